What follows belongs to an exercise in optimizing a design on an open flow for small area, a short achievable clock period and few clock cycles; a production flow would make more cautious choices.
RTL that was checked went through simulation tests only; none was proved equivalent to the original.
The runs stand in the order in which they began. Some may have run side by side, so a run need not build on the results above it, and the first need not be the original design.
Some runs may be left out. An edit can pass the tests and still lose a function that they never use.
No functional check of the RTL was part of runs 3 to 6, 12 and 16.

==> flow/design.v <==
module debounce_ctl (
    input  wire        clk,
    input  wire        rst,
    input  wire        in_valid,
    output wire        in_ready,
    input  wire [7:0]  op,
    input  wire [31:0] period,
    input  wire [9:0]  sample,
    input  wire [31:0] num,
    input  wire [31:0] den,
    input  wire        pin_init,
    output reg         resp_valid,
    output reg         resp_ok,
    output reg         ev_reset,
    output reg         ev_reset_warm,
    output reg         ev_persist,
    output reg  [7:0]  persist_val,
    output reg         ev_pulse,
    output reg         ev_diag_liveness,
    output reg         ev_diag_count,
    output reg  [8:0]  diag_n,
    output reg         ev_diag_lockdown,
    output reg         ev_act,
    output reg         ev_ind,
    output reg         ev_rearm,
    output reg         act,
    output reg         ind,
    output reg         locked,
    output reg         pwm_valid,
    output reg  [31:0] pwm_on,
    output reg  [31:0] pwm_off
);
    localparam [8:0]  WDT_MAX         = 9'd5;
    localparam        DEB_TARGET      = 3;
    localparam        LIV_TARGET      = 2;
    localparam [31:0] PWM_PERIOD_INIT = 32'd1000;
    localparam        DEB_W           = $clog2(DEB_TARGET + 1);
    localparam        LIV_W           = $clog2(LIV_TARGET + 1);
    localparam [1:0] FG_IDLE = 2'd0, FG_READY = 2'd1, FG_ON = 2'd2, FG_OFF = 2'd3;
    localparam [1:0] V_EDGE = 2'd0, V_DEB = 2'd1, V_LIV = 2'd2, V_WDT = 2'd3;
    localparam [1:0] S_IDLE = 2'd0, S_MUL = 2'd1, S_DIV = 2'd2, S_FIN = 2'd3;
    reg              booted;
    reg              pin_level;
    reg              edge_en, edge_pend;
    reg              deb_armed, deb_pend;
    reg [DEB_W-1:0]  deb_count;
    reg [8:0]        timeout_count;
    reg              wdt_pend;
    reg              liv_armed, liv_pend;
    reg [LIV_W-1:0]  liv_count;
    reg              pwm_enabled;
    reg [31:0]       pwm_period;
    reg [1:0]        fg;
    reg              frame_valid;
    reg [1:0]        frame_vec;
    reg [3:0]        frame_pc;
    reg [8:0]        frame_n;
    reg              store_valid;
    reg [7:0]        store_val;
    reg [1:0]        state;
    reg [31:0]       mul_a;
    reg [31:0]       div_d;
    reg [63:0]       div_q;
    reg [32:0]       div_r;
    reg [6:0]        div_cnt;
    assign in_ready = (state == S_IDLE);
    wire take = in_valid && in_ready;
    reg              n_booted, n_pin_level, n_edge_en, n_edge_pend;
    reg              n_deb_armed, n_deb_pend;
    reg [DEB_W-1:0]  n_deb_count;
    reg [8:0]        n_timeout_count;
    reg              n_locked, n_wdt_pend;
    reg              n_liv_armed, n_liv_pend;
    reg [LIV_W-1:0]  n_liv_count;
    reg              n_ind, n_act, n_pwm_enabled, n_pwm_valid;
    reg [31:0]       n_pwm_period;
    reg [1:0]        n_fg;
    reg              n_frame_valid;
    reg [1:0]        n_frame_vec;
    reg [3:0]        n_frame_pc;
    reg [8:0]        n_frame_n;
    reg              n_store_valid;
    reg [7:0]        n_store_val;
    reg              m_ok, m_reset, m_reset_warm, m_persist, m_pulse, m_diag_liveness;
    reg              m_diag_count, m_diag_lockdown, m_act, m_ind, m_rearm;
    reg [7:0]        m_persist_val;
    reg [8:0]        m_diag_n;
    reg              m_start_div;
    reg [31:0]       m_div_a, m_div_d;
    wire fg_idle_free = !frame_valid && (fg == FG_IDLE);
    wire duty_in_range = (den != 32'd0) && !num[31] && (num <= den);
    reg [DEB_W:0] deb_inc;
    reg [LIV_W:0] liv_inc;
    reg [9:0]     wdt_inc;
    always @* begin
        n_booted        = booted;
        n_pin_level     = pin_level;
        n_edge_en       = edge_en;
        n_edge_pend     = edge_pend;
        n_deb_armed     = deb_armed;
        n_deb_pend      = deb_pend;
        n_deb_count     = deb_count;
        n_timeout_count = timeout_count;
        n_locked        = locked;
        n_wdt_pend      = wdt_pend;
        n_liv_armed     = liv_armed;
        n_liv_pend      = liv_pend;
        n_liv_count     = liv_count;
        n_ind           = ind;
        n_act           = act;
        n_pwm_enabled   = pwm_enabled;
        n_pwm_valid     = pwm_valid;
        n_pwm_period    = pwm_period;
        n_fg            = fg;
        n_frame_valid   = frame_valid;
        n_frame_vec     = frame_vec;
        n_frame_pc      = frame_pc;
        n_frame_n       = frame_n;
        n_store_valid   = store_valid;
        n_store_val     = store_val;
        m_ok = 1'b0; m_reset = 1'b0; m_reset_warm = 1'b0; m_persist = 1'b0;
        m_pulse = 1'b0; m_diag_liveness = 1'b0; m_diag_count = 1'b0;
        m_diag_lockdown = 1'b0; m_act = 1'b0; m_ind = 1'b0; m_rearm = 1'b0;
        m_persist_val = 8'd0; m_diag_n = 9'd0;
        m_start_div = 1'b0; m_div_a = 32'd0; m_div_d = 32'd0;
        deb_inc = {1'b0, deb_count} + 1'b1;
        liv_inc = {1'b0, liv_count} + 1'b1;
        wdt_inc = {1'b0, timeout_count} + 1'b1;
        if (op == 8'h00 || op == 8'h01) begin
            m_ok          = 1'b1;
            m_reset       = 1'b1;
            m_reset_warm  = op[0];
            n_booted      = 1'b1;
            n_pin_level   = pin_init;
            n_edge_en     = 1'b1;
            n_edge_pend   = 1'b0;
            n_deb_armed   = 1'b0;
            n_deb_count   = {DEB_W{1'b0}};
            n_deb_pend    = 1'b0;
            n_locked      = 1'b0;
            n_wdt_pend    = 1'b0;
            n_liv_armed   = 1'b0;
            n_liv_count   = {LIV_W{1'b0}};
            n_liv_pend    = 1'b0;
            n_ind         = 1'b0;
            n_pwm_enabled = 1'b1;
            n_pwm_period  = PWM_PERIOD_INIT;
            n_pwm_valid   = 1'b0;
            n_act         = 1'b0;
            n_fg          = FG_IDLE;
            n_frame_valid = 1'b0;
            if (!op[0]) begin
                n_timeout_count = 9'd0;
                n_store_valid   = 1'b1;
                n_store_val     = 8'd0;
                m_persist       = 1'b1;
                m_persist_val   = 8'd0;
            end else begin
                n_timeout_count = store_valid ? {1'b0, store_val} : 9'd0;
            end
        end else if (booted) begin
            case (op)
            8'h10, 8'h18: begin                       
                m_ok        = 1'b1;
                n_pin_level = !pin_level;
                if (edge_en || op[3])
                    n_edge_pend = 1'b1;
            end
            8'h11: begin m_ok = 1'b1; n_deb_pend = 1'b1; end       
            8'h12: begin m_ok = 1'b1; n_liv_pend = 1'b1; end       
            8'h13: begin m_ok = 1'b1; n_wdt_pend = 1'b1; end       
            8'h14: begin m_ok = 1'b1; n_store_valid = 1'b0; end    
            8'h20: if (fg_idle_free) begin                         
                m_ok         = 1'b1;
                n_pwm_period = period;
                n_pwm_valid  = 1'b0;
            end
            8'h21: if (fg_idle_free) begin                         
                m_ok          = 1'b1;
                n_pwm_enabled = 1'b1;
            end
            8'h22: if (fg_idle_free) begin                         
                m_ok          = 1'b1;
                n_pwm_enabled = 1'b0;
                n_act         = 1'b0;
                m_act         = 1'b1;
            end
            8'h23: if (fg_idle_free) begin                         
                m_ok = 1'b1;
                if (pwm_enabled) begin
                    n_pwm_enabled = 1'b0;
                    n_act         = 1'b0;
                    m_act         = 1'b1;
                end else begin
                    n_pwm_enabled = 1'b1;
                end
            end
            8'h24: if (fg_idle_free) begin                         
                m_ok = 1'b1;
                if (pwm_enabled) begin
                    m_start_div = 1'b1;
                    m_div_a     = {22'd0, sample};
                    m_div_d     = 32'd1023;
                end
            end
            8'h25: if (fg_idle_free) begin                         
                m_ok = 1'b1;
                if (pwm_enabled && duty_in_range) begin
                    m_start_div = 1'b1;
                    m_div_a     = num;
                    m_div_d     = den;
                end
            end
            8'h26: if (!frame_valid && fg == FG_READY) begin       
                m_ok  = 1'b1;
                n_act = 1'b1;
                m_act = 1'b1;
                n_fg  = FG_ON;
            end
            8'h27: if (!frame_valid && fg == FG_ON) begin          
                m_ok  = 1'b1;
                n_act = 1'b0;
                m_act = 1'b1;
                n_fg  = FG_OFF;
            end
            8'h28: if (!frame_valid && fg == FG_OFF) begin         
                m_ok = 1'b1;
                n_fg = FG_IDLE;
            end
            8'h30: if (edge_pend && edge_en && !frame_valid) begin    
                m_ok          = 1'b1;
                n_edge_pend   = 1'b0;
                n_frame_valid = 1'b1;
                n_frame_vec   = V_EDGE;
                n_frame_pc    = 4'd0;
                n_frame_n     = 9'd0;
            end
            8'h31: if (deb_pend && deb_armed && !frame_valid) begin   
                m_ok          = 1'b1;
                n_deb_pend    = 1'b0;
                n_frame_valid = 1'b1;
                n_frame_vec   = V_DEB;
                n_frame_pc    = 4'd0;
                n_frame_n     = 9'd0;
            end
            8'h32: if (liv_pend && liv_armed && !frame_valid) begin   
                m_ok          = 1'b1;
                n_liv_pend    = 1'b0;
                n_frame_valid = 1'b1;
                n_frame_vec   = V_LIV;
                n_frame_pc    = 4'd0;
                n_frame_n     = 9'd0;
            end
            8'h33: if (wdt_pend && !frame_valid) begin                
                m_ok          = 1'b1;
                n_wdt_pend    = 1'b0;
                n_frame_valid = 1'b1;
                n_frame_vec   = V_WDT;
                n_frame_pc    = 4'd0;
                n_frame_n     = 9'd0;
            end
            8'h3F: if (frame_valid) begin                             
                m_ok = 1'b1;
                case (frame_vec)
                V_EDGE: case (frame_pc)
                    4'd0: begin
                        n_edge_en  = 1'b0;
                        n_frame_pc = 4'd1;
                    end
                    4'd1: begin
                        n_deb_armed = 1'b1;
                        n_deb_count = {DEB_W{1'b0}};
                        n_frame_pc  = 4'd2;
                    end
                    default: begin
                        if (pin_level) begin
                            m_pulse         = 1'b1;
                            m_diag_liveness = 1'b1;
                        end
                        n_frame_valid = 1'b0;
                    end
                endcase
                V_DEB: case (frame_pc)
                    4'd0: begin
                        if (deb_inc >= DEB_TARGET) begin
                            n_deb_count = {DEB_W{1'b0}};
                            n_frame_pc  = 4'd1;
                        end else begin
                            n_deb_count   = deb_inc[DEB_W-1:0];
                            n_frame_valid = 1'b0;
                        end
                    end
                    4'd1: begin
                        n_edge_en  = 1'b1;
                        n_frame_pc = 4'd2;
                    end
                    default: begin
                        n_deb_armed   = 1'b0;
                        n_frame_valid = 1'b0;
                    end
                endcase
                V_LIV: begin
                    if (liv_inc >= LIV_TARGET) begin
                        n_liv_count = {LIV_W{1'b0}};
                        n_ind       = !ind;
                        m_ind       = 1'b1;
                    end else begin
                        n_liv_count = liv_inc[LIV_W-1:0];
                    end
                    n_frame_valid = 1'b0;
                end
                default: case (frame_pc)                              
                    4'd0: begin
                        if (locked) begin
                            n_frame_pc = 4'd8;
                        end else begin
                            n_frame_n       = wdt_inc[8:0];
                            n_timeout_count = wdt_inc[8:0];
                            n_frame_pc      = 4'd1;
                        end
                    end
                    4'd1: begin
                        m_diag_count = 1'b1;
                        m_diag_n     = frame_n;
                        n_frame_pc   = 4'd2;
                    end
                    4'd2: begin
                        if (frame_n < WDT_MAX) begin
                            n_store_valid = 1'b1;
                            n_store_val   = frame_n[7:0];
                            m_persist     = 1'b1;
                            m_persist_val = frame_n[7:0];
                            n_frame_pc    = 4'd8;
                        end else begin
                            n_locked   = 1'b1;
                            n_frame_pc = 4'd3;
                        end
                    end
                    4'd3: begin
                        m_diag_lockdown = 1'b1;
                        n_frame_pc      = 4'd4;
                    end
                    4'd4: begin
                        n_edge_en  = 1'b0;
                        n_frame_pc = 4'd5;
                    end
                    4'd5: begin
                        n_deb_armed = 1'b0;
                        n_deb_count = {DEB_W{1'b0}};
                        n_frame_pc  = 4'd6;
                    end
                    4'd6: begin
                        n_pwm_enabled = 1'b0;
                        n_act         = 1'b0;
                        m_act         = 1'b1;
                        n_frame_pc    = 4'd7;
                    end
                    4'd7: begin
                        n_liv_armed = 1'b1;
                        n_liv_count = {LIV_W{1'b0}};
                        n_frame_pc  = 4'd8;
                    end
                    default: begin
                        m_rearm       = 1'b1;
                        n_frame_valid = 1'b0;
                    end
                endcase
                endcase
            end
            default: ;                                                
            endcase
        end
    end
    wire [32:0] rem_shift = {div_r[31:0], div_q[63]};
    wire        rem_ge    = rem_shift >= {1'b0, div_d};
    wire [33:0] rem_twice = {div_r, 1'b0};
    wire [31:0] on_time   = div_q[31:0] + {31'd0, (rem_twice >= {2'b00, div_d})};
    always @(posedge clk) begin
        if (rst) begin
            state            <= S_IDLE;
            booted           <= 1'b0;
            pin_level        <= 1'b0;
            edge_en          <= 1'b1;
            edge_pend        <= 1'b0;
            deb_armed        <= 1'b0;
            deb_pend         <= 1'b0;
            deb_count        <= {DEB_W{1'b0}};
            timeout_count    <= 9'd0;
            locked           <= 1'b0;
            wdt_pend         <= 1'b0;
            liv_armed        <= 1'b0;
            liv_pend         <= 1'b0;
            liv_count        <= {LIV_W{1'b0}};
            ind              <= 1'b0;
            act              <= 1'b0;
            pwm_enabled      <= 1'b1;
            pwm_valid        <= 1'b0;
            pwm_period       <= PWM_PERIOD_INIT;
            fg               <= FG_IDLE;
            frame_valid      <= 1'b0;
            frame_vec        <= 2'd0;
            frame_pc         <= 4'd0;
            frame_n          <= 9'd0;
            store_valid      <= 1'b0;
            store_val        <= 8'd0;
            resp_valid       <= 1'b0;
            resp_ok          <= 1'b0;
            ev_reset         <= 1'b0;
            ev_reset_warm    <= 1'b0;
            ev_persist       <= 1'b0;
            persist_val      <= 8'd0;
            ev_pulse         <= 1'b0;
            ev_diag_liveness <= 1'b0;
            ev_diag_count    <= 1'b0;
            diag_n           <= 9'd0;
            ev_diag_lockdown <= 1'b0;
            ev_act           <= 1'b0;
            ev_ind           <= 1'b0;
            ev_rearm         <= 1'b0;
        end else begin
            resp_valid       <= 1'b0;
            resp_ok          <= 1'b0;
            ev_reset         <= 1'b0;
            ev_reset_warm    <= 1'b0;
            ev_persist       <= 1'b0;
            persist_val      <= 8'd0;
            ev_pulse         <= 1'b0;
            ev_diag_liveness <= 1'b0;
            ev_diag_count    <= 1'b0;
            diag_n           <= 9'd0;
            ev_diag_lockdown <= 1'b0;
            ev_act           <= 1'b0;
            ev_ind           <= 1'b0;
            ev_rearm         <= 1'b0;
            case (state)
            S_IDLE: if (take) begin
                if (m_start_div) begin
                    mul_a <= m_div_a;
                    div_d <= m_div_d;
                    state <= S_MUL;
                end else begin
                    booted        <= n_booted;
                    pin_level     <= n_pin_level;
                    edge_en       <= n_edge_en;
                    edge_pend     <= n_edge_pend;
                    deb_armed     <= n_deb_armed;
                    deb_pend      <= n_deb_pend;
                    deb_count     <= n_deb_count;
                    timeout_count <= n_timeout_count;
                    locked        <= n_locked;
                    wdt_pend      <= n_wdt_pend;
                    liv_armed     <= n_liv_armed;
                    liv_pend      <= n_liv_pend;
                    liv_count     <= n_liv_count;
                    ind           <= n_ind;
                    act           <= n_act;
                    pwm_enabled   <= n_pwm_enabled;
                    pwm_valid     <= n_pwm_valid;
                    pwm_period    <= n_pwm_period;
                    fg            <= n_fg;
                    frame_valid   <= n_frame_valid;
                    frame_vec     <= n_frame_vec;
                    frame_pc      <= n_frame_pc;
                    frame_n       <= n_frame_n;
                    store_valid   <= n_store_valid;
                    store_val     <= n_store_val;
                    resp_valid       <= 1'b1;
                    resp_ok          <= m_ok;
                    ev_reset         <= m_reset;
                    ev_reset_warm    <= m_reset_warm;
                    ev_persist       <= m_persist;
                    persist_val      <= m_persist_val;
                    ev_pulse         <= m_pulse;
                    ev_diag_liveness <= m_diag_liveness;
                    ev_diag_count    <= m_diag_count;
                    diag_n           <= m_diag_n;
                    ev_diag_lockdown <= m_diag_lockdown;
                    ev_act           <= m_act;
                    ev_ind           <= m_ind;
                    ev_rearm         <= m_rearm;
                end
            end
            S_MUL: begin
                div_q   <= mul_a * pwm_period;
                div_r   <= 33'd0;
                div_cnt <= 7'd0;
                state   <= S_DIV;
            end
            S_DIV: begin
                if (rem_ge)
                    div_r <= rem_shift - {1'b0, div_d};
                else
                    div_r <= rem_shift;
                div_q   <= {div_q[62:0], rem_ge};
                div_cnt <= div_cnt + 7'd1;
                if (div_cnt == 7'd63)
                    state <= S_FIN;
            end
            default: begin                                    
                pwm_on     <= on_time;
                pwm_off    <= pwm_period - on_time;
                pwm_valid  <= 1'b1;
                fg         <= FG_READY;
                resp_valid <= 1'b1;
                resp_ok    <= 1'b1;
                state      <= S_IDLE;
            end
            endcase
        end
    end
endmodule
==> flow/run.sh <==
#!/bin/bash
# synth_recipe.tcl (not shown) runs the flow's synth.tcl, then flattens the netlist and writes it again
# the make line also repeats each setting of config.mk as NAME=value (left out here)
make -C /OpenROAD-flow-scripts/flow DESIGN_CONFIG=/design/flow/config.mk WORK_HOME=/design/flow/orfs CLKGATE_MAP_FILE= SYNTH_SCRIPT=/design/flow/synth_recipe.tcl finish
==> flow/config.mk <==
export PLATFORM = sky130hd
export DESIGN_NAME = debounce_ctl
export DESIGN_NICKNAME = debounce_ctl
export VERILOG_FILES = /design/flow/design.v
export SDC_FILE = /design/flow/constraint.sdc
export NUM_CORES = 4
export LEC_CHECK = 0
export CAP_MARGIN = 20
export CORE_MARGIN = 2
export CORE_UTILIZATION = 40
export SLEW_MARGIN = 20
==> flow/constraint.sdc <==
create_clock -name core_clock -period 10.0 [get_ports {clk}]
set_input_delay 2.0000 -clock core_clock [delete_from_list [all_inputs] [get_ports {clk}]]
set_output_delay 2.0000 -clock core_clock [all_outputs]
set_load 0.01 [all_outputs]
==> flow_summary.json, run 1 <==
{
  "ys_ff_latch": 348,
  "antenna_found_initial": 21,
  "nNetsFinal": 7076,
  "synth_area_um2": 52500,
  "slew_violations": 0,
  "first_pass_iters": 5,
  "die_y_um": 366,
  "path_class": "reg -> reg",
  "viasPerCell": 5.37,
  "place.gp.congestion": 0.924,
  "synthArstFlopShare": 0,
  "multi_input_area_um2": 38400,
  "skew_ns": 0.0384,
  "synth.avg_cell_area_um2": 9.34,
  "area_delta_synth_final_pct": 10.6,
  "fin_util": 0.447,
  "path_clk_slew_ns": 0.06,
  "crit_arrival_ns": 9.80,
  "min_from": "pwm_valid",
  "end_kind": "register",
  "crit_path_start_kind": "register",
  "grt_pass1_wl_mm": 253,
  "finalSetupTns_ns": 0,
  "core_um2": 130000,
  "cp.required_ns": 10.47,
  "fin_crit_sh": 0.933,
  "drt_iter0_markers": 3173,
  "synth_cell_type_count": 89,
  "syn_inst": 5619,
  "cap_violations": 0,
  "worstHoldPathCells": 2,
  "status": "finished clean",
  "clock_latency_ns": 0.67,
  "cts_root_buffer": "clkbuf_16",
  "rsz0062_at_grt": "false",
  "vias": 40200,
  "r2r_start": "mul_a[4]",
  "drive_gt1_frac": 0.0424,
  "grt_max_degree": 72,
  "setup_violations": 0,
  "tritoncts": "built",
  "regArea_um2": 9290,
  "worstRegToRegCells": 20,
  "worstMarginPinSlew_ns": 1.12,
  "cp_max_fo": 22,
  "synth_edf_count": 232,
  "grt_util_all_layers": 0.245,
  "hold_class": "reg -> reg",
  "yosysWarningCount": 1,
  "fmax_mhz": 107,
  "cts.htree.levels": 2,
  "start_util": 0.404,
  "grt_pass1_vias": 41500,
  "die_w_um": 366,
  "fin_crit_ns": 9.33,
  "synth_flop_cell": "edfxtp_1",
  "ys_seq_area_frac": 0.177,
  "dieArea_um2": 134000,
  "grt_overflow": 0,
  "relSlewSlack": 0.245,
  "hold_buffers": 0,
  "ant_nets": 0,
  "io_pins": 216,
  "cts-resized-gates": 0,
  "route.detailed.drc": 0,
  "clock-sinks": 348,
  "fill_cells": 12600,
  "dp_hpwl_mm": 133,
  "post_cts_buffers": 0,
  "crit_start": "mul_a[4]",
  "fp-row-count": 132,
  "clk_path_buf_depth": 3,
  "port_buffers": 215,
  "hold_violations": 0,
  "wl_per_cell_um": 22.0,
  "cts_made_buffers": 46,
  "wirelength_mm": 164
}
layout make-up:
class	count	area share
Clock buffer	72	0.0224
Inverter	987	0.0638
Clock inverter	14	0.00291
Tap cell	1742	0.0375
Multi-Input combinational cell	3971	0.660
Timing Repair Buffer	339	0.0530
Sequential cell	348	0.160
Antenna cell	2	0.0000862
flip-flops by register name, summed over array words and instances (netlist names), 2 cells and up:
register and count:
deb_count 2, diag_n 9, div_cnt 7, div_d 32
div_q 64, div_r 33, fg 2, frame_n 9
frame_pc 4, frame_vec 2, liv_count 2, mul_a 32
persist_val 8, pwm_off 32, pwm_on 32, pwm_period 32
state 2, store_val 8, timeout_count 9
worst max-delay path, stage by stage (launching register included):
cell and delay [ns]:
edfxtp_1 1.06, buf_4 0.38, nand2_1 0.10, fa_1 0.52
inv_1 0.07, fa_1 0.56, fa_1 0.45, fa_1 0.51
fa_1 0.57, fa_1 0.44, fa_1 0.51, fa_1 0.41
ha_1 0.47, nand4_1 0.22, or3_1 0.45, nor3_1 0.61
a31oi_1 0.47, o21ai_1 0.52, a41oi_1 0.30, o211a_1 0.28
a311oi_1 0.24
cells in the mapped netlist (27+ instances only):
| master | number | area, um2 |
|---|---|---|
| nand3_1 | 69 | 345 |
| and2_1 | 642 | 4020 |
| ha_1 | 367 | 4590 |
| inv_1 | 986 | 3700 |
| clkbuf_1 | 292 | 1100 |
| and3_1 | 31 | 194 |
| a21oi_1 | 168 | 841 |
| nor2_1 | 200 | 751 |
| xnor2_1 | 82 | 718 |
| nor3_1 | 56 | 280 |
| edfxtp_1 | 232 | 6970 |
| fa_1 | 898 | 18000 |
| nand2_1 | 610 | 2290 |
| xor2_1 | 71 | 622 |
| a31oi_1 | 29 | 181 |
| dfxtp_1 | 116 | 2320 |
| nand4_1 | 41 | 257 |
| o21ai_0 | 144 | 721 |
| a21o_1 | 94 | 706 |
| a211oi_1 | 30 | 225 |
| nor4_1 | 40 | 250 |
| mux2i_1 | 31 | 310 |
| nor2b_1 | 27 | 169 |
layout by cell type (no fill, tap or decap), types with 11 or more instances in the layout:
master | synthesis | final
or2_2 | 11 | 11
inv_1 | 986 | 986
and2_1 | 642 | 642
o21ai_0 | 144 | 142
o311a_1 | 24 | 24
nand4_1 | 41 | 41
a41o_1 | 24 | 24
a22oi_1 | 12 | 12
ha_1 | 367 | 366
dfxtp_1 | 116 | 116
o21a_1 | 23 | 23
xor2_1 | 71 | 71
clkbuf_1 | 292 | 22
nor3_1 | 56 | 55
o21bai_1 | 16 | 16
mux2i_1 | 31 | 31
nor2_1 | 200 | 198
or3_1 | 16 | 16
xnor2_1 | 82 | 80
nand3_1 | 69 | 69
a21o_1 | 94 | 94
fa_1 | 898 | 898
a21boi_0 | 16 | 16
clkdlybuf4s50_1 | 0 | 214
and3_1 | 31 | 31
nand2_1 | 610 | 610
buf_4 | 1 | 124
a31oi_1 | 29 | 29
edfxtp_1 | 232 | 232
nor2b_1 | 27 | 24
o31ai_1 | 15 | 15
nor4_1 | 40 | 40
nand2b_1 | 24 | 24
o211ai_1 | 16 | 16
clkbuf_16 | 0 | 47
a211oi_1 | 30 | 30
a21oi_1 | 168 | 168
routing by layer:
layer,global-route usage,vias to the layer above,share of wire
met3,0.0536,243,0.082
met1,0.333,20600,0.43
li1,-,17900,-
met2,0.397,1373,0.47
met4,0.0615,30,0.025
met5,0,-,0.0012
path summary, 6_finish.rpt:
| kind | slack [ns] | endpoint |
|---|---|---|
| worst max-delay path | 0.67 | div_q[61] |
| worst min-delay path | 0.46 | pwm_valid |
| worst max register to register | 0.67 | div_q[61] |
| worst min register to register | 0.46 | pwm_valid |
cells by family (layout without fill, tap and decap cells):
family / count (synthesis) / count (layout) / share of synthesized area
AND/OR/NAND/NOR: 1802 / 1802 / 0.175
multiplexers: 38 / 38 / 0.00741
AO/OA/AOI/OAI: 707 / 707 / 0.0913
other: 1 / 8 / 0.0000714
adder cells (fa/ha/maj): 1265 / 1265 / 0.430
buffers and inverters: 1305 / 1412 / 0.0942
flip-flops: 348 / 348 / 0.177
XOR/XNOR: 153 / 153 / 0.0255
metrics by stage:
stage / instance area (um2) / std cells / hold slack [ns] / worst slack [ns]
2_1_floorplan: 52500 / 5624 / 0.430 / 2.48
3_3_place_gp: 56600 / 7387 / 0.445 / 0.847
3_5_place_dp: 56600 / 7387 / 0.446 / 0.768
4_1_cts: 58100 / 7473 / 0.457 / 0.730
5_1_grt: 58100 / 7473 / 0.484 / 0.448
6_report: 58100 / 7475 / 0.457 / 0.672
Testbench counts, summed over its fixed seeds: cycles 135,176.
Power of run 1 is not shown: the default activity estimate is doubtful for this run.
==> inputs of run 2 (changes only) <==
==> flow/design.v (replaced) <==
module debounce_ctl (
    input  wire        clk,
    input  wire        rst,
    input  wire        in_valid,
    output wire        in_ready,
    input  wire [7:0]  op,
    input  wire [31:0] period,
    input  wire [9:0]  sample,
    input  wire [31:0] num,
    input  wire [31:0] den,
    input  wire        pin_init,
    output reg         resp_valid,
    output reg         resp_ok,
    output reg         ev_reset,
    output reg         ev_reset_warm,
    output reg         ev_persist,
    output wire [7:0]  persist_val,
    output reg         ev_pulse,
    output wire        ev_diag_liveness,
    output reg         ev_diag_count,
    output wire [8:0]  diag_n,
    output reg         ev_diag_lockdown,
    output reg         ev_act,
    output reg         ev_ind,
    output reg         ev_rearm,
    output reg         act,
    output reg         ind,
    output reg         locked,
    output reg         pwm_valid,
    output reg  [31:0] pwm_on,
    output reg  [31:0] pwm_off
);
    localparam [2:0]  WDT_MAX         = 3'd5;
    localparam [31:0] PWM_PERIOD_INIT = 32'd1000;
    localparam [1:0] FG_IDLE = 2'd0, FG_READY = 2'd1, FG_ON = 2'd2, FG_OFF = 2'd3;
    localparam [1:0] V_EDGE = 2'd0, V_DEB = 2'd1, V_LIV = 2'd2, V_WDT = 2'd3;
    reg              booted;
    reg              pin_level;
    reg              edge_en, edge_pend;
    reg              deb_armed, deb_pend;
    reg [1:0]        deb_count;
    reg [2:0]        timeout_count;
    reg              wdt_pend;
    reg              liv_armed, liv_pend;
    reg              liv_count;
    reg              pwm_enabled;
    reg [31:0]       pwm_period;
    reg [1:0]        fg;
    reg              frame_valid;
    reg [1:0]        frame_vec;
    reg [3:0]        frame_pc;
    reg              store_valid;
    reg [2:0]        store_val;
    reg [2:0]        ev_n;
    assign persist_val      = {5'd0, ev_n};
    assign diag_n           = {6'd0, ev_n};
    assign ev_diag_liveness = ev_pulse;
    reg              busy;           
    reg              fin;            
    reg [31:0]       sa;             
    reg [31:0]       sd;             
    reg [4:0]        bit_k;          
    assign in_ready = !(busy || fin);
    wire take = in_valid && in_ready;
    reg              n_booted, n_pin_level, n_edge_en, n_edge_pend;
    reg              n_deb_armed, n_deb_pend;
    reg [1:0]        n_deb_count;
    reg [2:0]        n_timeout_count;
    reg              n_locked, n_wdt_pend;
    reg              n_liv_armed, n_liv_pend;
    reg              n_liv_count;
    reg              n_ind, n_act, n_pwm_enabled, n_pwm_valid;
    reg              n_period_ld;
    reg [1:0]        n_fg;
    reg              n_frame_valid;
    reg [1:0]        n_frame_vec;
    reg [3:0]        n_frame_pc;
    reg              n_store_valid;
    reg [2:0]        n_store_val;
    reg              m_ok, m_reset, m_persist, m_pulse;
    reg              m_diag_count, m_diag_lockdown, m_act, m_ind, m_rearm;
    reg [2:0]        m_n;
    reg              m_start;
    wire fg_idle_free  = !frame_valid && (fg == FG_IDLE);
    wire duty_in_range = (den != 32'd0) && !num[31] && (num <= den);
    always @* begin
        n_booted        = booted;
        n_pin_level     = pin_level;
        n_edge_en       = edge_en;
        n_edge_pend     = edge_pend;
        n_deb_armed     = deb_armed;
        n_deb_pend      = deb_pend;
        n_deb_count     = deb_count;
        n_timeout_count = timeout_count;
        n_locked        = locked;
        n_wdt_pend      = wdt_pend;
        n_liv_armed     = liv_armed;
        n_liv_pend      = liv_pend;
        n_liv_count     = liv_count;
        n_ind           = ind;
        n_act           = act;
        n_pwm_enabled   = pwm_enabled;
        n_pwm_valid     = pwm_valid;
        n_period_ld     = 1'b0;
        n_fg            = fg;
        n_frame_valid   = frame_valid;
        n_frame_vec     = frame_vec;
        n_frame_pc      = frame_pc;
        n_store_valid   = store_valid;
        n_store_val     = store_val;
        m_ok = 1'b0; m_reset = 1'b0; m_persist = 1'b0;
        m_pulse = 1'b0; m_diag_count = 1'b0;
        m_diag_lockdown = 1'b0; m_act = 1'b0; m_ind = 1'b0; m_rearm = 1'b0;
        m_n = 3'd0;
        m_start = 1'b0;
        if (op == 8'h00 || op == 8'h01) begin
            m_ok          = 1'b1;
            m_reset       = 1'b1;
            n_booted      = 1'b1;
            n_pin_level   = pin_init;
            n_edge_en     = 1'b1;
            n_edge_pend   = 1'b0;
            n_deb_armed   = 1'b0;
            n_deb_count   = 2'd0;
            n_deb_pend    = 1'b0;
            n_locked      = 1'b0;
            n_wdt_pend    = 1'b0;
            n_liv_armed   = 1'b0;
            n_liv_count   = 1'b0;
            n_liv_pend    = 1'b0;
            n_ind         = 1'b0;
            n_pwm_enabled = 1'b1;
            n_pwm_valid   = 1'b0;
            n_act         = 1'b0;
            n_fg          = FG_IDLE;
            n_frame_valid = 1'b0;
            if (!op[0]) begin
                n_timeout_count = 3'd0;
                n_store_valid   = 1'b1;
                n_store_val     = 3'd0;
                m_persist       = 1'b1;
            end else begin
                n_timeout_count = store_valid ? store_val : 3'd0;
            end
        end else if (booted) begin
            case (op)
            8'h10, 8'h18: begin                       
                m_ok        = 1'b1;
                n_pin_level = !pin_level;
                if (edge_en || op[3])
                    n_edge_pend = 1'b1;
            end
            8'h11: begin m_ok = 1'b1; n_deb_pend = 1'b1; end       
            8'h12: begin m_ok = 1'b1; n_liv_pend = 1'b1; end       
            8'h13: begin m_ok = 1'b1; n_wdt_pend = 1'b1; end       
            8'h14: begin m_ok = 1'b1; n_store_valid = 1'b0; end    
            8'h20: if (fg_idle_free) begin                         
                m_ok        = 1'b1;
                n_period_ld = 1'b1;
                n_pwm_valid = 1'b0;
            end
            8'h21: if (fg_idle_free) begin                         
                m_ok          = 1'b1;
                n_pwm_enabled = 1'b1;
            end
            8'h22: if (fg_idle_free) begin                         
                m_ok          = 1'b1;
                n_pwm_enabled = 1'b0;
                n_act         = 1'b0;
                m_act         = 1'b1;
            end
            8'h23: if (fg_idle_free) begin                         
                m_ok = 1'b1;
                if (pwm_enabled) begin
                    n_pwm_enabled = 1'b0;
                    n_act         = 1'b0;
                    m_act         = 1'b1;
                end else begin
                    n_pwm_enabled = 1'b1;
                end
            end
            8'h24: if (fg_idle_free) begin                         
                m_ok = 1'b1;
                if (pwm_enabled) m_start = 1'b1;
            end
            8'h25: if (fg_idle_free) begin                         
                m_ok = 1'b1;
                if (pwm_enabled && duty_in_range) m_start = 1'b1;
            end
            8'h26: if (!frame_valid && fg == FG_READY) begin       
                m_ok  = 1'b1;
                n_act = 1'b1;
                m_act = 1'b1;
                n_fg  = FG_ON;
            end
            8'h27: if (!frame_valid && fg == FG_ON) begin          
                m_ok  = 1'b1;
                n_act = 1'b0;
                m_act = 1'b1;
                n_fg  = FG_OFF;
            end
            8'h28: if (!frame_valid && fg == FG_OFF) begin         
                m_ok = 1'b1;
                n_fg = FG_IDLE;
            end
            8'h30: if (edge_pend && edge_en && !frame_valid) begin    
                m_ok          = 1'b1;
                n_edge_pend   = 1'b0;
                n_frame_valid = 1'b1;
                n_frame_vec   = V_EDGE;
                n_frame_pc    = 4'd0;
            end
            8'h31: if (deb_pend && deb_armed && !frame_valid) begin   
                m_ok          = 1'b1;
                n_deb_pend    = 1'b0;
                n_frame_valid = 1'b1;
                n_frame_vec   = V_DEB;
                n_frame_pc    = 4'd0;
            end
            8'h32: if (liv_pend && liv_armed && !frame_valid) begin   
                m_ok          = 1'b1;
                n_liv_pend    = 1'b0;
                n_frame_valid = 1'b1;
                n_frame_vec   = V_LIV;
                n_frame_pc    = 4'd0;
            end
            8'h33: if (wdt_pend && !frame_valid) begin                
                m_ok          = 1'b1;
                n_wdt_pend    = 1'b0;
                n_frame_valid = 1'b1;
                n_frame_vec   = V_WDT;
                n_frame_pc    = 4'd0;
            end
            8'h3F: if (frame_valid) begin                             
                m_ok = 1'b1;
                case (frame_vec)
                V_EDGE: case (frame_pc)
                    4'd0: begin
                        n_edge_en  = 1'b0;
                        n_frame_pc = 4'd1;
                    end
                    4'd1: begin
                        n_deb_armed = 1'b1;
                        n_deb_count = 2'd0;
                        n_frame_pc  = 4'd2;
                    end
                    default: begin
                        if (pin_level)
                            m_pulse = 1'b1;
                        n_frame_valid = 1'b0;
                    end
                endcase
                V_DEB: case (frame_pc)
                    4'd0: begin
                        if (deb_count == 2'd2) begin
                            n_deb_count = 2'd0;
                            n_frame_pc  = 4'd1;
                        end else begin
                            n_deb_count   = deb_count + 2'd1;
                            n_frame_valid = 1'b0;
                        end
                    end
                    4'd1: begin
                        n_edge_en  = 1'b1;
                        n_frame_pc = 4'd2;
                    end
                    default: begin
                        n_deb_armed   = 1'b0;
                        n_frame_valid = 1'b0;
                    end
                endcase
                V_LIV: begin
                    if (liv_count) begin
                        n_liv_count = 1'b0;
                        n_ind       = !ind;
                        m_ind       = 1'b1;
                    end else begin
                        n_liv_count = 1'b1;
                    end
                    n_frame_valid = 1'b0;
                end
                default: case (frame_pc)                              
                    4'd0: begin
                        if (locked) begin
                            n_frame_pc = 4'd8;
                        end else begin
                            n_timeout_count = timeout_count + 3'd1;
                            n_frame_pc      = 4'd1;
                        end
                    end
                    4'd1: begin
                        m_diag_count = 1'b1;
                        m_n          = timeout_count;
                        n_frame_pc   = 4'd2;
                    end
                    4'd2: begin
                        if (timeout_count < WDT_MAX) begin
                            n_store_valid = 1'b1;
                            n_store_val   = timeout_count;
                            m_persist     = 1'b1;
                            m_n           = timeout_count;
                            n_frame_pc    = 4'd8;
                        end else begin
                            n_locked   = 1'b1;
                            n_frame_pc = 4'd3;
                        end
                    end
                    4'd3: begin
                        m_diag_lockdown = 1'b1;
                        n_frame_pc      = 4'd4;
                    end
                    4'd4: begin
                        n_edge_en  = 1'b0;
                        n_frame_pc = 4'd5;
                    end
                    4'd5: begin
                        n_deb_armed = 1'b0;
                        n_deb_count = 2'd0;
                        n_frame_pc  = 4'd6;
                    end
                    4'd6: begin
                        n_pwm_enabled = 1'b0;
                        n_act         = 1'b0;
                        m_act         = 1'b1;
                        n_frame_pc    = 4'd7;
                    end
                    4'd7: begin
                        n_liv_armed = 1'b1;
                        n_liv_count = 1'b0;
                        n_frame_pc  = 4'd8;
                    end
                    default: begin
                        m_rearm       = 1'b1;
                        n_frame_valid = 1'b0;
                    end
                endcase
                endcase
            end
            default: ;                                                
            endcase
        end
    end
    reg [4:0] p_msb;
    integer i;
    always @* begin
        p_msb = 5'd0;
        for (i = 1; i < 32; i = i + 1)
            if (pwm_period[i]) p_msb = i[4:0];
    end
    wire        p_bit = pwm_period[bit_k];
    wire [31:0] sa_g  = p_bit ? sa : 32'd0;
    wire [31:0] R     = pwm_off;
    wire [31:0] Q     = pwm_on;
    wire [33:0] x0   = {1'b0, R, 1'b0} + {2'b00, sa_g};
    wire [34:0] u1a  = {2'b00, R, 1'b0};
    wire [34:0] u1b  = {3'b000, sa_g};
    wire [34:0] u1c  = ~{3'b000, sd};
    wire [34:0] s1   = u1a ^ u1b ^ u1c;
    wire [34:0] c1   = (u1a & u1b) | (u1a & u1c) | (u1b & u1c);
    wire [34:0] x1   = s1 + {c1[33:0], 1'b1};
    wire [34:0] u2c  = ~{2'b00, sd, 1'b0};
    wire [34:0] s2   = u1a ^ u1b ^ u2c;
    wire [34:0] c2   = (u1a & u1b) | (u1a & u2c) | (u1b & u2c);
    wire [34:0] x2   = s2 + {c2[33:0], 1'b1};
    wire        ge2  = !x2[34];
    wire        ge1  = !x1[34];
    wire [31:0] r_nx = ge2 ? x2[31:0] : ge1 ? x1[31:0] : x0[31:0];
    wire [31:0] q_nx = {Q[30:0], 1'b0} + {30'd0, ge2, ge1 & !ge2};
    wire        rnd    = {R, 1'b0} >= {1'b0, sd};
    wire [31:0] on_nx  = Q + {31'd0, rnd};
    wire [31:0] off_nx = pwm_period + ~Q + {31'd0, !rnd};
    always @(posedge clk) begin
        if (rst) begin
            busy             <= 1'b0;
            fin              <= 1'b0;
            booted           <= 1'b0;
            pin_level        <= 1'b0;
            edge_en          <= 1'b1;
            edge_pend        <= 1'b0;
            deb_armed        <= 1'b0;
            deb_pend         <= 1'b0;
            deb_count        <= 2'd0;
            timeout_count    <= 3'd0;
            locked           <= 1'b0;
            wdt_pend         <= 1'b0;
            liv_armed        <= 1'b0;
            liv_pend         <= 1'b0;
            liv_count        <= 1'b0;
            ind              <= 1'b0;
            act              <= 1'b0;
            pwm_enabled      <= 1'b1;
            pwm_valid        <= 1'b0;
            pwm_period       <= PWM_PERIOD_INIT;
            fg               <= FG_IDLE;
            frame_valid      <= 1'b0;
            frame_vec        <= 2'd0;
            frame_pc         <= 4'd0;
            store_valid      <= 1'b0;
            store_val        <= 3'd0;
            resp_valid       <= 1'b0;
        end else begin
            resp_valid <= 1'b0;
            if (take) begin
                booted        <= n_booted;
                pin_level     <= n_pin_level;
                edge_en       <= n_edge_en;
                edge_pend     <= n_edge_pend;
                deb_armed     <= n_deb_armed;
                deb_pend      <= n_deb_pend;
                deb_count     <= n_deb_count;
                timeout_count <= n_timeout_count;
                locked        <= n_locked;
                wdt_pend      <= n_wdt_pend;
                liv_armed     <= n_liv_armed;
                liv_pend      <= n_liv_pend;
                liv_count     <= n_liv_count;
                ind           <= n_ind;
                act           <= n_act;
                pwm_enabled   <= n_pwm_enabled;
                pwm_valid     <= n_pwm_valid | m_start;
                if (m_reset)          pwm_period <= PWM_PERIOD_INIT;
                else if (n_period_ld) pwm_period <= period;
                if (m_start) fg <= FG_READY;
                else         fg <= n_fg;
                frame_valid   <= n_frame_valid;
                frame_vec     <= n_frame_vec;
                frame_pc      <= n_frame_pc;
                store_valid   <= n_store_valid;
                store_val     <= n_store_val;
                if (m_start) begin
                    busy  <= (pwm_period != 32'd0);
                    fin   <= (pwm_period == 32'd0);
                    bit_k <= p_msb;
                end else begin
                    resp_valid <= 1'b1;
                end
            end
            if (busy) begin
                bit_k <= bit_k - 5'd1;
                if (bit_k == 5'd0) begin
                    busy <= 1'b0;
                    fin  <= 1'b1;
                end
            end
            if (fin) begin
                fin        <= 1'b0;
                resp_valid <= 1'b1;
            end
        end
    end
    always @(posedge clk) begin
        if (take && m_start) begin
            sa      <= (op[0]) ? num : {22'd0, sample};
            sd      <= (op[0]) ? den : 32'd1023;
            pwm_on  <= 32'd0;
            pwm_off <= 32'd0;
        end else if (busy) begin
            pwm_on  <= q_nx;
            pwm_off <= r_nx;
        end else if (fin) begin
            pwm_on  <= on_nx;
            pwm_off <= off_nx;
        end
    end
    always @(posedge clk) begin
        if (take) begin
            resp_ok          <= m_ok;
            ev_reset         <= m_reset;
            ev_reset_warm    <= op[0];
            ev_persist       <= m_persist;
            ev_n             <= m_n;
            ev_pulse         <= m_pulse;
            ev_diag_count    <= m_diag_count;
            ev_diag_lockdown <= m_diag_lockdown;
            ev_act           <= m_act;
            ev_ind           <= m_ind;
            ev_rearm         <= m_rearm;
        end else if (fin) begin
            resp_ok          <= 1'b1;
            ev_reset         <= 1'b0;
            ev_persist       <= 1'b0;
            ev_pulse         <= 1'b0;
            ev_diag_count    <= 1'b0;
            ev_diag_lockdown <= 1'b0;
            ev_act           <= 1'b0;
            ev_ind           <= 1'b0;
            ev_rearm         <= 1'b0;
        end
    end
endmodule
==> run 2 against run 1 <==
Against the previous run:
- maximum frequency increased by 21%
- still clean
- clock skew about the same
- global-route usage up 2.2 points
- die area is 60% lower
==> flow_summary.json, run 2 <==
{
  "dp_hpwl_mm": 57.5,
  "start_util": 0.406,
  "wl_per_cell_um": 21.7,
  "grt_max_degree": 77,
  "cp.required_ns": 10.48,
  "rsz0062_at_grt": "false",
  "synthTopCellsByCount": "nor2_1 (245), a21oi_1 (203), ha_1 (196), nand2_1 (177), inv_1 (145)",
  "grt_pass1_vias": 19600,
  "end_kind": "register",
  "ys_ff_latch": 214,
  "drt_iter0_markers": 1524,
  "fmax_mhz": 129,
  "cts-resized-gates": 0,
  "die_w_um": 233,
  "vias": 19900,
  "synthArstFlopShare": 0,
  "skew_ns": 0.0382,
  "wirelength_mm": 73.1,
  "clk_path_buf_depth": 3,
  "io_pins": 216,
  "setup_violations": 0,
  "yosysMostFrequentCell": "nor2_1",
  "final_common_cell": "nor2_1",
  "synth_flop_cell": "dfxtp_1",
  "cp_max_fo": 32,
  "grt_overflow": 0,
  "status": "finished clean",
  "worstMarginPinSlew_ns": 1.03,
  "area_delta_synth_final_pct": 16.6,
  "cts_made_buffers": 28,
  "cp_slowest_cell": "edfxtp_1",
  "path_clk_slew_ns": 0.06,
  "port_buffers": 204,
  "regArea_um2": 5110,
  "die_y_um": 233,
  "fin_crit_ns": 7.74,
  "fin_crit_sh": 0.774,
  "synth_top_area_cell": "dfxtp_1",
  "cts_root_buffer": "clkbuf_16",
  "diodes": 0,
  "clock_latency_ns": 0.61,
  "synth_edf_count": 82,
  "cap_violations": 0,
  "ys_seq_area_frac": 0.244,
  "slew_violations": 0,
  "place.gp.congestion": 0.971,
  "post_cts_buffers": 0,
  "synth_area_um2": 20900,
  "first_pass_iters": 5,
  "yosysWarningCount": 1,
  "fill_cells": 5147,
  "hold_buffers": 0,
  "crit_path_start_kind": "register",
  "multi_input_area_um2": 14700,
  "synth_top_area_frac": 0.126,
  "yosys-top-cells-area": "dfxtp_1 (13%), edfxtp_1 (12%), ha_1 (12%)",
  "critPathMaxStageDelay_ns": 0.94,
  "finalSetupTns_ns": 0,
  "clock-sinks": 214,
  "setup_ws_ns": 2.26,
  "core_um2": 51500,
  "nNetsFinal": 3047,
  "cp_common_cell": "nand2_1",
  "dieArea_um2": 54100,
  "fp-row-count": 83,
  "drive_gt1_frac": 0.0435,
  "crit_arrival_ns": 8.22,
  "dp_slack_ns": 2.39,
  "synth.avg_cell_area_um2": 8.29,
  "antenna_found_initial": 1,
  "grt_pass1_wl_mm": 114,
  "route.detailed.drc": 0,
  "ant_nets": 0,
  "grt_util_all_layers": 0.267,
  "layout_common_cells": "nor2_1 (245), a21oi_1 (203), clkdlybuf4s50_1 (202), ha_1 (196), nand2_1 (177)",
  "path_class": "reg -> reg",
  "viasPerCell": 5.91,
  "hold_violations": 0,
  "synth_cell_type_count": 104,
  "tritoncts": "built",
  "syn_inst": 2523,
  "cts.htree.levels": 1,
  "relSlewSlack": 0.303,
  "hold_class": "reg -> reg"
}
## run 2: cell types whose count changed after synthesis, sizes merged, moves of 53 or more
cell / previous run / this run
a211oi: 32 / 85
and2: 642 / 62
clkbuf: 293 / 77
edfxtp: 232 / 82
fa: 898 / 67
ha: 367 / 196
inv: 986 / 149
nand2: 610 / 178
## run 2: through the flow
step           instance area (um2)  cells  utilization  hold WS [ns]
6_report                     24400   3368        0.474         0.472
5_1_grt                      24400   3368        0.474         0.486
4_1_cts                      24400   3368        0.473         0.476
3_5_place_dp                 23400   3316        0.455         0.463
3_3_place_gp                 23400   3315        0.454         0.457
2_1_floorplan                21000   2533            -         0.446
## run 2: layer usage
metal | vias up | share of wire | global-route usage
met5 | - | 0 | 0
li1 | 9434 | - | -
met2 | 696 | 0.45 | 0.430
met3 | 116 | 0.064 | 0.0393
met1 | 9664 | 0.46 | 0.374
met4 | 0 | 0.030 | 0.0703
## run 2: final timing paths
check,start,endpoint,slack (ns),cells after the start
max,bit_k[0],pwm_on[28],2.26,26
min,store_val[1],store_val[1],0.47,2
max reg2reg,bit_k[0],pwm_on[28],2.26,26
min reg2reg,store_val[1],store_val[1],0.47,2
## run 2: area by class of cell
cell class	instances	share of cell area
flip-flops and latches	214	0.209
repair buffers	217	0.0881
multi-input cells	2052	0.604
clock buffers	37	0.0323
clock inverters	15	0.00733
inverters	153	0.0236
well taps	680	0.0349
## run 2: cell families (layout without fill, tap and decap cells)
group	Yosys count	count (layout)	synth area share
AND/OR/NAND/NOR	851	851	0.203
AO/OA/AOI/OAI	725	725	0.230
buffers and inverters	267	422	0.0538
adder cells (fa/ha/maj)	263	263	0.181
flip-flops	214	214	0.244
XOR/XNOR	155	155	0.0649
multiplexers	47	47	0.0233
other	1	11	0.000179
## run 2: worst max-delay path, delay by kind of cell, from the launching register on
kind                       cells  cell delay, ns
buffers and inverters          2            0.71
DFF                            1            0.94
adders and majority gates      3            1.23
and+or+nand+nor               10            2.44
xor gates and xnor gates       1            0.07
AOI/OAI and AO/OA              9            1.92
muxes                          1            0.26
Testbench counts for the RTL of run 2, summed over its fixed seeds: cycles 45,326.
Power of run 2 is not shown: the default activity estimate is doubtful for this run.
==> inputs of run 3 (changes only) <==
--- a/flow/design.v
+++ b/flow/design.v
@@ -60,6 +60,8 @@
     reg [31:0]       sa;             
     reg [31:0]       sd;             
     reg [4:0]        bit_k;          
+    reg              p_bit;          
+    reg              first;          
     assign in_ready = !(busy || fin);
     wire take = in_valid && in_ready;
     reg              n_booted, n_pin_level, n_edge_en, n_edge_pend;
@@ -82,7 +84,6 @@
     reg [2:0]        m_n;
     reg              m_start;
     wire fg_idle_free  = !frame_valid && (fg == FG_IDLE);
-    wire duty_in_range = (den != 32'd0) && !num[31] && (num <= den);
     always @* begin
         n_booted        = booted;
         n_pin_level     = pin_level;
@@ -185,7 +186,7 @@
             end
             8'h25: if (fg_idle_free) begin                         
                 m_ok = 1'b1;
-                if (pwm_enabled && duty_in_range) m_start = 1'b1;
+                if (pwm_enabled) m_start = 1'b1;      
             end
             8'h26: if (!frame_valid && fg == FG_READY) begin       
                 m_ok  = 1'b1;
@@ -347,10 +348,11 @@
         for (i = 1; i < 32; i = i + 1)
             if (pwm_period[i]) p_msb = i[4:0];
     end
-    wire        p_bit = pwm_period[bit_k];
+    wire [31:0] p_sh  = {pwm_period[30:0], 1'b0};    
     wire [31:0] sa_g  = p_bit ? sa : 32'd0;
-    wire [31:0] R     = pwm_off;
-    wire [31:0] Q     = pwm_on;
+    wire [31:0] R     = first ? 32'd0 : pwm_off;
+    wire [31:0] Q     = first ? 32'd0 : pwm_on;
+    wire        in_range = (sd != 32'd0) && !sa[31] && (sa <= sd);
     wire [33:0] x0   = {1'b0, R, 1'b0} + {2'b00, sa_g};
     wire [34:0] u1a  = {2'b00, R, 1'b0};
     wire [34:0] u1b  = {3'b000, sa_g};
@@ -365,7 +367,8 @@
     wire        ge2  = !x2[34];
     wire        ge1  = !x1[34];
     wire [31:0] r_nx = ge2 ? x2[31:0] : ge1 ? x1[31:0] : x0[31:0];
-    wire [31:0] q_nx = {Q[30:0], 1'b0} + {30'd0, ge2, ge1 & !ge2};
+    wire [30:0] q_inc = Q[30:0] + 31'd1;
+    wire [31:0] q_nx  = {ge2 ? q_inc : Q[30:0], ge1 & !ge2};
     wire        rnd    = {R, 1'b0} >= {1'b0, sd};
     wire [31:0] on_nx  = Q + {31'd0, rnd};
     wire [31:0] off_nx = pwm_period + ~Q + {31'd0, !rnd};
@@ -417,44 +420,50 @@
                 ind           <= n_ind;
                 act           <= n_act;
                 pwm_enabled   <= n_pwm_enabled;
-                pwm_valid     <= n_pwm_valid | m_start;
+                pwm_valid     <= n_pwm_valid;
                 if (m_reset)          pwm_period <= PWM_PERIOD_INIT;
                 else if (n_period_ld) pwm_period <= period;
-                if (m_start) fg <= FG_READY;
-                else         fg <= n_fg;
+                fg            <= n_fg;
                 frame_valid   <= n_frame_valid;
                 frame_vec     <= n_frame_vec;
                 frame_pc      <= n_frame_pc;
                 store_valid   <= n_store_valid;
                 store_val     <= n_store_val;
                 if (m_start) begin
-                    busy  <= (pwm_period != 32'd0);
-                    fin   <= (pwm_period == 32'd0);
+                    busy  <= 1'b1;
+                    first <= 1'b1;
                     bit_k <= p_msb;
+                    p_bit <= (pwm_period != 32'd0);
                 end else begin
                     resp_valid <= 1'b1;
                 end
             end
             if (busy) begin
+                first <= 1'b0;
                 bit_k <= bit_k - 5'd1;
-                if (bit_k == 5'd0) begin
+                p_bit <= p_sh[bit_k];
+                if (first && !in_range) begin
+                    busy       <= 1'b0;
+                    resp_valid <= 1'b1;
+                end else if (bit_k == 5'd0) begin
                     busy <= 1'b0;
                     fin  <= 1'b1;
                 end
             end
             if (fin) begin
                 fin        <= 1'b0;
+                fg         <= FG_READY;
+                pwm_valid  <= 1'b1;
                 resp_valid <= 1'b1;
             end
         end
     end
     always @(posedge clk) begin
-        if (take && m_start) begin
-            sa      <= (op[0]) ? num : {22'd0, sample};
-            sd      <= (op[0]) ? den : 32'd1023;
-            pwm_on  <= 32'd0;
-            pwm_off <= 32'd0;
-        end else if (busy) begin
+        if (in_ready) begin
+            sa <= (op[0]) ? num : {22'd0, sample};
+            sd <= (op[0]) ? den : 32'd1023;
+        end
+        if (busy && (in_range || !first)) begin
             pwm_on  <= q_nx;
             pwm_off <= r_nx;
         end else if (fin) begin
@@ -475,16 +484,6 @@
             ev_act           <= m_act;
             ev_ind           <= m_ind;
             ev_rearm         <= m_rearm;
-        end else if (fin) begin
-            resp_ok          <= 1'b1;
-            ev_reset         <= 1'b0;
-            ev_persist       <= 1'b0;
-            ev_pulse         <= 1'b0;
-            ev_diag_count    <= 1'b0;
-            ev_diag_lockdown <= 1'b0;
-            ev_act           <= 1'b0;
-            ev_ind           <= 1'b0;
-            ev_rearm         <= 1'b0;
         end
     end
 endmodule
--- a/flow/config.mk
+++ b/flow/config.mk
@@ -5,7 +5,9 @@
 export SDC_FILE = /design/flow/constraint.sdc
 export NUM_CORES = 4
 export LEC_CHECK = 0
+export ABC_CLOCK_PERIOD_IN_PS = 3500
 export CAP_MARGIN = 20
 export CORE_MARGIN = 2
 export CORE_UTILIZATION = 40
+export SETUP_SLACK_MARGIN = 5
 export SLEW_MARGIN = 20
==> run 3 against run 2 <==
Against the previous run:
- still clean
- die area is 4.3% higher
- synthesized area is 4.4% higher
- design area is 8.9% higher
- final cell count is 5.8% higher
- synthesized cell count is 4.9% higher
- critical path depth is 2 higher
- sequential share of layout area is 0.91 points higher
- routed wire length is 2.8% higher
- via count is 1.9% higher
- highest routed layer unchanged
==> flow_summary.json, run 3 <==
{
  "cts.htree.levels": 1,
  "grt_pass1_wl_mm": 114,
  "place.gp.congestion": 0.961,
  "multi_input_area_um2": 15100,
  "area_delta_synth_final_pct": 21.6,
  "setup_ws_ns": 4.46,
  "hold_violations": 0,
  "dp_hpwl_mm": 56.8,
  "regArea_um2": 5810,
  "port_buffers": 204,
  "cts_made_buffers": 29,
  "slew_violations": 0,
  "fp-row-count": 85,
  "dp_cells": 3457,
  "worstMarginPinSlew_ns": 0.986,
  "io_pins": 216,
  "layout_common_cells": "inv_1 (274), nand2_1 (220), nor2_1 (219), a21oi_1 (205), clkdlybuf4s50_1 (202)",
  "critPathMaxStageDelay_ns": 0.42,
  "fmax_mhz": 181,
  "cp_common_cell": "o21a_1",
  "die_y_um": 238,
  "start_util": 0.405,
  "hold_class": "reg -> reg",
  "synth_top_area_frac": 0.203,
  "diodes": 0,
  "fin_hold_ws_ns": 0.487,
  "worstRegToRegCells": 28,
  "synth_area_um2": 21800,
  "cts_root_buffer": "clkbuf_16",
  "core_um2": 53900,
  "cp_slowest_cell": "edfxtp_1",
  "min_from": "store_val[0]",
  "drt_iter0_markers": 1691,
  "fin_crit_ns": 5.54,
  "ant_nets": 0,
  "antenna_found_initial": 1,
  "clock_latency_ns": 0.60,
  "skew_ns": 0.0184,
  "finalSetupTns_ns": 0,
  "final_cells": 3562,
  "final_common_cell": "inv_1",
  "crit_arrival_ns": 5.89,
  "ys_ff_latch": 216,
  "relSlewSlack": 0.338,
  "grt_max_degree": 83,
  "regToRegSetupSlack_ns": 4.46,
  "grt_overflow": 0,
  "grt_util_all_layers": 0.256,
  "vias": 20300,
  "hold_path_end": "store_val[0]",
  "crit_path_start_kind": "register",
  "cp_max_fo": 3,
  "synth.avg_cell_area_um2": 8.26,
  "first_pass_iters": 6,
  "path_clk_slew_ns": 0.06,
  "synth_flop_cell": "edfxtp_1",
  "fill_cells": 5188,
  "yosysWarningCount": 1,
  "cap_violations": 0,
  "setup_violations": 0,
  "nNetsFinal": 3223,
  "die_w_um": 238,
  "ys_seq_area_frac": 0.266,
  "dp_slack_ns": 3.56,
  "tritoncts": "built",
  "timing.rr.end": "pwm_off[26]",
  "fin_crit_sh": 0.554,
  "synth_top_area_cell": "edfxtp_1",
  "status": "finished clean",
  "synth_cell_type_count": 87,
  "synth_edf_count": 148,
  "worstHoldPathCells": 2,
  "viasPerCell": 5.70,
  "route.detailed.drc": 0,
  "grt_pass1_vias": 19800,
  "clk_path_buf_depth": 3,
  "syn_inst": 2646,
  "rsz0062_at_grt": "true",
  "clock-sinks": 216,
  "r2r_start": "first",
  "end_kind": "register",
  "synthArstFlopShare": 0,
  "cp.required_ns": 10.35,
  "synthTopCellsByCount": "inv_1 (281), nor2_1 (226), nand2_1 (221), a21oi_1 (212), ha_1 (195)",
  "path_class": "reg -> reg",
  "yosysMostFrequentCell": "inv_1",
  "wirelength_mm": 75.2,
  "yosys-top-cells-area": "edfxtp_1 (20%), ha_1 (11%), dfxtp_1 (6.2%)",
  "wl_per_cell_um": 21.1,
  "dieArea_um2": 56500,
  "drive_gt1_frac": 0.0928
}
run 3: changes by cell type in the layout (fill, tap and decap cells not counted), moves of 37 or more:
cell,change
a22oi_1,-37
nand2_1,+43
a211oi_1,-45
inv_1,+129
edfxtp_1,+66
dfxtp_1,-62
run 3: critical path, delay by kind of cell (launching register included):
kind | cells | cell delay [ns]
compound gates | 17 | 2.78
simple gates | 4 | 0.92
fa+ha+maj | 3 | 0.71
flops | 1 | 0.42
xor+xnor | 1 | 0.08
buf+inv | 3 | 0.36
run 3: cells by family (layout without fill, tap and decap cells):
family | count (synthesis) | count (layout) | share of synthesized area
multiplexers | 40 | 40 | 0.0243
AO/OA/AOI/OAI | 643 | 643 | 0.189
AND/OR/NAND/NOR | 929 | 930 | 0.211
flip-flops | 216 | 216 | 0.266
XOR/XNOR | 159 | 159 | 0.0638
other | 1 | 11 | 0.000172
buffers and inverters | 396 | 605 | 0.0726
adder cells (fa/ha/maj) | 262 | 262 | 0.173
run 3: metal layers:
layer	global-route usage	vias to the layer above	routed length, um
met1	0.362	9711	34200
met5	0	-	0
met3	0.0334	139	4890
li1	-	9715	-
met4	0.0680	0	2440
met2	0.411	727	33700
run 3: repair_timing:
item / 4_1_cts / 5_1_grt
gates cloned: 1 / 5
resized for setup: 79 / 53
setup endpoints to repair: 137 / 135
pin swaps: 21 / 30
setup buffers: 33 / 12
hold buffers: 0 / 0
run 3: metrics by stage:
stage / instance area [um2] / utilization
final: 26600 / 0.493
after floorplan: 22000 / -
after CTS: 26200 / 0.486
after global routing: 26600 / 0.493
after global placement: 24500 / 0.454
after detailed placement: 24500 / 0.455
run 3: worst max-delay path by stage:
| stage | start | slack [ns] | endpoint | cells after the start |
|---|---|---|---|---|
| global route | first | 4.23 | pwm_off[26] | 28 |
| global placement | first | 3.70 | pwm_off[30] | 23 |
| finish | first | 4.46 | pwm_off[26] | 28 |
| floorplan | first | 4.49 | pwm_off[29] | 31 |
| detailed placement | first | 3.56 | pwm_off[30] | 23 |
| CTS | first | 4.59 | pwm_off[30] | 26 |
run 3: cell type report:
type | count | share of cell area
multi-input cells | 2045 | 0.569
flip-flops and latches | 216 | 0.219
repair buffers | 269 | 0.102
inverters | 282 | 0.0403
well taps | 696 | 0.0328
clock buffers | 38 | 0.0305
clock inverters | 16 | 0.00711
Power of run 3 is not shown: the default activity estimate is doubtful for this run.
==> inputs of run 4 (changes only) <==
--- a/flow/design.v
+++ b/flow/design.v
@@ -61,7 +61,7 @@
     reg [31:0]       sd;             
     reg [4:0]        bit_k;          
     reg              p_bit;          
-    reg              first;          
+    reg              rneg;           
     assign in_ready = !(busy || fin);
     wire take = in_valid && in_ready;
     reg              n_booted, n_pin_level, n_edge_en, n_edge_pend;
@@ -84,6 +84,7 @@
     reg [2:0]        m_n;
     reg              m_start;
     wire fg_idle_free  = !frame_valid && (fg == FG_IDLE);
+    wire duty_in_range = (den != 32'd0) && !num[31] && (num <= den);
     always @* begin
         n_booted        = booted;
         n_pin_level     = pin_level;
@@ -186,7 +187,7 @@
             end
             8'h25: if (fg_idle_free) begin                         
                 m_ok = 1'b1;
-                if (pwm_enabled) m_start = 1'b1;      
+                if (pwm_enabled && duty_in_range) m_start = 1'b1;
             end
             8'h26: if (!frame_valid && fg == FG_READY) begin       
                 m_ok  = 1'b1;
@@ -349,29 +350,26 @@
             if (pwm_period[i]) p_msb = i[4:0];
     end
     wire [31:0] p_sh  = {pwm_period[30:0], 1'b0};    
+    wire        p_nz  = (pwm_period != 32'd0);
     wire [31:0] sa_g  = p_bit ? sa : 32'd0;
-    wire [31:0] R     = first ? 32'd0 : pwm_off;
-    wire [31:0] Q     = first ? 32'd0 : pwm_on;
-    wire        in_range = (sd != 32'd0) && !sa[31] && (sa <= sd);
-    wire [33:0] x0   = {1'b0, R, 1'b0} + {2'b00, sa_g};
-    wire [34:0] u1a  = {2'b00, R, 1'b0};
+    wire [31:0] Q    = pwm_on;
+    wire [34:0] u1a  = {rneg, rneg, pwm_off, 1'b0};
     wire [34:0] u1b  = {3'b000, sa_g};
-    wire [34:0] u1c  = ~{3'b000, sd};
+    wire [34:0] u1c  = rneg ? {3'b000, sd} : ~{3'b000, sd};
     wire [34:0] s1   = u1a ^ u1b ^ u1c;
     wire [34:0] c1   = (u1a & u1b) | (u1a & u1c) | (u1b & u1c);
-    wire [34:0] x1   = s1 + {c1[33:0], 1'b1};
-    wire [34:0] u2c  = ~{2'b00, sd, 1'b0};
+    wire [34:0] x1   = s1 + {c1[33:0], !rneg};
+    wire [34:0] u2c  = rneg ? 35'd0 : ~{2'b00, sd, 1'b0};
     wire [34:0] s2   = u1a ^ u1b ^ u2c;
     wire [34:0] c2   = (u1a & u1b) | (u1a & u2c) | (u1b & u2c);
-    wire [34:0] x2   = s2 + {c2[33:0], 1'b1};
+    wire [34:0] x2   = s2 + {c2[33:0], !rneg};
     wire        ge2  = !x2[34];
     wire        ge1  = !x1[34];
-    wire [31:0] r_nx = ge2 ? x2[31:0] : ge1 ? x1[31:0] : x0[31:0];
-    wire [30:0] q_inc = Q[30:0] + 31'd1;
-    wire [31:0] q_nx  = {ge2 ? q_inc : Q[30:0], ge1 & !ge2};
-    wire        rnd    = {R, 1'b0} >= {1'b0, sd};
-    wire [31:0] on_nx  = Q + {31'd0, rnd};
-    wire [31:0] off_nx = pwm_period + ~Q + {31'd0, !rnd};
+    wire [31:0] r_nx = ge2 ? x2[31:0] : x1[31:0];
+    wire [31:0] q_inc = Q + 32'd1;
+    wire [31:0] q_nx  = {ge2 ? q_inc[30:0] : Q[30:0], ge1 & !ge2};
+    wire [31:0] on_nx  = ge1 ? q_inc : Q;
+    wire [31:0] off_nx = pwm_period + ~Q + {31'd0, !ge1};
     always @(posedge clk) begin
         if (rst) begin
             busy             <= 1'b0;
@@ -430,31 +428,27 @@
                 store_valid   <= n_store_valid;
                 store_val     <= n_store_val;
                 if (m_start) begin
-                    busy  <= 1'b1;
-                    first <= 1'b1;
-                    bit_k <= p_msb;
-                    p_bit <= (pwm_period != 32'd0);
+                    busy  <= (p_msb != 5'd0);
+                    fin   <= (p_msb == 5'd0);
+                    bit_k <= p_msb - 5'd1;
+                    p_bit <= p_sh[p_msb];
                 end else begin
                     resp_valid <= 1'b1;
                 end
             end
             if (busy) begin
-                first <= 1'b0;
                 bit_k <= bit_k - 5'd1;
                 p_bit <= p_sh[bit_k];
-                if (first && !in_range) begin
-                    busy       <= 1'b0;
-                    resp_valid <= 1'b1;
-                end else if (bit_k == 5'd0) begin
+                if (bit_k == 5'd0) begin
                     busy <= 1'b0;
                     fin  <= 1'b1;
                 end
             end
             if (fin) begin
                 fin        <= 1'b0;
+                resp_valid <= 1'b1;
                 fg         <= FG_READY;
                 pwm_valid  <= 1'b1;
-                resp_valid <= 1'b1;
             end
         end
     end
@@ -463,9 +457,14 @@
             sa <= (op[0]) ? num : {22'd0, sample};
             sd <= (op[0]) ? den : 32'd1023;
         end
-        if (busy && (in_range || !first)) begin
+        if (take && m_start) begin
+            pwm_on  <= 32'd0;
+            pwm_off <= !p_nz ? 32'd0 : op[0] ? num : {22'd0, sample};
+            rneg    <= 1'b0;
+        end else if (busy) begin
             pwm_on  <= q_nx;
             pwm_off <= r_nx;
+            rneg    <= !ge1;
         end else if (fin) begin
             pwm_on  <= on_nx;
             pwm_off <= off_nx;
==> run 4 against run 3 <==
Against the previous run:
- still clean
- die area fell by 11%
- worst setup slack got worse by 0.089 ns
- clock skew barely moved
- sequential cell count did not move
- hold slack got worse by 0.014 ns
- register-to-register slack got worse by 0.09 ns
- design area fell by 7.6%
- synthesized cell count fell by 12%
- clock-buffer cell count rose by 4
- critical path type unchanged
- critical endpoint is now pwm_off[24]
- largest cell class unchanged
==> flow_summary.json, run 4 <==
{
  "core_um2": 47800,
  "finalSetupTns_ns": 0,
  "synthArstFlopShare": 0,
  "grt_overflow": 0,
  "start_util": 0.407,
  "io_pins": 216,
  "fin_util": 0.513,
  "ant_nets": 0,
  "hold_class": "reg -> reg",
  "cp_slowest_cell": "fa_1",
  "grt_util_all_layers": 0.270,
  "worstMarginPinSlew_ns": 1.01,
  "clk_path_buf_depth": 3,
  "viasPerCell": 5.83,
  "synth_edf_count": 115,
  "diodes": 0,
  "fin_crit_sh": 0.563,
  "synth_top_area_frac": 0.177,
  "drive_gt1_frac": 0.111,
  "critPathMaxStageDelay_ns": 0.50,
  "cp_max_fo": 7,
  "synth_flop_cell": "edfxtp_1",
  "grt_pass1_vias": 17900,
  "first_pass_iters": 8,
  "rsz0062_at_grt": "true",
  "synth_compound_area_frac": 0.189,
  "dpl_cell_area_um2": 22200,
  "antenna_found_initial": 0,
  "crit_path_start_kind": "register",
  "final_common_cell": "inv_1",
  "hold_violations": 0,
  "die_w_um": 225,
  "skew_ns": 0.0179,
  "tritoncts": "built",
  "dp_cells": 3064,
  "ys_ff_latch": 216,
  "cp.required_ns": 10.34,
  "cts.htree.levels": 1,
  "fmax_mhz": 178,
  "synth_top_area_cell": "edfxtp_1",
  "synth_cell_type_count": 93,
  "dp_hpwl_mm": 51.6,
  "port_buffers": 204,
  "place.gp.congestion": 0.934,
  "drt_iter0_markers": 1468,
  "synth-xor-area-share": 0.0625,
  "crit_arrival_ns": 5.97,
  "area_delta_synth_final_pct": 26.1,
  "layout_common_cells": "inv_1 (248), nand2_1 (207), a21oi_1 (179), clkdlybuf4s50_1 (165), nor2_1 (157)",
  "die_y_um": 225,
  "fp-row-count": 80,
  "route.detailed.drc": 0,
  "synth_fa_ha_area_frac": 0.175,
  "grt_pass1_wl_mm": 106,
  "fin_crit_ns": 5.63,
  "yosys-top-cells-area": "edfxtp_1 (18%), ha_1 (11%), dfxtp_1 (10%)",
  "clock-sinks": 216,
  "clock_latency_ns": 0.60,
  "synth.avg_cell_area_um2": 8.39,
  "wl_per_cell_um": 22.0,
  "vias": 18500,
  "cp_common_cell": "inv_2",
  "slew_violations": 0,
  "path_clk_slew_ns": 0.06,
  "ys_seq_area_frac": 0.281,
  "synth_mux_area_frac": 0.0247,
  "synth_area_um2": 19500,
  "wirelength_mm": 70.1,
  "stdcell_area_um2": 24500,
  "synthTopCellsByCount": "inv_1 (258), nand2_1 (211), a21oi_1 (189), ha_1 (164), nor2_1 (163)",
  "cts_made_buffers": 28,
  "path_class": "reg -> reg",
  "cap_violations": 0,
  "final_cells": 3183,
  "cts_root_buffer": "clkbuf_16",
  "dieArea_um2": 50500,
  "status": "finished clean",
  "yosysMostFrequentCell": "inv_1",
  "setup_violations": 0,
  "grt_max_degree": 69,
  "relSlewSlack": 0.323,
  "syn_inst": 2320,
  "nNetsFinal": 2896,
  "synth_comb_area_leader": "simple AND/OR/NAND/NOR gates",
  "synthSimpleGateAreaFrac": 0.191,
  "yosysWarningCount": 1,
  "end_kind": "register"
}
-- run 4: worst max-delay path: cells and delay by family, from the launching register on --
kind,cells,cell delay (ns)
compound gates,10,1.80
fa+ha+maj,5,1.56
simple gates,6,0.93
buf+inv,6,0.55
flops,1,0.36
xor+xnor,1,0.16
-- run 4: through the flow --
stage	worst slack [ns]	hold WS [ns]
after floorplan	4.16	0.446
after CTS	4.46	0.478
after global routing	4.07	0.495
final	4.37	0.474
after global placement	3.22	0.456
after detailed placement	3.26	0.467
-- run 4: final timing paths --
check | startpoint | to | slack (ns) | cells after the start
setup / recovery | rneg | pwm_off[24] | 4.37 | 28
hold / removal | store_val[0] | store_val[0] | 0.47 | 2
setup reg to reg | rneg | pwm_off[24] | 4.37 | 28
hold reg to reg | store_val[0] | store_val[0] | 0.47 | 2
-- run 4: layout make-up --
type                       instances  area [um2]
fill                            4488       23300
multi-input combinational       1755       13500
sequential                       216        5480
timing repair buffer             284        2880
inverter                         261         987
clock buffer                      42         835
tap                              615         769
clock inverter                    10         134
-- run 4: per-layer routing --
metal / share of wire / global-route usage / vias up
li1: - / - / 8657
met1: 0.43 / 0.364 / 8991
met2: 0.46 / 0.446 / 768
met3: 0.071 / 0.0364 / 126
met4: 0.038 / 0.0887 / 0
met5: 0 / 0 / -
-- run 4: cell families (layout without fill, tap and decap cells) --
family,count (synthesis),count (layout)
buffers and inverters,363,597
AND/OR/NAND/NOR,752,756
AO/OA/AOI/OAI,573,573
flip-flops,216,216
other,1,11
XOR/XNOR,139,139
adder cells (fa/ha/maj),232,232
multiplexers,44,44
-- run 4: timing repair --
item                                    in CTS  in global routing
resized for setup                           96                 77
hold buffers                                 0                  0
setup buffers                               33                 25
endpoints found under the setup margin     114                105
gates cloned                                 6                  3
pin swaps                                   46                 41
Power of run 4 is not shown: the default activity estimate is doubtful for this run.
==> inputs of run 5 (changes only) <==
--- a/flow/config.mk
+++ b/flow/config.mk
@@ -8,6 +8,6 @@
 export ABC_CLOCK_PERIOD_IN_PS = 3500
 export CAP_MARGIN = 20
 export CORE_MARGIN = 2
-export CORE_UTILIZATION = 40
+export CORE_UTILIZATION = 60
 export SETUP_SLACK_MARGIN = 5
 export SLEW_MARGIN = 20
==> run 5 against run 4 <==
Against the previous run:
- still clean on timing, DRC and antenna
- routed wire length down 3.8%
- hold slack got worse by 0.0042 ns
- sequential cell count did not move
- largest cell class unchanged
==> flow_summary.json, run 5 <==
{
  "cp.required_ns": 10.29,
  "dp_hpwl_mm": 48.3,
  "syn_inst": 2320,
  "port_buffers": 204,
  "cts.htree.levels": 1,
  "grt_pass1_vias": 18100,
  "synthTopCellsByCount": "inv_1 (258), nand2_1 (211), a21oi_1 (189), ha_1 (164), nor2_1 (163)",
  "path_class": "reg -> reg",
  "synth_fa_ha_area_frac": 0.175,
  "synthArstFlopShare": 0,
  "final_common_cell": "inv_1",
  "hold_class": "reg -> reg",
  "viasPerCell": 6.46,
  "core_um2": 31700,
  "synth.avg_cell_area_um2": 8.39,
  "cp_slowest_cell": "fa_1",
  "clock-sinks": 216,
  "antenna_found_initial": 4,
  "grt_util_all_layers": 0.380,
  "ys_seq_area_frac": 0.281,
  "vias": 19200,
  "synth_mux_area_frac": 0.0247,
  "fin_crit_ns": 5.92,
  "nNetsFinal": 2889,
  "synth_area_um2": 19500,
  "synth_comb_area_leader": "simple AND/OR/NAND/NOR gates",
  "synth-xor-area-share": 0.0625,
  "hold_violations": 0,
  "rsz0062_at_grt": "true",
  "synth_cell_type_count": 93,
  "hold_buffers": 0,
  "cp-endpoint": "pwm_off[24]",
  "r2r_start": "rneg",
  "slew_violations": 0,
  "worstMarginPinSlew_ns": 0.852,
  "die_y_um": 184,
  "crit_arrival_ns": 6.21,
  "crit_path_start_kind": "register",
  "critPathMaxStageDelay_ns": 0.50,
  "finalSetupTns_ns": 0,
  "worstRegToRegCells": 27,
  "end_kind": "register",
  "layout_common_cells": "inv_1 (247), nand2_1 (207), clkdlybuf4s50_1 (187), a21oi_1 (175), nor2_1 (154)",
  "yosys-top-cells-area": "edfxtp_1 (18%), ha_1 (11%), dfxtp_1 (10%)",
  "synth_compound_area_frac": 0.189,
  "synth_top_area_cell": "edfxtp_1",
  "synth_top_area_frac": 0.177,
  "ant_nets": 0,
  "cap_violations": 0,
  "io_pins": 216,
  "skew_ns": 0.0147,
  "grt_max_degree": 80,
  "relSlewSlack": 0.430,
  "synth_flop_cell": "edfxtp_1",
  "cts_made_buffers": 26,
  "yosysWarningCount": 1,
  "drt_iter0_markers": 2228,
  "clock_latency_ns": 0.56,
  "timing.rr.end": "pwm_off[24]",
  "ys_ff_latch": 216,
  "min_from": "store_val[0]",
  "cp_max_fo": 7,
  "status": "finished clean",
  "cts_root_buffer": "clkbuf_16",
  "synth_edf_count": 115,
  "grt_overflow": 0,
  "crit_start": "rneg",
  "setup_violations": 0,
  "clk_path_buf_depth": 3,
  "wirelength_mm": 67.5,
  "area_delta_synth_final_pct": 24.0,
  "dieArea_um2": 33900,
  "route.detailed.drc": 0,
  "fp-row-count": 65,
  "tritoncts": "built",
  "yosysMostFrequentCell": "inv_1",
  "first_pass_iters": 6,
  "grt_pass1_wl_mm": 99.9,
  "die_w_um": 184,
  "path_clk_slew_ns": 0.06,
  "regToRegSetupSlack_ns": 4.08,
  "wl_per_cell_um": 22.8,
  "drive_gt1_frac": 0.111,
  "synthSimpleGateAreaFrac": 0.191,
  "start_util": 0.614,
  "fin_crit_sh": 0.592,
  "fmax_mhz": 169,
  "place.gp.congestion": 0.994
}
-- run 5: per-stage QoR --
step,std cells,area [um2],hold slack (ns),setup WS (ns),utilization
finish,2964,24100,0.469,4.08,0.761
detailed placement,2852,21900,0.462,3.32,0.692
global route,2963,24100,0.482,3.91,0.761
global placement,2852,21900,0.457,3.49,0.692
floorplan,2330,19700,0.446,4.16,-
CTS,2933,23600,0.472,4.30,0.743
-- run 5: timing repair --
| item | CTS | global route |
|---|---|---|
| resized for setup | 97 | 63 |
| pin swaps | 60 | 53 |
| setup endpoints to repair | 138 | 103 |
| setup buffers | 30 | 24 |
| gates cloned | 3 | 3 |
-- run 5: worst min-delay path by stage --
stage,to,depth (start not counted)
after floorplan,store_val[1],2
after detailed placement,store_val[0],2
after global placement,store_val[0],2
final,store_val[0],2
after global routing,store_val[2],2
after CTS,store_val[0],2
-- run 5: metal layers --
metal | global-route usage | share of wire | wire length, um
met1 | 0.500 | 0.39 | 26100
met3 | 0.0721 | 0.10 | 6940
met4 | 0.175 | 0.049 | 3330
met5 | 0 | 0.00039 | 26
met2 | 0.606 | 0.46 | 31000
-- run 5: layout make-up --
class / count / area (um2)
multi-input combinational: 1753 / 13400
fill: 2290 / 7570
sequential: 216 / 5480
timing repair buffer: 281 / 2850
inverter: 261 / 987
clock buffer: 43 / 816
tap: 402 / 503
clock inverter: 5 / 48.8
antenna: 3 / 7.51
-- run 5: critical path, delay by kind of cell (launching register included) --
family | cells | cell delay (ns)
adders and majority gates | 5 | 1.61
DFF | 1 | 0.36
buffers and inverters | 6 | 0.67
AOI/OAI and AO/OA | 8 | 1.56
xor gates and xnor gates | 1 | 0.18
and+or+nand+nor | 7 | 1.29
-- run 5: logic make-up (layout without fill, tap and decap cells) --
group | after synthesis | after routing
fa+ha+maj | 232 | 232
flops | 216 | 216
xor+xnor | 139 | 139
mux | 44 | 44
other cells | 1 | 14
buf+inv | 363 | 590
compound gates | 573 | 573
simple gates | 752 | 754
Power of run 5 is not shown: the default activity estimate is doubtful for this run.
==> inputs of run 6 (changes only) <==
--- a/flow/design.v
+++ b/flow/design.v
@@ -62,7 +62,8 @@
     reg [4:0]        bit_k;          
     reg              p_bit;          
     reg              rneg;           
-    assign in_ready = !(busy || fin);
+    reg              rdy;            
+    assign in_ready = rdy;
     wire take = in_valid && in_ready;
     reg              n_booted, n_pin_level, n_edge_en, n_edge_pend;
     reg              n_deb_armed, n_deb_pend;
@@ -374,6 +375,7 @@
         if (rst) begin
             busy             <= 1'b0;
             fin              <= 1'b0;
+            rdy              <= 1'b1;
             booted           <= 1'b0;
             pin_level        <= 1'b0;
             edge_en          <= 1'b1;
@@ -428,6 +430,7 @@
                 store_valid   <= n_store_valid;
                 store_val     <= n_store_val;
                 if (m_start) begin
+                    rdy   <= 1'b0;
                     busy  <= (p_msb != 5'd0);
                     fin   <= (p_msb == 5'd0);
                     bit_k <= p_msb - 5'd1;
@@ -446,6 +449,7 @@
             end
             if (fin) begin
                 fin        <= 1'b0;
+                rdy        <= 1'b1;
                 resp_valid <= 1'b1;
                 fg         <= FG_READY;
                 pwm_valid  <= 1'b1;
==> run 6 against run 5 <==
Against the previous run:
- core utilization is 1.7 points higher
- sequential share of layout area shrank 0.36 points
- critical path type unchanged
- global-route usage is 2.8 points higher
- register-to-register slack lost 0.67 ns
- clock-buffer cell count is 6 lower
- final cell count up 1.8%
- largest cell class unchanged
- highest routed layer is now met4
- clock skew up 0.0012 ns
- synthesized area shrank 0.99%
- maximum frequency decreased by 10%
- design area rose by 2.0%
==> flow_summary.json, run 6 <==
{
  "status": "finished clean",
  "yosys-top-cells-area": "edfxtp_1 (18%), ha_1 (11%), dfxtp_1 (11%)",
  "setup_violations": 0,
  "clk_path_buf_depth": 3,
  "io_pins": 216,
  "viasPerCell": 6.50,
  "grt_pass1_wl_mm": 106,
  "grt_pass1_vias": 18900,
  "path_clk_slew_ns": 0.06,
  "cts.htree.levels": 1,
  "clock-sinks": 217,
  "slew_violations": 0,
  "synth_flop_cell": "edfxtp_1",
  "hold_violations": 0,
  "fmax_mhz": 152,
  "diodes": 0,
  "fin_crit_ns": 6.59,
  "worstMarginPinSlew_ns": 1.05,
  "cp_max_fo": 8,
  "port_buffers": 204,
  "drive_gt1_frac": 0.134,
  "dp_cells": 2838,
  "ant_nets": 0,
  "dp_slack_ns": 3.18,
  "layout_common_cells": "inv_1 (274), nand2_1 (232), clkdlybuf4s50_1 (181), nor2_1 (163), ha_1 (140)",
  "yosysMostFrequentCell": "inv_1",
  "yosysWarningCount": 1,
  "nNetsFinal": 2945,
  "dp_hpwl_mm": 47.2,
  "die_y_um": 183,
  "synth_top_area_frac": 0.179,
  "route.detailed.drc": 0,
  "dieArea_um2": 33600,
  "synth_cell_type_count": 86,
  "finalSetupTns_ns": 0,
  "critPathMaxStageDelay_ns": 0.55,
  "place.gp.congestion": 0.965,
  "area_delta_synth_final_pct": 27.7,
  "ys_ff_latch": 217,
  "cp.required_ns": 10.27,
  "antenna_found_initial": 0,
  "vias": 19600,
  "synth.avg_cell_area_um2": 8.38,
  "end_kind": "register",
  "grt_overflow": 0,
  "skew_ns": 0.0159,
  "rsz0062_at_grt": "true",
  "syn_inst": 2300,
  "core_um2": 31600,
  "hold_class": "reg -> reg",
  "fin_crit_sh": 0.659,
  "cp_top_family": "buffers and inverters",
  "start_util": 0.609,
  "synth_top_area_cell": "edfxtp_1",
  "drt_iter0_markers": 2581,
  "setup_ws_ns": 3.41,
  "synthTopCellsByCount": "inv_1 (287), nand2_1 (238), nor2_1 (169), ha_1 (165), a21oi_1 (151)",
  "cts_root_buffer": "clkbuf_16",
  "clock_latency_ns": 0.55,
  "grt_util_all_layers": 0.408,
  "cp_slowest_cell": "fa_1",
  "synth_area_um2": 19300,
  "path_class": "reg -> reg",
  "crit_arrival_ns": 6.85,
  "wirelength_mm": 72.1,
  "cts_made_buffers": 26,
  "synthArstFlopShare": 0,
  "wl_per_cell_um": 23.9,
  "synth_edf_count": 115,
  "cp_common_cell": "buf_6",
  "relSlewSlack": 0.277,
  "die_w_um": 183,
  "cp_num_buf_inv": 33,
  "final_common_cell": "inv_1",
  "ys_seq_area_frac": 0.285,
  "cap_violations": 0,
  "crit_path_start_kind": "register",
  "final_cells": 3016,
  "first_pass_iters": 8,
  "grt_max_degree": 71,
  "fp-row-count": 65,
  "tritoncts": "built"
}
-- run 6: what timing repair did --
action                     CTS  global route
pin swaps                   49            69
setup buffers               98            26
resized for setup          108           107
setup endpoints to repair  104            93
gates cloned                 5             1
hold endpoints to repair     0             0
hold buffers                 0             0
-- run 6: through the flow --
stage          hold WS [ns]  instance area (um2)   util
4_1_cts               0.469                24000  0.760
5_1_grt               0.490                24600  0.778
6_report              0.475                24600  0.778
3_3_place_gp          0.440                21800  0.691
2_1_floorplan         0.432                19600      -
3_5_place_dp          0.461                21800  0.691
-- run 6: cells by family (layout without fill, tap and decap cells) --
group	after synthesis	in the layout	share of synthesized area
adders and majority gates	233	233	0.178
and+or+nand+nor	752	756	0.188
buffers and inverters	381	681	0.0791
other	1	11	0.000195
muxes	32	32	0.0201
AOI/OAI and AO/OA	550	550	0.188
xor gates and xnor gates	134	134	0.0609
DFF	217	217	0.285
-- run 6: layout make-up --
cell class | count | area [um2]
Inverter | 287 | 1080
Timing Repair Buffer | 346 | 3450
Sequential cell | 217 | 5500
Multi-Input combinational cell | 1716 | 13200
Clock buffer | 37 | 776
Tap cell | 402 | 503
Fill cell | 2180 | 7010
Clock inverter | 11 | 100
-- run 6: worst paths after layout --
kind	depth (start not counted)	start	slack, ns	end
max reg2reg	41	rneg	3.41	pwm_off[6]
min reg2reg	2	store_val[0]	0.48	store_val[0]
max	41	rneg	3.41	pwm_off[6]
min	2	store_val[0]	0.48	store_val[0]
-- run 6: routing by layer --
layer | global-route usage | part of all wire
met1 | 0.508 | 0.37
met2 | 0.662 | 0.44
met3 | 0.0925 | 0.12
met4 | 0.219 | 0.069
met5 | 0 | 0
-- run 6: worst register-to-register path, delay by kind of cell, from the launching register on --
family | cells | cell delay, ns
AND/OR/NAND/NOR | 2 | 0.33
flip-flops | 1 | 0.35
AO/OA/AOI/OAI | 3 | 0.51
adder cells (fa/ha/maj) | 3 | 1.15
buffers and inverters | 33 | 3.97
Power of run 6 is not shown: the default activity estimate is doubtful for this run.
==> inputs of run 7 (changes only) <==
--- a/flow/design.v
+++ b/flow/design.v
@@ -62,6 +62,9 @@
     reg [4:0]        bit_k;          
     reg              p_bit;          
     reg              rneg;           
+    reg              smp;            
+    reg [3:0]        p_top;          
+    reg [13:0]       ps_p;           
     reg              rdy;            
     assign in_ready = rdy;
     wire take = in_valid && in_ready;
@@ -351,6 +354,17 @@
             if (pwm_period[i]) p_msb = i[4:0];
     end
     wire [31:0] p_sh  = {pwm_period[30:0], 1'b0};    
+    wire [4:0]  k_nx  = rdy ? p_msb : bit_k;
+    wire [2:0]  g_nx  = bit_k[2:0] - 3'd1;
+    wire        pbit_nx = p_sh[k_nx];
+    wire [3:0]  pgrp_nx = rdy ? p_top : pwm_period[{g_nx, 2'b00} +: 4];
+    reg  [3:0]  top_in;
+    integer j;
+    always @* begin
+        top_in = period[3:0];
+        for (j = 1; j < 8; j = j + 1)
+            if (period[4*j +: 4] != 4'd0) top_in = period[4*j +: 4];
+    end
     wire        p_nz  = (pwm_period != 32'd0);
     wire [31:0] sa_g  = p_bit ? sa : 32'd0;
     wire [31:0] Q    = pwm_on;
@@ -369,6 +383,31 @@
     wire [31:0] r_nx = ge2 ? x2[31:0] : x1[31:0];
     wire [31:0] q_inc = Q + 32'd1;
     wire [31:0] q_nx  = {ge2 ? q_inc[30:0] : Q[30:0], ge1 & !ge2};
+    wire [9:0]  s_op = rdy ? sample : sa[9:0];
+    wire [13:0] pg_s = ({14{pgrp_nx[0]}} & {4'd0, s_op})
+                     + ({14{pgrp_nx[1]}} & {3'd0, s_op, 1'b0})
+                     + ({14{pgrp_nx[2]}} & {2'd0, s_op, 2'b0})
+                     + ({14{pgrp_nx[3]}} & {1'd0, s_op, 3'b0});      
+    wire [11:0] sv_a = {2'b00, pwm_off[5:0], pwm_off[9:6]};
+    wire [11:0] sv_b = {2'b00, ps_p[9:0]};
+    wire [11:0] sv_c = {8'd0, ps_p[13:10]};
+    wire [11:0] sv_s = sv_a ^ sv_b ^ sv_c;
+    wire [11:0] sv_k = {(sv_a[10:0] & sv_b[10:0]) | (sv_a[10:0] & sv_c[10:0]) | (sv_b[10:0] & sv_c[10:0]), 1'b0};
+    wire [11:0] sr_0 = sv_s + sv_k;
+    wire [11:0] k1   = 12'hC01;
+    wire [11:0] k2   = 12'h802;
+    wire [11:0] t1_s = sv_s ^ sv_k ^ k1;
+    wire [11:0] t1_k = {(sv_s[10:0] & sv_k[10:0]) | (sv_s[10:0] & k1[10:0]) | (sv_k[10:0] & k1[10:0]), 1'b0};
+    wire [11:0] sr_1 = t1_s + t1_k;
+    wire [11:0] t2_s = sv_s ^ sv_k ^ k2;
+    wire [11:0] t2_k = {(sv_s[10:0] & sv_k[10:0]) | (sv_s[10:0] & k2[10:0]) | (sv_k[10:0] & k2[10:0]), 1'b0};
+    wire [11:0] sr_2 = t2_s + t2_k;
+    wire        sg1  = !sr_1[11];                                 
+    wire        sg2  = !sr_2[11];                                 
+    wire [9:0]  rs_nx = sg2 ? sr_2[9:0] : sg1 ? sr_1[9:0] : sr_0[9:0];
+    wire [4:0]  sr_v  = {1'b0, pwm_off[9:6]} + {1'b0, ps_p[13:10]};    
+    wire [4:0]  su    = sr_v + {3'd0, sg2, sg1 & !sg2};
+    wire [31:0] qs_nx = {su[4] ? q_inc[27:0] : Q[27:0], su[3:0]};
     wire [31:0] on_nx  = ge1 ? q_inc : Q;
     wire [31:0] off_nx = pwm_period + ~Q + {31'd0, !ge1};
     always @(posedge clk) begin
@@ -394,6 +433,7 @@
             pwm_enabled      <= 1'b1;
             pwm_valid        <= 1'b0;
             pwm_period       <= PWM_PERIOD_INIT;
+            p_top            <= PWM_PERIOD_INIT[11:8];
             fg               <= FG_IDLE;
             frame_valid      <= 1'b0;
             frame_vec        <= 2'd0;
@@ -421,8 +461,13 @@
                 act           <= n_act;
                 pwm_enabled   <= n_pwm_enabled;
                 pwm_valid     <= n_pwm_valid;
-                if (m_reset)          pwm_period <= PWM_PERIOD_INIT;
-                else if (n_period_ld) pwm_period <= period;
+                if (m_reset) begin
+                    pwm_period <= PWM_PERIOD_INIT;
+                    p_top      <= PWM_PERIOD_INIT[11:8];
+                end else if (n_period_ld) begin
+                    pwm_period <= period;
+                    p_top      <= top_in;
+                end
                 fg            <= n_fg;
                 frame_valid   <= n_frame_valid;
                 frame_vec     <= n_frame_vec;
@@ -431,17 +476,27 @@
                 store_val     <= n_store_val;
                 if (m_start) begin
                     rdy   <= 1'b0;
-                    busy  <= (p_msb != 5'd0);
-                    fin   <= (p_msb == 5'd0);
-                    bit_k <= p_msb - 5'd1;
-                    p_bit <= p_sh[p_msb];
+                    smp   <= !op[0];
+                    ps_p  <= pg_s;
+                    if (!op[0]) begin
+                        busy  <= 1'b1;
+                        fin   <= 1'b0;
+                        bit_k <= {2'b00, p_msb[4:2]};
+                        p_bit <= 1'b0;
+                    end else begin
+                        busy  <= (p_msb != 5'd0);
+                        fin   <= (p_msb == 5'd0);
+                        bit_k <= p_msb - 5'd1;
+                        p_bit <= pbit_nx;
+                    end
                 end else begin
                     resp_valid <= 1'b1;
                 end
             end
             if (busy) begin
                 bit_k <= bit_k - 5'd1;
-                p_bit <= p_sh[bit_k];
+                p_bit <= pbit_nx & !smp;
+                ps_p  <= pg_s;
                 if (bit_k == 5'd0) begin
                     busy <= 1'b0;
                     fin  <= 1'b1;
@@ -463,8 +518,11 @@
         end
         if (take && m_start) begin
             pwm_on  <= 32'd0;
-            pwm_off <= !p_nz ? 32'd0 : op[0] ? num : {22'd0, sample};
+            pwm_off <= (p_nz && op[0]) ? num : 32'd0;
             rneg    <= 1'b0;
+        end else if (busy && smp) begin
+            pwm_on  <= qs_nx;
+            pwm_off <= {22'd0, rs_nx};
         end else if (busy) begin
             pwm_on  <= q_nx;
             pwm_off <= r_nx;
--- a/flow/config.mk
+++ b/flow/config.mk
@@ -8,6 +8,6 @@
 export ABC_CLOCK_PERIOD_IN_PS = 3500
 export CAP_MARGIN = 20
 export CORE_MARGIN = 2
-export CORE_UTILIZATION = 60
+export CORE_UTILIZATION = 40
 export SETUP_SLACK_MARGIN = 5
 export SLEW_MARGIN = 20
==> run 7 against run 6 <==
Against the previous run:
- clock-buffer cell count decreased by 3
- core utilization shrank 27 points
- design area up 24%
- global-route usage is 12 points lower
- synthesized area up 27%
- hold slack improved by 0.0042 ns
- still clean on timing, DRC and antenna
- critical path depth is 15 lower
- sequential share of layout area decreased by 2.6 points
- critical path type unchanged
- worst setup slack better by 0.62 ns
- synthesized cell count rose by 30%
- first-iteration DRC count is 22% lower
==> flow_summary.json, run 7 <==
{
  "status": "finished clean",
  "place.gp.congestion": 1.03,
  "start_util": 0.404,
  "grt_overflow": 0,
  "end_kind": "register",
  "route.detailed.drc": 0,
  "vias": 24000,
  "yosysWarningCount": 1,
  "synthArstFlopShare": 0,
  "skew_ns": 0.0519,
  "area_delta_synth_final_pct": 25.2,
  "die_w_um": 251,
  "grt_pass1_wl_mm": 141,
  "crit_arrival_ns": 6.32,
  "syn_inst": 2979,
  "path_class": "reg -> reg",
  "layout_common_cells": "inv_1 (333), nand2_1 (269), nor2_1 (229), a21oi_1 (195), ha_1 (194)",
  "dieArea_um2": 63000,
  "slew_violations": 0,
  "yosys-top-cells-area": "edfxtp_1 (16%), ha_1 (11%), dfxtp_1 (8.7%)",
  "drive_gt1_frac": 0.146,
  "cp.required_ns": 10.35,
  "core_um2": 60400,
  "synth_area_um2": 24400,
  "dp_hpwl_mm": 70.6,
  "nNetsFinal": 3674,
  "antenna_found_initial": 0,
  "cp_top_family": "compound AO/OA/AOI/OAI gates",
  "setup_violations": 0,
  "fmax_mhz": 168,
  "multi_input_area_um2": 17900,
  "cts_root_buffer": "clkbuf_16",
  "hold_violations": 0,
  "port_buffers": 204,
  "io_pins": 216,
  "cap_violations": 0,
  "fill_cells": 5778,
  "synth.avg_cell_area_um2": 8.19,
  "synthTopCellsByCount": "inv_1 (347), nand2_1 (290), nor2_1 (240), a21oi_1 (215), ha_1 (215)",
  "clk_path_buf_depth": 3,
  "wirelength_mm": 94.6,
  "ant_nets": 0,
  "synth_cell_type_count": 91,
  "grt_util_all_layers": 0.290,
  "cp_num_buf_inv": 4,
  "diodes": 0,
  "tritoncts": "built",
  "fp-row-count": 90,
  "synth_edf_count": 130,
  "worstMarginPinSlew_ns": 1.06,
  "cp_max_fo": 11,
  "synth_flop_cell": "edfxtp_1",
  "cts_made_buffers": 31,
  "first_pass_iters": 6,
  "hold_class": "reg -> reg",
  "synth_top_area_frac": 0.160,
  "die_y_um": 251,
  "fin_crit_sh": 0.596,
  "clock-sinks": 236,
  "final_common_cell": "inv_1",
  "path_clk_slew_ns": 0.06,
  "ys_ff_latch": 236,
  "ys_seq_area_frac": 0.247,
  "crit_path_start_kind": "register",
  "fin_crit_ns": 5.96,
  "grt_max_degree": 77,
  "cts.htree.levels": 1,
  "viasPerCell": 5.93,
  "hold_buffers": 0,
  "drt_iter0_markers": 2005,
  "relSlewSlack": 0.275,
  "critPathMaxStageDelay_ns": 0.48,
  "regArea_um2": 6030,
  "grt_pass1_vias": 23600,
  "cp_slowest_cell": "fa_1",
  "wl_per_cell_um": 23.4,
  "clock_latency_ns": 0.62,
  "yosysMostFrequentCell": "inv_1",
  "rsz0062_at_grt": "true",
  "finalSetupTns_ns": 0,
  "synth_top_area_cell": "edfxtp_1"
}
[run 7: cell count changes in the layout (fill, tap and decap cells not counted), moves of 37 or more]
cell     delta
buf_6      -51
a21oi_1    +56
nor2_1     +66
inv_1      +59
nand2_1    +37
ha_1       +54
[run 7: area by class of cell]
| class | count | area share |
|---|---|---|
| inverters | 349 | 0.0434 |
| clock buffers | 34 | 0.0268 |
| repair buffers | 336 | 0.107 |
| well taps | 782 | 0.0320 |
| flip-flops and latches | 236 | 0.197 |
| multi-input cells | 2285 | 0.587 |
| clock inverters | 23 | 0.00688 |
[run 7: metal layers]
layer  part of all wire  up-vias  track usage  wire length, um
met5                  0        -            0                0
met2               0.47     1039        0.494            44900
li1                   -    11000            -                -
met1               0.41    11700        0.374            38600
met4              0.046        0        0.113             4380
met3              0.071      223       0.0366             6720
[run 7: worst register-to-register path, delay by kind of cell, from the launching register on]
family | cells | cell delay [ns]
buffers and inverters | 4 | 0.40
flip-flops | 1 | 0.35
AO/OA/AOI/OAI | 17 | 3.26
adder cells (fa/ha/maj) | 5 | 1.69
[run 7: logic make-up (layout without fill, tap and decap cells)]
group	count (synthesis)	count (layout)	synth area share
compound gates	761	761	0.201
xor+xnor	174	174	0.0625
fa+ha+maj	317	317	0.194
buf+inv	471	742	0.0767
flops	236	236	0.247
mux	57	57	0.0292
other cells	1	11	0.000154
simple gates	962	965	0.190
[run 7: worst paths after layout]
| check | cells past startpoint | slack, ns | startpoint | to |
|---|---|---|---|---|
| worst max register to register | 26 | 4.04 | rneg | pwm_off[28] |
| worst max-delay path | 26 | 4.04 | rneg | pwm_off[28] |
| worst min register to register | 2 | 0.48 | store_val[2] | store_val[2] |
| worst min-delay path | 2 | 0.48 | store_val[2] | store_val[2] |
[run 7: timing repair]
item,CTS,global route
setup endpoints to repair,163,152
pin swaps,80,103
gates resized for setup,150,164
setup buffers,78,24
gates cloned,4,4
[run 7: per-stage QoR]
stage	utilization	worst slack, ns	hold slack (ns)	instance area, um2	cells
floorplan	-	3.88	0.432	24700	2989
finish	0.506	4.04	0.480	30600	4045
detailed placement	0.453	3.09	0.458	27300	3878
global route	0.506	3.91	0.506	30600	4045
global placement	0.453	3.23	0.454	27300	3878
CTS	0.492	3.95	0.477	29700	4017
Testbench counts for the RTL of run 7, summed over its fixed seeds: cycles 33,671.
Power of run 7 is not shown: the default activity estimate is doubtful for this run.
==> inputs of run 8 (changes only) <==
--- a/flow/config.mk
+++ b/flow/config.mk
@@ -5,9 +5,8 @@
 export SDC_FILE = /design/flow/constraint.sdc
 export NUM_CORES = 4
 export LEC_CHECK = 0
-export ABC_CLOCK_PERIOD_IN_PS = 3500
 export CAP_MARGIN = 20
 export CORE_MARGIN = 2
-export CORE_UTILIZATION = 40
+export CORE_UTILIZATION = 50
 export SETUP_SLACK_MARGIN = 5
 export SLEW_MARGIN = 20
==> run 8 against run 7 <==
Against the previous run:
- synthesized cell count unchanged
- sequential cell count unchanged
- sequential share of layout area about the same
- non-clock buffer count up 34
- register-to-register slack better by 0.08 ns
- largest cell class unchanged
- global-route usage up 5.7 points
- critical endpoint unchanged
- design area about the same
- first-iteration DRC count up 9.6%
- still clean
- via count up 0.15%
- highest routed layer is now met5
==> flow_summary.json, run 8 <==
{
  "relSlewSlack": 0.108,
  "final_common_cell": "inv_1",
  "core_um2": 47900,
  "synthTopCellsByCount": "inv_1 (347), nand2_1 (290), nor2_1 (240), a21oi_1 (215), ha_1 (215)",
  "cts.htree.levels": 1,
  "cts_made_buffers": 31,
  "yosys-top-cells-area": "edfxtp_1 (16%), ha_1 (11%), dfxtp_1 (8.7%)",
  "fp-row-count": 80,
  "dp_cells": 3710,
  "io_pins": 216,
  "start_util": 0.509,
  "dieArea_um2": 50600,
  "syn_inst": 2979,
  "fin_crit_ns": 5.88,
  "rsz0062_at_grt": "true",
  "crit_path_start_kind": "register",
  "worstHoldPathCells": 2,
  "viasPerCell": 6.14,
  "r2r_start": "rneg",
  "wirelength_mm": 91.6,
  "ys_seq_area_frac": 0.247,
  "drt_iter0_markers": 2198,
  "drive_gt1_frac": 0.150,
  "route.detailed.drc": 0,
  "critPathMaxStageDelay_ns": 0.49,
  "gr-usage-met3": 0.0622,
  "grt_overflow": 0,
  "worstMarginPinSlew_ns": 1.33,
  "tritoncts": "built",
  "yosysWarningCount": 1,
  "grt_pass1_vias": 23000,
  "yosysMostFrequentCell": "inv_1",
  "grt_max_degree": 77,
  "end_kind": "register",
  "synth.avg_cell_area_um2": 8.19,
  "place.gp.congestion": 1.00,
  "clock_latency_ns": 0.63,
  "cp_num_buf_inv": 4,
  "ys_ff_latch": 236,
  "synthArstFlopShare": 0,
  "cts_root_buffer": "clkbuf_16",
  "synth_flop_cell": "edfxtp_1",
  "die_y_um": 225,
  "hold_violations": 0,
  "synth_area_um2": 24400,
  "path_clk_slew_ns": 0.07,
  "top_usage_layer": "met2",
  "fin_hold_ws_ns": 0.472,
  "port_buffers": 204,
  "finalSetupTns_ns": 0,
  "nNetsFinal": 3709,
  "synth_edf_count": 130,
  "synth_top_area_frac": 0.160,
  "hold_class": "reg -> reg",
  "use_met2": 0.564,
  "final_cells": 3913,
  "clock-sinks": 236,
  "fmax_mhz": 170,
  "slew_violations": 0,
  "crit_cells": 26,
  "hold_buffers": 0,
  "status": "finished clean",
  "cp_slowest_cell": "fa_1",
  "die_w_um": 225,
  "crit_start": "rneg",
  "wl_per_cell_um": 23.4,
  "cp_top_family": "compound AO/OA/AOI/OAI gates",
  "grt_pass1_wl_mm": 135,
  "ant_nets": 0,
  "setup_violations": 0,
  "vias": 24000,
  "skew_ns": 0.0156,
  "cap_violations": 0,
  "clk_path_buf_depth": 3,
  "layout_common_cells": "inv_1 (330), nand2_1 (270), nor2_1 (232), a21oi_1 (196), ha_1 (196)",
  "cp_max_fo": 8,
  "min_from": "store_val[1]",
  "met1_usage": 0.462,
  "synth_cell_type_count": 91,
  "grt_util_all_layers": 0.347,
  "area_delta_synth_final_pct": 25.3,
  "path_class": "reg -> reg",
  "synth_top_area_cell": "edfxtp_1",
  "crit_arrival_ns": 6.24,
  "dp_hpwl_mm": 67.4,
  "antenna_found_initial": 2,
  "first_pass_iters": 7,
  "fin_crit_sh": 0.588,
  "worstRegToRegCells": 26,
  "cp.required_ns": 10.36
}
[run 8: cell counts after synthesis]
No cell type changed its count.
[run 8: metrics by stage]
stage,util,worst slack [ns],cell area [um2]
global placement,0.565,3.01,27100
detailed placement,0.565,2.90,27100
floorplan,-,3.88,24700
global route,0.638,3.92,30600
CTS,0.621,4.12,29800
finish,0.638,4.12,30600
[run 8: cell families after synthesis]
group	after synthesis	synth area share
and+or+nand+nor	962	0.190
AOI/OAI and AO/OA	761	0.201
buffers and inverters	471	0.0767
adders and majority gates	317	0.194
DFF	236	0.247
xor gates and xnor gates	174	0.0625
muxes	57	0.0292
other	1	0.000154
[run 8: final timing paths]
check | end | slack, ns
max | pwm_off[28] | 4.12
min | store_val[1] | 0.47
max reg2reg | pwm_off[28] | 4.12
min reg2reg | store_val[1] | 0.47
[run 8: cell type report]
cell class	instances	area [um2]
Inverter	349	1330
Fill cell	4102	17400
Timing Repair inverter	1	7.51
Timing Repair Buffer	370	3570
Clock buffer	40	840
Clock inverter	16	171
Multi-Input combinational cell	2285	17900
Antenna cell	1	2.50
Sequential cell	236	6030
Tap cell	615	769
[run 8: what timing repair did]
action	4_1_cts	5_1_grt
endpoints found under the setup margin	123	122
pin swaps	110	87
gates cloned	4	1
setup buffers	104	37
gates resized for setup	199	120
[run 8: tightest hold or removal path, cell delays in order, from the launching register on]
cell,delay (ns)
dfxtp_1,0.30
nand2b_1,0.07
a21oi_1,0.05
[run 8: layer usage]
layer | up-vias | part of all wire
met4 | 2 | 0.042
met2 | 1108 | 0.46
met1 | 11600 | 0.42
met3 | 237 | 0.086
met5 | - | 0.00014
li1 | 11100 | -
Power of run 8 is not shown: the default activity estimate is doubtful for this run.
==> inputs of run 9 (changes only) <==
--- a/flow/config.mk
+++ b/flow/config.mk
@@ -8,5 +8,6 @@
 export CAP_MARGIN = 20
 export CORE_MARGIN = 2
 export CORE_UTILIZATION = 50
+export PLACE_DENSITY = 0.8
 export SETUP_SLACK_MARGIN = 5
 export SLEW_MARGIN = 20
==> run 9 against run 8 <==
Against the previous run:
- register-to-register slack worse by 0.07 ns
- design area down 1.5%
- non-clock buffer count down 37
- synthesized cell count unchanged
==> flow_summary.json, run 9 <==
{
  "status": "finished clean",
  "dieArea_um2": 50600,
  "port_buffers": 204,
  "drt_iter0_markers": 2626,
  "fin_crit_sh": 0.595,
  "clk_path_buf_depth": 3,
  "grt_util_all_layers": 0.317,
  "synthSimpleGateAreaFrac": 0.190,
  "final_common_cell": "inv_1",
  "vias": 24000,
  "setup_ws_ns": 4.05,
  "area_delta_synth_final_pct": 23.4,
  "cts_made_buffers": 28,
  "clock_latency_ns": 0.59,
  "viasPerCell": 6.21,
  "fp-row-count": 80,
  "clock-sinks": 236,
  "synth_edf_count": 130,
  "grt_overflow": 0,
  "r2r_start": "rneg",
  "end_kind": "register",
  "fin_util": 0.628,
  "nNetsFinal": 3666,
  "synth.avg_cell_area_um2": 8.19,
  "rsz0062_at_grt": "true",
  "grt_max_degree": 77,
  "fmax_mhz": 168,
  "yosysMostFrequentCell": "inv_1",
  "crit_start": "rneg",
  "path_clk_slew_ns": 0.06,
  "drive_gt1_frac": 0.139,
  "yosys-top-cells-area": "edfxtp_1 (16%), ha_1 (11%), dfxtp_1 (8.7%)",
  "wirelength_mm": 84.1,
  "core_um2": 47900,
  "synthTopCellsByCount": "inv_1 (347), nand2_1 (290), nor2_1 (240), a21oi_1 (215), ha_1 (215)",
  "relSlewSlack": 0.244,
  "synthArstFlopShare": 0,
  "crit_cells": 26,
  "io_pins": 216,
  "fin_crit_ns": 5.95,
  "dp_hpwl_mm": 62.0,
  "cp_max_fo": 24,
  "start_util": 0.509,
  "hold_class": "reg -> reg",
  "cap_violations": 0,
  "yosysWarningCount": 1,
  "place.gp.congestion": 0.987,
  "ys_ff_latch": 236,
  "crit_arrival_ns": 6.26,
  "synth_top_area_frac": 0.160,
  "synth_comb_area_leader": "compound AO/OA/AOI/OAI gates",
  "synth_area_um2": 24400,
  "hold_violations": 0,
  "cts_root_buffer": "clkbuf_16",
  "fill_cells": 3948,
  "setup_violations": 0,
  "antenna_found_initial": 1,
  "tritoncts": "built",
  "die_y_um": 225,
  "ys_seq_area_frac": 0.247,
  "critPathMaxStageDelay_ns": 0.53,
  "route.detailed.drc": 0,
  "first_pass_iters": 8,
  "worstMarginPinSlew_ns": 1.11,
  "synth_flop_cell": "edfxtp_1",
  "grt_pass1_wl_mm": 126,
  "cp_common_cell": "o21ai_1",
  "timing.rr.end": "pwm_off[28]",
  "crit_path_start_kind": "register",
  "cp.required_ns": 10.31,
  "diodes": 0,
  "layout_common_cells": "inv_1 (331), nand2_1 (272), nor2_1 (231), a21oi_1 (199), ha_1 (199)",
  "path_class": "reg -> reg",
  "grt_pass1_vias": 22400,
  "die_w_um": 225,
  "cp-endpoint": "pwm_off[28]",
  "syn_inst": 2979,
  "fin_hold_ws_ns": 0.468,
  "skew_ns": 0.0244,
  "finalSetupTns_ns": 0,
  "cp_top_family": "compound AO/OA/AOI/OAI gates",
  "cp_num_buf_inv": 4,
  "wl_per_cell_um": 21.7,
  "worstRegToRegCells": 26,
  "synth_cell_type_count": 91,
  "regToRegSetupSlack_ns": 4.05,
  "synth_fa_ha_area_frac": 0.194,
  "dp_slack_ns": 3.26,
  "ant_nets": 0,
  "synth_compound_area_frac": 0.201,
  "synth-xor-area-share": 0.0625,
  "cp_slowest_cell": "fa_1",
  "cts.htree.levels": 1,
  "slew_violations": 0,
  "synth_mux_area_frac": 0.0292,
  "synth_top_area_cell": "edfxtp_1"
}
-- run 9: cell types whose count changed in the layout (fill, tap and decap cells not counted), sizes merged, moves of 2 or more --
cell / before / now
buf: 167 / 132
clkbuf: 44 / 35
dlymetal6s2s: 6 / 0
clkdlybuf4s50: 192 / 196
dlygate4sd2: 0 / 2
-- run 9: worst min-delay path by stage --
stage	endpoint	slack, ns	startpoint	cells after the start
6_report	p_top[3]	0.47	p_top[3]	2
5_1_grt	p_top[3]	0.49	p_top[3]	2
4_1_cts	p_top[3]	0.47	p_top[3]	2
3_5_place_dp	store_val[0]	0.46	store_val[0]	2
3_3_place_gp	p_top[2]	0.45	p_top[2]	2
2_1_floorplan	p_top[2]	0.43	p_top[2]	2
-- run 9: per-layer routing --
metal | track usage | share of wire | vias to the layer above
met4 | 0.132 | 0.056 | 2
met2 | 0.525 | 0.46 | 1344
met5 | 0 | 0.00015 | -
met3 | 0.0442 | 0.094 | 308
li1 | - | - | 11000
met1 | 0.417 | 0.39 | 11400
-- run 9: layout make-up --
class | instances | area, um2 | share of cell area
clock buffer | 32 | 747 | 0.0248
clock inverter | 20 | 234 | 0.00777
inverter | 349 | 1320 | 0.0438
multi-input combinational | 2283 | 17800 | 0.590
sequential | 236 | 6030 | 0.200
tap | 615 | 769 | 0.0255
timing repair buffer | 333 | 3230 | 0.107
-- run 9: repair_timing --
action                     CTS  global route
hold buffers                 0             0
pin swaps                   84           120
gates resized for setup    140           158
setup buffers               77            28
setup endpoints to repair  124           128
hold endpoints to repair     0             0
cloned                       1             3
-- run 9: tightest hold or removal path: stages, from the launching register on --
cell and delay, ns:
dfxtp_1 0.32, nand2_1 0.06, a21oi_1 0.05
-- run 9: logic make-up after synthesis --
group,count (synthesis)
flops,236
xor+xnor,174
simple gates,962
buf+inv,471
mux,57
compound gates,761
fa+ha+maj,317
other cells,1
-- run 9: per-stage QoR --
step | cells | area (um2)
final | 3868 | 30100
after CTS | 3837 | 29200
after global routing | 3868 | 30100
after global placement | 3707 | 27100
after detailed placement | 3707 | 27100
after floorplan | 2989 | 24700
Power of run 9 is not shown: the default activity estimate is doubtful for this run.
==> inputs of run 10 (changes only) <==
--- a/flow/config.mk
+++ b/flow/config.mk
@@ -8,6 +8,5 @@
 export CAP_MARGIN = 20
 export CORE_MARGIN = 2
 export CORE_UTILIZATION = 50
-export PLACE_DENSITY = 0.8
-export SETUP_SLACK_MARGIN = 5
+export SETUP_SLACK_MARGIN = 4
 export SLEW_MARGIN = 20
==> run 10 against run 9 <==
Against the previous run:
- first-iteration DRC count is 15% lower
- still clean on timing, DRC and antenna
- via count is 1.7% lower
- synthesized area stayed put
- critical path type unchanged
- design area is 4.7% lower
- critical endpoint unchanged
==> flow_summary.json, run 10 <==
{
  "wirelength_mm": 90.0,
  "clock_latency_ns": 0.63,
  "io_pins": 216,
  "diodes": 0,
  "synth_edf_count": 130,
  "synth.avg_cell_area_um2": 8.19,
  "final_common_cell": "inv_1",
  "syn_inst": 2979,
  "fp-row-count": 80,
  "synth_flop_cell": "edfxtp_1",
  "cp_num_buf_inv": 4,
  "dp_hpwl_mm": 69.1,
  "stdcell_area_um2": 28700,
  "rsz0062_at_grt": "true",
  "area_delta_synth_final_pct": 17.7,
  "first_pass_iters": 7,
  "viasPerCell": 6.19,
  "wl_per_cell_um": 23.6,
  "slew_violations": 0,
  "cts_root_buffer": "clkbuf_16",
  "cp_slowest_cell": "fa_1",
  "end_kind": "register",
  "fill_cells": 4406,
  "status": "finished clean",
  "setup_violations": 0,
  "cap_violations": 0,
  "place.gp.congestion": 0.969,
  "antenna_found_initial": 3,
  "relSlewSlack": 0.218,
  "die_w_um": 225,
  "fin_crit_sh": 0.597,
  "multi_input_area_um2": 16900,
  "ys_ff_latch": 236,
  "worstMarginPinSlew_ns": 1.14,
  "clock-sinks": 236,
  "yosysWarningCount": 1,
  "core_um2": 47900,
  "drive_gt1_frac": 0.0791,
  "synth_top_area_frac": 0.160,
  "grt_pass1_vias": 22900,
  "synthTopCellsByCount": "inv_1 (347), nand2_1 (290), nor2_1 (240), a21oi_1 (215), ha_1 (215)",
  "layout_common_cells": "inv_1 (342), nand2_1 (289), nor2_1 (238), a21oi_1 (210), ha_1 (209)",
  "fin_crit_ns": 5.97,
  "vias": 23600,
  "port_buffers": 204,
  "critPathMaxStageDelay_ns": 0.52,
  "crit_arrival_ns": 6.30,
  "crit_path_start_kind": "register",
  "start_util": 0.509,
  "cts_made_buffers": 31,
  "hold_class": "reg -> reg",
  "dpl_cell_area_um2": 27000,
  "tritoncts": "built",
  "ant_nets": 0,
  "synthArstFlopShare": 0,
  "yosys-top-cells-area": "edfxtp_1 (16%), ha_1 (11%), dfxtp_1 (8.7%)",
  "nNetsFinal": 3608,
  "fin_util": 0.599,
  "cp_max_fo": 9,
  "dieArea_um2": 50600,
  "path_clk_slew_ns": 0.06,
  "hold_violations": 0,
  "route.detailed.drc": 0,
  "synth_top_area_cell": "edfxtp_1",
  "synth_area_um2": 24400,
  "cp.required_ns": 10.33,
  "die_y_um": 225,
  "finalSetupTns_ns": 0,
  "cts.htree.levels": 1,
  "skew_ns": 0.0186,
  "grt_util_all_layers": 0.349,
  "grt_overflow": 0,
  "clk_path_buf_depth": 3,
  "ys_seq_area_frac": 0.247,
  "yosysMostFrequentCell": "inv_1",
  "fmax_mhz": 168,
  "drt_iter0_markers": 2234,
  "fin_hold_ws_ns": 0.464,
  "cp_top_family": "compound AO/OA/AOI/OAI gates",
  "path_class": "reg -> reg",
  "grt_max_degree": 76,
  "grt_pass1_wl_mm": 136,
  "regArea_um2": 6030,
  "synth_cell_type_count": 91
}
run 10: cell types whose count changed in the layout (fill, tap and decap cells not counted), moves of 16 or more:
cell	before	now
o21ai_1	42	10
nand2_1	272	289
buf_6	21	1
o21ai_0	110	160
buf_4	95	62
o21ai_2	20	4
run 10: worst paths after layout:
| path | startpoint | end | slack (ns) | cells after the start |
|---|---|---|---|---|
| min reg2reg | p_top[2] | p_top[2] | 0.46 | 2 |
| min | p_top[2] | p_top[2] | 0.46 | 2 |
| max reg2reg | rneg | pwm_off[28] | 4.03 | 26 |
| max | rneg | pwm_off[28] | 4.03 | 26 |
run 10: area by class of cell:
type                       count  share of cell area
clock buffer                  34              0.0278
sequential                   236               0.210
tap                          615              0.0268
timing repair inverter         1            0.000262
inverter                     349              0.0460
clock inverter                24             0.00859
timing repair buffer         272              0.0905
multi-input combinational   2282               0.590
run 10: worst reg2reg max path, cell delays in order, from the launching register on:
cell and delay [ns]:
dfxtp_4 0.38, clkinvlp_4 0.11, buf_4 0.21, ha_1 0.32, fa_1 0.52, inv_1 0.04, ha_1 0.31, o21a_1 0.23
o21ai_1 0.27, a211oi_2 0.12, or3_1 0.34, o311a_4 0.16, a22oi_4 0.19, o21ai_4 0.12, fa_2 0.41, inv_2 0.07
fa_2 0.19, a21o_1 0.13, a21oi_2 0.08, o21ai_2 0.19, a21oi_4 0.10, o31ai_4 0.23, a21oi_4 0.12, o311a_1 0.40
o21a_1 0.19, o21ai_2 0.14, a22oi_1 0.10
run 10: metal layers:
layer / up-vias / part of all wire / global-route usage / routed length, um
met5: - / 0.00014 / 0 / 13
met4: 2 / 0.039 / 0.113 / 3490
met3: 201 / 0.083 / 0.0537 / 7480
met2: 1098 / 0.46 / 0.575 / 41400
met1: 11500 / 0.42 / 0.470 / 37700
li1: 10900 / - / - / -
run 10: per-stage QoR:
stage,setup slack [ns],cells
2_1_floorplan,3.87,2989
3_3_place_gp,2.95,3713
3_5_place_dp,2.70,3713
4_1_cts,4.00,3794
5_1_grt,3.83,3813
6_report,4.03,3813
run 10: logic make-up (layout without fill, tap and decap cells):
| kind of cell | count (synthesis) | in the layout | synth area share |
|---|---|---|---|
| multiplexers | 57 | 57 | 0.0292 |
| flip-flops | 236 | 236 | 0.247 |
| XOR/XNOR | 174 | 174 | 0.0625 |
| buffers and inverters | 471 | 680 | 0.0767 |
| other | 1 | 11 | 0.000154 |
| adder cells (fa/ha/maj) | 317 | 317 | 0.194 |
| AO/OA/AOI/OAI | 761 | 761 | 0.201 |
| AND/OR/NAND/NOR | 962 | 962 | 0.190 |
run 10: timing repair:
action,CTS,global route
endpoints found under the setup margin,66,85
cloned,1,0
pin swaps,13,27
resized for setup,26,40
setup buffers,22,19
hold buffers,0,0
Power of run 10 is not shown: the default activity estimate is doubtful for this run.
==> inputs of run 11 (changes only) <==
--- a/flow/config.mk
+++ b/flow/config.mk
@@ -8,5 +8,5 @@
 export CAP_MARGIN = 20
 export CORE_MARGIN = 2
 export CORE_UTILIZATION = 50
-export SETUP_SLACK_MARGIN = 4
+export SETUP_SLACK_MARGIN = 3
 export SLEW_MARGIN = 20
==> run 11 against run 10 <==
Against the previous run:
- final cell count is 0.81% lower
- critical path type unchanged
- maximum frequency is 11% lower
- global-route usage is 1.2 points lower
- register-to-register slack worse by 0.75 ns
- hold slack better by 0.011 ns
- synthesized area stayed put
- sequential cell count stayed put
- core utilization is 1.3 points lower
- first-iteration DRC count is 3.8% lower
- non-clock buffer count is 26 lower
==> flow_summary.json, run 11 <==
{
  "area_delta_synth_final_pct": 15.2,
  "hold_path_end": "store_val[2]",
  "crit_path_start_kind": "register",
  "top_layer": "met5",
  "skew_ns": 0.0192,
  "yosys-top-cells-area": "edfxtp_1 (16%), ha_1 (11%), dfxtp_1 (8.7%)",
  "cts_root_buffer": "clkbuf_16",
  "vias": 23300,
  "syn_inst": 2979,
  "io_pins": 216,
  "hold_class": "reg -> reg",
  "final_common_cell": "inv_1",
  "end_kind": "register",
  "drive_gt1_frac": 0.0575,
  "ys_seq_area_frac": 0.247,
  "viasPerCell": 6.15,
  "timing.rr.end": "pwm_off[30]",
  "die_w_um": 225,
  "finalSetupTns_ns": 0,
  "die_y_um": 225,
  "synth_top_area_cell": "edfxtp_1",
  "dieArea_um2": 50600,
  "regToRegSetupSlack_ns": 3.28,
  "clock_latency_ns": 0.60,
  "relSlewSlack": 0.239,
  "crit_arrival_ns": 7.07,
  "met3_length_mm": 7.35,
  "r2r_start": "rneg",
  "route.detailed.drc": 0,
  "fmax_mhz": 149,
  "routedLengthMet1_mm": 37.0,
  "hold_violations": 0,
  "ant_nets": 0,
  "ys_ff_latch": 236,
  "worstHoldPathCells": 2,
  "rsz0062_at_grt": "true",
  "min_from": "store_val[2]",
  "place.gp.congestion": 0.968,
  "drt_iter0_markers": 2148,
  "grt_pass1_wl_mm": 131,
  "grt_util_all_layers": 0.337,
  "first_pass_iters": 6,
  "synth_flop_cell": "edfxtp_1",
  "fin_crit_ns": 6.72,
  "port_buffers": 204,
  "tritoncts": "built",
  "synth_cell_type_count": 91,
  "diodes": 0,
  "cts_made_buffers": 29,
  "cap_violations": 0,
  "yosysMostFrequentCell": "inv_1",
  "path_class": "reg -> reg",
  "antenna_found_initial": 5,
  "dp_hpwl_mm": 67.7,
  "wl_per_cell_um": 22.9,
  "layout_common_cells": "inv_1 (345), nand2_1 (289), nor2_1 (239), ha_1 (215), a21oi_1 (214)",
  "cts.htree.levels": 1,
  "synthTopCellsByCount": "inv_1 (347), nand2_1 (290), nor2_1 (240), a21oi_1 (215), ha_1 (215)",
  "synth_area_um2": 24400,
  "synth_top_area_frac": 0.160,
  "clk_path_buf_depth": 3,
  "grt_pass1_vias": 22300,
  "core_um2": 47900,
  "cp_max_fo": 8,
  "worstMarginPinSlew_ns": 1.14,
  "grt_overflow": 0,
  "synthArstFlopShare": 0,
  "setup_violations": 0,
  "slew_violations": 0,
  "grt_max_degree": 76,
  "worstRegToRegCells": 25,
  "fp-row-count": 80,
  "synth_edf_count": 130,
  "start_util": 0.509,
  "synth.avg_cell_area_um2": 8.19,
  "wirelength_mm": 86.8,
  "fin_crit_sh": 0.672,
  "path_clk_slew_ns": 0.06,
  "status": "finished clean",
  "met2_length_mm": 39.7,
  "hold_buffers": 0,
  "yosysWarningCount": 1,
  "cp.required_ns": 10.35,
  "nNetsFinal": 3579,
  "clock-sinks": 236
}
==> run 11: cell types whose count changed in the layout (fill, tap and decap cells not counted), moves of 5 or more <==
cell / change
buf_4: -22
clkbuf_8: +5
fa_1: +8
fa_2: -8
ha_1: +6
ha_4: -6
o21ai_0: +6
==> run 11: layout make-up <==
type,instances,area (um2)
clock buffers,43,931
clock inverters,11,73.8
fillers,4407,19800
inverters,349,1320
multi-input cells,2282,16600
flip-flops and latches,236,6030
well taps,615,769
repair buffers,246,2360
==> run 11: cell families after synthesis <==
family                   synth area share
AND/OR/NAND/NOR                     0.190
multiplexers                       0.0292
XOR/XNOR                           0.0625
flip-flops                          0.247
other                            0.000154
adder cells (fa/ha/maj)             0.194
buffers and inverters              0.0767
AO/OA/AOI/OAI                       0.201
==> run 11: how the worst max path moves through the flow <==
stage          startpoint           to  slack [ns]  depth (start not counted)
3_5_place_dp         rneg  pwm_off[30]        2.62                         26
5_1_grt              rneg  pwm_off[28]        2.97                         25
6_report             rneg  pwm_off[30]        3.28                         25
4_1_cts              rneg  pwm_off[28]        3.00                         25
2_1_floorplan        rneg  pwm_off[30]        3.22                         25
3_3_place_gp         rneg  pwm_off[30]        2.85                         26
==> run 11: timing repair <==
action                     CTS  global route
gates resized for setup      7            10
setup endpoints to repair   12            19
pin swaps                    0             2
setup buffers                0            11
==> run 11: per-stage QoR <==
| step | cells | util | cell area [um2] | hold slack, ns | setup WS (ns) |
|---|---|---|---|---|---|
| after floorplan | 2989 | - | 24400 | 0.432 | 3.22 |
| after global placement | 3716 | 0.562 | 26900 | 0.452 | 2.85 |
| after detailed placement | 3716 | 0.562 | 26900 | 0.465 | 2.62 |
| after CTS | 3770 | 0.583 | 28000 | 0.472 | 3.00 |
| after global routing | 3782 | 0.586 | 28100 | 0.496 | 2.97 |
| final | 3782 | 0.586 | 28100 | 0.474 | 3.28 |
==> run 11: critical path: stages, from the launching register on <==
cell and delay (ns):
dfxtp_1 0.40, clkinvlp_4 0.24, ha_1 0.35, fa_1 0.48, inv_1 0.07, fa_1 0.45, a21o_1 0.17, a21o_1 0.23
a2111oi_4 0.44, o31ai_2 0.18, o311a_1 0.45, a22oi_4 0.24, o21ai_2 0.16, fa_1 0.41, inv_1 0.08, fa_1 0.20
a21o_1 0.12, a21oi_1 0.10, o21ai_0 0.16, a21oi_1 0.16, o31ai_4 0.36, a21oi_2 0.14, o31ai_2 0.34, nand4_1 0.17
mux2i_1 0.15, a22o_1 0.21
==> run 11: routing by layer <==
metal,up-vias,track usage
li1,10800,-
met1,11200,0.463
met2,1034,0.552
met3,165,0.0459
met4,8,0.100
met5,-,0
Power of run 11 is not shown: the default activity estimate is doubtful for this run.
==> inputs of run 12 (changes only) <==
==> flow/design.v: back to that of run 6 <==
--- a/flow/config.mk
+++ b/flow/config.mk
@@ -7,6 +7,6 @@
 export LEC_CHECK = 0
 export CAP_MARGIN = 20
 export CORE_MARGIN = 2
-export CORE_UTILIZATION = 50
-export SETUP_SLACK_MARGIN = 3
+export CORE_UTILIZATION = 40
+export SETUP_SLACK_MARGIN = 4
 export SLEW_MARGIN = 20
==> run 12 against run 11 <==
Against the previous run:
- still clean on timing, DRC and antenna
- sequential cell count fell by 19
- routed wire length down 23%
- clock-buffer cell count fell by 1
- clock skew up 0.0038 ns
- design area is 15% lower
- register-to-register slack improved by 0.62 ns
- critical path type unchanged
==> flow_summary.json, run 12 <==
{
  "critPathMaxStageDelay_ns": 0.51,
  "synth_cell_type_count": 86,
  "synth_comb_area_leader": "compound AO/OA/AOI/OAI gates",
  "status": "finished clean",
  "worstHoldPathCells": 2,
  "cap_violations": 0,
  "setup_violations": 0,
  "dieArea_um2": 50000,
  "yosysWarningCount": 1,
  "fin_crit_sh": 0.610,
  "fp-row-count": 80,
  "final_common_cell": "inv_1",
  "grt_pass1_wl_mm": 102,
  "synth_compound_area_frac": 0.188,
  "worstMarginPinSlew_ns": 0.992,
  "synth_area_um2": 19300,
  "synth_flop_cell": "edfxtp_1",
  "core_um2": 47600,
  "path_class": "reg -> reg",
  "start_util": 0.405,
  "drive_gt1_frac": 0.0942,
  "fin_crit_ns": 6.10,
  "yosys-top-cells-area": "edfxtp_1 (18%), ha_1 (11%), dfxtp_1 (11%)",
  "vias": 17900,
  "clk_path_buf_depth": 3,
  "skew_ns": 0.0231,
  "slew_violations": 0,
  "use_met2": 0.416,
  "cp_num_buf_inv": 7,
  "crit_path_start_kind": "register",
  "ys_seq_area_frac": 0.285,
  "ant_nets": 0,
  "finalSetupTns_ns": 0,
  "r2r_start": "rneg",
  "viasPerCell": 5.67,
  "hold_violations": 0,
  "wl_per_cell_um": 21.2,
  "cts_root_buffer": "clkbuf_16",
  "grt_overflow": 0,
  "die_w_um": 224,
  "rsz0062_at_grt": "true",
  "grt_pass1_vias": 17400,
  "cp_max_fo": 6,
  "place.gp.congestion": 0.903,
  "synthSimpleGateAreaFrac": 0.188,
  "min_from": "store_val[0]",
  "cts.htree.levels": 1,
  "path_clk_slew_ns": 0.07,
  "tritoncts": "built",
  "synth_edf_count": 115,
  "first_pass_iters": 5,
  "synth_mux_area_frac": 0.0201,
  "synth_top_area_frac": 0.179,
  "layout_common_cells": "inv_1 (276), nand2_1 (236), clkdlybuf4s50_1 (202), nor2_1 (167), ha_1 (141)",
  "clock-sinks": 217,
  "top_usage_layer": "met2",
  "synth-xor-area-share": 0.0609,
  "synthArstFlopShare": 0,
  "cts_made_buffers": 27,
  "drt_iter0_markers": 1620,
  "fill_cells": 4618,
  "wirelength_mm": 66.9,
  "yosysMostFrequentCell": "inv_1",
  "syn_inst": 2300,
  "synthTopCellsByCount": "inv_1 (287), nand2_1 (238), nor2_1 (169), ha_1 (165), a21oi_1 (151)",
  "crit_start": "rneg",
  "crit_cells": 31,
  "die_y_um": 224,
  "io_pins": 216,
  "crit_arrival_ns": 6.41,
  "clock_latency_ns": 0.57,
  "worstRegToRegCells": 31,
  "diodes": 0,
  "timing.rr.end": "pwm_off[28]",
  "grt_max_degree": 71,
  "port_buffers": 204,
  "antenna_found_initial": 0,
  "cp_slowest_cell": "fa_1",
  "hold_class": "reg -> reg",
  "synth.avg_cell_area_um2": 8.38,
  "fmax_mhz": 164,
  "cp.required_ns": 10.31,
  "nNetsFinal": 2867,
  "area_delta_synth_final_pct": 23.6,
  "met1_usage": 0.381,
  "synth_fa_ha_area_frac": 0.178,
  "dp_hpwl_mm": 50.3,
  "relSlewSlack": 0.332,
  "cp_common_cell": "inv_2",
  "cp-endpoint": "pwm_off[28]",
  "regToRegSetupSlack_ns": 3.90,
  "cp_top_family": "compound AO/OA/AOI/OAI gates",
  "synth_top_area_cell": "edfxtp_1",
  "multi_input_area_um2": 12900,
  "regArea_um2": 5500,
  "route.detailed.drc": 0,
  "end_kind": "register",
  "grt_util_all_layers": 0.261,
  "ys_ff_latch": 217,
  "gr-usage-met3": 0.0292
}
-- run 12: how the worst min path moves through the flow --
stage | endpoint | slack, ns
after floorplan | store_val[0] | 0.43
after global placement | store_val[0] | 0.44
after detailed placement | store_val[0] | 0.45
after CTS | store_val[0] | 0.46
after global routing | store_val[0] | 0.47
final | store_val[0] | 0.46
-- run 12: routing by layer --
metal / share of wire / vias up / wire (um)
met5: 0 / - / 0
met4: 0.019 / 0 / 1290
met3: 0.065 / 82 / 4360
met2: 0.45 / 660 / 30100
met1: 0.47 / 8637 / 31100
li1: - / 8474 / -
-- run 12: logic make-up (layout without fill, tap and decap cells) --
family | count (synthesis) | after routing
xor+xnor | 134 | 134
other cells | 1 | 11
mux | 32 | 32
fa+ha+maj | 233 | 233
buf+inv | 381 | 606
compound gates | 550 | 550
simple gates | 752 | 753
flops | 217 | 217
-- run 12: cell type report --
| class | count | area share |
|---|---|---|
| Multi-Input combinational cell | 1713 | 0.542 |
| Timing Repair Buffer | 270 | 0.111 |
| Inverter | 287 | 0.0454 |
| Clock inverter | 7 | 0.00184 |
| Tap cell | 615 | 0.0323 |
| Sequential cell | 217 | 0.231 |
| Clock buffer | 42 | 0.0364 |
-- run 12: repair_timing --
item                                    CTS  global route
endpoints found under the setup margin   58            51
hold buffers                              0             0
gates resized for setup                  28            42
pin swaps                                35            43
setup buffers                            31            15
cloned                                    1             1
-- run 12: worst register-to-register path, delay by kind of cell, from the launching register on --
kind | cells | cell delay [ns]
buf+inv | 7 | 0.72
fa+ha+maj | 5 | 1.58
xor+xnor | 1 | 0.10
simple gates | 7 | 0.86
compound gates | 11 | 2.23
flops | 1 | 0.35
-- run 12: metrics by stage --
step / setup slack (ns) / std cells / cell area, um2 / hold WS (ns) / utilization
after floorplan: 3.67 / 2310 / 19600 / 0.432 / -
after global placement: 3.24 / 3054 / 22100 / 0.443 / 0.464
after detailed placement: 3.12 / 3054 / 22100 / 0.446 / 0.464
after CTS: 3.83 / 3135 / 23500 / 0.455 / 0.493
after global routing: 3.51 / 3151 / 23800 / 0.470 / 0.500
final: 3.90 / 3151 / 23800 / 0.456 / 0.500
Power of run 12 is not shown: the default activity estimate is doubtful for this run.
==> inputs of run 13 (changes only) <==
--- a/flow/design.v
+++ b/flow/design.v
@@ -62,6 +62,9 @@
     reg [4:0]        bit_k;          
     reg              p_bit;          
     reg              rneg;           
+    reg              smp;            
+    reg [3:0]        p_top;          
+    reg [13:0]       ps_p;           
     reg              rdy;            
     assign in_ready = rdy;
     wire take = in_valid && in_ready;
@@ -351,6 +354,17 @@
             if (pwm_period[i]) p_msb = i[4:0];
     end
     wire [31:0] p_sh  = {pwm_period[30:0], 1'b0};    
+    wire [4:0]  k_nx  = rdy ? p_msb : bit_k;
+    wire [2:0]  g_nx  = bit_k[2:0] - 3'd1;
+    wire        pbit_nx = p_sh[k_nx];
+    wire [3:0]  pgrp_nx = rdy ? p_top : pwm_period[{g_nx, 2'b00} +: 4];
+    reg  [3:0]  top_in;
+    integer j;
+    always @* begin
+        top_in = period[3:0];
+        for (j = 1; j < 8; j = j + 1)
+            if (period[4*j +: 4] != 4'd0) top_in = period[4*j +: 4];
+    end
     wire        p_nz  = (pwm_period != 32'd0);
     wire [31:0] sa_g  = p_bit ? sa : 32'd0;
     wire [31:0] Q    = pwm_on;
@@ -369,6 +383,25 @@
     wire [31:0] r_nx = ge2 ? x2[31:0] : x1[31:0];
     wire [31:0] q_inc = Q + 32'd1;
     wire [31:0] q_nx  = {ge2 ? q_inc[30:0] : Q[30:0], ge1 & !ge2};
+    wire [9:0]  s_op = rdy ? sample : sa[9:0];
+    wire [13:0] pg_s = ({14{pgrp_nx[0]}} & {4'd0, s_op})
+                     + ({14{pgrp_nx[1]}} & {3'd0, s_op, 1'b0})
+                     + ({14{pgrp_nx[2]}} & {2'd0, s_op, 2'b0})
+                     + ({14{pgrp_nx[3]}} & {1'd0, s_op, 3'b0});      
+    wire [11:0] sv_a = {2'b00, pwm_off[5:0], pwm_off[9:6]};
+    wire [11:0] sv_b = {2'b00, ps_p[9:0]};
+    wire [11:0] sv_c = {8'd0, ps_p[13:10]};
+    wire [11:0] sv_s = sv_a ^ sv_b ^ sv_c;
+    wire [11:0] sv_k = {(sv_a[10:0] & sv_b[10:0]) | (sv_a[10:0] & sv_c[10:0]) | (sv_b[10:0] & sv_c[10:0]), 1'b0};
+    wire [11:0] sr_0 = sv_s + sv_k;
+    wire [9:0]  sr_1 = sr_0[9:0] + 10'd1;
+    wire [9:0]  sr_2 = {sr_0[9:1] + 9'd1, sr_0[0]};
+    wire        sg1  = sr_0[11] | sr_0[10] | (&sr_0[9:0]);        
+    wire        sg2  = sr_0[11] | (&sr_0[10:1]);                  
+    wire [9:0]  rs_nx = sg2 ? sr_2 : sg1 ? sr_1 : sr_0[9:0];
+    wire [4:0]  sr_v  = {1'b0, pwm_off[9:6]} + {1'b0, ps_p[13:10]};    
+    wire [4:0]  su    = sr_v + {3'd0, sg2, sg1 & !sg2};
+    wire [31:0] qs_nx = {su[4] ? q_inc[27:0] : Q[27:0], su[3:0]};
     wire [31:0] on_nx  = ge1 ? q_inc : Q;
     wire [31:0] off_nx = pwm_period + ~Q + {31'd0, !ge1};
     always @(posedge clk) begin
@@ -394,6 +427,7 @@
             pwm_enabled      <= 1'b1;
             pwm_valid        <= 1'b0;
             pwm_period       <= PWM_PERIOD_INIT;
+            p_top            <= PWM_PERIOD_INIT[11:8];
             fg               <= FG_IDLE;
             frame_valid      <= 1'b0;
             frame_vec        <= 2'd0;
@@ -421,8 +455,13 @@
                 act           <= n_act;
                 pwm_enabled   <= n_pwm_enabled;
                 pwm_valid     <= n_pwm_valid;
-                if (m_reset)          pwm_period <= PWM_PERIOD_INIT;
-                else if (n_period_ld) pwm_period <= period;
+                if (m_reset) begin
+                    pwm_period <= PWM_PERIOD_INIT;
+                    p_top      <= PWM_PERIOD_INIT[11:8];
+                end else if (n_period_ld) begin
+                    pwm_period <= period;
+                    p_top      <= top_in;
+                end
                 fg            <= n_fg;
                 frame_valid   <= n_frame_valid;
                 frame_vec     <= n_frame_vec;
@@ -431,17 +470,27 @@
                 store_val     <= n_store_val;
                 if (m_start) begin
                     rdy   <= 1'b0;
-                    busy  <= (p_msb != 5'd0);
-                    fin   <= (p_msb == 5'd0);
-                    bit_k <= p_msb - 5'd1;
-                    p_bit <= p_sh[p_msb];
+                    smp   <= !op[0];
+                    ps_p  <= pg_s;
+                    if (!op[0]) begin
+                        busy  <= 1'b1;
+                        fin   <= 1'b0;
+                        bit_k <= {2'b00, p_msb[4:2]};
+                        p_bit <= 1'b0;
+                    end else begin
+                        busy  <= (p_msb != 5'd0);
+                        fin   <= (p_msb == 5'd0);
+                        bit_k <= p_msb - 5'd1;
+                        p_bit <= pbit_nx;
+                    end
                 end else begin
                     resp_valid <= 1'b1;
                 end
             end
             if (busy) begin
                 bit_k <= bit_k - 5'd1;
-                p_bit <= p_sh[bit_k];
+                p_bit <= pbit_nx & !smp;
+                ps_p  <= pg_s;
                 if (bit_k == 5'd0) begin
                     busy <= 1'b0;
                     fin  <= 1'b1;
@@ -463,8 +512,11 @@
         end
         if (take && m_start) begin
             pwm_on  <= 32'd0;
-            pwm_off <= !p_nz ? 32'd0 : op[0] ? num : {22'd0, sample};
+            pwm_off <= (p_nz && op[0]) ? num : 32'd0;
             rneg    <= 1'b0;
+        end else if (busy && smp) begin
+            pwm_on  <= qs_nx;
+            pwm_off <= {22'd0, rs_nx};
         end else if (busy) begin
             pwm_on  <= q_nx;
             pwm_off <= r_nx;
--- a/flow/config.mk
+++ b/flow/config.mk
@@ -7,6 +7,6 @@
 export LEC_CHECK = 0
 export CAP_MARGIN = 20
 export CORE_MARGIN = 2
-export CORE_UTILIZATION = 40
+export CORE_UTILIZATION = 50
 export SETUP_SLACK_MARGIN = 4
 export SLEW_MARGIN = 20
==> run 13 against run 12 <==
Against the previous run:
- still clean on timing, DRC and antenna
- final cell count increased by 18%
- first-iteration DRC count rose by 34%
- global-route usage grew 7.9 points
- core utilization rose by 9.8 points
- routed wire length is 30% higher
- clock skew shrank 0.0041 ns
- highest routed layer unchanged
==> flow_summary.json, run 13 <==
{
  "status": "finished clean",
  "synthSimpleGateAreaFrac": 0.190,
  "synth_edf_count": 130,
  "synth_top_area_cell": "edfxtp_1",
  "yosysMostFrequentCell": "inv_1",
  "cts_root_buffer": "clkbuf_16",
  "dp_hpwl_mm": 65.5,
  "synth_mux_area_frac": 0.0272,
  "synth_flop_cell": "edfxtp_1",
  "route.detailed.drc": 0,
  "skew_ns": 0.0189,
  "crit_arrival_ns": 6.35,
  "setup_violations": 0,
  "fin_hold_ws_ns": 0.457,
  "synth.avg_cell_area_um2": 8.19,
  "synthArstFlopShare": 0,
  "die_w_um": 222,
  "core_um2": 46800,
  "dieArea_um2": 49400,
  "layout_common_cells": "inv_1 (301), nand2_1 (282), nor2_1 (243), a21oi_1 (220), clkdlybuf4s50_1 (202)",
  "drive_gt1_frac": 0.0771,
  "final_common_cell": "inv_1",
  "fin_crit_ns": 5.97,
  "synth-xor-area-share": 0.0618,
  "regToRegSetupSlack_ns": 4.03,
  "drt_iter0_markers": 2168,
  "diodes": 0,
  "clock_latency_ns": 0.63,
  "fin_crit_sh": 0.597,
  "synthTopCellsByCount": "inv_1 (304), nand2_1 (283), nor2_1 (247), a21oi_1 (224), ha_1 (204)",
  "yosys-top-cells-area": "edfxtp_1 (16%), ha_1 (11%), dfxtp_1 (8.9%)",
  "critPathMaxStageDelay_ns": 0.52,
  "r2r_start": "rneg",
  "grt_pass1_vias": 22500,
  "viasPerCell": 6.23,
  "fmax_mhz": 167,
  "grt_pass1_wl_mm": 131,
  "fin_util": 0.598,
  "rsz0062_at_grt": "true",
  "synth_compound_area_frac": 0.208,
  "die_y_um": 222,
  "cts.htree.levels": 1,
  "cap_violations": 0,
  "syn_inst": 2907,
  "hold_buffers": 0,
  "relSlewSlack": 0.226,
  "clock-sinks": 236,
  "synth_cell_type_count": 98,
  "cp.required_ns": 10.38,
  "hold_path_end": "store_val[1]",
  "cts_made_buffers": 31,
  "end_kind": "register",
  "slew_violations": 0,
  "hold_class": "reg -> reg",
  "cp_slowest_cell": "or4_4",
  "ys_ff_latch": 236,
  "grt_util_all_layers": 0.340,
  "synth_fa_ha_area_frac": 0.185,
  "start_util": 0.509,
  "area_delta_synth_final_pct": 17.5,
  "crit_path_start_kind": "register",
  "ys_seq_area_frac": 0.253,
  "io_pins": 216,
  "finalSetupTns_ns": 0,
  "grt_overflow": 0,
  "synth_area_um2": 23800,
  "cp_max_fo": 19,
  "multi_input_area_um2": 16400,
  "timing.rr.end": "pwm_off[29]",
  "min_from": "store_val[1]",
  "ant_nets": 0,
  "path_cells": "clkinvlp_4, buf_12, ha_4, fa_1, inv_1, ha_4, inv_2, or4_4, or2_4, a2111oi_4, o2111a_1, or2_4, fa_2, nor2b_1, o31a_2, o41ai_4, a21oi_2, a2111o_1, a31o_1, a21o_1, xnor2_1, o32ai_1, a221o_1",
  "wirelength_mm": 86.9,
  "vias": 23100,
  "fill_cells": 4289,
  "dpl_cell_area_um2": 26500,
  "port_buffers": 204,
  "regArea_um2": 6030,
  "worstRegToRegCells": 23,
  "worstHoldPathCells": 2,
  "path_clk_slew_ns": 0.07,
  "hold_violations": 0,
  "stdcell_area_um2": 28000,
  "tritoncts": "built",
  "nNetsFinal": 3493,
  "worstMarginPinSlew_ns": 1.15,
  "path_class": "reg -> reg",
  "synth_top_area_frac": 0.164,
  "synth_comb_area_leader": "compound AO/OA/AOI/OAI gates",
  "first_pass_iters": 5,
  "fp-row-count": 79,
  "place.gp.congestion": 0.961,
  "yosysWarningCount": 1,
  "wl_per_cell_um": 23.4,
  "grt_max_degree": 75,
  "clk_path_buf_depth": 3,
  "antenna_found_initial": 0
}
-- run 13: worst max-delay path: cells and delay by family, from the launching register on --
family / cells / cell delay, ns
AOI/OAI and AO/OA: 10 / 2.52
adders and majority gates: 4 / 1.24
and+or+nand+nor: 4 / 1.01
buffers and inverters: 4 / 0.43
DFF: 1 / 0.37
xor gates and xnor gates: 1 / 0.14
-- run 13: cells by family after synthesis --
logic type	count (synthesis)
other	1
multiplexers	52
adder cells (fa/ha/maj)	297
AO/OA/AOI/OAI	772
flip-flops	236
XOR/XNOR	168
buffers and inverters	436
AND/OR/NAND/NOR	945
-- run 13: cell type report --
| cell class | count | share of cell area |
|---|---|---|
| clock inverter | 18 | 0.00761 |
| timing repair buffer | 257 | 0.0898 |
| sequential | 236 | 0.216 |
| tap | 607 | 0.0272 |
| inverter | 306 | 0.0412 |
| clock buffer | 37 | 0.0305 |
| multi-input combinational | 2246 | 0.588 |
-- run 13: routing by layer --
| metal | global-route usage | up-vias | part of all wire |
|---|---|---|---|
| met4 | 0.119 | 0 | 0.041 |
| met5 | 0 | - | 0 |
| met1 | 0.450 | 11100 | 0.41 |
| met2 | 0.565 | 1130 | 0.46 |
| li1 | - | 10700 | - |
| met3 | 0.0512 | 197 | 0.082 |
-- run 13: repair_timing --
action | CTS | global route
endpoints found under the setup margin | 55 | 77
gates cloned | 1 | 2
setup buffers | 7 | 12
hold endpoints to repair | 0 | 0
resized for setup | 19 | 28
pin swaps | 10 | 16
-- run 13: how the worst max path moves through the flow --
stage / startpoint / end / slack (ns) / cells after the start
finish: rneg / pwm_off[29] / 4.03 / 23
global route: pwm_off[7] / pwm_on[23] / 3.82 / 23
CTS: rneg / pwm_off[20] / 3.99 / 25
detailed placement: rneg / pwm_off[20] / 3.13 / 25
global placement: rneg / pwm_off[20] / 3.22 / 25
floorplan: rneg / pwm_off[29] / 3.90 / 23
-- run 13: through the flow --
step / worst slack [ns] / instances
2_1_floorplan: 3.90 / 2917
3_3_place_gp: 3.22 / 3629
3_5_place_dp: 3.13 / 3630
4_1_cts: 3.99 / 3693
5_1_grt: 3.82 / 3707
6_report: 4.03 / 3707
Testbench counts for the RTL of run 13, summed over its fixed seeds: cycles 33,671.
Power of run 13 is not shown: the default activity estimate is doubtful for this run.
==> inputs of run 14 (changes only) <==
--- a/flow/config.mk
+++ b/flow/config.mk
@@ -8,5 +8,5 @@
 export CAP_MARGIN = 20
 export CORE_MARGIN = 2
 export CORE_UTILIZATION = 50
-export SETUP_SLACK_MARGIN = 4
+export SETUP_SLACK_MARGIN = 4.5
 export SLEW_MARGIN = 20
==> run 14 against run 13 <==
Against the previous run:
- still clean on timing, DRC and antenna
- synthesized area unchanged
- design area up 5.8%
- die area unchanged
- critical path type unchanged
- highest routed layer unchanged
==> flow_summary.json, run 14 <==
{
  "syn_inst": 2907,
  "gr-usage-met3": 0.0555,
  "die_y_um": 222,
  "diodes": 0,
  "core_um2": 46800,
  "fin_crit_ns": 6.15,
  "clock_latency_ns": 0.61,
  "yosysMostFrequentCell": "inv_1",
  "r2r_start": "rneg",
  "port_buffers": 204,
  "drive_gt1_frac": 0.137,
  "cp.required_ns": 10.37,
  "synth_edf_count": 130,
  "layout_common_cells": "inv_1 (291), nand2_1 (272), nor2_1 (230), a21oi_1 (206), clkdlybuf4s50_1 (201)",
  "ys_ff_latch": 236,
  "cp_slowest_cell": "fa_2",
  "dpl_cell_area_um2": 26500,
  "path_class": "reg -> reg",
  "synth.avg_cell_area_um2": 8.19,
  "finalSetupTns_ns": 0,
  "synth_cell_type_count": 98,
  "wl_per_cell_um": 23.3,
  "tritoncts": "built",
  "critPathMaxStageDelay_ns": 0.41,
  "cts.htree.levels": 1,
  "grt_overflow": 0,
  "crit_start": "rneg",
  "hold_class": "reg -> reg",
  "start_util": 0.509,
  "crit_path_start_kind": "register",
  "status": "finished clean",
  "area_delta_synth_final_pct": 24.3,
  "yosys-top-cells-area": "edfxtp_1 (16%), ha_1 (11%), dfxtp_1 (8.9%)",
  "synth_top_area_frac": 0.164,
  "top_usage_layer": "met2",
  "min_from": "store_val[1]",
  "vias": 23600,
  "nNetsFinal": 3564,
  "slew_violations": 0,
  "antenna_found_initial": 1,
  "cp_top_family": "compound AO/OA/AOI/OAI gates",
  "clock-sinks": 236,
  "route.detailed.drc": 0,
  "fmax_mhz": 163,
  "crit_arrival_ns": 6.51,
  "end_kind": "register",
  "place.gp.congestion": 0.969,
  "use_met2": 0.549,
  "first_pass_iters": 6,
  "synth_area_um2": 23800,
  "cap_violations": 0,
  "clk_path_buf_depth": 3,
  "dp_hpwl_mm": 64.6,
  "grt_util_all_layers": 0.346,
  "skew_ns": 0.0173,
  "final_common_cell": "inv_1",
  "synth_flop_cell": "edfxtp_1",
  "cts_made_buffers": 31,
  "yosysWarningCount": 1,
  "fin_crit_sh": 0.615,
  "hold_violations": 0,
  "die_w_um": 222,
  "cts_root_buffer": "clkbuf_16",
  "io_pins": 216,
  "drt_iter0_markers": 2183,
  "synthArstFlopShare": 0,
  "path_clk_slew_ns": 0.07,
  "setup_violations": 0,
  "viasPerCell": 6.23,
  "met1_usage": 0.465,
  "synth_top_area_cell": "edfxtp_1",
  "grt_pass1_vias": 23100,
  "dieArea_um2": 49400,
  "stdcell_area_um2": 29600,
  "relSlewSlack": 0.224,
  "cp_num_buf_inv": 10,
  "fp-row-count": 79,
  "rsz0062_at_grt": "true",
  "wirelength_mm": 88.2,
  "synthTopCellsByCount": "inv_1 (304), nand2_1 (283), nor2_1 (247), a21oi_1 (224), ha_1 (204)",
  "grt_max_degree": 75,
  "cp_max_fo": 6,
  "grt_pass1_wl_mm": 134,
  "ant_nets": 0,
  "worstMarginPinSlew_ns": 1.16,
  "ys_seq_area_frac": 0.253
}
run 14: cell counts after synthesis:
No cell type changed its count.
run 14: repair_timing:
item,CTS,global route
setup buffers,64,19
gates cloned,4,3
hold buffers,0,0
setup endpoints to repair,118,121
pin swaps,78,98
resized for setup,120,149
run 14: worst min-delay path: stages (launching register included):
cell	delay, ns
dfxtp_1	0.31
nand2_1	0.05
a21oi_1	0.05
run 14: worst paths after layout:
kind	end	slack, ns	cells after the start
hold reg to reg	store_val[1]	0.45	2
setup reg to reg	pwm_off[26]	3.85	30
setup / recovery	pwm_off[26]	3.85	30
hold / removal	store_val[1]	0.45	2
run 14: through the flow:
step                 util  hold WS [ns]  std cells  setup slack [ns]
CTS                 0.616         0.458       3759              3.99
global placement    0.567         0.440       3633              3.29
detailed placement  0.567         0.447       3633              3.13
floorplan               -         0.429       2917              3.93
finish              0.633         0.455       3781              3.85
global route        0.633         0.483       3781              3.65
run 14: layout make-up:
type	instances	area [um2]
fillers	4035	17200
repair buffers	327	3210
multi-input cells	2247	17300
inverters	306	1150
well taps	607	759
clock inverters	20	277
clock buffers	38	876
flip-flops and latches	236	6030
run 14: layer usage:
metal | vias up | part of all wire
met5 | - | 0
met4 | 0 | 0.049
met3 | 269 | 0.085
met2 | 1137 | 0.45
met1 | 11400 | 0.42
li1 | 10800 | -
run 14: logic make-up (layout without fill, tap and decap cells):
group                      after synthesis  in the layout  share of synthesized area
AOI/OAI and AO/OA                      772            772                      0.208
xor gates and xnor gates               168            168                     0.0618
adders and majority gates              297            297                      0.185
buffers and inverters                  436            691                     0.0745
DFF                                    236            236                      0.253
muxes                                   52             52                     0.0272
other                                    1             11                   0.000158
and+or+nand+nor                        945            947                      0.190
Power of run 14 is not shown: the default activity estimate is doubtful for this run.
==> inputs of run 15 (changes only) <==
--- a/flow/config.mk
+++ b/flow/config.mk
@@ -7,6 +7,6 @@
 export LEC_CHECK = 0
 export CAP_MARGIN = 20
 export CORE_MARGIN = 2
-export CORE_UTILIZATION = 50
-export SETUP_SLACK_MARGIN = 4.5
+export CORE_UTILIZATION = 40
+export SETUP_SLACK_MARGIN = 4
 export SLEW_MARGIN = 20
==> run 15 against run 14 <==
Against the previous run:
- maximum frequency up 3.8%
- clock-buffer cell count up 3
- synthesized cell count unchanged
- highest routed layer unchanged
- sequential share of layout area up 0.99 points
- non-clock buffer count down 56
- clock skew up 0.0041 ns
- design area down 4.6%
- core utilization down 15 points
- routed wire length down 2.8%
- critical path type unchanged
- final cell count up 2.9%
- synthesized area unchanged
==> flow_summary.json, run 15 <==
{
  "cp_top_family": "compound AO/OA/AOI/OAI gates",
  "grt_overflow": 0,
  "dp_cells": 3796,
  "layout_common_cells": "inv_1 (302), nand2_1 (283), nor2_1 (244), a21oi_1 (220), clkdlybuf4s50_1 (202)",
  "syn_inst": 2907,
  "skew_ns": 0.0214,
  "port_buffers": 204,
  "fp-row-count": 89,
  "cap_violations": 0,
  "synthTopCellsByCount": "inv_1 (304), nand2_1 (283), nor2_1 (247), a21oi_1 (224), ha_1 (204)",
  "clock-sinks": 236,
  "grt_max_degree": 75,
  "yosysWarningCount": 1,
  "ys_ff_latch": 236,
  "path_clk_slew_ns": 0.07,
  "wirelength_mm": 85.7,
  "synth.avg_cell_area_um2": 8.19,
  "finalSetupTns_ns": 0,
  "clk_path_buf_depth": 3,
  "critPathMaxStageDelay_ns": 0.48,
  "yosysMostFrequentCell": "inv_1",
  "end_kind": "register",
  "start_util": 0.404,
  "fin_crit_sh": 0.592,
  "yosys-top-cells-area": "edfxtp_1 (16%), ha_1 (11%), dfxtp_1 (8.9%)",
  "fmax_mhz": 169,
  "setup_ws_ns": 4.08,
  "fin_hold_ws_ns": 0.455,
  "synth_edf_count": 130,
  "synth_cell_type_count": 98,
  "cp.required_ns": 10.37,
  "path_class": "reg -> reg",
  "cp_slowest_cell": "fa_1",
  "synth_area_um2": 23800,
  "final_cells": 3889,
  "ant_nets": 0,
  "grt_pass1_vias": 21800,
  "crit_path_start_kind": "register",
  "path_cells": "clkinvlp_4, buf_12, ha_4, fa_1, inv_1, ha_1, nand2_1, or4_4, or2_4, a2111oi_4, o2111a_1, or2_4, fa_2, nor2b_1, o31a_2, o41ai_4, a21oi_2, a2111o_1, a31o_1, a21o_1, xnor2_1, o32ai_1, a221o_1",
  "area_delta_synth_final_pct": 18.5,
  "cp_max_fo": 9,
  "core_um2": 58900,
  "status": "finished clean",
  "vias": 22800,
  "tritoncts": "built",
  "final_common_cell": "inv_1",
  "hold_class": "reg -> reg",
  "nNetsFinal": 3506,
  "io_pins": 216,
  "wl_per_cell_um": 22.0,
  "slew_violations": 0,
  "fin_crit_ns": 5.92,
  "synthArstFlopShare": 0,
  "dp_slack_ns": 3.26,
  "crit_arrival_ns": 6.29,
  "cts_root_buffer": "clkbuf_16",
  "cp_num_buf_inv": 3,
  "clock_latency_ns": 0.62,
  "grt_util_all_layers": 0.272,
  "synth_top_area_frac": 0.164,
  "relSlewSlack": 0.301,
  "cts.htree.levels": 1,
  "rsz0062_at_grt": "true",
  "cp_common_cell": "or2_4",
  "drt_iter0_markers": 1574,
  "ys_seq_area_frac": 0.253,
  "first_pass_iters": 5,
  "route.detailed.drc": 0,
  "hold_violations": 0,
  "viasPerCell": 5.86,
  "synth_top_area_cell": "edfxtp_1",
  "drive_gt1_frac": 0.0793,
  "dp_hpwl_mm": 65.9,
  "die_y_um": 248,
  "worstMarginPinSlew_ns": 1.04,
  "dieArea_um2": 61500,
  "cts_made_buffers": 31,
  "synth_flop_cell": "edfxtp_1",
  "place.gp.congestion": 0.948,
  "die_w_um": 248,
  "grt_pass1_wl_mm": 130,
  "antenna_found_initial": 1,
  "setup_violations": 0,
  "diodes": 0
}
## run 15: cell types whose count changed in the layout (fill, tap and decap cells not counted), sizes merged, moves of 2 or more
| cell | previous run | this run |
|---|---|---|
| buf | 122 | 69 |
| bufinv | 6 | 4 |
| bufbuf | 2 | 0 |
| clkbuf | 39 | 41 |
| nor2 | 249 | 247 |
## run 15: layer usage
metal / up-vias / GRT usage / wire length [um]
met5: - / 0 / 0
met2: 956 / 0.445 / 39300
met4: 0 / 0.0824 / 3070
met1: 11000 / 0.376 / 37600
li1: 10700 / - / -
met3: 166 / 0.0284 / 5730
## run 15: final cells by class
type                            instances  area, um2
Inverter                              306       1150
Sequential cell                       236       6030
Clock buffer                           41        857
Fill cell                            5699      30700
Tap cell                              773        967
Multi-Input combinational cell       2245      16400
Clock inverter                         17        206
Timing Repair Buffer                  271       2570
## run 15: worst paths after layout
check,slack (ns),from,endpoint,cells after the start
worst min-delay path,0.46,store_val[0],store_val[0],2
worst max register to register,4.08,rneg,pwm_off[29],23
worst max-delay path,4.08,rneg,pwm_off[29],23
worst min register to register,0.46,store_val[0],store_val[0],2
## run 15: tightest hold or removal path, delay by kind of cell, from the launching register on
kind	cells	cell delay, ns
flops	1	0.31
simple gates	1	0.05
compound gates	1	0.05
## run 15: logic make-up (layout without fill, tap and decap cells)
| group | count (synthesis) | in the layout | share of synthesized area |
|---|---|---|---|
| AND/OR/NAND/NOR | 945 | 945 | 0.190 |
| other | 1 | 11 | 0.000158 |
| buffers and inverters | 436 | 635 | 0.0745 |
| AO/OA/AOI/OAI | 772 | 772 | 0.208 |
| XOR/XNOR | 168 | 168 | 0.0618 |
| flip-flops | 236 | 236 | 0.253 |
| multiplexers | 52 | 52 | 0.0272 |
| adder cells (fa/ha/maj) | 297 | 297 | 0.185 |
## run 15: through the flow
step	cell area, um2	util
5_1_grt	28200	0.479
3_5_place_dp	26700	0.452
6_report	28200	0.479
2_1_floorplan	24000	-
3_3_place_gp	26700	0.452
4_1_cts	27900	0.474
## run 15: what timing repair did
| action | in CTS | in global routing |
|---|---|---|
| hold buffers | 0 | 0 |
| resized for setup | 15 | 29 |
| cloned | 0 | 1 |
| setup buffers | 12 | 22 |
| setup endpoints to repair | 49 | 75 |
| pin swaps | 7 | 12 |
Power of run 15 is not shown: the default activity estimate is doubtful for this run.
==> inputs of run 16 (changes only) <==
--- a/flow/design.v
+++ b/flow/design.v
@@ -57,6 +57,9 @@
     assign ev_diag_liveness = ev_pulse;
     reg              busy;           
     reg              fin;            
+    reg              fin0;           
+    reg              rnd_r;          
+    reg [9:0]        s_rem;          
     reg [31:0]       sa;             
     reg [31:0]       sd;             
     reg [4:0]        bit_k;          
@@ -369,11 +372,12 @@
     wire [31:0] sa_g  = p_bit ? sa : 32'd0;
     wire [31:0] Q    = pwm_on;
     wire [34:0] u1a  = {rneg, rneg, pwm_off, 1'b0};
-    wire [34:0] u1b  = {3'b000, sa_g};
-    wire [34:0] u1c  = rneg ? {3'b000, sd} : ~{3'b000, sd};
+    wire [34:0] u1b  = {3'b000, fin ? pwm_period : sa_g};
+    wire [34:0] u1c  = rneg ? {3'b000, sd} : fin ? ~{3'b000, Q} : ~{3'b000, sd};
     wire [34:0] s1   = u1a ^ u1b ^ u1c;
     wire [34:0] c1   = (u1a & u1b) | (u1a & u1c) | (u1b & u1c);
-    wire [34:0] x1   = s1 + {c1[33:0], !rneg};
+    wire        rnd  = smp ? s_rem[9] : rnd_r;                   
+    wire [34:0] x1   = s1 + {c1[33:0], fin ? !rnd : !rneg};
     wire [34:0] u2c  = rneg ? 35'd0 : ~{2'b00, sd, 1'b0};
     wire [34:0] s2   = u1a ^ u1b ^ u2c;
     wire [34:0] c2   = (u1a & u1b) | (u1a & u2c) | (u1b & u2c);
@@ -388,7 +392,7 @@
                      + ({14{pgrp_nx[1]}} & {3'd0, s_op, 1'b0})
                      + ({14{pgrp_nx[2]}} & {2'd0, s_op, 2'b0})
                      + ({14{pgrp_nx[3]}} & {1'd0, s_op, 3'b0});      
-    wire [11:0] sv_a = {2'b00, pwm_off[5:0], pwm_off[9:6]};
+    wire [11:0] sv_a = {2'b00, s_rem[5:0], s_rem[9:6]};
     wire [11:0] sv_b = {2'b00, ps_p[9:0]};
     wire [11:0] sv_c = {8'd0, ps_p[13:10]};
     wire [11:0] sv_s = sv_a ^ sv_b ^ sv_c;
@@ -399,15 +403,16 @@
     wire        sg1  = sr_0[11] | sr_0[10] | (&sr_0[9:0]);        
     wire        sg2  = sr_0[11] | (&sr_0[10:1]);                  
     wire [9:0]  rs_nx = sg2 ? sr_2 : sg1 ? sr_1 : sr_0[9:0];
-    wire [4:0]  sr_v  = {1'b0, pwm_off[9:6]} + {1'b0, ps_p[13:10]};    
+    wire [4:0]  sr_v  = {1'b0, s_rem[9:6]} + {1'b0, ps_p[13:10]};      
     wire [4:0]  su    = sr_v + {3'd0, sg2, sg1 & !sg2};
     wire [31:0] qs_nx = {su[4] ? q_inc[27:0] : Q[27:0], su[3:0]};
-    wire [31:0] on_nx  = ge1 ? q_inc : Q;
-    wire [31:0] off_nx = pwm_period + ~Q + {31'd0, !ge1};
+    wire [31:0] on_nx  = rnd ? q_inc : Q;
+    wire [31:0] off_nx = x1[31:0];
     always @(posedge clk) begin
         if (rst) begin
             busy             <= 1'b0;
             fin              <= 1'b0;
+            fin0             <= 1'b0;
             rdy              <= 1'b1;
             booted           <= 1'b0;
             pin_level        <= 1'b0;
@@ -479,7 +484,7 @@
                         p_bit <= 1'b0;
                     end else begin
                         busy  <= (p_msb != 5'd0);
-                        fin   <= (p_msb == 5'd0);
+                        fin0  <= (p_msb == 5'd0);
                         bit_k <= p_msb - 5'd1;
                         p_bit <= pbit_nx;
                     end
@@ -493,9 +498,15 @@
                 ps_p  <= pg_s;
                 if (bit_k == 5'd0) begin
                     busy <= 1'b0;
-                    fin  <= 1'b1;
+                    fin  <= smp;
+                    fin0 <= !smp;
                 end
             end
+            if (fin0) begin
+                fin0  <= 1'b0;
+                fin   <= 1'b1;
+                rnd_r <= ge1;
+            end
             if (fin) begin
                 fin        <= 1'b0;
                 rdy        <= 1'b1;
@@ -506,7 +517,7 @@
         end
     end
     always @(posedge clk) begin
-        if (in_ready) begin
+        if (!(busy || fin0)) begin
             sa <= (op[0]) ? num : {22'd0, sample};
             sd <= (op[0]) ? den : 32'd1023;
         end
@@ -514,9 +525,13 @@
             pwm_on  <= 32'd0;
             pwm_off <= (p_nz && op[0]) ? num : 32'd0;
             rneg    <= 1'b0;
+            s_rem   <= 10'd0;
         end else if (busy && smp) begin
             pwm_on  <= qs_nx;
-            pwm_off <= {22'd0, rs_nx};
+            s_rem   <= rs_nx;
+        end else if (fin0) begin
+            pwm_off <= 32'd0;
+            rneg    <= 1'b0;
         end else if (busy) begin
             pwm_on  <= q_nx;
             pwm_off <= r_nx;
--- a/flow/config.mk
+++ b/flow/config.mk
@@ -7,6 +7,6 @@
 export LEC_CHECK = 0
 export CAP_MARGIN = 20
 export CORE_MARGIN = 2
-export CORE_UTILIZATION = 40
+export CORE_UTILIZATION = 50
 export SETUP_SLACK_MARGIN = 4
 export SLEW_MARGIN = 20
==> run 16 against run 15 <==
Against the previous run:
- still clean on timing, DRC and antenna
- critical path depth fell by 9
- synthesized cell count is 3.3% lower
- clock-buffer cell count up 7
- routed wire length decreased by 1.3%
- via count fell by 2.3%
- design area decreased by 5.0%
- final cell count down 8.4%
- hold slack got worse by 0.0041 ns
- largest cell class unchanged
- highest routed layer is now met5
==> flow_summary.json, run 16 <==
{
  "status": "finished clean",
  "dieArea_um2": 47500,
  "dp_hpwl_mm": 62.3,
  "drive_gt1_frac": 0.0699,
  "path_cells": "clkdlybuf4s50_1, inv_1, ha_1, a21o_1, a21o_1, o311ai_1, o211ai_1, and3_1, a2111o_1, or2_2, a21oi_4, buf_12, a22oi_1, o21ai_0",
  "critPathMaxStageDelay_ns": 0.62,
  "fmax_mhz": 169,
  "clock_latency_ns": 0.55,
  "synthSimpleGateAreaFrac": 0.202,
  "synth_compound_area_frac": 0.210,
  "clock-sinks": 248,
  "hold_buffers": 0,
  "syn_inst": 2810,
  "synth_fa_ha_area_frac": 0.157,
  "final_common_cell": "nor2_1",
  "path_clk_slew_ns": 0.06,
  "synth_cell_type_count": 95,
  "synth_mux_area_frac": 0.0333,
  "die_y_um": 218,
  "synth.avg_cell_area_um2": 8.15,
  "wirelength_mm": 84.5,
  "grt_pass1_wl_mm": 127,
  "antenna_found_initial": 2,
  "fp-row-count": 78,
  "setup_violations": 0,
  "ys_ff_latch": 248,
  "wl_per_cell_um": 23.7,
  "die_w_um": 218,
  "synthTopCellsByCount": "nor2_1 (288), nand2_1 (256), inv_1 (235), a21oi_1 (223), ha_1 (143)",
  "first_pass_iters": 6,
  "nNetsFinal": 3290,
  "yosys-top-cells-area": "edfxtp_1 (17%), dfxtp_1 (10%), fa_1 (7.9%)",
  "slew_violations": 0,
  "port_buffers": 204,
  "clk_path_buf_depth": 3,
  "synth_edf_count": 131,
  "cp_common_cell": "a21o_1",
  "fin_hold_ws_ns": 0.451,
  "cp_slowest_cell": "clkdlybuf4s50_1",
  "cts_made_buffers": 34,
  "synth_comb_area_leader": "compound AO/OA/AOI/OAI gates",
  "start_util": 0.506,
  "worstMarginPinSlew_ns": 1.08,
  "skew_ns": 0.0272,
  "vias": 22300,
  "io_pins": 216,
  "area_delta_synth_final_pct": 17.1,
  "relSlewSlack": 0.276,
  "viasPerCell": 6.25,
  "synth_flop_cell": "edfxtp_1",
  "place.gp.congestion": 0.955,
  "end_kind": "register",
  "cts_root_buffer": "clkbuf_16",
  "hold_class": "reg -> reg",
  "finalSetupTns_ns": 0,
  "path_class": "in -> reg",
  "synth_area_um2": 22900,
  "hold_violations": 0,
  "cap_violations": 0,
  "dpl_cell_area_um2": 25300,
  "synth_top_area_cell": "edfxtp_1",
  "synth-xor-area-share": 0.0520,
  "fin_crit_sh": 0.593,
  "cts.htree.levels": 2,
  "cp.required_ns": 10.37,
  "yosysMostFrequentCell": "nor2_1",
  "crit_arrival_ns": 6.30,
  "grt_pass1_vias": 20800,
  "fin_crit_ns": 5.93,
  "cp_max_fo": 16,
  "crit_path_start_kind": "input port",
  "synth_top_area_frac": 0.172,
  "drt_iter0_markers": 2228,
  "synthArstFlopShare": 0,
  "layout_common_cells": "nor2_1 (285), nand2_1 (255), inv_1 (235), a21oi_1 (219), clkdlybuf4s50_1 (202)",
  "grt_overflow": 0,
  "grt_max_degree": 77,
  "ant_nets": 0,
  "route.detailed.drc": 0,
  "grt_util_all_layers": 0.349,
  "ys_seq_area_frac": 0.274,
  "tritoncts": "built",
  "yosysWarningCount": 1,
  "rsz0062_at_grt": "true",
  "core_um2": 45300,
  "stdcell_area_um2": 26800
}
[run 16: worst max-delay path, delay by kind of cell]
kind | cells | cell delay (ns)
AO/OA/AOI/OAI | 8 | 2.31
adder cells (fa/ha/maj) | 1 | 0.20
buffers and inverters | 3 | 0.96
AND/OR/NAND/NOR | 2 | 0.80
[run 16: routing by layer]
metal / GRT usage / share of wire / vias to the layer above
met3: 0.0647 / 0.089 / 191
met4: 0.143 / 0.043 / 4
li1: - / - / 10200
met5: 0 / 0.00022 / -
met2: 0.539 / 0.44 / 1053
met1: 0.482 / 0.43 / 10800
[run 16: final timing paths]
kind,slack [ns],from,to,depth (start not counted)
worst max-delay path,4.07,den[2],pwm_off[28],14
worst min-delay path,0.45,store_val[0],store_val[0],2
worst max register to register,4.20,ps_p[11],pwm_on[15],25
worst min register to register,0.45,store_val[0],store_val[0],2
[run 16: metrics by stage]
stage	instances	setup slack, ns	util
detailed placement	3477	2.91	0.558
floorplan	2820	4.35	-
global placement	3477	3.04	0.558
finish	3564	4.07	0.592
global route	3563	3.89	0.592
CTS	3546	4.01	0.587
[run 16: timing repair]
item                                    CTS  global route
gates cloned                              2             1
gates resized for setup                  12            17
setup buffers                             7            16
endpoints found under the setup margin   60            62
pin swaps                                 0             6
[run 16: kinds of logic after synthesis]
| family | count (synthesis) |
|---|---|
| AOI/OAI and AO/OA | 744 |
| xor gates and xnor gates | 136 |
| adders and majority gates | 233 |
| buffers and inverters | 412 |
| DFF | 248 |
| muxes | 63 |
| other | 1 |
| and+or+nand+nor | 973 |
[run 16: final cells by class]
cell class / count / area (um2)
Sequential cell: 248 / 6280
Multi-Input combinational cell: 2163 / 15300
Clock inverter: 12 / 118
Tap cell: 600 / 751
Antenna cell: 1 / 2.50
Fill cell: 4153 / 18500
Clock buffer: 48 / 998
Inverter: 237 / 890
Timing Repair Buffer: 255 / 2510
Power of run 16 is not shown: the default activity estimate is doubtful for this run.
==> inputs of run 17 (changes only) <==
--- a/flow/design.v
+++ b/flow/design.v
@@ -517,7 +517,7 @@
         end
     end
     always @(posedge clk) begin
-        if (!(busy || fin0)) begin
+        if (in_ready) begin
             sa <= (op[0]) ? num : {22'd0, sample};
             sd <= (op[0]) ? den : 32'd1023;
         end
==> run 17 against run 16 <==
Against the previous run:
- critical path type unchanged
- sequential share of layout area is 0.29 points higher
- register-to-register slack better by 0.12 ns
- design area is 1.2% lower
- sequential cell count stayed put
- critical path depth is 1 lower
- via count is 0.91% lower
- still clean
- core utilization is 1.1 points lower
- non-clock buffer count is 25 lower
==> flow_summary.json, run 17 <==
{
  "status": "finished clean",
  "setup_violations": 0,
  "drt_iter0_markers": 2029,
  "grt_pass1_wl_mm": 126,
  "final_common_cell": "nor2_1",
  "port_buffers": 204,
  "area_delta_synth_final_pct": 14.6,
  "slew_violations": 0,
  "synth_mux_area_frac": 0.0355,
  "ys_seq_area_frac": 0.271,
  "grt_util_all_layers": 0.345,
  "synth_cell_type_count": 103,
  "place.gp.congestion": 0.953,
  "relSlewSlack": 0.339,
  "synth_area_um2": 23100,
  "cts_root_buffer": "clkbuf_16",
  "start_util": 0.508,
  "yosysWarningCount": 1,
  "tritoncts": "built",
  "crit_start": "den[22]",
  "synthTopCellsByCount": "nor2_1 (320), nand2_1 (243), inv_1 (238), a21oi_1 (208), o21ai_0 (147)",
  "fin_crit_sh": 0.574,
  "syn_inst": 2811,
  "r2r_start": "fin",
  "wl_per_cell_um": 23.4,
  "nNetsFinal": 3274,
  "synth-xor-area-share": 0.0526,
  "cts_made_buffers": 34,
  "cap_violations": 0,
  "synth_fa_ha_area_frac": 0.155,
  "fp-row-count": 78,
  "viasPerCell": 6.22,
  "synth_top_area_frac": 0.170,
  "fmax_mhz": 174,
  "dp_hpwl_mm": 63.2,
  "synth_edf_count": 131,
  "worstMarginPinSlew_ns": 0.988,
  "synth_top_area_cell": "edfxtp_1",
  "ant_nets": 0,
  "min_from": "s_rem[2]",
  "synth_flop_cell": "edfxtp_1",
  "clk_path_buf_depth": 3,
  "grt_pass1_vias": 21300,
  "ys_ff_latch": 248,
  "grt_max_degree": 74,
  "core_um2": 45600,
  "yosysMostFrequentCell": "nor2_1",
  "hold_class": "reg -> reg",
  "clock-sinks": 248,
  "multi_input_area_um2": 15300,
  "route.detailed.drc": 0,
  "fin_crit_ns": 5.74,
  "antenna_found_initial": 5,
  "dieArea_um2": 48000,
  "synth_compound_area_frac": 0.204,
  "diodes": 0,
  "die_y_um": 219,
  "hold_violations": 0,
  "crit_arrival_ns": 6.13,
  "finalSetupTns_ns": 0,
  "crit_path_start_kind": "input port",
  "skew_ns": 0.0116,
  "clock_latency_ns": 0.56,
  "synthSimpleGateAreaFrac": 0.208,
  "end_kind": "register",
  "path_class": "in -> reg",
  "cp_max_fo": 8,
  "vias": 22100,
  "hold_buffers": 0,
  "yosys-top-cells-area": "edfxtp_1 (17%), dfxtp_1 (10%), fa_1 (7.8%)",
  "path_clk_slew_ns": 0.06,
  "cts.htree.levels": 2,
  "drive_gt1_frac": 0.0617,
  "first_pass_iters": 7,
  "grt_overflow": 0,
  "cp.required_ns": 10.39,
  "regArea_um2": 6290,
  "fill_cells": 4193,
  "rsz0062_at_grt": "true",
  "synthArstFlopShare": 0,
  "layout_common_cells": "nor2_1 (319), nand2_1 (243), inv_1 (238), a21oi_1 (207), clkdlybuf4s50_1 (202)",
  "die_w_um": 219,
  "synth.avg_cell_area_um2": 8.23,
  "wirelength_mm": 83.1,
  "synth_comb_area_leader": "simple AND/OR/NAND/NOR gates",
  "io_pins": 216
}
[run 17: cell types whose count changed after synthesis, moves of 11 or more]
cell / delta
a211oi_1: -16
nand3_1: -39
o21ai_0: +11
clkbuf_1: -33
a22oi_1: +24
nand2_1: -13
nor2_1: +32
buf_2: +15
o21ai_1: +19
o21bai_1: -11
a21oi_1: -15
[run 17: area by class of cell]
class                      instances  area share
sequential                       248       0.237
multi-input combinational       2170       0.577
tap                              600      0.0283
inverter                         239      0.0338
clock buffer                      49      0.0365
clock inverter                    13     0.00321
timing repair buffer             230      0.0842
[run 17: path summary, 6_finish.rpt]
path	slack, ns	endpoint	cells after the start
hold / removal	0.47	s_rem[2]	2
setup / recovery	4.26	pwm_off[26]	13
setup reg to reg	4.32	pwm_off[8]	16
hold reg to reg	0.47	s_rem[2]	2
[run 17: logic make-up (layout without fill, tap and decap cells)]
logic type | after synthesis | count (layout)
AND/OR/NAND/NOR | 986 | 986
multiplexers | 65 | 65
buffers and inverters | 403 | 531
XOR/XNOR | 138 | 138
adder cells (fa/ha/maj) | 233 | 233
other | 1 | 11
AO/OA/AOI/OAI | 737 | 737
flip-flops | 248 | 248
[run 17: what timing repair did]
item / in CTS / in global routing
setup buffers: 0 / 1
resized for setup: 1 / 8
pin swaps: 0 / 0
endpoints found under the setup margin: 5 / 52
[run 17: layer usage]
metal | vias up | global-route usage | wire length, um
met5 | - | 0 | 45
met2 | 1040 | 0.543 | 37000
li1 | 10100 | - | -
met1 | 10700 | 0.475 | 35500
met4 | 6 | 0.111 | 2900
met3 | 201 | 0.0679 | 7680
[run 17: critical path, stage by stage]
cell,delay [ns]
clkdlybuf4s50_1,0.48
inv_1,0.07
ha_1,0.41
nand4_1,0.24
nor4_1,0.78
and3_1,0.28
a2111oi_2,0.07
a221oi_1,0.83
o21a_1,0.34
nand3_2,0.29
nor2_1,0.20
a21oi_1,0.05
o21ai_0,0.09
[run 17: stage by stage]
stage                     std cells  hold slack [ns]  utilization  cell area [um2]  worst slack [ns]
after floorplan                2821            0.436            -            23200              4.48
after global routing           3549            0.499        0.582            26500              3.96
after CTS                      3548            0.467        0.581            26500              4.01
final                          3549            0.468        0.582            26500              4.26
after global placement         3486            0.449        0.557            25400              3.88
after detailed placement       3486            0.460        0.558            25400              3.74
Testbench counts for the RTL of run 17, summed over its fixed seeds: cycles 34,017.
Power of run 17 is not shown: the default activity estimate is doubtful for this run.
==> inputs of run 18 (changes only) <==
--- a/flow/config.mk
+++ b/flow/config.mk
@@ -7,6 +7,6 @@
 export LEC_CHECK = 0
 export CAP_MARGIN = 20
 export CORE_MARGIN = 2
-export CORE_UTILIZATION = 50
+export CORE_UTILIZATION = 40
 export SETUP_SLACK_MARGIN = 4
 export SLEW_MARGIN = 20
==> run 18 against run 17 <==
Against the previous run:
- final cell count increased by 4.5%
- sequential share of layout area decreased by 0.31 points
- largest cell class unchanged
- routed wire length decreased by 0.66%
- first-iteration DRC count increased by 1.6%
- via count decreased by 1.1%
- clock-buffer cell count decreased by 15
- clock skew increased by 0.0016 ns
- still clean
- worst setup slack improved by 0.024 ns
- core utilization decreased by 11 points
==> flow_summary.json, run 18 <==
{
  "vias": 21800,
  "start_util": 0.403,
  "layout_common_cells": "nor2_1 (319), nand2_1 (243), inv_1 (238), a21oi_1 (206), clkdlybuf4s50_1 (202)",
  "fill_cells": 5630,
  "yosysWarningCount": 1,
  "synth_edf_count": 131,
  "die_y_um": 245,
  "viasPerCell": 5.88,
  "finalSetupTns_ns": 0,
  "cp.required_ns": 10.46,
  "fin_crit_ns": 5.72,
  "path_class": "in -> reg",
  "synth_top_area_frac": 0.170,
  "nNetsFinal": 3271,
  "critPathMaxStageDelay_ns": 0.96,
  "diodes": 0,
  "cts.htree.levels": 1,
  "die_w_um": 245,
  "synth_area_um2": 23100,
  "synth_cell_type_count": 103,
  "clock_latency_ns": 0.63,
  "fmax_mhz": 175,
  "first_pass_iters": 5,
  "synthTopCellsByCount": "nor2_1 (320), nand2_1 (243), inv_1 (238), a21oi_1 (208), o21ai_0 (147)",
  "path_clk_slew_ns": 0.07,
  "cap_violations": 0,
  "cts_made_buffers": 31,
  "cp_max_fo": 31,
  "cp_num_buf_inv": 2,
  "syn_inst": 2811,
  "routedLengthMet1_mm": 35.8,
  "area_delta_synth_final_pct": 16.1,
  "yosys-top-cells-area": "edfxtp_1 (17%), dfxtp_1 (10%), fa_1 (7.8%)",
  "route.detailed.drc": 0,
  "wl_per_cell_um": 22.2,
  "dieArea_um2": 59800,
  "fin_crit_sh": 0.572,
  "drt_iter0_markers": 2061,
  "slew_violations": 0,
  "end_kind": "register",
  "hold_class": "reg -> reg",
  "path_cells": "clkdlybuf4s50_1, nor3_1, a21oi_1, nand4_1, nor3_1, a21oi_1, nor2_2, and3_1, buf_4, nand2_1, o21ai_1",
  "yosysMostFrequentCell": "nor2_1",
  "crit_path_start_kind": "input port",
  "relSlewSlack": 0.258,
  "synth_top_area_cell": "edfxtp_1",
  "grt_pass1_wl_mm": 126,
  "skew_ns": 0.0132,
  "clk_path_buf_depth": 3,
  "final_common_cell": "nor2_1",
  "cp_slowest_cell": "clkdlybuf4s50_1",
  "top_layer": "met4",
  "fp-row-count": 88,
  "ant_nets": 0,
  "ys_seq_area_frac": 0.271,
  "met2_length_mm": 37.7,
  "grt_pass1_vias": 21200,
  "grt_overflow": 0,
  "hold_violations": 0,
  "regArea_um2": 6290,
  "synthArstFlopShare": 0,
  "multi_input_area_um2": 15300,
  "synth.avg_cell_area_um2": 8.23,
  "met3_length_mm": 6.60,
  "grt_max_degree": 75,
  "ys_ff_latch": 248,
  "worstMarginPinSlew_ns": 1.11,
  "place.gp.congestion": 0.946,
  "setup_violations": 0,
  "io_pins": 216,
  "dp_hpwl_mm": 62.5,
  "antenna_found_initial": 2,
  "cts_root_buffer": "clkbuf_16",
  "crit_arrival_ns": 6.17,
  "clock-sinks": 248,
  "rsz0062_at_grt": "false",
  "grt_util_all_layers": 0.271,
  "wirelength_mm": 82.5,
  "drive_gt1_frac": 0.0655,
  "core_um2": 57500,
  "cp_top_family": "simple AND/OR/NAND/NOR gates",
  "port_buffers": 204,
  "status": "finished clean",
  "synth_flop_cell": "edfxtp_1",
  "tritoncts": "built"
}
## run 18: kinds of logic after synthesis
group                    after synthesis  synth area share
adder cells (fa/ha/maj)              233             0.155
multiplexers                          65            0.0355
XOR/XNOR                             138            0.0526
other                                  1          0.000162
buffers and inverters                403            0.0727
AO/OA/AOI/OAI                        737             0.204
AND/OR/NAND/NOR                      986             0.208
flip-flops                           248             0.271
## run 18: final timing paths
check            from          end  slack, ns  cells after the start
min          s_rem[2]     s_rem[2]       0.47                      2
max             op[1]  pwm_off[20]       4.28                     11
min reg2reg  s_rem[2]     s_rem[2]       0.47                      2
max reg2reg       fin   pwm_off[9]       4.35                     16
## run 18: stage by stage
step / hold slack (ns) / std cells / util / setup slack, ns / cell area, um2
after floorplan: 0.436 / 2821 / - / 4.48 / 23200
after global placement: 0.446 / 3648 / 0.445 / 3.84 / 25600
after detailed placement: 0.466 / 3648 / 0.445 / 3.82 / 25600
after CTS: 0.475 / 3706 / 0.466 / 4.04 / 26800
after global routing: 0.492 / 3710 / 0.467 / 4.02 / 26900
final: 0.470 / 3710 / 0.467 / 4.28 / 26900
## run 18: routing by layer
layer | track usage | up-vias
met1 | 0.371 | 10600
li1 | - | 10100
met5 | 0 | -
met4 | 0.0735 | 0
met3 | 0.0436 | 133
met2 | 0.443 | 905
## run 18: final cells by class
type / count / share of cell area
multi-input cells: 2170 / 0.570
well taps: 765 / 0.0356
repair buffers: 230 / 0.0832
clock inverters: 24 / 0.0124
clock buffers: 34 / 0.0313
inverters: 239 / 0.0334
flip-flops and latches: 248 / 0.234
## run 18: worst register-to-register path, cell delays in order, from the launching register on
cell      delay (ns)
dfxtp_4         0.50
nor2b_4         0.79
a22oi_1         0.39
inv_1           0.17
fa_1            0.43
ha_1            0.38
a211o_1         0.31
a21oi_1         0.37
o211ai_2        0.17
nand4_1         0.20
a21oi_1         0.12
or2_2           0.58
nand2_1         0.16
buf_4           0.36
nor2_1          0.12
a21oi_1         0.22
o21ai_0         0.11
## run 18: repair_timing
item,in CTS,in global routing
pin swaps,0,1
hold buffers,0,0
setup endpoints to repair,10,40
setup buffers,0,4
gates resized for setup,2,10
hold endpoints to repair,0,0
Power of run 18 is not shown: the default activity estimate is doubtful for this run.

[static timing again, ports no longer ideal]
Ports are ideal in the flow. The routed layouts listed here were re-timed in OpenROAD. Step 1 assumes that a clkbuf_16 drives the clock port and a buf_2 every other input. Step 2 also shifts input and output timing later by t, the mid clock arrival at the registers, as if the neighbouring blocks saw the same clock. Three values: ideal, step 1, step 2; two values: the first two.
run | t, ns | setup WS [ns] | worst slew at a driven data input, ns
run 1 | 0.730 | 0.672 / 0.672 / 0.672 | 0.14
run 2 | 0.649 | 2.262 / 2.262 / 2.262 | 0.07
run 3 | 0.655 | 4.460 / 4.460 / 4.460 | 0.04
run 4 | 0.643 | 4.371 / 4.371 / 4.340 | 0.05
run 5 | 0.604 | 4.084 / 4.084 / 4.084 | 0.07
run 6 | 0.599 | 3.413 / 3.413 / 3.413 | 0.06
run 7 | 0.652 | 4.037 / 4.037 / 4.037 | 0.08
run 8 | 0.680 | 4.121 / 4.121 / 4.121 | 0.06
run 9 | 0.635 | 4.051 / 4.051 / 4.051 | 0.06
run 10 | 0.673 | 4.030 / 4.030 / 3.442 | 0.05
run 11 | 0.652 | 3.284 / 3.284 / 3.120 | 0.04
run 12 | 0.617 | 3.900 / 3.900 / 3.411 | 0.07
run 13 | 0.675 | 4.028 / 4.028 / 3.570 | 0.05
run 14 | 0.661 | 3.852 / 3.852 / 3.697 | 0.05
run 15 | 0.665 | 4.078 / 4.078 / 3.740 | 0.05
run 16 | 0.601 | 4.069 / 4.104 / 3.502 | 0.05
run 17 | 0.614 | 4.260 / 4.292 / 3.678 | 0.08
run 18 | 0.676 | 4.284 / 4.310 / 3.634 | 0.06
After both steps setup and hold are still met in every run listed. The setup slack of run 18, which loses most, moves by +0.026 ns with the drivers and by -0.650 ns with both steps.
